Background: an optimization exercise with open tools, aiming at a short achievable clock period and few clock cycles. Do not read the settings as production practice.
RTL that was checked went through simulation tests only; none was proved equivalent to the original.
The runs stand in the order in which they began. Some may have run side by side, so a run need not build on the results above it, and the first need not be the original design.
Some runs may be left out. An edit can pass the tests and still lose a function that they never use.
No functional check of the RTL was part of runs 2 to 6.
No activity file was given, so power comes from the tool's default toggle rates.

### config.mk
export PLATFORM = sky130hd
export DESIGN_NAME = lc2k_core
export DESIGN_NICKNAME = lc2k_core
export VERILOG_FILES = /design/flow/design.v
export SDC_FILE = /design/flow/constraint.sdc
export NUM_CORES = 4
export LEC_CHECK = 0
export CAP_MARGIN = 20
export CORE_MARGIN = 2
export CORE_UTILIZATION = 40
export PLACE_DENSITY = 0.6
export SLEW_MARGIN = 20
### constraint.sdc
create_clock -name core_clock -period 6.0 [get_ports {clk}]
set_input_delay 1.2000 -clock core_clock [delete_from_list [all_inputs] [get_ports {clk}]]
set_output_delay 1.2000 -clock core_clock [all_outputs]
set_load 0.01 [all_outputs]
### design.v
module lc2k_core (
    input  wire        clk,
    input  wire        rst,           
    output wire [15:0] imem_addr,
    input  wire [31:0] imem_rdata,
    output wire [15:0] dmem_addr,
    input  wire [31:0] dmem_rdata,
    output wire        dmem_we,
    output wire [31:0] dmem_wdata,
    output wire        halted
);
    localparam [3:0] OP_ADD   = 4'd0,
                     OP_NOR   = 4'd1,
                     OP_LOAD  = 4'd2,
                     OP_STORE = 4'd3,
                     OP_BEQ   = 4'd4,
                     OP_JALR  = 4'd5,
                     OP_HALT  = 4'd6,
                     OP_NOOP  = 4'd7,
                     OP_INERT = 4'd8;
    localparam [31:0] NOOP_WORD = 32'h01C0_0000;
    localparam [3:0] DEST_NONE = 4'b0000;
    function [3:0] dec_op(input [31:0] w);
        dec_op = (w[31:25] == 7'd0) ? {1'b0, w[24:22]} : OP_INERT;
    endfunction
    function [3:0] dest_of(input [31:0] w);
        reg [3:0] op;
        begin
            op = dec_op(w);
            if (op == OP_ADD || op == OP_NOR)
                dest_of = {1'b1, w[2:0]};
            else if (op == OP_LOAD)
                dest_of = {1'b1, w[18:16]};
            else
                dest_of = DEST_NONE;
        end
    endfunction
    function is_writer(input [3:0] op);
        is_writer = (op == OP_ADD) || (op == OP_NOR) || (op == OP_LOAD);
    endfunction
    function is_user(input [3:0] op);
        is_user = (op == OP_ADD) || (op == OP_NOR) || (op == OP_BEQ) ||
                  (op == OP_STORE) || (op == OP_LOAD);
    endfunction
    reg [15:0] pc;
    reg [31:0] regs [0:7];
    reg [31:0] ifid_instr;
    reg [15:0] ifid_pcplus1;
    reg [31:0] idex_instr;
    reg [15:0] idex_pcplus1;
    reg [31:0] idex_rega;
    reg [31:0] idex_regb;
    reg [31:0] idex_offset;
    reg [3:0]  idex_op;
    reg [3:0]  idex_dest;
    reg [31:0] exmem_instr;
    reg [15:0] exmem_target;
    reg        exmem_eq;
    reg [31:0] exmem_alu;
    reg [31:0] exmem_regb;
    reg [3:0]  exmem_op;
    reg [3:0]  exmem_dest;
    reg [31:0] memwb_instr;
    reg [31:0] memwb_data;
    reg [3:0]  memwb_op;
    reg [3:0]  memwb_dest;
    reg [31:0] wbret_instr;
    reg [31:0] wbret_data;
    reg [3:0]  wbret_dest;
    assign halted = (memwb_op == OP_HALT);
    assign imem_addr = pc;
    wire [15:0] pc_plus1 = pc + 16'd1;
    wire [3:0]  id_op     = dec_op(ifid_instr);
    wire [2:0]  id_a      = ifid_instr[21:19];
    wire [2:0]  id_b      = ifid_instr[18:16];
    wire [31:0] id_offset = {{16{ifid_instr[15]}}, ifid_instr[15:0]};
    wire [3:0]  id_dest   = dest_of(ifid_instr);
    wire load_use = (idex_op == OP_LOAD) && is_user(id_op) &&
                    ((idex_dest == {1'b1, id_a}) ||
                     (id_op != OP_LOAD && idex_dest == {1'b1, id_b}));
    wire [2:0] ex_a = idex_instr[21:19];
    wire [2:0] ex_b = idex_instr[18:16];
    wire [3:0] wbret_op = dec_op(wbret_instr);
    function [31:0] fwd(input [2:0] r, input [31:0] v);
        if (exmem_dest == {1'b1, r} && is_writer(exmem_op))
            fwd = exmem_alu;
        else if (memwb_dest == {1'b1, r} && is_writer(memwb_op))
            fwd = memwb_data;
        else if (wbret_dest == {1'b1, r} && is_writer(wbret_op))
            fwd = wbret_data;
        else
            fwd = v;
    endfunction
    wire [31:0] ex_opa = fwd(ex_a, idex_rega);
    wire [31:0] ex_opb = fwd(ex_b, idex_regb);
    reg [31:0] ex_alu;
    always @(*) begin
        case (idex_op)
            OP_ADD:            ex_alu = ex_opa + ex_opb;
            OP_NOR:            ex_alu = ~(ex_opa | ex_opb);
            OP_LOAD, OP_STORE: ex_alu = ex_opa + idex_offset;
            default:           ex_alu = 32'd0;
        endcase
    end
    wire        ex_eq     = (ex_opa == ex_opb);
    wire [15:0] ex_target = idex_pcplus1 + idex_offset[15:0];
    assign dmem_addr  = exmem_alu[15:0];
    assign dmem_wdata = exmem_regb;
    assign dmem_we    = (exmem_op == OP_STORE) && !halted;
    wire [31:0] mem_data = (exmem_op == OP_LOAD) ? dmem_rdata : exmem_alu;
    wire        taken    = (exmem_op == OP_BEQ) && exmem_eq;
    integer i;
    always @(posedge clk) begin
        if (rst) begin
            pc <= 16'd0;
            for (i = 0; i < 8; i = i + 1)
                regs[i] <= 32'd0;
            ifid_instr   <= NOOP_WORD;
            ifid_pcplus1 <= 16'd0;
            idex_instr   <= NOOP_WORD;
            idex_pcplus1 <= 16'd0;
            idex_rega    <= 32'd0;
            idex_regb    <= 32'd0;
            idex_offset  <= 32'd0;
            idex_op      <= OP_NOOP;
            idex_dest    <= DEST_NONE;
            exmem_instr  <= NOOP_WORD;
            exmem_target <= 16'd0;
            exmem_eq     <= 1'b0;
            exmem_alu    <= 32'd0;
            exmem_regb   <= 32'd0;
            exmem_op     <= OP_NOOP;
            exmem_dest   <= DEST_NONE;
            memwb_instr  <= NOOP_WORD;
            memwb_data   <= 32'd0;
            memwb_op     <= OP_NOOP;
            memwb_dest   <= DEST_NONE;
            wbret_instr  <= NOOP_WORD;
            wbret_data   <= 32'd0;
            wbret_dest   <= DEST_NONE;
        end else if (!halted) begin
            if (is_writer(memwb_op))
                regs[memwb_dest[2:0]] <= memwb_data;
            wbret_instr <= memwb_instr;
            wbret_data  <= memwb_data;
            wbret_dest  <= memwb_dest;
            memwb_instr <= exmem_instr;
            memwb_data  <= mem_data;
            memwb_op    <= exmem_op;
            memwb_dest  <= exmem_dest;
            if (taken) begin
                pc           <= exmem_target;
                ifid_instr   <= NOOP_WORD;
                ifid_pcplus1 <= 16'd0;
                idex_instr   <= NOOP_WORD;
                idex_pcplus1 <= 16'd0;
                idex_rega    <= 32'd0;
                idex_regb    <= 32'd0;
                idex_offset  <= 32'd0;
                idex_op      <= OP_NOOP;
                idex_dest    <= DEST_NONE;
                exmem_instr  <= NOOP_WORD;
                exmem_target <= 16'd0;
                exmem_eq     <= 1'b0;
                exmem_alu    <= 32'd0;
                exmem_regb   <= 32'd0;
                exmem_op     <= OP_NOOP;
                exmem_dest   <= DEST_NONE;
            end else begin
                exmem_instr  <= idex_instr;
                exmem_target <= ex_target;
                exmem_eq     <= ex_eq;
                exmem_alu    <= ex_alu;
                exmem_regb   <= ex_opb;
                exmem_op     <= idex_op;
                exmem_dest   <= idex_dest;
                if (load_use) begin
                    pc           <= pc;
                    ifid_instr   <= ifid_instr;
                    ifid_pcplus1 <= pc;
                    idex_instr   <= NOOP_WORD;
                    idex_pcplus1 <= 16'd0;
                    idex_rega    <= 32'd0;
                    idex_regb    <= 32'd0;
                    idex_offset  <= 32'd0;
                    idex_op      <= OP_NOOP;
                    idex_dest    <= DEST_NONE;
                end else begin
                    pc           <= pc_plus1;
                    ifid_instr   <= imem_rdata;
                    ifid_pcplus1 <= pc_plus1;
                    idex_instr   <= ifid_instr;
                    idex_pcplus1 <= ifid_pcplus1;
                    idex_rega    <= regs[id_a];
                    idex_regb    <= regs[id_b];
                    idex_offset  <= id_offset;
                    idex_op      <= id_op;
                    idex_dest    <= id_dest;
                end
            end
        end
    end
endmodule
### run.sh
#!/bin/bash
# synth_recipe.tcl (not shown) runs the flow's synth.tcl, then flattens the netlist and writes it again
# the make line also repeats each setting of config.mk as NAME=value (left out here)
make -C /OpenROAD-flow-scripts/flow DESIGN_CONFIG=/design/flow/config.mk WORK_HOME=/design/flow/orfs CLKGATE_MAP_FILE= SYNTH_SCRIPT=/design/flow/synth_recipe.tcl finish
==> reports/metrics.yaml, run 1 <==
outcome:
  status: "no timing/DRC/antenna violations"
grt:
  grt_pass1_vias: 24300
  grt_first_pass_wirelength_mm: 148
  grt_usage_pct: 22.8
  grt_max_degree: 175
  antenna_found_initial: 0
  grt_overflow_total: 0
routing:
  ant_nets: 0
  firstDrtPassIters: 7
  wire_per_inst_microns: 22.3
  wirelength_mm: 97.7
  dr_total_vias: 24800
  drc: 0
  drt_iter0_drc: 1939
  avgViaCountPerCell: 5.67
timing:
  skew_ps: 25.2
  rsz0062_at_grt: "no"
  setup_slack_ps: 575
  finalHoldViolCount: 0
  period_share_pct: 90.4
  maxSlewViolCount: 0
  setup_viol: 0
  fmax_mhz: 184
  max_slew.worst_pin.slew_ps: 1120
  slew_headroom_pct: 25.3
  fin_tns_setup_ps: 0
  fin_crit_ps: 5430
clock_tree:
  cts-root-buf: "clkbuf_16"
  cts_sinks: 641
  cts_tree: "done"
  clk_pin_slew_ps: 60
  clockBufferDepth: 3
  cts_buffers: 69
  htreeDepth: 3
  insertion_delay_ps: 630
synth:
  synth_edf_count: 256
  synth_ff_type: "dfxtp_1"
  synth_common_cells: "nor2_1 (503), dfxtp_1 (385), a21oi_1 (309)"
  syn_avg_cell_area_sq_um: 9.98
  synth.yosys.seq_area_share_pct: 46.9
  synth_area_sq_um: 32800
  synth_top_area_share_pct: 23.5
  post-synth-top-count-cell: "nor2_1"
  synth.distinct_cells: 67
  syn_inst: 3286
  yosys_warnings: 1
  synth_seq_cells: 641
  synthTopCellsByArea: "dfxtp_1 (23%), edfxtp_1 (23%), mux4_2 (8.8%)"
  syn-num-nets: 3433
  synth_top_area_cell: "dfxtp_1"
  async_flop_share_pct: 0
setup_path:
  reg2reg_from: "wbret_instr[26]"
  crit_type: "register to register"
  endpoint_kind: "register"
  cp.required_ps: 6490
  reg2reg_slack_ps: 570
  cp-start-kind: "register"
  reg2reg_to: "exmem_alu[19]"
  cp_max_fo: 28
  cpPeakStageDelay_ps: 630
  slowest_stage: "nor4_4"
  worstPathArrival_ps: 5910
  startpoint: "wbret_instr[26]"
  r2r_cells: 18
  cpMostUsedCell: "a211oi_1"
  crit_chain: "nor4_1 -> nand4_1 -> nor4_4 -> buf_6 -> mux2i_1 -> a211oi_1 -> a21oi_1 -> a21oi_1 -> ha_1 -> o21a_1 -> o21a_1 -> a211oi_1 -> o21ai_1 -> a211oi_1 -> o21ai_1 -> xor2_1 -> a222oi_1 -> nor2_1"
pwr:
  power_mw: 11.0
  vdd_drop_max_v: 0.000284
  leakagePower_nw: 13.8
  powerDensity_nw_per_um2: 296
layout:
  regMostFlops: "regs"
  final_cells: 4373
  area_delta_synth_final_pct: 13.1
  largest_reg_flops: 256
  diodes: 0
  drive_gt1_share_pct: 10.6
  final_nets: 3395
floorplanning:
  start_util_pct: 40.2
  pin_count: 132
  coreArea_sq_um: 81600
  rows: 105
  die_h_microns: 290
  die_w_microns: 290
  dieArea_sq_um: 84300
placed_design:
  dp_cells: 4247
  gp_congestion: 0.928
  hpwl_mm: 63.3
  preCtsSetupSlack_ps: 530
  io_buffers: 131
job:
  drv_cap: 0
min_path:
  worst_hold_path_type: "register to register"
  min_path_cells: 2
  hold_start: "ifid_pcplus1[14]"
  worstHoldEndpoint: "ifid_pcplus1[14]"
==> layer usage <==
metal  share of wire (%)  vias to the layer above  global-route usage (%)
met4                 2.5                        0                    6.35
met2                  48                      598                    38.2
met5                   0                        -                       0
met3                 4.5                      124                    2.81
li1                    -                    11700                       -
met1                  45                    12400                    31.0
==> cell usage in the layout, fill, tap and decap left out, types with 19 or more instances in the layout <==
| master | count |
|---|---|
| ha_1 | 79 |
| mux2i_1 | 167 |
| nand2b_1 | 19 |
| and2_1 | 260 |
| mux4_2 | 128 |
| a22oi_1 | 109 |
| edfxtp_1 | 256 |
| nor3_1 | 36 |
| nand2_1 | 209 |
| a211oi_1 | 106 |
| clkbuf_16 | 70 |
| a21o_1 | 46 |
| inv_2 | 24 |
| buf_4 | 50 |
| clkdlybuf4s50_1 | 130 |
| a21oi_1 | 309 |
| clkbuf_1 | 20 |
| nor2_1 | 494 |
| o21ai_1 | 26 |
| o21ai_0 | 29 |
| inv_1 | 21 |
| nand3_1 | 35 |
| dfxtp_1 | 379 |
| xor2_1 | 39 |
| xnor2_1 | 33 |
==> through the flow <==
stage               hold slack [ps]  instance area, sq um  utilization, %
finish                          448                 37100            45.5
global route                    466                 37100            45.5
CTS                             450                 37100            45.5
detailed placement              442                 34900            42.7
global placement                439                 34900            42.7
floorplan                       425                 32800               -
==> repair_timing <==
item                       in CTS  in global routing
hold buffers                    0                  0
setup endpoints to repair       0                  1
gates resized for setup         0                  1
setup buffers                   0                  0
==> cell type report <==
class | instances | area [sq um]
repair buffers | 185 | 1760
fillers | 7706 | 44500
clock inverters | 23 | 228
multi-input cells | 2305 | 16200
inverters | 46 | 180
clock buffers | 103 | 2010
well taps | 1070 | 1340
flip-flops and latches | 641 | 15400
==> worst max-delay path, delay by kind of cell, from the launching register on <==
| family | cells | cell delay, ps |
|---|---|---|
| AOI/OAI and AO/OA | 10 | 2460 |
| and+or+nand+nor | 4 | 1340 |
| DFF | 1 | 310 |
| muxes | 1 | 250 |
| buffers and inverters | 1 | 390 |
| adders and majority gates | 1 | 360 |
| xor gates and xnor gates | 1 | 160 |
==> report_power, final <==
part	switching, mW	internal [mW]
logic	0.998	0.692
clock network	1.85	2.43
registers	0.274	4.75
==> kinds of logic (layout without fill, tap and decap cells) <==
logic type      after synthesis  count (layout)  share of synthesized area [%]
buf+inv                     340             357                           4.10
fa+ha+maj                    81              81                           3.14
mux                         297             297                           14.0
xor+xnor                     72              72                           1.92
compound gates              700             700                           13.4
simple gates               1155            1155                           16.6
flops                       641             641                           46.9
==> worst max path at each step <==
stage                               end  cells past startpoint
final                     exmem_alu[19]                     18
after detailed placement  exmem_alu[31]                     18
after CTS                 exmem_alu[31]                     18
after global placement    exmem_alu[31]                     18
after floorplan           exmem_alu[28]                     20
after global routing      exmem_alu[19]                     18
Testbench counts, summed over its fixed seeds: cycles 75,995.
==> run 2, diff against run 1 <==
==> design.v (replaced) <==
module lc2k_core (
    input  wire        clk,
    input  wire        rst,           
    output wire [15:0] imem_addr,
    input  wire [31:0] imem_rdata,
    output wire [15:0] dmem_addr,
    input  wire [31:0] dmem_rdata,
    output wire        dmem_we,
    output wire [31:0] dmem_wdata,
    output wire        halted
);
    localparam integer NT = 8;        
    reg [31:0] regs [0:7];
    reg [15:0] pc;
    reg [15:0] last_pc;               
    reg        last_seq;              
    reg [NT-1:0] t_v;
    reg [15:0]   t_tag [0:NT-1];      
    reg [15:0]   t_tgt [0:NT-1];      
    reg [2:0]    t_ptr;
    reg        d_valid;
    reg [31:0] d_instr;
    reg [15:0] d_pc1;
    reg        e_add, e_nor, e_lw, e_sw, e_beq, e_halt, e_wr;
    reg [2:0]  e_rd;
    reg [31:0] e_a, e_b, e_sd;
    reg        e_fa, e_fb, e_fsa, e_fsl;
    reg [15:0] e_target;
    reg        m_lw, m_sw, m_wr;
    reg [2:0]  m_rd;
    reg [31:0] m_alu, m_sd;
    reg        halt_r;
    assign halted = halt_r;
    assign imem_addr = pc;
    wire [15:0] pc1 = pc + 16'd1;
    wire        f_beq_same = (imem_rdata[31:22] == 10'b0000000100) &&
                             (imem_rdata[21:19] == imem_rdata[18:16]);
    wire [15:0] f_target   = pc1 + imem_rdata[15:0];
    reg        t_hit;
    reg [15:0] t_hit_tgt;
    integer j;
    always @(*) begin
        t_hit = 1'b0;
        t_hit_tgt = 16'd0;
        for (j = 0; j < NT; j = j + 1)
            if (t_v[j] && t_tag[j] == pc) begin
                t_hit = 1'b1;
                t_hit_tgt = t_hit_tgt | t_tgt[j];
            end
    end
    wire       d_ok  = d_valid && (d_instr[31:25] == 7'd0);
    wire [2:0] d_opc = d_instr[24:22];
    wire       d_add = d_ok && d_opc == 3'd0;
    wire       d_nor = d_ok && d_opc == 3'd1;
    wire       d_lw  = d_ok && d_opc == 3'd2;
    wire       d_sw  = d_ok && d_opc == 3'd3;
    wire       d_beq = d_ok && d_opc == 3'd4;
    wire       d_hlt = d_ok && d_opc == 3'd6;
    wire [2:0] d_ra  = d_instr[21:19];
    wire [2:0] d_rb  = d_instr[18:16];
    wire [2:0] d_rd  = d_lw ? d_rb : d_instr[2:0];
    wire       d_wr  = d_add || d_nor || d_lw;
    wire       d_usea = d_add || d_nor || d_beq || d_lw || d_sw;
    wire       d_useb = d_add || d_nor || d_beq;
    wire [31:0] d_off = {{16{d_instr[15]}}, d_instr[15:0]};
    wire       e_wr_alu = e_add || e_nor;
    wire stall = e_lw && ((d_usea && e_rd == d_ra) || (d_useb && e_rd == d_rb));
    wire [31:0] m_res = m_lw ? dmem_rdata : m_alu;
    wire [31:0] d_va  = (m_wr && m_rd == d_ra) ? m_res : regs[d_ra];
    wire [31:0] d_vb  = (m_wr && m_rd == d_rb) ? m_res : regs[d_rb];
    wire [31:0] opa   = e_fa ? m_alu : e_a;
    wire [31:0] opb   = e_fb ? m_alu : e_b;
    wire [31:0] e_res = e_nor ? ~(opa | opb) : opa + opb;
    wire        e_taken = e_beq && (opa == opb);
    wire [31:0] e_sdata = e_fsl ? dmem_rdata : (e_fsa ? m_alu : e_sd);
    assign dmem_addr  = m_alu[15:0];
    assign dmem_wdata = m_sd;
    assign dmem_we    = m_sw;
    integer i;
    always @(posedge clk) begin
        if (rst) begin
            for (i = 0; i < 8; i = i + 1)
                regs[i] <= 32'd0;
            pc       <= 16'd0;
            last_seq <= 1'b0;
            t_v      <= {NT{1'b0}};
            t_ptr    <= 3'd0;
            d_valid  <= 1'b0;
            e_add <= 1'b0; e_nor <= 1'b0; e_lw <= 1'b0; e_sw <= 1'b0;
            e_beq <= 1'b0; e_halt <= 1'b0; e_wr <= 1'b0;
            m_lw <= 1'b0; m_sw <= 1'b0; m_wr <= 1'b0;
            halt_r   <= 1'b0;
        end else if (!halt_r) begin
            if (m_wr)
                regs[m_rd] <= m_res;
            m_lw  <= e_lw;
            m_sw  <= e_sw;
            m_wr  <= e_wr;
            m_rd  <= e_rd;
            m_alu <= e_res;
            m_sd  <= e_sdata;
            halt_r <= e_halt;
            e_a      <= d_va;
            e_b      <= (d_lw || d_sw) ? d_off : d_vb;
            e_sd     <= d_vb;
            e_rd     <= d_rd;
            e_target <= d_pc1 + d_instr[15:0];
            e_fa     <= e_wr_alu && e_rd == d_ra;
            e_fb     <= d_useb && e_wr_alu && e_rd == d_rb;
            e_fsa    <= e_wr_alu && e_rd == d_rb;
            e_fsl    <= e_lw && e_rd == d_rb;
            if (e_taken || stall) begin
                e_add <= 1'b0; e_nor <= 1'b0; e_lw <= 1'b0; e_sw <= 1'b0;
                e_beq <= 1'b0; e_halt <= 1'b0; e_wr <= 1'b0;
            end else begin
                e_add <= d_add; e_nor <= d_nor; e_lw <= d_lw; e_sw <= d_sw;
                e_beq <= d_beq; e_halt <= d_hlt; e_wr <= d_wr;
            end
            if (e_taken) begin
                d_valid  <= 1'b0;
                pc       <= e_target;
                last_seq <= 1'b0;
            end else if (!stall) begin
                d_valid <= !f_beq_same;
                d_instr <= imem_rdata;
                d_pc1   <= pc1;
                last_pc <= pc;
                if (t_hit) begin
                    pc       <= t_hit_tgt;
                    last_seq <= 1'b0;
                end else if (f_beq_same) begin
                    pc       <= f_target;
                    last_seq <= 1'b0;
                    if (last_seq) begin
                        t_v[t_ptr]   <= 1'b1;
                        t_tag[t_ptr] <= last_pc;
                        t_tgt[t_ptr] <= f_target;
                        t_ptr        <= (t_ptr == NT - 1) ? 3'd0 : t_ptr + 3'd1;
                    end
                end else begin
                    pc       <= pc1;
                    last_seq <= 1'b1;
                end
            end
        end
    end
endmodule
==> reports/metrics.yaml, run 2 <==
layout:
  top_regs: "regs (256), t_tag (128), t_tgt (128)"
  fin_util_pct: 45.9
  area_delta_synth_final_pct: 14.3
  final_cells: 4463
  largest_reg_flops: 256
  fin_area_sq_um: 45800
  final_nets: 3258
  mostFrequentLayoutCell: "edfxtp_1"
  final_cell_mix: "edfxtp_1 (762), nor2_1 (334), mux2i_1 (197)"
  drive_gt1_share_pct: 14.7
  regMostFlops: "regs"
floorplanning:
  pin_count: 132
  die_h_microns: 321
  coreArea_sq_um: 99700
  rows: 116
  die_w_microns: 321
  start_util_pct: 40.2
  dieArea_sq_um: 103000
setup_path:
  crit_type: "register to register"
  slowest_stage: "edfxtp_1"
  crit_chain: "buf_4 -> mux2i_1 -> ha_1 -> nor4_1 -> nand2_1 -> or4_4 -> a21o_1 -> nor3_4 -> buf_12"
  cp_max_fo: 44
  cpPeakStageDelay_ps: 800
  reg2reg_from: "e_fb"
  startpoint: "e_fb"
  worstPathArrival_ps: 5160
  endpoint_kind: "register"
  cp-start-kind: "register"
  cp.required_ps: 6330
  reg2reg_slack_ps: 1170
routing:
  wire_per_inst_microns: 27.1
  ant_nets: 0
  met3_length_mm: 10.8
  firstDrtPassIters: 6
  drc: 0
  drt_iter0_drc: 3179
  route.met2.wl_mm: 54.0
  wirelength_mm: 121
  drt-met1-wl_mm: 52.2
  avgViaCountPerCell: 5.95
  dr_total_vias: 26500
  highest_layer: "met5"
timing:
  period_share_pct: 80.5
  fmax_mhz: 207
  holdWs_ps: 466
  rsz0062_at_grt: "no"
  skew_ps: 30.6
  max_slew.worst_pin.slew_ps: 1200
  fin_crit_ps: 4830
  slew_headroom_pct: 20.2
  finalHoldViolCount: 0
  setup_slack_ps: 1170
  setup_viol: 0
  maxSlewViolCount: 0
  fin_tns_setup_ps: 0
synth:
  synthMuxAreaShare_pct: 14.1
  async_flop_share_pct: 0
  synth_comb_area_leader: "multiplexers"
  syn-num-nets: 3147
  synth_seq_cells: 805
  synth_common_cells: "edfxtp_1 (762), nor2_1 (335), mux2i_1 (197)"
  synth.yosys.seq_area_share_pct: 59.3
  synth_top_area_share_pct: 57.1
  syn_avg_cell_area_sq_um: 13.5
  synthTopCellsByArea: "edfxtp_1 (57%), mux4_2 (7.2%), mux2i_1 (4.9%)"
  synth.distinct_cells: 86
  synth_xor_area_share_pct: 4.45
  synth_ff_type: "edfxtp_1"
  synth_compound_area_share_pct: 6.18
  yosys_warnings: 1
  synth_fa_ha_area_share_pct: 3.24
  post-synth-top-count-cell: "edfxtp_1"
  synth_top_area_cell: "edfxtp_1"
  synth_area_sq_um: 40100
  synth_edf_count: 762
  synthSimpleGateAreaFrac_pct: 9.72
  syn_inst: 2979
min_path:
  hold_start: "e_sw"
  worst_hold_path_type: "register to register"
pwr:
  power_mw: 14.9
  power.switching_mw: 4.11
  intPower_mw: 10.8
  leakagePower_nw: 16.4
  p_comb_share_pct: 16.1
  powerDensity_nw_per_um2: 325
  clkPwrFrac_pct: 37.2
  power_frac_seq_pct: 46.7
  p_sw_share_pct: 27.6
  vdd_drop_max_v: 0.000234
clock_tree:
  insertion_delay_ps: 660
  clk_pin_slew_ps: 60
  cts_buffers: 87
  post_cts_buffers: 0
  cts_hold_buf: 0
  clockBufferDepth: 3
  cts_resized: 0
  htreeDepth: 3
  cts-root-buf: "clkbuf_16"
  cts_tree: "done"
  cts_sinks: 805
job:
  drv_cap: 0
outcome:
  status: "no timing/DRC/antenna violations"
grt:
  grt_pass1_vias: 26700
  grt_first_pass_wirelength_mm: 176
  grt_max_degree: 73
  antenna_found_initial: 2
  grt_overflow_total: 0
  grt_usage_pct: 23.3
placed_design:
  gp_congestion: 0.890
  dp_cells: 4299
  io_buffers: 131
  hpwl_mm: 76.6
  post_dp_cell_area_sq_um: 42800
  preCtsSetupSlack_ps: 1150
[run 2: changes by cell type in the layout (fill, tap and decap cells not counted), moves of 97 or more]
cell and delta:
a211oi_1 -97, a21oi_1 -250, and2_1 -243, dfxtp_1 -343, edfxtp_1 +506, nor2_1 -160, xnor2_1 +134
[run 2: kinds of logic (layout without fill, tap and decap cells)]
family,Yosys count,after routing
other cells,0,3
mux,395,395
compound gates,369,369
flops,805,805
simple gates,820,820
buf+inv,286,469
fa+ha+maj,102,102
xor+xnor,202,202
[run 2: area by class of cell]
class,count,area (sq um)
fillers,8665,53900
flip-flops and latches,805,23800
multi-input cells,1888,15200
clock buffers,111,2400
repair buffers,207,1900
well taps,1298,1620
clock inverters,50,515
inverters,101,379
diodes,3,7.51
[run 2: final timing paths]
check / cells after the start / to
max: 9 / last_pc[7]
min: 1 / e_sw
max reg2reg: 9 / last_pc[7]
min reg2reg: 1 / e_sw
[run 2: power groups by stage]
stage / Sequential, mW / Clock [mW] / Combinational [mW]
5_1_grt: 6.97 / 5.81 / 2.62
3_5_place_dp: 7.05 / 0 / 2.36
2_1_floorplan: 6.83 / 0 / 1.69
6_report: 6.94 / 5.53 / 2.39
4_1_cts: 6.94 / 5.61 / 2.38
3_3_place_gp: 7.04 / 0 / 2.32
[run 2: metal layers]
layer | GRT usage (%) | vias to the layer above
met2 | 35.3 | 1362
met5 | 0.662 | -
met1 | 33.0 | 13500
met3 | 4.60 | 225
li1 | - | 11500
met4 | 8.82 | 2
[run 2: worst max-delay path, delay by kind of cell (launching register included)]
family	cells	cell delay [ps]
fa+ha+maj	1	370
compound gates	1	400
flops	1	800
mux	1	250
buf+inv	2	610
simple gates	4	1990
==> run 3, diff against run 2 <==
--- a/config.mk
+++ b/config.mk
@@ -5,8 +5,11 @@
 export SDC_FILE = /design/flow/constraint.sdc
 export NUM_CORES = 4
 export LEC_CHECK = 0
+export ABC_CLOCK_PERIOD_IN_PS = 2500
 export CAP_MARGIN = 20
 export CORE_MARGIN = 2
 export CORE_UTILIZATION = 40
 export PLACE_DENSITY = 0.6
+export SETUP_SLACK_MARGIN = 3.5
 export SLEW_MARGIN = 20
+export TNS_END_PERCENT = 100
==> reports/metrics.yaml, run 3 <==
outcome:
  status: "no timing/DRC/antenna violations"
synth:
  synth_edf_count: 762
  synth_top_area_cell: "edfxtp_1"
  synth.distinct_cells: 86
  post-synth-top-count-cell: "edfxtp_1"
  async_flop_share_pct: 0
  synth.yosys.seq_area_share_pct: 59.3
  synth_top_area_share_pct: 57.1
  syn_inst: 2979
  syn_avg_cell_area_sq_um: 13.5
  synth_seq_cells: 805
  yosys_warnings: 1
  syn-num-nets: 3147
  synth_common_cells: "edfxtp_1 (762), nor2_1 (335), mux2i_1 (197)"
  synthTopCellsByArea: "edfxtp_1 (57%), mux4_2 (7.2%), mux2i_1 (4.9%)"
  synth_ff_type: "edfxtp_1"
  synth_area_sq_um: 40100
grt:
  grt_overflow_total: 0
  grt_max_degree: 71
  grt_first_pass_wirelength_mm: 191
  grt_usage_pct: 25.3
  antenna_found_initial: 3
  grt_pass1_vias: 28500
timing:
  fmax_mhz: 274
  maxSlewViolCount: 0
  max_slew.worst_pin.slew_ps: 912
  period_share_pct: 60.7
  slew_headroom_pct: 38.7
  setup_viol: 0
  fin_tns_setup_ps: 0
  fin_crit_ps: 3640
  skew_ps: 29.5
  rsz0062_at_grt: "yes"
  finalHoldViolCount: 0
layout:
  mostFrequentLayoutCell: "edfxtp_1"
  top_regs: "regs (256), t_tag (128), t_tgt (128)"
  regMostFlops: "regs"
  final_cell_mix: "edfxtp_1 (762), nor2_1 (328), buf_4 (181)"
  drive_gt1_share_pct: 31.5
  final_nets: 3562
  largest_reg_flops: 256
  diodes: 0
  area_delta_synth_final_pct: 29.7
  fin_util_pct: 52.1
setup_path:
  cp_num_buf_inv: 3
  cp_num_cells: 13
  r2r_cells: 13
  cp-start-kind: "register"
  crit_type: "register to register"
  endpoint_kind: "register"
  cp_max_fo: 16
  slowest_stage: "edfxtp_1"
  cp.required_ps: 6520
  worstPathArrival_ps: 4160
  crit_family: "simple AND/OR/NAND/NOR gates"
  cpMostUsedCell: "nor4_4"
  crit_chain: "buf_12 -> mux2i_2 -> ha_4 -> nor4_4 -> nand2_2 -> buf_6 -> nor4_4 -> buf_4 -> nor3_1 -> and3_1 -> nand3_2 -> or3_1 -> a21oi_1"
  cpPeakStageDelay_ps: 420
clock_tree:
  cts-root-buf: "clkbuf_16"
  cts_sinks: 805
  clockBufferDepth: 3
  htreeDepth: 3
  insertion_delay_ps: 680
  cts_buffers: 88
  clk_pin_slew_ps: 60
  cts_hold_buf: 0
  cts_tree: "done"
floorplanning:
  dieArea_sq_um: 103000
  coreArea_sq_um: 99700
  start_util_pct: 40.2
  die_w_microns: 321
  rows: 116
  pin_count: 132
  die_h_microns: 321
routing:
  wire_per_inst_microns: 28.2
  highest_layer: "met5"
  met3_length_mm: 15.8
  ant_nets: 0
  drc: 0
  wirelength_mm: 135
  firstDrtPassIters: 7
  dr_total_vias: 28600
  drt_iter0_drc: 3880
  drt-met1-wl_mm: 55.3
  avgViaCountPerCell: 6.00
  route.met2.wl_mm: 59.5
pwr:
  p_comb_share_pct: 21.9
  power.switching_mw: 4.57
  clkPwrFrac_pct: 35.2
  power_frac_seq_pct: 43.0
  vdd_drop_max_v: 0.000200
  leakagePower_nw: 19.1
  p_sw_share_pct: 28.5
  intPower_mw: 11.5
  powerDensity_nw_per_um2: 309
job:
  drv_cap: 0
placed_design:
  gp_congestion: 0.909
  hpwl_mm: 75.3
  io_buffers: 131
min_path:
  min_path_cells: 2
  worst_hold_path_type: "register to register"
==> run 3: cell count changes in the layout (fill, tap and decap cells not counted), moves of 20 or more <==
cell             previous run  this run
mux2i_4                     0        35
o21ai_0                   116        64
buf_12                      2        54
clkdlybuf4s50_1           130        58
a21oi_1                    59        39
buf_2                       1        25
buf_6                       0       125
ha_4                        0        33
mux2i_1                   197       127
o21ai_1                     0        44
ha_1                       99        63
buf_4                      74       181
mux2i_2                     0        35
==> run 3: kinds of logic after synthesis <==
kind of cell | after synthesis | synth area share (%)
XOR/XNOR | 202 | 4.45
adder cells (fa/ha/maj) | 102 | 3.24
buffers and inverters | 286 | 3.07
AND/OR/NAND/NOR | 820 | 9.72
AO/OA/AOI/OAI | 369 | 6.18
flip-flops | 805 | 59.3
multiplexers | 395 | 14.1
==> run 3: repair_timing <==
action | in CTS | in global routing
pin swaps | 96 | 69
gates resized for setup | 808 | 157
gates cloned | 30 | 12
setup endpoints to repair | 1021 | 793
setup buffers | 208 | 60
==> run 3: routing by layer <==
layer | vias up | global-route usage (%)
met5 | - | 0
li1 | 12100 | -
met1 | 14500 | 36.3
met2 | 1751 | 37.9
met4 | 2 | 8.34
met3 | 272 | 5.82
==> run 3: final timing paths <==
kind           from  slack (ps)      to
max reg2reg    e_fb        2360  t_v[6]
min          e_halt         460  halt_r
min reg2reg  e_halt         460  halt_r
max            e_fb        2360  t_v[6]
==> run 3: per-stage QoR <==
step | cells | cell area [sq um] | hold WS (ps) | power [mW] | setup slack (ps)
2_1_floorplan | 2979 | 40200 | 434 | 8.53 | 687
3_3_place_gp | 4292 | 42900 | 456 | 9.37 | 1410
3_5_place_dp | 4292 | 42900 | 455 | 9.42 | 1280
4_1_cts | 4693 | 50500 | 463 | 15.8 | 2450
5_1_grt | 4765 | 52000 | 501 | 16.6 | 2220
6_report | 4765 | 52000 | 457 | 16.0 | 2360
==> run 3: cell type report <==
type,instances,area [sq um]
fill,7968,47700
clock inverter,60,678
timing repair buffer,506,5760
tap,1298,1620
inverter,101,379
multi-input combinational,1892,17400
sequential,805,23800
clock buffer,103,2280
==> run 3: power by group through the flow <==
stage               combinational (mW)  sequential (mW)  clock, mW
floorplan                         1.70             6.82          0
global placement                  2.36             7.01          0
detailed placement                2.39             7.02          0
CTS                               3.26             6.86       5.70
global route                      3.76             6.92       5.92
finish                            3.51             6.89       5.64
==> run 3: worst register-to-register path: cells and delay by family (launching register included) <==
family                   cells  cell delay, ps
AND/OR/NAND/NOR              7            1670
buffers and inverters        3             720
flip-flops                   1             420
multiplexers                 1             350
adder cells (fa/ha/maj)      1             290
AO/OA/AOI/OAI                1              70
==> run 4, diff against run 3 <==
--- a/design.v
+++ b/design.v
@@ -68,10 +68,17 @@
     wire [31:0] m_res = m_lw ? dmem_rdata : m_alu;
     wire [31:0] d_va  = (m_wr && m_rd == d_ra) ? m_res : regs[d_ra];
     wire [31:0] d_vb  = (m_wr && m_rd == d_rb) ? m_res : regs[d_rb];
+    wire [31:0] s_ab, s_mb, s_am;
+    lc2k_add32 add_ab (.a(e_a),   .b(e_b),   .s(s_ab));
+    lc2k_add32 add_mb (.a(m_alu), .b(e_b),   .s(s_mb));
+    lc2k_add32 add_am (.a(e_a),   .b(m_alu), .s(s_am));
     wire [31:0] opa   = e_fa ? m_alu : e_a;
     wire [31:0] opb   = e_fb ? m_alu : e_b;
-    wire [31:0] e_res = e_nor ? ~(opa | opb) : opa + opb;
-    wire        e_taken = e_beq && (opa == opb);
+    wire [31:0] e_res = e_nor ? ~(opa | opb) :
+                        (e_fa && e_fb) ? {m_alu[30:0], 1'b0} :
+                        e_fa ? s_mb : e_fb ? s_am : s_ab;
+    wire        e_eq  = e_fa ? (m_alu == e_b) : e_fb ? (e_a == m_alu) : (e_a == e_b);
+    wire        e_taken = e_beq && e_eq;
     wire [31:0] e_sdata = e_fsl ? dmem_rdata : (e_fsa ? m_alu : e_sd);
     assign dmem_addr  = m_alu[15:0];
     assign dmem_wdata = m_sd;
@@ -116,27 +123,29 @@
                 e_add <= d_add; e_nor <= d_nor; e_lw <= d_lw; e_sw <= d_sw;
                 e_beq <= d_beq; e_halt <= d_hlt; e_wr <= d_wr;
             end
+            if (!stall) begin
+                d_instr <= imem_rdata;
+                d_pc1   <= pc1;
+                last_pc <= pc;
+                if (!t_hit && f_beq_same && last_seq) begin
+                    t_v[t_ptr]   <= 1'b1;
+                    t_tag[t_ptr] <= last_pc;
+                    t_tgt[t_ptr] <= f_target;
+                    t_ptr        <= (t_ptr == NT - 1) ? 3'd0 : t_ptr + 3'd1;
+                end
+            end
             if (e_taken) begin
                 d_valid  <= 1'b0;
                 pc       <= e_target;
                 last_seq <= 1'b0;
             end else if (!stall) begin
                 d_valid <= !f_beq_same;
-                d_instr <= imem_rdata;
-                d_pc1   <= pc1;
-                last_pc <= pc;
                 if (t_hit) begin
                     pc       <= t_hit_tgt;
                     last_seq <= 1'b0;
                 end else if (f_beq_same) begin
                     pc       <= f_target;
                     last_seq <= 1'b0;
-                    if (last_seq) begin
-                        t_v[t_ptr]   <= 1'b1;
-                        t_tag[t_ptr] <= last_pc;
-                        t_tgt[t_ptr] <= f_target;
-                        t_ptr        <= (t_ptr == NT - 1) ? 3'd0 : t_ptr + 3'd1;
-                    end
                 end else begin
                     pc       <= pc1;
                     last_seq <= 1'b1;
@@ -145,3 +154,21 @@
         end
     end
 endmodule
+module lc2k_add32 (
+    input  wire [31:0] a,
+    input  wire [31:0] b,
+    output wire [31:0] s
+);
+    wire [31:0] g0 = a & b;
+    wire [31:0] p0 = a ^ b;
+    wire [31:0] g1 = g0 | (p0 & {g0[30:0], 1'b0});
+    wire [31:0] p1 = p0 & {p0[30:0], 1'b0};
+    wire [31:0] g2 = g1 | (p1 & {g1[29:0], 2'b0});
+    wire [31:0] p2 = p1 & {p1[29:0], 2'b0};
+    wire [31:0] g3 = g2 | (p2 & {g2[27:0], 4'b0});
+    wire [31:0] p3 = p2 & {p2[27:0], 4'b0};
+    wire [31:0] g4 = g3 | (p3 & {g3[23:0], 8'b0});
+    wire [31:0] p4 = p3 & {p3[23:0], 8'b0};
+    wire [31:0] g5 = g4 | (p4 & {g4[15:0], 16'b0});
+    assign s = p0 ^ {g5[30:0], 1'b0};
+endmodule
==> reports/metrics.yaml, run 4 <==
outcome:
  status: "no timing/DRC/antenna violations"
grt:
  antenna_found_initial: 0
  grt_first_pass_wirelength_mm: 223
  grt_pass1_vias: 32800
  grt_usage_pct: 27.2
  grt_max_degree: 142
  grt_overflow_total: 0
synth:
  synth_top_area_share_pct: 52.4
  synth_seq_cells: 805
  synth_ff_type: "edfxtp_1"
  async_flop_share_pct: 0
  synth.yosys.seq_area_share_pct: 54.4
  yosys_warnings: 1
  post-synth-top-count-cell: "edfxtp_1"
  syn-num-nets: 3714
  syn_inst: 3514
  syn_avg_cell_area_sq_um: 12.4
  synth.distinct_cells: 85
  synth_area_sq_um: 43700
  synth_edf_count: 762
  synth_top_area_cell: "edfxtp_1"
  synthTopCellsByArea: "edfxtp_1 (52%), mux4_2 (6.9%), mux2i_1 (4.1%)"
  synth_common_cells: "edfxtp_1 (762), nor2_1 (410), nand2_1 (233)"
layout:
  drive_gt1_share_pct: 32.6
  nFillCells: 8640
  top_regs: "regs (256), t_tag (128), t_tgt (128)"
  final_nets: 4238
  final_cells: 5526
  mostFrequentLayoutCell: "edfxtp_1"
  largest_reg_flops: 256
  regMostFlops: "regs"
  fin_area_sq_um: 58200
  area_delta_synth_final_pct: 33.3
  final_cell_mix: "edfxtp_1 (762), nor2_1 (391), buf_4 (256)"
routing:
  drt_iter0_drc: 4118
  ant_nets: 0
  drc: 0
  avgViaCountPerCell: 6.17
  firstDrtPassIters: 8
  wire_per_inst_microns: 28.5
  wirelength_mm: 157
  dr_total_vias: 34100
timing:
  maxSlewViolCount: 0
  holdWs_ps: 472
  fmax_mhz: 285
  slew_headroom_pct: 34.9
  fin_crit_ps: 3510
  finalHoldViolCount: 0
  fin_tns_setup_ps: 0
  max_slew.worst_pin.slew_ps: 977
  skew_ps: 49.2
  period_share_pct: 58.6
  setup_viol: 0
  rsz0062_at_grt: "yes"
  setup_slack_ps: 2490
placed_design:
  gp_congestion: 0.921
  post_dp_cell_area_sq_um: 46700
  preCtsSetupSlack_ps: 951
  io_buffers: 131
  dp_cells: 4925
  hpwl_mm: 89.0
setup_path:
  reg2reg_from: "pc[3]"
  cp.required_ps: 6540
  r2r_cells: 16
  reg2reg_slack_ps: 2490
  reg2reg_to: "pc[14]"
  cp_max_fo: 4
  worstPathArrival_ps: 4050
  endpoint_kind: "register"
  cp-start-kind: "register"
  crit_type: "register to register"
floorplanning:
  die_w_microns: 334
  coreArea_sq_um: 109000
  start_util_pct: 40.2
  dieArea_sq_um: 112000
  pin_count: 132
  die_h_microns: 334
  rows: 121
clock_tree:
  clockBufferDepth: 3
  insertion_delay_ps: 700
  cts_tree: "done"
  cts_sinks: 805
  cts-root-buf: "clkbuf_16"
  htreeDepth: 3
  cts_buffers: 89
  clk_pin_slew_ps: 60
min_path:
  min_path_cells: 2
  worstHoldEndpoint: "halt_r"
  worst_hold_path_type: "register to register"
  hold_start: "e_halt"
pwr:
  vdd_drop_max_v: 0.000264
  powerDensity_nw_per_um2: 279
  leakagePower_nw: 21.8
job:
  drv_cap: 0
run 4: report_power, final:
group          internal (mW)  switching [mW]
logic                   1.75            2.22
clock network           3.20            2.40
registers               6.46           0.238
run 4: repair_timing:
action                     in CTS  in global routing
cloned                         41                  2
setup buffers                 315                 78
hold buffers                    0                  0
resized for setup             956                198
setup endpoints to repair    1248                557
pin swaps                     174                133
run 4: cell type report:
class	instances	area [sq um]	area share, %
inverter	75	308	0.529
antenna	1	2.50	0.00430
clock inverter	39	478	0.821
timing repair buffer	632	7220	12.4
tap	1414	1770	3.04
clock buffer	125	2470	4.25
multi-input combinational	2435	22200	38.1
sequential	805	23800	40.9
run 4: metal layers:
metal / part of all wire (%) / GRT usage (%)
met1: 40 / 37.4
met2: 45 / 41.8
met3: 9.4 / 4.61
met4: 5.5 / 13.2
met5: 0.090 / 0.912
run 4: cells by family after synthesis:
family	after synthesis	synth area share [%]
simple gates	982	10.5
flops	805	54.4
compound gates	636	9.83
mux	384	12.8
xor+xnor	291	5.84
buf+inv	282	2.71
fa+ha+maj	134	3.92
run 4: critical path: stages (launching register included):
cell and delay (ps):
dfxtp_4 360, and3_4 190, and2_4 150, and3_4 190, nand4_1 190, xnor2_2 340, ha_4 260, buf_6 110
and2_4 160, and3_4 220, nor4_2 350, a31oi_1 80, o21ai_0 140, nor4_2 90, or3_1 320, o211ai_1 90
a21oi_1 90
run 4: per-stage QoR:
step	utilization [%]	total power, mW
after detailed placement	43.0	9.72
after global placement	43.0	9.70
after CTS	52.2	16.0
after global routing	53.6	16.8
final	53.6	16.3
after floorplan	-	8.74
run 4: worst max-delay path by stage:
stage | end | slack [ps] | from | depth (start not counted)
global placement | pc[12] | 980 | imem_rdata[0] | 13
detailed placement | pc[12] | 950 | imem_rdata[0] | 13
finish | pc[14] | 2490 | pc[3] | 16
floorplan | e_a[30] | 650 | rst | 7
CTS | m_alu[30] | 2580 | e_a[0] | 15
global route | m_alu[28] | 2420 | e_b[5] | 11
==> run 5, diff against run 4 <==
==> design.v (replaced) <==
module lc2k_core (
    input  wire        clk,
    input  wire        rst,           
    output wire [15:0] imem_addr,
    input  wire [31:0] imem_rdata,
    output wire [15:0] dmem_addr,
    input  wire [31:0] dmem_rdata,
    output wire        dmem_we,
    output wire [31:0] dmem_wdata,
    output wire        halted
);
    localparam integer NT = 8;        
    reg [31:0] regs [0:7];
    reg [15:0] pc;
    reg [15:0] last_pc;               
    reg        last_seq;              
    reg [NT-1:0] t_v;
    reg [15:0]   t_tag [0:NT-1];      
    reg [15:0]   t_tgt [0:NT-1];      
    reg [2:0]    t_ptr;
    reg        d_valid;
    reg [31:0] d_instr;
    reg [15:0] d_pc1;
    reg        e_lw, e_sw, e_beq, e_halt, e_wr;
    reg [2:0]  e_rd;
    reg [31:0] e_a, e_b, e_sd;
    reg [15:0] e_target;
    reg        s_ab, s_mb, s_am, s_lb, s_al, s_mm, s_ll, s_nor;
    reg        n_ma, n_la, n_mb, n_lb;   
    reg        e_fsa, e_fsl;             
    reg        m_lw, m_sw, m_wr;
    reg [2:0]  m_rd;
    reg [31:0] m_alu, m_sd;
    reg        halt_r;
    assign halted = halt_r;
    assign imem_addr = pc;
    wire [15:0] pc1 = pc + 16'd1;
    wire        f_beq_same = (imem_rdata[31:22] == 10'b0000000100) &&
                             (imem_rdata[21:19] == imem_rdata[18:16]);
    wire [15:0] f_target   = pc1 + imem_rdata[15:0];
    reg        t_hit;
    reg [15:0] t_hit_tgt;
    integer j;
    always @(*) begin
        t_hit = 1'b0;
        t_hit_tgt = 16'd0;
        for (j = 0; j < NT; j = j + 1)
            if (t_v[j] && t_tag[j] == pc) begin
                t_hit = 1'b1;
                t_hit_tgt = t_hit_tgt | t_tgt[j];
            end
    end
    wire       d_ok  = d_valid && (d_instr[31:25] == 7'd0);
    wire [2:0] d_opc = d_instr[24:22];
    wire       d_add = d_ok && d_opc == 3'd0;
    wire       d_nor = d_ok && d_opc == 3'd1;
    wire       d_lw  = d_ok && d_opc == 3'd2;
    wire       d_sw  = d_ok && d_opc == 3'd3;
    wire       d_beq = d_ok && d_opc == 3'd4;
    wire       d_hlt = d_ok && d_opc == 3'd6;
    wire [2:0] d_ra  = d_instr[21:19];
    wire [2:0] d_rb  = d_instr[18:16];
    wire [2:0] d_rd  = d_lw ? d_rb : d_instr[2:0];
    wire       d_wr  = d_add || d_nor || d_lw;
    wire       d_useb = d_add || d_nor || d_beq;
    wire [31:0] d_off = {{16{d_instr[15]}}, d_instr[15:0]};
    wire       fa = e_wr && e_rd == d_ra;
    wire       fb = e_wr && e_rd == d_rb && d_useb;
    wire [31:0] m_res = m_lw ? dmem_rdata : m_alu;
    wire [31:0] d_va  = (m_wr && m_rd == d_ra) ? m_res : regs[d_ra];
    wire [31:0] d_vb  = (m_wr && m_rd == d_rb) ? m_res : regs[d_rb];
    wire [31:0] ld = dmem_rdata;
    wire [31:0] sum_ab = e_a + e_b;
    wire [31:0] sum_mb = m_alu + e_b;
    wire [31:0] sum_am = e_a + m_alu;
    wire [31:0] sum_lb = ld + e_b;
    wire [31:0] sum_al = e_a + ld;
    wire [31:0] nor_a = n_ma ? m_alu : n_la ? ld : e_a;
    wire [31:0] nor_b = n_mb ? m_alu : n_lb ? ld : e_b;
    wire [31:0] e_res = ({32{s_ab}}  & sum_ab) |
                        ({32{s_mb}}  & sum_mb) |
                        ({32{s_am}}  & sum_am) |
                        ({32{s_lb}}  & sum_lb) |
                        ({32{s_al}}  & sum_al) |
                        ({32{s_mm}}  & {m_alu[30:0], 1'b0}) |
                        ({32{s_ll}}  & {ld[30:0], 1'b0}) |
                        ({32{s_nor}} & ~(nor_a | nor_b));
    wire e_eq = (s_ab && e_a == e_b) ||
                (s_mb && m_alu == e_b) ||
                (s_am && e_a == m_alu) ||
                (s_lb && ld == e_b) ||
                (s_al && e_a == ld);
    wire e_taken = e_beq && e_eq;
    wire [31:0] e_sdata = e_fsl ? ld : (e_fsa ? m_alu : e_sd);
    assign dmem_addr  = m_alu[15:0];
    assign dmem_wdata = m_sd;
    assign dmem_we    = m_sw;
    integer i;
    always @(posedge clk) begin
        if (rst) begin
            for (i = 0; i < 8; i = i + 1)
                regs[i] <= 32'd0;
            pc       <= 16'd0;
            last_seq <= 1'b0;
            t_v      <= {NT{1'b0}};
            t_ptr    <= 3'd0;
            d_valid  <= 1'b0;
            e_lw <= 1'b0; e_sw <= 1'b0; e_beq <= 1'b0; e_halt <= 1'b0; e_wr <= 1'b0;
            m_lw <= 1'b0; m_sw <= 1'b0; m_wr <= 1'b0;
            halt_r   <= 1'b0;
        end else begin
            if (m_wr)
                regs[m_rd] <= m_res;
            m_lw  <= e_lw;
            m_sw  <= e_sw && !halt_r;
            m_wr  <= e_wr;
            m_rd  <= e_rd;
            m_alu <= e_res;
            m_sd  <= e_sdata;
            halt_r <= halt_r || e_halt;
            e_a      <= d_va;
            e_b      <= (d_lw || d_sw) ? d_off : d_vb;
            e_sd     <= d_vb;
            e_rd     <= d_rd;
            e_target <= d_pc1 + d_instr[15:0];
            s_nor    <= d_nor;
            s_ab     <= !d_nor && !fa && !fb;
            s_mb     <= !d_nor &&  fa && !fb && !e_lw;
            s_am     <= !d_nor && !fa &&  fb && !e_lw;
            s_lb     <= !d_nor &&  fa && !fb &&  e_lw;
            s_al     <= !d_nor && !fa &&  fb &&  e_lw;
            s_mm     <= !d_nor &&  fa &&  fb && !e_lw;
            s_ll     <= !d_nor &&  fa &&  fb &&  e_lw;
            n_ma     <= fa && !e_lw;
            n_la     <= fa &&  e_lw;
            n_mb     <= fb && !e_lw;
            n_lb     <= fb &&  e_lw;
            e_fsa    <= e_wr && e_rd == d_rb && !e_lw;
            e_fsl    <= e_wr && e_rd == d_rb &&  e_lw;
            if (e_taken) begin
                e_lw <= 1'b0; e_sw <= 1'b0; e_beq <= 1'b0; e_halt <= 1'b0; e_wr <= 1'b0;
            end else begin
                e_lw <= d_lw; e_sw <= d_sw; e_beq <= d_beq; e_halt <= d_hlt; e_wr <= d_wr;
            end
            d_instr <= imem_rdata;
            d_pc1   <= pc1;
            last_pc <= pc;
            if (!t_hit && f_beq_same && last_seq) begin
                t_v[t_ptr]   <= 1'b1;
                t_tag[t_ptr] <= last_pc;
                t_tgt[t_ptr] <= f_target;
                t_ptr        <= (t_ptr == NT - 1) ? 3'd0 : t_ptr + 3'd1;
            end
            if (e_taken) begin
                d_valid  <= 1'b0;
                pc       <= e_target;
                last_seq <= 1'b0;
            end else begin
                d_valid <= !f_beq_same;
                if (t_hit) begin
                    pc       <= t_hit_tgt;
                    last_seq <= 1'b0;
                end else if (f_beq_same) begin
                    pc       <= f_target;
                    last_seq <= 1'b0;
                end else begin
                    pc       <= pc1;
                    last_seq <= 1'b1;
                end
            end
        end
    end
endmodule
==> reports/metrics.yaml, run 5 <==
setup_path:
  cp_max_fo: 5
  endpoint_kind: "register"
  slowest_stage: "edfxtp_1"
  crit_type: "register to register"
  cp-start-kind: "register"
  cpPeakStageDelay_ps: 510
  worstPathArrival_ps: 4010
  crit_chain: "ha_2 -> fa_2 -> a21oi_4 -> o2111ai_2 -> a21oi_2 -> a211oi_2 -> o2111ai_4 -> a21boi_2 -> o2111ai_1 -> o31ai_1 -> a2111o_1"
  reg2reg_slack_ps: 2410
  cp.required_ps: 6420
  r2r_cells: 11
layout:
  top_regs: "regs (256), t_tag (128), t_tgt (128)"
  final_cells: 6169
  nFillCells: 9816
  largest_reg_flops: 256
  drive_gt1_share_pct: 33.1
  regMostFlops: "regs"
  mostFrequentLayoutCell: "edfxtp_1"
  area_delta_synth_final_pct: 31.9
  final_nets: 4820
  final_cell_mix: "edfxtp_1 (772), nor2_1 (404), buf_4 (339)"
pwr:
  powerDensity_nw_per_um2: 272
  vdd_drop_max_v: 0.000236
  leakagePower_nw: 23.3
synth:
  synth_common_cells: "edfxtp_1 (772), nor2_1 (426), nand2_1 (239)"
  synth_ff_type: "edfxtp_1"
  synth_seq_cells: 813
  synth_edf_count: 772
  synth.yosys.seq_area_share_pct: 50.6
  synth.distinct_cells: 99
  post-synth-top-count-cell: "edfxtp_1"
  syn_inst: 4010
  syn_avg_cell_area_sq_um: 11.8
  synth_top_area_share_pct: 48.9
  async_flop_share_pct: 0
  yosys_warnings: 1
  synth_top_area_cell: "edfxtp_1"
  syn-num-nets: 4274
  synth_area_sq_um: 47400
  synthTopCellsByArea: "edfxtp_1 (49%), mux4_2 (6.1%), ha_1 (5.0%)"
grt:
  antenna_found_initial: 7
  grt_usage_pct: 29.7
  grt_max_degree: 70
  grt_first_pass_wirelength_mm: 261
  grt_overflow_total: 0
  grt_pass1_vias: 37100
clock_tree:
  cts-root-buf: "clkbuf_16"
  cts_hold_buf: 0
  clk_pin_slew_ps: 60
  insertion_delay_ps: 720
  cts_tree: "done"
  cts_sinks: 813
  cts_buffers: 91
  clockBufferDepth: 3
  htreeDepth: 3
routing:
  firstDrtPassIters: 7
  dr_total_vias: 38900
  highest_layer: "met5"
  avgViaCountPerCell: 6.31
  route.met2.wl_mm: 86.2
  drc: 0
  ant_nets: 0
  wirelength_mm: 187
  met3_length_mm: 17.3
  drt-met1-wl_mm: 70.5
  wire_per_inst_microns: 30.3
  drt_iter0_drc: 4931
timing:
  maxSlewViolCount: 0
  fmax_mhz: 279
  setup_viol: 0
  max_slew.worst_pin.slew_ps: 1070
  holdWs_ps: 453
  slew_headroom_pct: 28.8
  fin_tns_setup_ps: 0
  fin_crit_ps: 3590
  rsz0062_at_grt: "yes"
  period_share_pct: 59.8
  finalHoldViolCount: 0
  skew_ps: 59.1
placed_design:
  hpwl_mm: 116
  io_buffers: 131
  dp_cells: 5519
  gp_congestion: 0.986
floorplanning:
  start_util_pct: 40.3
  die_w_microns: 348
  dieArea_sq_um: 121000
  coreArea_sq_um: 118000
  pin_count: 132
  die_h_microns: 348
  rows: 126
outcome:
  status: "no timing/DRC/antenna violations"
min_path:
  worst_hold_path_type: "register to register"
  min_path_cells: 2
job:
  drv_cap: 0
run 5: kinds of logic (layout without fill, tap and decap cells):
logic type	Yosys count	after routing	synth area share [%]
adders and majority gates	198	198	5.33
and+or+nand+nor	1104	1113	11.0
xor gates and xnor gates	305	305	5.66
muxes	374	374	11.4
AOI/OAI and AO/OA	900	900	13.2
DFF	813	813	50.6
buffers and inverters	316	928	2.83
other	0	2	0
run 5: worst max-delay path, delay by kind of cell (launching register included):
family                     cells  cell delay, ps
AOI/OAI and AO/OA              9            2130
adders and majority gates      2             660
DFF                            1             510
run 5: power by group:
group / internal (mW) / total, mW / switching [mW]
clock: 3.05 / 5.56 / 2.51
sequential: 6.50 / 6.78 / 0.276
combinational: 2.01 / 4.69 / 2.68
run 5: worst paths after layout:
| check | start | endpoint |
|---|---|---|
| setup / recovery | e_b[0] | m_alu[28] |
| hold / removal | e_halt | halt_r |
| setup reg to reg | e_b[0] | m_alu[28] |
| hold reg to reg | e_halt | halt_r |
run 5: layer usage:
metal	up-vias	track usage (%)
met5	-	0
met1	19400	38.5
met4	4	17.0
li1	16600	-
met2	2325	47.2
met3	547	4.75
run 5: stage by stage:
step,area [sq um],util [%],total power [mW],worst slack [ps]
3_5_place_dp,50900,43.2,10.4,1110
2_1_floorplan,48100,-,9.13,2070
5_1_grt,62500,53.1,17.6,2400
3_3_place_gp,50900,43.2,10.4,1080
4_1_cts,60000,51.0,16.6,2410
6_report,62600,53.1,17.0,2410
run 5: layout make-up:
type | count | area, sq um | share of cell area, %
multi-input cells | 2890 | 26300 | 42.0
clock inverters | 62 | 611 | 0.976
repair buffers | 695 | 7070 | 11.3
flip-flops and latches | 813 | 24100 | 38.5
clock buffers | 106 | 2330 | 3.73
diodes | 2 | 5.00 | 0.00800
inverters | 64 | 260 | 0.416
well taps | 1536 | 1920 | 3.07
repair inverters | 1 | 8.76 | 0.0140
run 5: timing repair:
item                                     CTS  global route
setup buffers                            330           120
pin swaps                                220           191
endpoints found under the setup margin   935           592
resized for setup                       1063           329
gates cloned                              26             4
==> run 6, diff against run 5 <==
==> design.v (replaced) <==
module lc2k_core (
    input  wire        clk,
    input  wire        rst,           
    output wire [15:0] imem_addr,
    input  wire [31:0] imem_rdata,
    output wire [15:0] dmem_addr,
    input  wire [31:0] dmem_rdata,
    output wire        dmem_we,
    output wire [31:0] dmem_wdata,
    output wire        halted
);
    localparam integer NT = 8;        
    localparam integer NB = 3;        
    reg [31:0] regs [0:7];
    reg [15:0] pc;
    reg [15:0] last_pc;               
    reg        last_seq;              
    reg        last_side;             
    reg [NT-1:0] last_hit;            
    reg        last_ok;               
    reg [NT-1:0] t_v;
    reg [15:0]   t_tag  [0:NT-1];
    reg [15:0]   t_nxt  [0:NT-1];
    reg [NT-1:0] t_c;
    reg [NT-1:0] t_ch;
    reg [2:0]    t_ca   [0:NT-1];
    reg [2:0]    t_cb   [0:NT-1];
    reg [15:0]   t_ctgt [0:NT-1];
    reg [NB-1:0] t_ptr;
    reg        d_valid;
    reg [31:0] d_instr;
    reg [15:0] d_pc1;
    reg        d_sc;                  
    reg [2:0]  d_sca, d_scb;
    reg [15:0] d_sctgt;
    reg        e_lw, e_sw, e_beq, e_halt, e_wr;
    reg [2:0]  e_rd;
    reg [31:0] e_a, e_b, e_sd;
    reg [15:0] e_target;
    reg        s_ab, s_mb, s_am, s_lb, s_al, s_mm, s_ll, s_nor;
    reg        n_ma, n_la, n_mb, n_lb;   
    reg        e_fsa, e_fsl;             
    reg        e_sc;
    reg [31:0] e_sva, e_svb;             
    reg        e_sfam, e_sfal, e_sfbm, e_sfbl;
    reg        e_swa, e_swb;             
    reg [15:0] e_sctgt;
    reg        m_lw, m_sw, m_wr;
    reg [2:0]  m_rd;
    reg [31:0] m_alu, m_sd;
    reg        m_sc;
    reg [31:0] m_sva, m_svb;
    reg        m_swa, m_swb;
    reg [15:0] m_sctgt;
    reg        halt_r;
    assign halted = halt_r;
    assign imem_addr = pc;
    wire [15:0] pc1 = pc + 16'd1;
    wire        f_isbeq    = (imem_rdata[31:22] == 10'b0000000100);
    wire        f_same     = (imem_rdata[21:19] == imem_rdata[18:16]);
    wire        f_beq_same = f_isbeq && f_same;
    wire        f_beq_cond = f_isbeq && !f_same;
    wire        f_ishalt   = (imem_rdata[31:22] == 10'b0000000110);
    wire [15:0] f_target   = pc1 + imem_rdata[15:0];
    reg [NT-1:0] h_sel;
    reg          h_hit, h_c, h_ch;
    reg [15:0]   h_nxt, h_ctgt;
    reg [2:0]    h_ca, h_cb;
    integer j;
    always @(*) begin
        h_hit = 1'b0;
        h_c = 1'b0;
        h_ch = 1'b0;
        h_nxt = 16'd0;
        h_ctgt = 16'd0;
        h_ca = 3'd0;
        h_cb = 3'd0;
        for (j = 0; j < NT; j = j + 1) begin
            h_sel[j] = t_v[j] && t_tag[j] == pc;
            if (h_sel[j]) begin
                h_hit  = 1'b1;
                h_c    = h_c | t_c[j];
                h_ch   = h_ch | t_ch[j];
                h_nxt  = h_nxt | t_nxt[j];
                h_ctgt = h_ctgt | t_ctgt[j];
                h_ca   = h_ca | t_ca[j];
                h_cb   = h_cb | t_cb[j];
            end
        end
    end
    wire new_u = f_beq_same && last_seq && !last_side;
    wire new_c = f_beq_cond && last_seq && !last_side && last_ok;
    wire chain = f_beq_same && last_seq && last_side;
    wire       d_ok  = d_valid && (d_instr[31:25] == 7'd0);
    wire [2:0] d_opc = d_instr[24:22];
    wire       d_add = d_ok && d_opc == 3'd0;
    wire       d_nor = d_ok && d_opc == 3'd1;
    wire       d_lw  = d_ok && d_opc == 3'd2;
    wire       d_sw  = d_ok && d_opc == 3'd3;
    wire       d_beq = d_ok && d_opc == 3'd4;
    wire       d_hlt = d_ok && d_opc == 3'd6;
    wire [2:0] d_ra  = d_instr[21:19];
    wire [2:0] d_rb  = d_instr[18:16];
    wire [2:0] d_rd  = d_lw ? d_rb : d_instr[2:0];
    wire       d_wr  = d_add || d_nor || d_lw;
    wire       d_useb = d_add || d_nor || d_beq;
    wire [31:0] d_off = {{16{d_instr[15]}}, d_instr[15:0]};
    wire       fa = e_wr && e_rd == d_ra;
    wire       fb = e_wr && e_rd == d_rb && d_useb;
    wire [31:0] m_res = m_lw ? dmem_rdata : m_alu;
    wire [31:0] d_va  = (m_wr && m_rd == d_ra)  ? m_res : regs[d_ra];
    wire [31:0] d_vb  = (m_wr && m_rd == d_rb)  ? m_res : regs[d_rb];
    wire [31:0] d_sva = (m_wr && m_rd == d_sca) ? m_res : regs[d_sca];
    wire [31:0] d_svb = (m_wr && m_rd == d_scb) ? m_res : regs[d_scb];
    wire [31:0] ld = dmem_rdata;
    wire [31:0] sum_ab = e_a + e_b;
    wire [31:0] sum_mb = m_alu + e_b;
    wire [31:0] sum_am = e_a + m_alu;
    wire [31:0] sum_lb = ld + e_b;
    wire [31:0] sum_al = e_a + ld;
    wire [31:0] nor_a = n_ma ? m_alu : n_la ? ld : e_a;
    wire [31:0] nor_b = n_mb ? m_alu : n_lb ? ld : e_b;
    wire [31:0] e_res = ({32{s_ab}}  & sum_ab) |
                        ({32{s_mb}}  & sum_mb) |
                        ({32{s_am}}  & sum_am) |
                        ({32{s_lb}}  & sum_lb) |
                        ({32{s_al}}  & sum_al) |
                        ({32{s_mm}}  & {m_alu[30:0], 1'b0}) |
                        ({32{s_ll}}  & {ld[30:0], 1'b0}) |
                        ({32{s_nor}} & ~(nor_a | nor_b));
    wire e_eq = (s_ab && e_a == e_b) ||
                (s_mb && m_alu == e_b) ||
                (s_am && e_a == m_alu) ||
                (s_lb && ld == e_b) ||
                (s_al && e_a == ld);
    wire [31:0] e_sdata = e_fsl ? ld : (e_fsa ? m_alu : e_sd);
    wire [31:0] e_sa = e_sfam ? m_alu : e_sfal ? ld : e_sva;
    wire [31:0] e_sb = e_sfbm ? m_alu : e_sfbl ? ld : e_svb;
    assign dmem_addr  = m_alu[15:0];
    assign dmem_wdata = m_sd;
    assign dmem_we    = m_sw;
    wire m_seq = m_swa ? (m_res == m_svb) :
                 m_swb ? (m_sva == m_res) : (m_sva == m_svb);
    wire m_taken = m_sc && m_seq;
    wire e_taken = e_beq && e_eq && !m_taken;
    wire flush_e = m_taken || e_taken;    
    integer i;
    always @(posedge clk) begin
        if (rst) begin
            for (i = 0; i < 8; i = i + 1)
                regs[i] <= 32'd0;
            pc        <= 16'd0;
            last_seq  <= 1'b0;
            last_side <= 1'b0;
            t_v       <= {NT{1'b0}};
            t_ptr     <= {NB{1'b0}};
            d_valid   <= 1'b0;
            d_sc      <= 1'b0;
            e_lw <= 1'b0; e_sw <= 1'b0; e_beq <= 1'b0; e_halt <= 1'b0; e_wr <= 1'b0;
            e_sc      <= 1'b0;
            m_lw <= 1'b0; m_sw <= 1'b0; m_wr <= 1'b0;
            m_sc      <= 1'b0;
            halt_r    <= 1'b0;
        end else begin
            if (m_wr)
                regs[m_rd] <= m_res;
            m_lw    <= e_lw;
            m_sw    <= e_sw && !m_taken && !halt_r;
            m_wr    <= e_wr && !m_taken;
            m_sc    <= e_sc && !m_taken;
            halt_r  <= halt_r || (e_halt && !m_taken);
            if (flush_e) begin
                e_lw <= 1'b0; e_sw <= 1'b0; e_beq <= 1'b0; e_halt <= 1'b0; e_wr <= 1'b0;
                e_sc <= 1'b0;
            end else begin
                e_lw <= d_lw; e_sw <= d_sw; e_beq <= d_beq; e_halt <= d_hlt; e_wr <= d_wr;
                e_sc <= d_sc && d_valid;
            end
            if (new_u || new_c) begin
                t_v[t_ptr] <= 1'b1;
                t_ptr      <= (t_ptr == NT - 1) ? {NB{1'b0}} : t_ptr + 1'b1;
            end
            if (m_taken) begin
                d_valid   <= 1'b0;
                d_sc      <= 1'b0;
                pc        <= m_sctgt;
                last_seq  <= 1'b0;
                last_side <= 1'b0;
            end else if (e_taken) begin
                d_valid   <= 1'b0;
                d_sc      <= 1'b0;
                pc        <= e_target;
                last_seq  <= 1'b0;
                last_side <= 1'b0;
            end else if (h_hit) begin
                d_valid   <= 1'b1;
                d_sc      <= h_c;
                pc        <= h_nxt;
                last_seq  <= h_c && !h_ch;
                last_side <= h_c && !h_ch;
            end else begin
                d_valid   <= !f_beq_same;
                d_sc      <= 1'b0;
                pc        <= f_beq_same ? f_target : pc1;
                last_seq  <= !f_beq_same;
                last_side <= 1'b0;
            end
        end
    end
    integer k;
    always @(posedge clk) begin
        m_rd    <= e_rd;
        m_alu   <= e_res;
        m_sd    <= e_sdata;
        m_sva   <= e_sa;
        m_svb   <= e_sb;
        m_swa   <= e_swa;
        m_swb   <= e_swb;
        m_sctgt <= e_sctgt;
        e_a      <= d_va;
        e_b      <= (d_lw || d_sw) ? d_off : d_vb;
        e_sd     <= d_vb;
        e_rd     <= d_rd;
        e_target <= d_pc1 + d_instr[15:0];
        s_nor    <= d_nor;
        s_ab     <= !d_nor && !fa && !fb;
        s_mb     <= !d_nor &&  fa && !fb && !e_lw;
        s_am     <= !d_nor && !fa &&  fb && !e_lw;
        s_lb     <= !d_nor &&  fa && !fb &&  e_lw;
        s_al     <= !d_nor && !fa &&  fb &&  e_lw;
        s_mm     <= !d_nor &&  fa &&  fb && !e_lw;
        s_ll     <= !d_nor &&  fa &&  fb &&  e_lw;
        n_ma     <= fa && !e_lw;
        n_la     <= fa &&  e_lw;
        n_mb     <= fb && !e_lw;
        n_lb     <= fb &&  e_lw;
        e_fsa    <= e_wr && e_rd == d_rb && !e_lw;
        e_fsl    <= e_wr && e_rd == d_rb &&  e_lw;
        e_sva    <= d_sva;
        e_svb    <= d_svb;
        e_sfam   <= e_wr && e_rd == d_sca && !e_lw;
        e_sfal   <= e_wr && e_rd == d_sca &&  e_lw;
        e_sfbm   <= e_wr && e_rd == d_scb && !e_lw;
        e_sfbl   <= e_wr && e_rd == d_scb &&  e_lw;
        e_swa    <= d_wr && d_rd == d_sca;
        e_swb    <= d_wr && d_rd == d_scb;
        e_sctgt  <= d_sctgt;
        d_instr  <= imem_rdata;
        d_pc1    <= pc1;
        d_sca    <= h_ca;
        d_scb    <= h_cb;
        d_sctgt  <= h_ctgt;
        last_pc  <= pc;
        last_hit <= h_sel;
        last_ok  <= !f_isbeq && !f_ishalt;
        if (new_u || new_c) begin
            t_tag[t_ptr]  <= last_pc;
            t_nxt[t_ptr]  <= new_u ? f_target : pc1;
            t_c[t_ptr]    <= new_c;
            t_ch[t_ptr]   <= 1'b0;
            t_ca[t_ptr]   <= imem_rdata[21:19];
            t_cb[t_ptr]   <= imem_rdata[18:16];
            t_ctgt[t_ptr] <= f_target;
        end
        if (chain)
            for (k = 0; k < NT; k = k + 1)
                if (last_hit[k]) begin
                    t_nxt[k] <= f_target;
                    t_ch[k]  <= 1'b1;
                end
    end
endmodule
==> reports/metrics.yaml, run 6 <==
outcome:
  status: "no timing/DRC/antenna violations"
synth:
  synth.yosys.seq_area_share_pct: 48.1
  post-synth-top-count-cell: "edfxtp_1"
  syn-num-nets: 6034
  synth_common_cells: "edfxtp_1 (696), nor2_1 (619), dfxtp_1 (509)"
  synthTopCellsByArea: "edfxtp_1 (32%), dfxtp_1 (16%), mux4_2 (8.9%)"
  synth_top_area_cell: "edfxtp_1"
  synth_edf_count: 696
  yosys_warnings: 1
  syn_inst: 5770
  synth_seq_cells: 1205
  synth.distinct_cells: 105
  synth_ff_type: "edfxtp_1"
  synth_area_sq_um: 64600
  syn_avg_cell_area_sq_um: 11.2
  async_flop_share_pct: 0
  synth_top_area_share_pct: 32.3
timing:
  fin_crit_ps: 3800
  rsz0062_at_grt: "yes"
  fmax_mhz: 263
  slew_headroom_pct: 13.8
  skew_ps: 57.4
  max_slew.worst_pin.slew_ps: 1280
  maxSlewViolCount: 0
  period_share_pct: 63.3
  setup_viol: 0
  fin_tns_setup_ps: 0
  setup_slack_ps: 2200
  finalHoldViolCount: 0
  holdWs_ps: 326
pwr:
  vdd_drop_max_v: 0.000321
  leakagePower_nw: 32.1
  powerDensity_nw_per_um2: 287
  power_mw: 25.0
placed_design:
  dp_cells: 7800
  gp_congestion: 0.963
  hpwl_mm: 169
  post_dp_cell_area_sq_um: 69200
  preCtsSetupSlack_ps: 826
  io_buffers: 131
min_path:
  worstHoldEndpoint: "m_swb"
  worst_hold_path_type: "register to register"
  hold_start: "e_swb"
  min_path_cells: 0
floorplanning:
  start_util_pct: 40.3
  die_w_microns: 406
  coreArea_sq_um: 161000
  pin_count: 132
  rows: 147
  dieArea_sq_um: 165000
  die_h_microns: 406
clock_tree:
  cts_tree: "done"
  cts-root-buf: "clkbuf_16"
  insertion_delay_ps: 830
  cts_hold_buf: 0
  cts_buffers: 135
  clockBufferDepth: 3
  cts_sinks: 1205
  htreeDepth: 4
  clk_pin_slew_ps: 60
setup_path:
  endpoint_kind: "register"
  cp.required_ps: 6550
  slowest_stage: "dfxtp_2"
  cpPeakStageDelay_ps: 340
  cp_max_fo: 5
  reg2reg_to: "t_nxt[5][15]"
  cp-start-kind: "register"
  crit_type: "register to register"
  crit_chain: "buf_12 -> ha_4 -> nand3_4 -> buf_6 -> buf_6 -> xnor2_4 -> ha_4 -> o21a_1 -> o21ai_2 -> buf_4 -> o21ai_4 -> a31oi_4 -> o21ai_1 -> a21o_1 -> a21oi_2 -> xnor2_2 -> buf_6 -> o21ai_0"
  reg2reg_slack_ps: 2200
  worstPathArrival_ps: 4350
  reg2reg_from: "pc[1]"
  r2r_cells: 18
  cpMostUsedCell: "buf_6"
grt:
  grt_pass1_vias: 53000
  grt_usage_pct: 32.4
  grt_first_pass_wirelength_mm: 382
  grt_overflow_total: 0
  antenna_found_initial: 14
  grt_max_degree: 65
layout:
  fin_area_sq_um: 87400
  drive_gt1_share_pct: 37.0
  final_cell_mix: "edfxtp_1 (696), nor2_1 (568), buf_4 (430)"
  final_cells: 8762
  largest_reg_flops: 256
  mostFrequentLayoutCell: "edfxtp_1"
  nFillCells: 13000
  area_delta_synth_final_pct: 35.1
  final_nets: 6740
  fin_util_pct: 54.4
  regMostFlops: "regs"
routing:
  wirelength_mm: 291
  drc: 0
  avgViaCountPerCell: 6.43
  dr_total_vias: 56400
  drt_iter0_drc: 7719
  firstDrtPassIters: 14
  ant_nets: 0
  wire_per_inst_microns: 33.3
job:
  drv_cap: 0
[run 6: how the worst max path moves through the flow]
stage | startpoint | end | slack, ps
6_report | pc[1] | t_nxt[5][15] | 2200
4_1_cts | pc[0] | t_nxt[3][14] | 2680
5_1_grt | pc[1] | t_nxt[0][13] | 2090
3_5_place_dp | imem_rdata[27] | t_nxt[7][8] | 830
3_3_place_gp | imem_rdata[27] | t_nxt[7][15] | 930
2_1_floorplan | imem_rdata[27] | t_nxt[2][0] | 2160
[run 6: cell families (layout without fill, tap and decap cells)]
group                      after synthesis  in the layout  share of synthesized area [%]
AOI/OAI and AO/OA                     1258           1260                           12.9
xor gates and xnor gates               390            390                           5.32
adders and majority gates              198            198                           3.91
buffers and inverters                  511           1314                           3.33
DFF                                   1205           1205                           48.1
muxes                                  646            646                           15.3
other                                    0             13                              0
and+or+nand+nor                       1562           1576                           11.2
[run 6: timing repair]
item                                     CTS  global route
resized for setup                       1544           444
setup buffers                            450           168
pin swaps                                300           283
gates cloned                              46            35
endpoints found under the setup margin  1017           814
[run 6: area by class of cell]
cell class	count	area [sq um]	area share, %
multi-input combinational	4070	36900	42.3
sequential	1205	31400	36.0
timing repair buffer	979	11200	12.9
clock buffer	190	3910	4.48
tap	2160	2700	3.09
clock inverter	60	741	0.848
inverter	85	365	0.418
antenna	13	32.5	0.0372
[run 6: layer usage]
layer	track usage [%]	share of wire, %	vias to the layer above
met2	50.7	44	4176
met3	7.19	11	1303
li1	-	-	23100
met5	0	0.037	-
met4	23.4	9.4	12
met1	39.6	35	27700
[run 6: report_power, final]
group          internal (mW)  switching [mW]
Combinational           2.84            3.84
Clock                   5.04            3.71
Sequential              9.05           0.549
Total                   16.9            8.11
[run 6: worst max-delay path, delay by kind of cell (launching register included)]
family / cells / cell delay [ps]
xor+xnor: 2 / 490
simple gates: 1 / 90
buf+inv: 5 / 820
flops: 1 / 340
compound gates: 8 / 1370
fa+ha+maj: 2 / 440
==> run 7, diff against run 6 <==
==> design.v (replaced) <==
module lc2k_core (
    input  wire        clk,
    input  wire        rst,           
    output wire [15:0] imem_addr,
    input  wire [31:0] imem_rdata,
    output wire [15:0] dmem_addr,
    input  wire [31:0] dmem_rdata,
    output wire        dmem_we,
    output wire [31:0] dmem_wdata,
    output wire        halted
);
    localparam integer NT = 8;        
    localparam integer NB = 3;        
    reg [31:0] regs [0:7];
    reg [15:0] pc;
    reg [15:0] last_pc;               
    reg        last_seq;              
    reg        last_ext;              
    reg [NT-1:0] last_hit;
    reg        last_cfree;            
    reg        last_okc;              
    reg        last_ok;               
    reg [NT-1:0] t_v;
    reg [15:0]   t_tag  [0:NT-1];
    reg [15:0]   t_nxt  [0:NT-1];
    reg [NT-1:0] t_c;
    reg [NT-1:0] t_ext;
    reg [NT-1:0] t_ok;
    reg [2:0]    t_ca   [0:NT-1];
    reg [2:0]    t_cb   [0:NT-1];
    reg [15:0]   t_ctgt [0:NT-1];
    reg [NB-1:0] t_ptr;
    reg          w_new, w_grow;       
    reg [NT-1:0] w_sel;               
    reg          w_jmp, w_sb, w_ok;
    reg [15:0]   w_tag, w_nxt, w_ctgt;
    reg [2:0]    w_ca, w_cb;
    reg        d_valid;
    reg [31:0] d_instr;
    reg [15:0] d_pc1;
    reg        d_sc;                  
    reg [2:0]  d_sca, d_scb;
    reg [15:0] d_sctgt;
    reg        e_nor, e_lw, e_sw, e_beq, e_halt, e_wr, e_sc;
    reg [2:0]  e_rd;
    reg [31:0] e_a, e_b, e_sd;
    reg [15:0] e_tgt;                    
    reg        s_ab, s_mb, s_am, s_lb, s_al, s_mm, s_ll, s_nor;
    reg        n_ma, n_la, n_mb, n_lb;   
    reg        e_fsa, e_fsl;             
    reg [31:0] e_sva, e_svb;             
    reg        e_sfam, e_sfal, e_sfbm, e_sfbl;
    reg        e_swa, e_swb;             
    reg        m_nor, m_lw, m_sw, m_wr, m_beq, m_sc;
    reg [2:0]  m_rd;
    reg [15:0] m_lo;                     
    reg        m_c16;                    
    reg [15:0] m_ahi, m_bhi;             
    reg        m_eqlo;                   
    reg [31:0] m_sd;
    reg [31:0] m_sx, m_sy;               
    reg        m_k_none, m_k_add, m_k_nor, m_k_lw;
    reg [15:0] m_tgt;
    reg        halt_r;
    assign halted = halt_r;
    assign imem_addr = pc;
    wire [15:0] pc1 = pc + 16'd1;
    wire        f_isbeq    = (imem_rdata[31:22] == 10'b0000000100);
    wire        f_same     = (imem_rdata[21:19] == imem_rdata[18:16]);
    wire        f_beq_same = f_isbeq && f_same;
    wire        f_beq_cond = f_isbeq && !f_same;
    wire        f_ishalt   = (imem_rdata[31:22] == 10'b0000000110);
    wire        f_nop      = (imem_rdata[31:25] != 7'd0) ||
                             (imem_rdata[24:22] == 3'd5) ||
                             (imem_rdata[24:22] == 3'd7);
    wire [16:0] f_sum      = {pc, 1'b1} + {imem_rdata[15:0], 1'b1};
    wire [15:0] f_target   = f_sum[16:1];
    reg [NT-1:0] h_sel;
    reg          h_hit, h_c, h_ext, h_ok;
    reg [15:0]   h_nxt, h_ctgt;
    reg [2:0]    h_ca, h_cb;
    integer j;
    always @(*) begin
        h_hit = 1'b0;
        h_c = 1'b0;
        h_ext = 1'b0;
        h_ok = 1'b0;
        h_nxt = 16'd0;
        h_ctgt = 16'd0;
        h_ca = 3'd0;
        h_cb = 3'd0;
        for (j = 0; j < NT; j = j + 1) begin
            h_sel[j] = t_v[j] && t_tag[j] == pc && !(w_new && w_sel[j]);
            if (h_sel[j]) begin
                h_hit  = 1'b1;
                h_c    = h_c | t_c[j];
                h_ext  = h_ext | t_ext[j];
                h_ok   = h_ok | t_ok[j];
                h_nxt  = h_nxt | t_nxt[j];
                h_ctgt = h_ctgt | t_ctgt[j];
                h_ca   = h_ca | t_ca[j];
                h_cb   = h_cb | t_cb[j];
            end
        end
    end
    wire f_miss   = !h_hit;
    wire grow_nop = f_miss && f_nop && last_ext;
    wire grow_jmp = f_miss && f_beq_same && last_ext;
    wire grow_sb  = f_miss && f_beq_cond && last_ext && last_cfree && last_okc;
    wire grow     = grow_nop || grow_jmp || grow_sb;
    wire new_nop  = f_miss && f_nop && !last_ext && last_seq;
    wire new_jmp  = f_miss && f_beq_same && !last_ext && last_seq;
    wire new_sb   = f_miss && f_beq_cond && !last_ext && last_seq && last_ok;
    wire new_e    = new_nop || new_jmp || new_sb;
    wire [NT-1:0] ptr_sel = {{(NT-1){1'b0}}, 1'b1} << t_ptr;
    wire [31:0] ld     = dmem_rdata;
    wire [16:0] m_hadd = {m_ahi, m_c16} + {m_bhi, m_c16};
    wire [15:0] m_hsum = m_hadd[16:1];
    wire [15:0] m_hi   = m_nor ? ~(m_ahi | m_bhi) : m_hsum;
    wire [31:0] m_alu  = {m_hi, m_lo};
    wire [31:0] m_res  = m_lw ? ld : m_alu;
    wire       d_ok  = d_valid && (d_instr[31:25] == 7'd0);
    wire [2:0] d_opc = d_instr[24:22];
    wire       d_add = d_ok && d_opc == 3'd0;
    wire       d_nor = d_ok && d_opc == 3'd1;
    wire       d_lw  = d_ok && d_opc == 3'd2;
    wire       d_sw  = d_ok && d_opc == 3'd3;
    wire       d_beq = d_ok && d_opc == 3'd4;
    wire       d_hlt = d_ok && d_opc == 3'd6;
    wire [2:0] d_ra  = d_instr[21:19];
    wire [2:0] d_rb  = d_instr[18:16];
    wire [2:0] d_rd  = d_lw ? d_rb : d_instr[2:0];
    wire       d_wr  = d_add || d_nor || d_lw;
    wire       d_useb = d_add || d_nor || d_beq;
    wire [31:0] d_off = {{16{d_instr[15]}}, d_instr[15:0]};
    wire       fa = e_wr && e_rd == d_ra;
    wire       fb = e_wr && e_rd == d_rb && d_useb;
    wire [31:0] d_va  = (m_wr && m_rd == d_ra)  ? m_res : regs[d_ra];
    wire [31:0] d_vb  = (m_wr && m_rd == d_rb)  ? m_res : regs[d_rb];
    wire [31:0] d_sva = (m_wr && m_rd == d_sca) ? m_res : regs[d_sca];
    wire [31:0] d_svb = (m_wr && m_rd == d_scb) ? m_res : regs[d_scb];
    wire [15:0] a_lo = e_a[15:0];
    wire [15:0] b_lo = e_b[15:0];
    wire [15:0] p_lo = m_lo;              
    wire [15:0] l_lo = ld[15:0];          
    wire [16:0] sum_ab = a_lo + b_lo;
    wire [16:0] sum_mb = p_lo + b_lo;
    wire [16:0] sum_am = a_lo + p_lo;
    wire [16:0] sum_lb = l_lo + b_lo;
    wire [16:0] sum_al = a_lo + l_lo;
    wire [15:0] nor_a = n_ma ? p_lo : n_la ? l_lo : a_lo;
    wire [15:0] nor_b = n_mb ? p_lo : n_lb ? l_lo : b_lo;
    wire [16:0] e_lo = ({17{s_ab}}  & sum_ab) |
                       ({17{s_mb}}  & sum_mb) |
                       ({17{s_am}}  & sum_am) |
                       ({17{s_lb}}  & sum_lb) |
                       ({17{s_al}}  & sum_al) |
                       ({17{s_mm}}  & {p_lo, 1'b0}) |
                       ({17{s_ll}}  & {l_lo, 1'b0}) |
                       ({17{s_nor}} & {1'b0, ~(nor_a | nor_b)});
    wire e_eqlo = (s_ab && a_lo == b_lo) ||
                  (s_mb && p_lo == b_lo) ||
                  (s_am && a_lo == p_lo) ||
                  (s_lb && l_lo == b_lo) ||
                  (s_al && a_lo == l_lo);
    wire [31:0] e_fa_v = n_ma ? m_alu : n_la ? ld : e_a;
    wire [31:0] e_fb_v = n_mb ? m_alu : n_lb ? ld : e_b;
    wire [31:0] e_sdata = e_fsl ? ld : (e_fsa ? m_alu : e_sd);
    wire [31:0] e_sa = e_sfam ? m_alu : e_sfal ? ld : e_sva;
    wire [31:0] e_sb = e_sfbm ? m_alu : e_sfbl ? ld : e_svb;
    assign dmem_addr  = m_lo;
    assign dmem_wdata = m_sd;
    assign dmem_we    = m_sw;
    wire m_eqhi = (m_ahi == m_bhi);
    wire [15:0] k_s   = m_ahi ^ m_bhi ^ m_sx[31:16];
    wire [15:0] k_c   = (m_ahi & m_bhi) | ((m_ahi ^ m_bhi) & k_s);
    wire        k_add = (k_s == {k_c[14:0], m_c16});
    wire m_seq = (m_k_none && m_sx == m_sy) ||
                 (m_k_add  && m_lo == m_sx[15:0] && k_add) ||
                 (m_k_nor  && m_lo == m_sx[15:0] && ~(m_ahi | m_bhi) == m_sx[31:16]) ||
                 (m_k_lw   && ld == m_sx);
    wire m_taken = (m_sc && m_seq) || (m_beq && m_eqlo && m_eqhi);
    integer i;
    always @(posedge clk) begin
        if (rst) begin
            for (i = 0; i < 8; i = i + 1)
                regs[i] <= 32'd0;
            pc        <= 16'd0;
            last_seq  <= 1'b0;
            last_ext  <= 1'b0;
            t_v       <= {NT{1'b0}};
            t_ptr     <= {NB{1'b0}};
            w_new     <= 1'b0;
            w_grow    <= 1'b0;
            d_valid   <= 1'b0;
            d_sc      <= 1'b0;
            e_lw <= 1'b0; e_sw <= 1'b0; e_beq <= 1'b0; e_halt <= 1'b0; e_wr <= 1'b0;
            e_sc      <= 1'b0;
            m_lw <= 1'b0; m_sw <= 1'b0; m_wr <= 1'b0; m_beq <= 1'b0;
            m_sc      <= 1'b0;
            halt_r    <= 1'b0;
        end else begin
            if (m_wr)
                regs[m_rd] <= m_res;
            m_lw    <= e_lw;
            m_sw    <= e_sw && !m_taken && !halt_r;
            m_wr    <= e_wr && !m_taken;
            m_beq   <= e_beq && !m_taken;
            m_sc    <= e_sc && !m_taken;
            halt_r  <= halt_r || (e_halt && !m_taken);
            if (m_taken) begin
                e_lw <= 1'b0; e_sw <= 1'b0; e_beq <= 1'b0; e_halt <= 1'b0; e_wr <= 1'b0;
                e_sc <= 1'b0;
            end else begin
                e_lw <= d_lw; e_sw <= d_sw; e_beq <= d_beq; e_halt <= d_hlt; e_wr <= d_wr;
                e_sc <= d_sc;
            end
            w_new  <= new_e;
            w_grow <= grow;
            if (new_e)
                t_ptr <= (t_ptr == NT - 1) ? {NB{1'b0}} : t_ptr + 1'b1;
            if (w_new)
                t_v <= t_v | w_sel;
            if (m_taken) begin
                d_valid   <= 1'b0;
                d_sc      <= 1'b0;
                pc        <= m_tgt;
                last_seq  <= 1'b0;
                last_ext  <= 1'b0;
            end else if (h_hit) begin
                d_valid   <= !f_nop;
                d_sc      <= h_c;
                pc        <= h_nxt;
                last_seq  <= 1'b0;
                last_ext  <= h_ext;
            end else begin
                d_valid   <= !f_nop && !f_beq_same;
                d_sc      <= 1'b0;
                pc        <= f_beq_same ? f_target : pc1;
                last_seq  <= !f_beq_same && !(w_new && w_tag == pc);
                last_ext  <= (grow || new_e) && !f_beq_same;
            end
        end
    end
    integer k;
    always @(posedge clk) begin
        m_nor   <= e_nor;
        m_rd    <= e_rd;
        m_lo    <= e_lo[15:0];
        m_c16   <= e_lo[16];
        m_ahi   <= e_fa_v[31:16];
        m_bhi   <= e_fb_v[31:16];
        m_eqlo  <= e_eqlo;
        m_sd    <= e_sdata;
        m_sx    <= e_swa ? e_sb : e_sa;
        m_sy    <= e_sb;
        m_k_none <= !e_swa && !e_swb;
        m_k_add  <= (e_swa || e_swb) && !e_nor && !e_lw;
        m_k_nor  <= (e_swa || e_swb) && e_nor;
        m_k_lw   <= (e_swa || e_swb) && e_lw;
        m_tgt   <= e_tgt;
        e_nor    <= d_nor;
        e_a      <= d_va;
        e_b      <= (d_lw || d_sw) ? d_off : d_vb;
        e_sd     <= d_vb;
        e_rd     <= d_rd;
        e_tgt    <= d_sc ? d_sctgt : d_pc1 + d_instr[15:0];
        s_nor    <= d_nor;
        s_ab     <= !d_nor && !fa && !fb;
        s_mb     <= !d_nor &&  fa && !fb && !e_lw;
        s_am     <= !d_nor && !fa &&  fb && !e_lw;
        s_lb     <= !d_nor &&  fa && !fb &&  e_lw;
        s_al     <= !d_nor && !fa &&  fb &&  e_lw;
        s_mm     <= !d_nor &&  fa &&  fb && !e_lw;
        s_ll     <= !d_nor &&  fa &&  fb &&  e_lw;
        n_ma     <= fa && !e_lw;
        n_la     <= fa &&  e_lw;
        n_mb     <= fb && !e_lw;
        n_lb     <= fb &&  e_lw;
        e_fsa    <= e_wr && e_rd == d_rb && !e_lw;
        e_fsl    <= e_wr && e_rd == d_rb &&  e_lw;
        e_sva    <= d_sva;
        e_svb    <= d_svb;
        e_sfam   <= e_wr && e_rd == d_sca && !e_lw;
        e_sfal   <= e_wr && e_rd == d_sca &&  e_lw;
        e_sfbm   <= e_wr && e_rd == d_scb && !e_lw;
        e_sfbl   <= e_wr && e_rd == d_scb &&  e_lw;
        e_swa    <= d_wr && d_rd == d_sca;
        e_swb    <= d_wr && d_rd == d_scb;
        d_instr  <= imem_rdata;
        d_pc1    <= pc1;
        d_sca    <= h_ca;
        d_scb    <= h_cb;
        d_sctgt  <= h_ctgt;
        last_pc  <= pc;
        last_ok  <= !f_isbeq && !f_ishalt;
        if (h_hit) begin
            last_hit   <= h_sel;
            last_cfree <= !h_c;
            last_okc   <= h_ok;
        end else if (new_e) begin
            last_hit   <= ptr_sel;
            last_cfree <= !new_sb;
            last_okc   <= last_ok;
        end else if (grow_sb) begin
            last_cfree <= 1'b0;
        end
        w_sel  <= new_e ? ptr_sel : last_hit;
        w_jmp  <= f_beq_same;
        w_sb   <= f_beq_cond;
        w_ok   <= last_ok;
        w_tag  <= last_pc;
        w_nxt  <= f_beq_same ? f_target : pc1;
        w_ctgt <= f_target;
        w_ca   <= imem_rdata[21:19];
        w_cb   <= imem_rdata[18:16];
        for (k = 0; k < NT; k = k + 1)
            if (w_sel[k]) begin
                if (w_new) begin
                    t_tag[k]  <= w_tag;
                    t_ok[k]   <= w_ok;
                    t_c[k]    <= w_sb;
                end
                if (w_new || w_grow) begin
                    t_nxt[k]  <= w_nxt;
                    t_ext[k]  <= !w_jmp;
                end
                if ((w_new || w_grow) && w_sb) begin
                    t_c[k]    <= 1'b1;
                    t_ca[k]   <= w_ca;
                    t_cb[k]   <= w_cb;
                    t_ctgt[k] <= w_ctgt;
                end
            end
    end
endmodule
==> reports/metrics.yaml, run 7 <==
setup_path:
  cp.required_ps: 6680
  startpoint: "dmem_rdata[0]"
  reg2reg_to: "m_c16"
  reg2reg_from: "e_a[0]"
  cp-start-kind: "input port"
  crit_type: "input port to register"
  worstPathArrival_ps: 3730
  cp_max_fo: 3
  reg2reg_slack_ps: 3030
  endpoint_kind: "register"
  r2r_cells: 10
timing:
  finalHoldViolCount: 0
  slew_headroom_pct: 25.9
  setup_viol: 0
  fin_crit_ps: 3060
  skew_ps: 73.9
  rsz0062_at_grt: "yes"
  period_share_pct: 50.9
  max_slew.worst_pin.slew_ps: 1080
  maxSlewViolCount: 0
  fmax_mhz: 327
  fin_tns_setup_ps: 0
placed_design:
  io_buffers: 131
  dp_cells: 7162
  gp_congestion: 0.939
  hpwl_mm: 144
  post_dp_cell_area_sq_um: 66700
layout:
  largest_reg_flops: 256
  regMostFlops: "regs"
  area_delta_synth_final_pct: 28.0
  fin_area_sq_um: 80500
  final_cell_mix: "edfxtp_1 (714), dfxtp_1 (457), nor2_1 (447)"
  final_nets: 5923
  mostFrequentLayoutCell: "edfxtp_1"
  drive_gt1_share_pct: 34.2
  final_cells: 7866
floorplanning:
  coreArea_sq_um: 156000
  rows: 145
  pin_count: 132
  die_h_microns: 401
  start_util_pct: 40.3
  dieArea_sq_um: 160000
  die_w_microns: 401
pwr:
  p_comb_share_pct: 20.3
  vdd_drop_max_v: 0.000317
  power_mw: 23.8
  leakagePower_nw: 29.1
  clkPwrFrac_pct: 37.6
  power_frac_seq_pct: 42.1
  intPower_mw: 16.8
  powerDensity_nw_per_um2: 296
  p_sw_share_pct: 29.2
  power.switching_mw: 6.95
synth:
  yosys_warnings: 6
  synth_top_area_share_pct: 34.1
  post-synth-top-count-cell: "edfxtp_1"
  synth_top_area_cell: "edfxtp_1"
  synth_common_cells: "edfxtp_1 (714), dfxtp_1 (568), nor2_1 (521)"
  synth.distinct_cells: 103
  synth_ff_type: "edfxtp_1"
  async_flop_share_pct: 0
  synthTopCellsByArea: "edfxtp_1 (34%), dfxtp_1 (18%), mux4_2 (9.2%)"
  syn_inst: 5212
  synth_edf_count: 714
  synth_area_sq_um: 62900
  syn-num-nets: 5449
  synth.yosys.seq_area_share_pct: 52.2
  synth_seq_cells: 1282
  syn_avg_cell_area_sq_um: 12.1
grt:
  grt_max_degree: 65
  antenna_found_initial: 6
  grt_overflow_total: 0
  grt_first_pass_wirelength_mm: 328
  grt_pass1_vias: 45400
  grt_usage_pct: 28.0
routing:
  ant_nets: 0
  avgViaCountPerCell: 6.00
  dr_total_vias: 47200
  drc: 0
  firstDrtPassIters: 6
  wirelength_mm: 234
  drt_iter0_drc: 5131
  wire_per_inst_microns: 29.8
outcome:
  status: "no timing/DRC/antenna violations"
min_path:
  hold_start: "last_pc[15]"
  min_path_cells: 0
  worst_hold_path_type: "register to register"
  worstHoldEndpoint: "w_tag[15]"
clock_tree:
  cts_buffers: 142
  cts_tree: "done"
  cts-root-buf: "clkbuf_16"
  clockBufferDepth: 3
  clk_pin_slew_ps: 60
  cts_sinks: 1282
  insertion_delay_ps: 810
  htreeDepth: 4
  cts_hold_buf: 0
job:
  drv_cap: 0
run 7: changes by cell type after synthesis, sizes merged, moves of 36 or more:
cell    change
a211oi     +51
a21o       -41
a21oi     -171
clkbuf     -95
dfxtp      +59
ha         -43
nand2      -67
nand2b     -36
nor2       -98
o21ai      -57
xnor2      -60
xor2       +55
run 7: worst max-delay path by stage:
stage | end | slack [ps] | cells after the start
finish | m_c16 | 2940 | 12
global route | m_c16 | 2920 | 10
CTS | m_lo[14] | 2860 | 12
detailed placement | e_sc | 980 | 9
global placement | m_sw | 1050 | 9
floorplan | m_lo[14] | 2570 | 10
run 7: metal layers:
layer  track usage [%]  routed length (microns)  vias up  share of wire, %
li1                  -                        -    20400                 -
met2              45.4                   110000     2469                47
met5                 0                       40        -             0.017
met3              5.04                    20200      553               8.6
met4              13.0                    12800        6               5.4
met1              36.5                    91300    23800                39
run 7: kinds of logic (layout without fill, tap and decap cells):
logic type / count (synthesis) / in the layout / synth area share (%)
mux: 637 / 637 / 15.4
fa+ha+maj: 171 / 171 / 3.68
compound gates: 924 / 927 / 10.1
simple gates: 1342 / 1351 / 9.93
other cells: 0 / 1 / 0
flops: 1282 / 1282 / 52.2
buf+inv: 471 / 1054 / 3.28
xor+xnor: 385 / 385 / 5.36
run 7: final cells by class:
class / count / area, sq um
Antenna cell: 1 / 2.50
Clock buffer: 200 / 3960
Clock inverter: 65 / 841
Fill cell: 13200 / 75700
Inverter: 112 / 479
Multi-Input combinational cell: 3471 / 32500
Sequential cell: 1282 / 33100
Tap cell: 2058 / 2570
Timing Repair Buffer: 677 / 7040
run 7: stage by stage:
stage	hold slack [ps]	setup slack, ps	util [%]
floorplan	310	2570	-
global placement	310	1050	42.7
detailed placement	312	980	42.7
CTS	325	2860	49.8
global route	331	2920	51.5
finish	326	2940	51.5
run 7: power groups by stage:
| stage | Sequential [mW] | Clock [mW] | Combinational (mW) |
|---|---|---|---|
| finish | 10.0 | 8.94 | 4.82 |
| global route | 10.1 | 9.39 | 5.05 |
| CTS | 10.0 | 9.03 | 4.30 |
| detailed placement | 10.3 | 0 | 3.34 |
| global placement | 10.2 | 0 | 3.32 |
| floorplan | 10.0 | 0 | 2.21 |
run 7: timing repair:
item,CTS,global route
setup buffers,310,98
hold endpoints to repair,0,0
setup endpoints to repair,531,357
gates resized for setup,1210,418
pin swaps,264,248
gates cloned,21,9
run 7: critical path, stage by stage:
cell and delay, ps:
buf_12 110, buf_8 130, ha_4 160, fa_2 340
a211o_1 270, o211ai_2 80, a21boi_2 90, o31a_1 300
o41a_4 420, a21oi_2 160, o211ai_1 100, a2111o_1 350
Testbench counts for the RTL of run 7, summed over its fixed seeds: cycles 44,572.
==> run 8, diff against run 7 <==
--- a/design.v
+++ b/design.v
@@ -51,6 +51,9 @@
     reg [31:0] e_sva, e_svb;             
     reg        e_sfam, e_sfal, e_sfbm, e_sfbl;
     reg        e_swa, e_swb;             
+    reg        e_early_b, e_early_s;     
+    reg        e_k_none, e_k_add, e_k_nor;
+    reg [31:0] e_x;                      
     reg        m_nor, m_lw, m_sw, m_wr, m_beq, m_sc;
     reg [2:0]  m_rd;
     reg [15:0] m_lo;                     
@@ -168,6 +171,13 @@
     wire [31:0] e_sdata = e_fsl ? ld : (e_fsa ? m_alu : e_sd);
     wire [31:0] e_sa = e_sfam ? m_alu : e_sfal ? ld : e_sva;
     wire [31:0] e_sb = e_sfbm ? m_alu : e_sfbl ? ld : e_svb;
+    wire [31:0] q_s   = e_a ^ e_b ^ e_x;
+    wire [31:0] q_c   = (e_a & e_b) | ((e_a ^ e_b) & q_s);
+    wire        q_add = (q_s == {q_c[30:0], 1'b0});
+    wire e_taken = (e_early_s && ((e_k_none && e_sva == e_svb) ||
+                                  (e_k_add && q_add) ||
+                                  (e_k_nor && ~(e_a | e_b) == e_x))) ||
+                   (e_early_b && e_a == e_b);
     assign dmem_addr  = m_lo;
     assign dmem_wdata = m_sd;
     assign dmem_we    = m_sw;
@@ -180,6 +190,8 @@
                  (m_k_nor  && m_lo == m_sx[15:0] && ~(m_ahi | m_bhi) == m_sx[31:16]) ||
                  (m_k_lw   && ld == m_sx);
     wire m_taken = (m_sc && m_seq) || (m_beq && m_eqlo && m_eqhi);
+    wire e_redir = e_taken && !m_taken;
+    wire flush_d = m_taken || e_taken;    
     integer i;
     always @(posedge clk) begin
         if (rst) begin
@@ -196,6 +208,8 @@
             d_sc      <= 1'b0;
             e_lw <= 1'b0; e_sw <= 1'b0; e_beq <= 1'b0; e_halt <= 1'b0; e_wr <= 1'b0;
             e_sc      <= 1'b0;
+            e_early_s <= 1'b0;
+            e_early_b <= 1'b0;
             m_lw <= 1'b0; m_sw <= 1'b0; m_wr <= 1'b0; m_beq <= 1'b0;
             m_sc      <= 1'b0;
             halt_r    <= 1'b0;
@@ -205,15 +219,21 @@
             m_lw    <= e_lw;
             m_sw    <= e_sw && !m_taken && !halt_r;
             m_wr    <= e_wr && !m_taken;
-            m_beq   <= e_beq && !m_taken;
-            m_sc    <= e_sc && !m_taken;
+            m_beq   <= e_beq && !e_early_b && !m_taken;
+            m_sc    <= e_sc && !e_early_s && !m_taken;
             halt_r  <= halt_r || (e_halt && !m_taken);
-            if (m_taken) begin
+            if (flush_d) begin
                 e_lw <= 1'b0; e_sw <= 1'b0; e_beq <= 1'b0; e_halt <= 1'b0; e_wr <= 1'b0;
                 e_sc <= 1'b0;
+                e_early_s <= 1'b0;
+                e_early_b <= 1'b0;
             end else begin
                 e_lw <= d_lw; e_sw <= d_sw; e_beq <= d_beq; e_halt <= d_hlt; e_wr <= d_wr;
                 e_sc <= d_sc;
+                e_early_s <= d_sc && !(e_wr && (e_rd == d_sca || e_rd == d_scb)) &&
+                             !((d_wr && (d_rd == d_sca || d_rd == d_scb)) &&
+                               (d_lw || fa || fb));
+                e_early_b <= d_beq && !fa && !fb;
             end
             w_new  <= new_e;
             w_grow <= grow;
@@ -227,6 +247,12 @@
                 pc        <= m_tgt;
                 last_seq  <= 1'b0;
                 last_ext  <= 1'b0;
+            end else if (e_taken) begin
+                d_valid   <= 1'b0;
+                d_sc      <= 1'b0;
+                pc        <= e_tgt;
+                last_seq  <= 1'b0;
+                last_ext  <= 1'b0;
             end else if (h_hit) begin
                 d_valid   <= !f_nop;
                 d_sc      <= h_c;
@@ -286,6 +312,10 @@
         e_sfbm   <= e_wr && e_rd == d_scb && !e_lw;
         e_sfbl   <= e_wr && e_rd == d_scb &&  e_lw;
         e_swa    <= d_wr && d_rd == d_sca;
+        e_k_none <= !(d_wr && (d_rd == d_sca || d_rd == d_scb));
+        e_k_add  <= d_add && (d_rd == d_sca || d_rd == d_scb);
+        e_k_nor  <= d_nor && (d_rd == d_sca || d_rd == d_scb);
+        e_x      <= (d_wr && d_rd == d_sca) ? d_svb : d_sva;
         e_swb    <= d_wr && d_rd == d_scb;
         d_instr  <= imem_rdata;
         d_pc1    <= pc1;
--- a/config.mk
+++ b/config.mk
@@ -10,6 +10,6 @@
 export CORE_MARGIN = 2
 export CORE_UTILIZATION = 40
 export PLACE_DENSITY = 0.6
-export SETUP_SLACK_MARGIN = 3.5
+export SETUP_SLACK_MARGIN = 3.0
 export SLEW_MARGIN = 20
 export TNS_END_PERCENT = 100
==> reports/metrics.yaml, run 8 <==
outcome:
  status: "no timing/DRC/antenna violations"
routing:
  wirelength_mm: 230
  dr_total_vias: 47000
  drt_iter0_drc: 5664
  drc: 0
  firstDrtPassIters: 7
  avgViaCountPerCell: 5.84
  wire_per_inst_microns: 28.6
  ant_nets: 0
layout:
  multi_input_area_sq_um: 31800
  area_delta_synth_final_pct: 19.0
  diodes: 0
  fin_util_pct: 48.0
  largest_reg_flops: 256
  ff_latch_area_sq_um: 33900
  regMostFlops: "regs"
  fin_area_sq_um: 78100
  drive_gt1_share_pct: 22.2
  nFillCells: 14300
  final_cell_mix: "edfxtp_1 (714), nor2_1 (510), dfxtp_1 (475)"
  final_cells: 8049
  final_nets: 6053
  mostFrequentLayoutCell: "edfxtp_1"
setup_path:
  worstPathArrival_ps: 3760
  endpoint_kind: "register"
  cp-start-kind: "register"
  slowest_stage: "fa_1"
  crit_type: "register to register"
  crit_chain: "inv_1 -> fa_1 -> xnor2_2 -> nor4_2 -> nand4_1 -> a211oi_2 -> nor3_4 -> buf_12 -> and3_4 -> nor4b_4 -> nor2b_2"
  cpPeakStageDelay_ps: 530
  cp_max_fo: 8
  cp.required_ps: 6660
timing:
  slew_headroom_pct: 21.4
  holdWs_ps: 326
  setup_viol: 0
  period_share_pct: 51.7
  fin_crit_ps: 3100
  finalHoldViolCount: 0
  fmax_mhz: 322
  skew_ps: 55.9
  max_slew.worst_pin.slew_ps: 1150
  setup_slack_ps: 2900
  maxSlewViolCount: 0
  rsz0062_at_grt: "yes"
  fin_tns_setup_ps: 0
synth:
  yosys_warnings: 6
  synth_top_area_cell: "edfxtp_1"
  synth.distinct_cells: 90
  synth.yosys.seq_area_share_pct: 51.1
  syn-num-nets: 5858
  syn_inst: 5558
  async_flop_share_pct: 0
  synthTopCellsByArea: "edfxtp_1 (33%), dfxtp_1 (18%), mux4_2 (8.8%)"
  synth_seq_cells: 1319
  synth_top_area_share_pct: 32.7
  synth_common_cells: "edfxtp_1 (714), dfxtp_1 (605), nor2_1 (515)"
  synth_ff_type: "edfxtp_1"
  syn_avg_cell_area_sq_um: 11.8
  post-synth-top-count-cell: "edfxtp_1"
  synth_area_sq_um: 65600
  synth_edf_count: 714
clock_tree:
  cts_tree: "done"
  cts_buffers: 144
  cts-root-buf: "clkbuf_16"
  cts_sinks: 1319
  cts_hold_buf: 0
  htreeDepth: 4
  clk_pin_slew_ps: 60
  insertion_delay_ps: 800
  clockBufferDepth: 3
pwr:
  clkPwrFrac_pct: 39.2
  powerDensity_nw_per_um2: 307
  power.switching_mw: 6.83
  leakagePower_nw: 28.9
  vdd_drop_max_v: 0.000302
  power_frac_seq_pct: 43.3
  p_comb_share_pct: 17.6
  p_sw_share_pct: 28.5
  power_mw: 24.0
  intPower_mw: 17.1
placed_design:
  gp_congestion: 0.999
  hpwl_mm: 157
  preCtsSetupSlack_ps: 1310
  io_buffers: 131
  post_dp_cell_area_sq_um: 69500
  dp_cells: 7638
floorplanning:
  start_util_pct: 40.3
  rows: 148
  coreArea_sq_um: 163000
  dieArea_sq_um: 167000
  pin_count: 132
  die_h_microns: 409
  die_w_microns: 409
grt:
  grt_first_pass_wirelength_mm: 327
  grt_pass1_vias: 45400
  antenna_found_initial: 8
  grt_max_degree: 65
  grt_overflow_total: 0
  grt_usage_pct: 26.9
min_path:
  worst_hold_path_type: "register to register"
job:
  drv_cap: 0
-- run 8: what timing repair did --
action | CTS | global route
setup buffers | 97 | 43
gates resized for setup | 452 | 217
pin swaps | 54 | 88
endpoints found under the setup margin | 370 | 219
cloned | 3 | 1
-- run 8: logic make-up (layout without fill, tap and decap cells) --
kind of cell / count (synthesis) / count (layout) / share of synthesized area [%]
buffers and inverters: 573 / 889 / 3.45
muxes: 641 / 641 / 14.9
AOI/OAI and AO/OA: 923 / 923 / 9.20
and+or+nand+nor: 1380 / 1380 / 9.77
DFF: 1319 / 1319 / 51.1
adders and majority gates: 234 / 234 / 5.08
xor gates and xnor gates: 488 / 488 / 6.51
-- run 8: power by group through the flow --
stage	combinational [mW]	clock [mW]	sequential (mW)
final	4.21	9.40	10.4
after global routing	4.45	9.86	10.4
after CTS	3.97	9.50	10.4
after detailed placement	3.53	0	10.6
after global placement	3.50	0	10.6
after floorplan	2.29	0	10.3
-- run 8: final cells by class --
cell class,count,share of cell area (%)
sequential,1319,43.3
multi-input combinational,3666,40.7
clock buffer,203,5.30
timing repair buffer,404,4.94
tap,2175,3.48
clock inverter,64,1.16
inverter,218,1.09
-- run 8: final timing paths --
path / cells past startpoint / from / slack, ps / end
max reg2reg: 11 / m_sx[20] / 2900 / e_early_b
max: 11 / m_sx[20] / 2900 / e_early_b
min: 0 / last_pc[7] / 330 / w_tag[7]
min reg2reg: 0 / last_pc[7] / 330 / w_tag[7]
-- run 8: worst max-delay path: cells and delay by family (launching register included) --
family          cells  cell delay, ps
compound gates      1             390
flops               1             350
simple gates        6            1260
buf+inv             2             240
fa+ha+maj           1             530
xor+xnor            1             190
-- run 8: per-layer routing --
metal  part of all wire, %  routed length [microns]  global-route usage, %
met5                 0.025                       57                      0
met2                    47                   108000                   43.4
met1                    41                    94600                   36.4
met3                   7.7                    17800                   4.27
met4                   4.2                     9720                   10.0
Testbench counts for the RTL of run 8, summed over its fixed seeds: cycles 44,105.
==> run 9, diff against run 8 <==
--- a/design.v
+++ b/design.v
@@ -20,19 +20,26 @@
     reg        last_cfree;            
     reg        last_okc;              
     reg        last_ok;               
+    reg        last_lw;               
+    reg [2:0]  last_lrd;              
+    reg        last_elw;              
+    reg [2:0]  last_elrd;             
     reg [NT-1:0] t_v;
     reg [15:0]   t_tag  [0:NT-1];
     reg [15:0]   t_nxt  [0:NT-1];
     reg [NT-1:0] t_c;
     reg [NT-1:0] t_ext;
     reg [NT-1:0] t_ok;
+    reg [NT-1:0] t_lw;                
+    reg [2:0]    t_lrd  [0:NT-1];     
     reg [2:0]    t_ca   [0:NT-1];
     reg [2:0]    t_cb   [0:NT-1];
     reg [15:0]   t_ctgt [0:NT-1];
     reg [NB-1:0] t_ptr;
     reg          w_new, w_grow;       
     reg [NT-1:0] w_sel;               
-    reg          w_jmp, w_sb, w_ok;
+    reg          w_jmp, w_sb, w_ok, w_lw;
+    reg [2:0]    w_lrd;
     reg [15:0]   w_tag, w_nxt, w_ctgt;
     reg [2:0]    w_ca, w_cb;
     reg        d_valid;
@@ -46,14 +53,14 @@
     reg [31:0] e_a, e_b, e_sd;
     reg [15:0] e_tgt;                    
     reg        s_ab, s_mb, s_am, s_lb, s_al, s_mm, s_ll, s_nor;
+    reg        s_ld;                     
     reg        n_ma, n_la, n_mb, n_lb;   
     reg        e_fsa, e_fsl;             
     reg [31:0] e_sva, e_svb;             
     reg        e_sfam, e_sfal, e_sfbm, e_sfbl;
     reg        e_swa, e_swb;             
-    reg        e_early_b, e_early_s;     
-    reg        e_k_none, e_k_add, e_k_nor;
-    reg [31:0] e_x;                      
+    reg        e_early;                  
+    reg [31:0] e_z;                      
     reg        m_nor, m_lw, m_sw, m_wr, m_beq, m_sc;
     reg [2:0]  m_rd;
     reg [15:0] m_lo;                     
@@ -62,7 +69,7 @@
     reg        m_eqlo;                   
     reg [31:0] m_sd;
     reg [31:0] m_sx, m_sy;               
-    reg        m_k_none, m_k_add, m_k_nor, m_k_lw;
+    reg        m_k_none, m_k_add, m_k_nor;
     reg [15:0] m_tgt;
     reg        halt_r;
     assign halted = halt_r;
@@ -73,13 +80,15 @@
     wire        f_beq_same = f_isbeq && f_same;
     wire        f_beq_cond = f_isbeq && !f_same;
     wire        f_ishalt   = (imem_rdata[31:22] == 10'b0000000110);
+    wire        f_islw     = (imem_rdata[31:22] == 10'b0000000010);
     wire        f_nop      = (imem_rdata[31:25] != 7'd0) ||
                              (imem_rdata[24:22] == 3'd5) ||
                              (imem_rdata[24:22] == 3'd7);
     wire [16:0] f_sum      = {pc, 1'b1} + {imem_rdata[15:0], 1'b1};
     wire [15:0] f_target   = f_sum[16:1];
     reg [NT-1:0] h_sel;
-    reg          h_hit, h_c, h_ext, h_ok;
+    reg          h_hit, h_c, h_ext, h_ok, h_lw;
+    reg [2:0]    h_lrd;
     reg [15:0]   h_nxt, h_ctgt;
     reg [2:0]    h_ca, h_cb;
     integer j;
@@ -88,6 +97,8 @@
         h_c = 1'b0;
         h_ext = 1'b0;
         h_ok = 1'b0;
+        h_lw = 1'b0;
+        h_lrd = 3'd0;
         h_nxt = 16'd0;
         h_ctgt = 16'd0;
         h_ca = 3'd0;
@@ -99,6 +110,8 @@
                 h_c    = h_c | t_c[j];
                 h_ext  = h_ext | t_ext[j];
                 h_ok   = h_ok | t_ok[j];
+                h_lw   = h_lw | t_lw[j];
+                h_lrd  = h_lrd | t_lrd[j];
                 h_nxt  = h_nxt | t_nxt[j];
                 h_ctgt = h_ctgt | t_ctgt[j];
                 h_ca   = h_ca | t_ca[j];
@@ -109,11 +122,17 @@
     wire f_miss   = !h_hit;
     wire grow_nop = f_miss && f_nop && last_ext;
     wire grow_jmp = f_miss && f_beq_same && last_ext;
-    wire grow_sb  = f_miss && f_beq_cond && last_ext && last_cfree && last_okc;
+    wire sb_dep_e = last_elw && (last_elrd == imem_rdata[21:19] ||
+                                 last_elrd == imem_rdata[18:16]);
+    wire sb_dep_n = last_lw  && (last_lrd  == imem_rdata[21:19] ||
+                                 last_lrd  == imem_rdata[18:16]);
+    wire grow_sb  = f_miss && f_beq_cond && last_ext && last_cfree && last_okc &&
+                    !sb_dep_e;
     wire grow     = grow_nop || grow_jmp || grow_sb;
     wire new_nop  = f_miss && f_nop && !last_ext && last_seq;
     wire new_jmp  = f_miss && f_beq_same && !last_ext && last_seq;
-    wire new_sb   = f_miss && f_beq_cond && !last_ext && last_seq && last_ok;
+    wire new_sb   = f_miss && f_beq_cond && !last_ext && last_seq && last_ok &&
+                    !sb_dep_n;
     wire new_e    = new_nop || new_jmp || new_sb;
     wire [NT-1:0] ptr_sel = {{(NT-1){1'b0}}, 1'b1} << t_ptr;
     wire [31:0] ld     = dmem_rdata;
@@ -142,6 +161,40 @@
     wire [31:0] d_vb  = (m_wr && m_rd == d_rb)  ? m_res : regs[d_rb];
     wire [31:0] d_sva = (m_wr && m_rd == d_sca) ? m_res : regs[d_sca];
     wire [31:0] d_svb = (m_wr && m_rd == d_scb) ? m_res : regs[d_scb];
+    wire [31:0] r_a  = regs[d_ra];
+    wire [31:0] r_b  = regs[d_rb];
+    wire [31:0] r_sa = regs[d_sca];
+    wire [31:0] r_sb = regs[d_scb];
+    function busy(input [2:0] r);
+        busy = (e_wr && e_rd == r) || (m_wr && m_rd == r);
+    endfunction
+    function [31:0] sum_diff(input [31:0] a, input [31:0] b, input [31:0] x);
+        reg [31:0] s, c;
+        begin
+            s = a ^ b ^ x;
+            c = (a & b) | ((a ^ b) & s);
+            sum_diff = s ^ {c[30:0], 1'b0};
+        end
+    endfunction
+    wire [31:0] z_none  = r_sa ^ r_sb;
+    wire [31:0] z_adda  = sum_diff(r_a, r_b, r_sb);
+    wire [31:0] z_addb  = sum_diff(r_a, r_b, r_sa);
+    wire [31:0] z_nora  = ~(r_a | r_b) ^ r_sb;
+    wire [31:0] z_norb  = ~(r_a | r_b) ^ r_sa;
+    wire [31:0] z_word  = r_a ^ r_b;
+    wire        d_swa  = d_wr && d_rd == d_sca;
+    wire        d_swb  = d_wr && d_rd == d_scb;
+    wire        z_alu  = (d_instr[31:23] == 9'd0);
+    wire        z_wa   = z_alu && d_instr[2:0] == d_sca;
+    wire        z_wb   = z_alu && d_instr[2:0] == d_scb;
+    wire [31:0] d_z    = !d_sc ? z_word :
+                         z_wa ? (d_instr[22] ? z_nora : z_adda) :
+                         z_wb ? (d_instr[22] ? z_norb : z_addb) : z_none;
+    wire        d_early_s = d_sc && !busy(d_sca) && !busy(d_scb) &&
+                            (!(d_swa || d_swb) ||
+                             ((d_add || d_nor) && !busy(d_ra) && !busy(d_rb)));
+    wire        d_early_b = d_beq && !busy(d_ra) && !busy(d_rb);
+    wire        d_early   = d_early_s || d_early_b;
     wire [15:0] a_lo = e_a[15:0];
     wire [15:0] b_lo = e_b[15:0];
     wire [15:0] p_lo = m_lo;              
@@ -153,14 +206,13 @@
     wire [16:0] sum_al = a_lo + l_lo;
     wire [15:0] nor_a = n_ma ? p_lo : n_la ? l_lo : a_lo;
     wire [15:0] nor_b = n_mb ? p_lo : n_lb ? l_lo : b_lo;
-    wire [16:0] e_lo = ({17{s_ab}}  & sum_ab) |
-                       ({17{s_mb}}  & sum_mb) |
-                       ({17{s_am}}  & sum_am) |
-                       ({17{s_lb}}  & sum_lb) |
-                       ({17{s_al}}  & sum_al) |
-                       ({17{s_mm}}  & {p_lo, 1'b0}) |
-                       ({17{s_ll}}  & {l_lo, 1'b0}) |
-                       ({17{s_nor}} & {1'b0, ~(nor_a | nor_b)});
+    wire [16:0] e_lo_r = ({17{s_ab}}  & sum_ab) |
+                         ({17{s_mb}}  & sum_mb) |
+                         ({17{s_am}}  & sum_am) |
+                         ({17{s_mm}}  & {p_lo, 1'b0}) |
+                         ({17{s_nor}} & {1'b0, ~(nor_a | nor_b)});
+    wire [16:0] e_lo_l = s_lb ? sum_lb : s_al ? sum_al : {l_lo, 1'b0};
+    wire [16:0] e_lo   = s_ld ? e_lo_l : e_lo_r;
     wire e_eqlo = (s_ab && a_lo == b_lo) ||
                   (s_mb && p_lo == b_lo) ||
                   (s_am && a_lo == p_lo) ||
@@ -171,13 +223,7 @@
     wire [31:0] e_sdata = e_fsl ? ld : (e_fsa ? m_alu : e_sd);
     wire [31:0] e_sa = e_sfam ? m_alu : e_sfal ? ld : e_sva;
     wire [31:0] e_sb = e_sfbm ? m_alu : e_sfbl ? ld : e_svb;
-    wire [31:0] q_s   = e_a ^ e_b ^ e_x;
-    wire [31:0] q_c   = (e_a & e_b) | ((e_a ^ e_b) & q_s);
-    wire        q_add = (q_s == {q_c[30:0], 1'b0});
-    wire e_taken = (e_early_s && ((e_k_none && e_sva == e_svb) ||
-                                  (e_k_add && q_add) ||
-                                  (e_k_nor && ~(e_a | e_b) == e_x))) ||
-                   (e_early_b && e_a == e_b);
+    wire e_taken = e_early && (e_z == 32'd0);
     assign dmem_addr  = m_lo;
     assign dmem_wdata = m_sd;
     assign dmem_we    = m_sw;
@@ -187,8 +233,7 @@
     wire        k_add = (k_s == {k_c[14:0], m_c16});
     wire m_seq = (m_k_none && m_sx == m_sy) ||
                  (m_k_add  && m_lo == m_sx[15:0] && k_add) ||
-                 (m_k_nor  && m_lo == m_sx[15:0] && ~(m_ahi | m_bhi) == m_sx[31:16]) ||
-                 (m_k_lw   && ld == m_sx);
+                 (m_k_nor  && m_lo == m_sx[15:0] && ~(m_ahi | m_bhi) == m_sx[31:16]);
     wire m_taken = (m_sc && m_seq) || (m_beq && m_eqlo && m_eqhi);
     wire e_redir = e_taken && !m_taken;
     wire flush_d = m_taken || e_taken;    
@@ -208,8 +253,7 @@
             d_sc      <= 1'b0;
             e_lw <= 1'b0; e_sw <= 1'b0; e_beq <= 1'b0; e_halt <= 1'b0; e_wr <= 1'b0;
             e_sc      <= 1'b0;
-            e_early_s <= 1'b0;
-            e_early_b <= 1'b0;
+            e_early   <= 1'b0;
             m_lw <= 1'b0; m_sw <= 1'b0; m_wr <= 1'b0; m_beq <= 1'b0;
             m_sc      <= 1'b0;
             halt_r    <= 1'b0;
@@ -219,21 +263,17 @@
             m_lw    <= e_lw;
             m_sw    <= e_sw && !m_taken && !halt_r;
             m_wr    <= e_wr && !m_taken;
-            m_beq   <= e_beq && !e_early_b && !m_taken;
-            m_sc    <= e_sc && !e_early_s && !m_taken;
+            m_beq   <= e_beq && !e_early && !m_taken;
+            m_sc    <= e_sc && !e_early && !m_taken;
             halt_r  <= halt_r || (e_halt && !m_taken);
             if (flush_d) begin
                 e_lw <= 1'b0; e_sw <= 1'b0; e_beq <= 1'b0; e_halt <= 1'b0; e_wr <= 1'b0;
                 e_sc <= 1'b0;
-                e_early_s <= 1'b0;
-                e_early_b <= 1'b0;
+                e_early <= 1'b0;
             end else begin
                 e_lw <= d_lw; e_sw <= d_sw; e_beq <= d_beq; e_halt <= d_hlt; e_wr <= d_wr;
                 e_sc <= d_sc;
-                e_early_s <= d_sc && !(e_wr && (e_rd == d_sca || e_rd == d_scb)) &&
-                             !((d_wr && (d_rd == d_sca || d_rd == d_scb)) &&
-                               (d_lw || fa || fb));
-                e_early_b <= d_beq && !fa && !fb;
+                e_early <= d_early;
             end
             w_new  <= new_e;
             w_grow <= grow;
@@ -283,7 +323,6 @@
         m_k_none <= !e_swa && !e_swb;
         m_k_add  <= (e_swa || e_swb) && !e_nor && !e_lw;
         m_k_nor  <= (e_swa || e_swb) && e_nor;
-        m_k_lw   <= (e_swa || e_swb) && e_lw;
         m_tgt   <= e_tgt;
         e_nor    <= d_nor;
         e_a      <= d_va;
@@ -299,6 +338,7 @@
         s_al     <= !d_nor && !fa &&  fb &&  e_lw;
         s_mm     <= !d_nor &&  fa &&  fb && !e_lw;
         s_ll     <= !d_nor &&  fa &&  fb &&  e_lw;
+        s_ld     <= !d_nor && (fa || fb) && e_lw;
         n_ma     <= fa && !e_lw;
         n_la     <= fa &&  e_lw;
         n_mb     <= fb && !e_lw;
@@ -306,16 +346,13 @@
         e_fsa    <= e_wr && e_rd == d_rb && !e_lw;
         e_fsl    <= e_wr && e_rd == d_rb &&  e_lw;
         e_sva    <= d_sva;
+        e_z      <= d_z;
         e_svb    <= d_svb;
         e_sfam   <= e_wr && e_rd == d_sca && !e_lw;
         e_sfal   <= e_wr && e_rd == d_sca &&  e_lw;
         e_sfbm   <= e_wr && e_rd == d_scb && !e_lw;
         e_sfbl   <= e_wr && e_rd == d_scb &&  e_lw;
         e_swa    <= d_wr && d_rd == d_sca;
-        e_k_none <= !(d_wr && (d_rd == d_sca || d_rd == d_scb));
-        e_k_add  <= d_add && (d_rd == d_sca || d_rd == d_scb);
-        e_k_nor  <= d_nor && (d_rd == d_sca || d_rd == d_scb);
-        e_x      <= (d_wr && d_rd == d_sca) ? d_svb : d_sva;
         e_swb    <= d_wr && d_rd == d_scb;
         d_instr  <= imem_rdata;
         d_pc1    <= pc1;
@@ -324,14 +361,20 @@
         d_sctgt  <= h_ctgt;
         last_pc  <= pc;
         last_ok  <= !f_isbeq && !f_ishalt;
+        last_lw  <= f_islw;
+        last_lrd <= imem_rdata[18:16];
         if (h_hit) begin
             last_hit   <= h_sel;
             last_cfree <= !h_c;
             last_okc   <= h_ok;
+            last_elw   <= h_lw;
+            last_elrd  <= h_lrd;
         end else if (new_e) begin
             last_hit   <= ptr_sel;
             last_cfree <= !new_sb;
             last_okc   <= last_ok;
+            last_elw   <= last_lw;
+            last_elrd  <= last_lrd;
         end else if (grow_sb) begin
             last_cfree <= 1'b0;
         end
@@ -339,6 +382,8 @@
         w_jmp  <= f_beq_same;
         w_sb   <= f_beq_cond;
         w_ok   <= last_ok;
+        w_lw   <= last_lw;
+        w_lrd  <= last_lrd;
         w_tag  <= last_pc;
         w_nxt  <= f_beq_same ? f_target : pc1;
         w_ctgt <= f_target;
@@ -349,6 +394,8 @@
                 if (w_new) begin
                     t_tag[k]  <= w_tag;
                     t_ok[k]   <= w_ok;
+                    t_lw[k]   <= w_lw;
+                    t_lrd[k]  <= w_lrd;
                     t_c[k]    <= w_sb;
                 end
                 if (w_new || w_grow) begin
--- a/config.mk
+++ b/config.mk
@@ -10,6 +10,6 @@
 export CORE_MARGIN = 2
 export CORE_UTILIZATION = 40
 export PLACE_DENSITY = 0.6
-export SETUP_SLACK_MARGIN = 3.0
+export SETUP_SLACK_MARGIN = 3.5
 export SLEW_MARGIN = 20
 export TNS_END_PERCENT = 100
==> reports/metrics.yaml, run 9 <==
setup_path:
  cpPeakStageDelay_ps: 570
  cp_max_fo: 6
  cp.required_ps: 6700
  crit_type: "register to register"
  cp-start-kind: "register"
  slowest_stage: "or4b_4"
  worstPathArrival_ps: 3770
  endpoint_kind: "register"
  crit_chain: "inv_2 -> ha_4 -> nor2b_4 -> o31a_1 -> o21a_4 -> o31ai_4 -> a211oi_4 -> or4b_4 -> buf_6 -> a41o_4 -> mux2i_1"
floorplanning:
  die_w_microns: 420
  coreArea_sq_um: 172000
  pin_count: 132
  rows: 152
  die_h_microns: 420
  dieArea_sq_um: 176000
  start_util_pct: 40.3
grt:
  grt_usage_pct: 29.2
  antenna_found_initial: 7
  grt_pass1_vias: 52100
  grt_overflow_total: 0
  grt_max_degree: 64
  grt_first_pass_wirelength_mm: 370
layout:
  final_cell_mix: "edfxtp_1 (750), dfxtp_1 (484), buf_4 (469)"
  largest_reg_flops: 256
  mostFrequentLayoutCell: "edfxtp_1"
  regMostFlops: "regs"
  area_delta_synth_final_pct: 31.9
  nFillCells: 14300
  drive_gt1_share_pct: 34.8
  final_nets: 6817
  fin_util_pct: 53.1
job:
  drv_cap: 0
synth:
  synth.distinct_cells: 94
  synth_top_area_share_pct: 32.6
  synth_common_cells: "edfxtp_1 (750), dfxtp_1 (605), nor2_1 (524)"
  syn-num-nets: 6153
  synth_seq_cells: 1355
  synth_edf_count: 750
  post-synth-top-count-cell: "edfxtp_1"
  synth_ff_type: "edfxtp_1"
  synth_area_sq_um: 69100
  synth_top_area_cell: "edfxtp_1"
  syn_inst: 5822
  syn_avg_cell_area_sq_um: 11.9
  synth.yosys.seq_area_share_pct: 50.1
  async_flop_share_pct: 0
  synthTopCellsByArea: "edfxtp_1 (33%), dfxtp_1 (18%), mux4_2 (8.3%)"
  yosys_warnings: 7
outcome:
  status: "no timing/DRC/antenna violations"
clock_tree:
  insertion_delay_ps: 850
  cts_sinks: 1355
  cts_hold_buf: 0
  cts-root-buf: "clkbuf_16"
  cts_buffers: 150
  htreeDepth: 4
  clk_pin_slew_ps: 60
  clockBufferDepth: 3
  cts_tree: "done"
routing:
  wire_per_inst_microns: 29.7
  wirelength_mm: 265
  avgViaCountPerCell: 5.97
  dr_total_vias: 53300
  drt_iter0_drc: 5648
  firstDrtPassIters: 9
  ant_nets: 0
  drc: 0
timing:
  maxSlewViolCount: 0
  max_slew.worst_pin.slew_ps: 1130
  skew_ps: 76.6
  slew_headroom_pct: 24.6
  fin_crit_ps: 3070
  fin_tns_setup_ps: 0
  fmax_mhz: 326
  setup_viol: 0
  rsz0062_at_grt: "yes"
  finalHoldViolCount: 0
  period_share_pct: 51.1
min_path:
  worst_hold_path_type: "register to register"
placed_design:
  io_buffers: 131
  hpwl_mm: 153
  gp_congestion: 0.912
pwr:
  powerDensity_nw_per_um2: 285
  vdd_drop_max_v: 0.000323
  leakagePower_nw: 33.7
==> run 9: metal layers <==
| metal | part of all wire [%] | up-vias | track usage (%) | routed length [microns] |
|---|---|---|---|---|
| met2 | 48 | 2891 | 48.1 | 126000 |
| met5 | 0.018 | - | 0 | 48 |
| met4 | 7.2 | 10 | 17.8 | 19200 |
| li1 | - | 23000 | - | - |
| met1 | 37 | 26700 | 35.2 | 97600 |
| met3 | 8.4 | 776 | 5.81 | 22200 |
==> run 9: final timing paths <==
check	endpoint	cells after the start	startpoint	slack, ps
setup / recovery	e_sva[31]	11	m_bhi[1]	2930
hold / removal	w_tag[15]	0	last_pc[15]	320
setup reg to reg	e_sva[31]	11	m_bhi[1]	2930
hold reg to reg	w_tag[15]	0	last_pc[15]	320
==> run 9: area by class of cell <==
type | instances | area [sq um] | area share [%]
inverters | 170 | 697 | 0.764
flip-flops and latches | 1355 | 34900 | 38.3
multi-input cells | 3917 | 37500 | 41.2
clock buffers | 204 | 4260 | 4.67
well taps | 2310 | 2890 | 3.17
clock inverters | 77 | 1030 | 1.13
repair buffers | 890 | 9800 | 10.8
diodes | 7 | 17.5 | 0.0192
repair inverters | 2 | 10.0 | 0.0110
==> run 9: cells by family (layout without fill, tap and decap cells) <==
logic type | count (synthesis) | in the layout | share of synthesized area, %
simple gates | 1399 | 1405 | 9.62
flops | 1355 | 1355 | 50.1
compound gates | 1036 | 1040 | 10.1
mux | 683 | 683 | 14.6
buf+inv | 560 | 1343 | 3.21
xor+xnor | 524 | 524 | 6.64
fa+ha+maj | 265 | 265 | 5.72
other cells | 0 | 7 | 0
==> run 9: through the flow <==
step	std cells	setup WS, ps	power, mW	hold WS (ps)	instance area [sq um]
6_report	8932	2930	26.0	324	91200
5_1_grt	8925	2840	26.8	328	91200
3_3_place_gp	8007	1620	14.8	310	74700
2_1_floorplan	5822	2610	13.5	310	71500
4_1_cts	8766	2960	25.5	324	87700
3_5_place_dp	8008	1550	14.8	312	74700
==> run 9: timing repair <==
item / CTS / global route
gates resized for setup: 1129 / 476
pin swaps: 249 / 242
setup endpoints to repair: 618 / 491
setup buffers: 436 / 144
cloned: 41 / 13
==> run 9: critical path, delay by kind of cell, from the launching register on <==
| kind | cells | cell delay (ps) |
|---|---|---|
| DFF | 1 | 370 |
| buffers and inverters | 2 | 200 |
| adders and majority gates | 1 | 220 |
| muxes | 1 | 140 |
| AOI/OAI and AO/OA | 5 | 1320 |
| and+or+nand+nor | 2 | 690 |
==> run 9: power by group <==
part | internal, mW | switching (mW)
Combinational | 2.57 | 3.07
Sequential | 10.2 | 0.380
Clock | 5.59 | 4.15
Testbench counts for the RTL of run 9, summed over its fixed seeds: cycles 44,330.
==> run 10, diff against run 9 <==
--- a/design.v
+++ b/design.v
@@ -24,6 +24,10 @@
     reg [2:0]  last_lrd;              
     reg        last_elw;              
     reg [2:0]  last_elrd;             
+    reg        last_wr;               
+    reg [2:0]  last_wrd;              
+    reg        last_ewr;              
+    reg [2:0]  last_ewrd;             
     reg [NT-1:0] t_v;
     reg [15:0]   t_tag  [0:NT-1];
     reg [15:0]   t_nxt  [0:NT-1];
@@ -32,21 +36,29 @@
     reg [NT-1:0] t_ok;
     reg [NT-1:0] t_lw;                
     reg [2:0]    t_lrd  [0:NT-1];     
-    reg [2:0]    t_ca   [0:NT-1];
+    reg [NT-1:0] t_wr;                
+    reg [2:0]    t_wrd  [0:NT-1];
+    reg [NT-1:0] t_k;                 
+    reg [NT-1:0] t_cnor;              
+    reg [2:0]    t_crd  [0:NT-1];     
+    reg [2:0]    t_ca   [0:NT-1];     
     reg [2:0]    t_cb   [0:NT-1];
     reg [15:0]   t_ctgt [0:NT-1];
     reg [NB-1:0] t_ptr;
     reg          w_new, w_grow;       
     reg [NT-1:0] w_sel;               
-    reg          w_jmp, w_sb, w_ok, w_lw;
-    reg [2:0]    w_lrd;
+    reg          w_jmp, w_sb, w_sa, w_ok, w_lw, w_wr, w_cnor;
+    reg [2:0]    w_lrd, w_wrd, w_crd;
     reg [15:0]   w_tag, w_nxt, w_ctgt;
     reg [2:0]    w_ca, w_cb;
     reg        d_valid;
     reg [31:0] d_instr;
     reg [15:0] d_pc1;
     reg        d_sc;                  
-    reg [2:0]  d_sca, d_scb;
+    reg        d_so;                  
+    reg        d_snor;
+    reg [2:0]  d_srd;
+    reg [2:0]  d_sca, d_scb;          
     reg [15:0] d_sctgt;
     reg        e_nor, e_lw, e_sw, e_beq, e_halt, e_wr, e_sc;
     reg [2:0]  e_rd;
@@ -61,6 +73,9 @@
     reg        e_swa, e_swb;             
     reg        e_early;                  
     reg [31:0] e_z;                      
+    reg        e_so, e_snor;             
+    reg [2:0]  e_srd;
+    reg        x_a, x_b, x_sd, x_sa, x_sb;
     reg        m_nor, m_lw, m_sw, m_wr, m_beq, m_sc;
     reg [2:0]  m_rd;
     reg [15:0] m_lo;                     
@@ -71,6 +86,9 @@
     reg [31:0] m_sx, m_sy;               
     reg        m_k_none, m_k_add, m_k_nor;
     reg [15:0] m_tgt;
+    reg        m_so;                     
+    reg [2:0]  m_srd;
+    reg [31:0] m_sres;
     reg        halt_r;
     assign halted = halt_r;
     assign imem_addr = pc;
@@ -81,14 +99,16 @@
     wire        f_beq_cond = f_isbeq && !f_same;
     wire        f_ishalt   = (imem_rdata[31:22] == 10'b0000000110);
     wire        f_islw     = (imem_rdata[31:22] == 10'b0000000010);
+    wire        f_alu      = (imem_rdata[31:23] == 9'd0);
+    wire [2:0]  f_wrd      = f_islw ? imem_rdata[18:16] : imem_rdata[2:0];
     wire        f_nop      = (imem_rdata[31:25] != 7'd0) ||
                              (imem_rdata[24:22] == 3'd5) ||
                              (imem_rdata[24:22] == 3'd7);
     wire [16:0] f_sum      = {pc, 1'b1} + {imem_rdata[15:0], 1'b1};
     wire [15:0] f_target   = f_sum[16:1];
     reg [NT-1:0] h_sel;
-    reg          h_hit, h_c, h_ext, h_ok, h_lw;
-    reg [2:0]    h_lrd;
+    reg          h_hit, h_c, h_ext, h_ok, h_lw, h_wr, h_k, h_cnor;
+    reg [2:0]    h_lrd, h_wrd, h_crd;
     reg [15:0]   h_nxt, h_ctgt;
     reg [2:0]    h_ca, h_cb;
     integer j;
@@ -99,6 +119,11 @@
         h_ok = 1'b0;
         h_lw = 1'b0;
         h_lrd = 3'd0;
+        h_wr = 1'b0;
+        h_wrd = 3'd0;
+        h_k = 1'b0;
+        h_cnor = 1'b0;
+        h_crd = 3'd0;
         h_nxt = 16'd0;
         h_ctgt = 16'd0;
         h_ca = 3'd0;
@@ -112,6 +137,11 @@
                 h_ok   = h_ok | t_ok[j];
                 h_lw   = h_lw | t_lw[j];
                 h_lrd  = h_lrd | t_lrd[j];
+                h_wr   = h_wr | t_wr[j];
+                h_wrd  = h_wrd | t_wrd[j];
+                h_k    = h_k | t_k[j];
+                h_cnor = h_cnor | t_cnor[j];
+                h_crd  = h_crd | t_crd[j];
                 h_nxt  = h_nxt | t_nxt[j];
                 h_ctgt = h_ctgt | t_ctgt[j];
                 h_ca   = h_ca | t_ca[j];
@@ -128,12 +158,24 @@
                                  last_lrd  == imem_rdata[18:16]);
     wire grow_sb  = f_miss && f_beq_cond && last_ext && last_cfree && last_okc &&
                     !sb_dep_e;
-    wire grow     = grow_nop || grow_jmp || grow_sb;
+    wire sa_dep_e = last_ewr && (last_ewrd == imem_rdata[21:19] ||
+                                 last_ewrd == imem_rdata[18:16] ||
+                                 last_ewrd == imem_rdata[2:0]);
+    wire sa_dep_n = last_wr  && (last_wrd  == imem_rdata[21:19] ||
+                                 last_wrd  == imem_rdata[18:16] ||
+                                 last_wrd  == imem_rdata[2:0]);
+    wire grow_sa  = f_miss && f_alu && last_ext && last_cfree && last_okc &&
+                    !sa_dep_e;
+    wire grow_a   = grow_nop || grow_jmp || grow_sb || grow_sa;
     wire new_nop  = f_miss && f_nop && !last_ext && last_seq;
     wire new_jmp  = f_miss && f_beq_same && !last_ext && last_seq;
     wire new_sb   = f_miss && f_beq_cond && !last_ext && last_seq && last_ok &&
                     !sb_dep_n;
-    wire new_e    = new_nop || new_jmp || new_sb;
+    wire new_sa   = f_miss && f_alu && !last_ext && last_seq && last_ok &&
+                    !sa_dep_n;
+    wire new_a    = new_nop || new_jmp || new_sb || new_sa;
+    wire grow     = grow_a && f_adv;
+    wire new_e    = new_a && f_adv;
     wire [NT-1:0] ptr_sel = {{(NT-1){1'b0}}, 1'b1} << t_ptr;
     wire [31:0] ld     = dmem_rdata;
     wire [16:0] m_hadd = {m_ahi, m_c16} + {m_bhi, m_c16};
@@ -157,16 +199,26 @@
     wire [31:0] d_off = {{16{d_instr[15]}}, d_instr[15:0]};
     wire       fa = e_wr && e_rd == d_ra;
     wire       fb = e_wr && e_rd == d_rb && d_useb;
-    wire [31:0] d_va  = (m_wr && m_rd == d_ra)  ? m_res : regs[d_ra];
-    wire [31:0] d_vb  = (m_wr && m_rd == d_rb)  ? m_res : regs[d_rb];
-    wire [31:0] d_sva = (m_wr && m_rd == d_sca) ? m_res : regs[d_sca];
-    wire [31:0] d_svb = (m_wr && m_rd == d_scb) ? m_res : regs[d_scb];
+    wire [31:0] e_soa  = {x_sa ? m_sres[31:16] : e_sva[31:16], e_sva[15:0]};
+    wire [31:0] e_sob  = {x_sb ? m_sres[31:16] : e_svb[31:16], e_svb[15:0]};
+    wire [31:0] e_sres = e_snor ? ~(e_soa | e_sob) : e_soa + e_sob;
+    function [31:0] rd_byp(input [2:0] r);
+        rd_byp = (e_so && e_srd == r) ? {16'd0, e_sres[15:0]} :
+                 (m_so && m_srd == r) ? m_sres :
+                 (m_wr && m_rd == r)  ? m_res  : regs[r];
+    endfunction
+    wire [31:0] d_va  = rd_byp(d_ra);
+    wire [31:0] d_vb  = rd_byp(d_rb);
+    wire [31:0] d_sva = rd_byp(d_sca);
+    wire [31:0] d_svb = rd_byp(d_scb);
+    wire stall   = d_so && e_wr && (e_rd == d_sca || e_rd == d_scb);
     wire [31:0] r_a  = regs[d_ra];
     wire [31:0] r_b  = regs[d_rb];
     wire [31:0] r_sa = regs[d_sca];
     wire [31:0] r_sb = regs[d_scb];
     function busy(input [2:0] r);
-        busy = (e_wr && e_rd == r) || (m_wr && m_rd == r);
+        busy = (e_wr && e_rd == r) || (m_wr && m_rd == r) ||
+               (e_so && e_srd == r) || (m_so && m_srd == r);
     endfunction
     function [31:0] sum_diff(input [31:0] a, input [31:0] b, input [31:0] x);
         reg [31:0] s, c;
@@ -218,11 +270,14 @@
                   (s_am && a_lo == p_lo) ||
                   (s_lb && l_lo == b_lo) ||
                   (s_al && a_lo == l_lo);
-    wire [31:0] e_fa_v = n_ma ? m_alu : n_la ? ld : e_a;
-    wire [31:0] e_fb_v = n_mb ? m_alu : n_lb ? ld : e_b;
-    wire [31:0] e_sdata = e_fsl ? ld : (e_fsa ? m_alu : e_sd);
-    wire [31:0] e_sa = e_sfam ? m_alu : e_sfal ? ld : e_sva;
-    wire [31:0] e_sb = e_sfbm ? m_alu : e_sfbl ? ld : e_svb;
+    wire [31:0] e_ax   = {x_a ? m_sres[31:16] : e_a[31:16], e_a[15:0]};
+    wire [31:0] e_bx   = {x_b ? m_sres[31:16] : e_b[31:16], e_b[15:0]};
+    wire [31:0] e_fa_v = n_ma ? m_alu : n_la ? ld : e_ax;
+    wire [31:0] e_fb_v = n_mb ? m_alu : n_lb ? ld : e_bx;
+    wire [31:0] e_sdata = e_fsl ? ld : e_fsa ? m_alu :
+                          {x_sd ? m_sres[31:16] : e_sd[31:16], e_sd[15:0]};
+    wire [31:0] e_sa = e_sfam ? m_alu : e_sfal ? ld : e_soa;
+    wire [31:0] e_sb = e_sfbm ? m_alu : e_sfbl ? ld : e_sob;
     wire e_taken = e_early && (e_z == 32'd0);
     assign dmem_addr  = m_lo;
     assign dmem_wdata = m_sd;
@@ -237,6 +292,8 @@
     wire m_taken = (m_sc && m_seq) || (m_beq && m_eqlo && m_eqhi);
     wire e_redir = e_taken && !m_taken;
     wire flush_d = m_taken || e_taken;    
+    wire f_adv   = !stall;                
+    wire d_hold  = stall;                 
     integer i;
     always @(posedge clk) begin
         if (rst) begin
@@ -251,6 +308,9 @@
             w_grow    <= 1'b0;
             d_valid   <= 1'b0;
             d_sc      <= 1'b0;
+            d_so      <= 1'b0;
+            e_so      <= 1'b0;
+            m_so      <= 1'b0;
             e_lw <= 1'b0; e_sw <= 1'b0; e_beq <= 1'b0; e_halt <= 1'b0; e_wr <= 1'b0;
             e_sc      <= 1'b0;
             e_early   <= 1'b0;
@@ -260,19 +320,24 @@
         end else begin
             if (m_wr)
                 regs[m_rd] <= m_res;
+            if (m_so)
+                regs[m_srd] <= m_sres;
             m_lw    <= e_lw;
             m_sw    <= e_sw && !m_taken && !halt_r;
             m_wr    <= e_wr && !m_taken;
             m_beq   <= e_beq && !e_early && !m_taken;
             m_sc    <= e_sc && !e_early && !m_taken;
+            m_so    <= e_so && !m_taken;
             halt_r  <= halt_r || (e_halt && !m_taken);
-            if (flush_d) begin
+            if (flush_d || d_hold) begin
                 e_lw <= 1'b0; e_sw <= 1'b0; e_beq <= 1'b0; e_halt <= 1'b0; e_wr <= 1'b0;
                 e_sc <= 1'b0;
+                e_so <= 1'b0;
                 e_early <= 1'b0;
             end else begin
                 e_lw <= d_lw; e_sw <= d_sw; e_beq <= d_beq; e_halt <= d_hlt; e_wr <= d_wr;
                 e_sc <= d_sc;
+                e_so <= d_so;
                 e_early <= d_early;
             end
             w_new  <= new_e;
@@ -284,24 +349,29 @@
             if (m_taken) begin
                 d_valid   <= 1'b0;
                 d_sc      <= 1'b0;
+                d_so      <= 1'b0;
                 pc        <= m_tgt;
                 last_seq  <= 1'b0;
                 last_ext  <= 1'b0;
             end else if (e_taken) begin
                 d_valid   <= 1'b0;
                 d_sc      <= 1'b0;
+                d_so      <= 1'b0;
                 pc        <= e_tgt;
                 last_seq  <= 1'b0;
                 last_ext  <= 1'b0;
+            end else if (stall) begin
             end else if (h_hit) begin
                 d_valid   <= !f_nop;
-                d_sc      <= h_c;
+                d_sc      <= h_c && !h_k;
+                d_so      <= h_c && h_k;
                 pc        <= h_nxt;
                 last_seq  <= 1'b0;
                 last_ext  <= h_ext;
             end else begin
                 d_valid   <= !f_nop && !f_beq_same;
                 d_sc      <= 1'b0;
+                d_so      <= 1'b0;
                 pc        <= f_beq_same ? f_target : pc1;
                 last_seq  <= !f_beq_same && !(w_new && w_tag == pc);
                 last_ext  <= (grow || new_e) && !f_beq_same;
@@ -354,36 +424,60 @@
         e_sfbl   <= e_wr && e_rd == d_scb &&  e_lw;
         e_swa    <= d_wr && d_rd == d_sca;
         e_swb    <= d_wr && d_rd == d_scb;
-        d_instr  <= imem_rdata;
-        d_pc1    <= pc1;
-        d_sca    <= h_ca;
-        d_scb    <= h_cb;
-        d_sctgt  <= h_ctgt;
-        last_pc  <= pc;
-        last_ok  <= !f_isbeq && !f_ishalt;
-        last_lw  <= f_islw;
-        last_lrd <= imem_rdata[18:16];
-        if (h_hit) begin
-            last_hit   <= h_sel;
-            last_cfree <= !h_c;
-            last_okc   <= h_ok;
-            last_elw   <= h_lw;
-            last_elrd  <= h_lrd;
-        end else if (new_e) begin
-            last_hit   <= ptr_sel;
-            last_cfree <= !new_sb;
-            last_okc   <= last_ok;
-            last_elw   <= last_lw;
-            last_elrd  <= last_lrd;
-        end else if (grow_sb) begin
-            last_cfree <= 1'b0;
+        e_snor   <= d_snor;
+        e_srd    <= d_srd;
+        x_a      <= e_so && e_srd == d_ra;
+        x_b      <= e_so && e_srd == d_rb && !(d_lw || d_sw);
+        x_sd     <= e_so && e_srd == d_rb;
+        x_sa     <= e_so && e_srd == d_sca;
+        x_sb     <= e_so && e_srd == d_scb;
+        m_srd    <= e_srd;
+        m_sres   <= e_sres;
+        if (f_adv) begin
+            d_instr  <= imem_rdata;
+            d_pc1    <= pc1;
+            d_sca    <= h_ca;
+            d_scb    <= h_cb;
+            d_sctgt  <= h_ctgt;
+            d_snor   <= h_cnor;
+            d_srd    <= h_crd;
+            last_pc  <= pc;
+            last_ok  <= !f_isbeq && !f_ishalt;
+            last_lw  <= f_islw;
+            last_lrd <= imem_rdata[18:16];
+            last_wr  <= f_alu || f_islw;
+            last_wrd <= f_wrd;
+            if (h_hit) begin
+                last_hit   <= h_sel;
+                last_cfree <= !h_c;
+                last_okc   <= h_ok;
+                last_elw   <= h_lw;
+                last_elrd  <= h_lrd;
+                last_ewr   <= h_wr;
+                last_ewrd  <= h_wrd;
+            end else if (new_e) begin
+                last_hit   <= ptr_sel;
+                last_cfree <= !(new_sb || new_sa);
+                last_okc   <= last_ok;
+                last_elw   <= last_lw;
+                last_elrd  <= last_lrd;
+                last_ewr   <= last_wr;
+                last_ewrd  <= last_wrd;
+            end else if (grow_sb || grow_sa) begin
+                last_cfree <= 1'b0;
+            end
         end
         w_sel  <= new_e ? ptr_sel : last_hit;
         w_jmp  <= f_beq_same;
         w_sb   <= f_beq_cond;
+        w_sa   <= f_alu;
         w_ok   <= last_ok;
         w_lw   <= last_lw;
         w_lrd  <= last_lrd;
+        w_wr   <= last_wr;
+        w_wrd  <= last_wrd;
+        w_cnor <= imem_rdata[22];
+        w_crd  <= imem_rdata[2:0];
         w_tag  <= last_pc;
         w_nxt  <= f_beq_same ? f_target : pc1;
         w_ctgt <= f_target;
@@ -396,14 +490,19 @@
                     t_ok[k]   <= w_ok;
                     t_lw[k]   <= w_lw;
                     t_lrd[k]  <= w_lrd;
-                    t_c[k]    <= w_sb;
+                    t_wr[k]   <= w_wr;
+                    t_wrd[k]  <= w_wrd;
+                    t_c[k]    <= w_sb || w_sa;
                 end
                 if (w_new || w_grow) begin
                     t_nxt[k]  <= w_nxt;
                     t_ext[k]  <= !w_jmp;
                 end
-                if ((w_new || w_grow) && w_sb) begin
+                if ((w_new || w_grow) && (w_sb || w_sa)) begin
                     t_c[k]    <= 1'b1;
+                    t_k[k]    <= w_sa;
+                    t_cnor[k] <= w_cnor;
+                    t_crd[k]  <= w_crd;
                     t_ca[k]   <= w_ca;
                     t_cb[k]   <= w_cb;
                     t_ctgt[k] <= w_ctgt;
==> reports/metrics.yaml, run 10 <==
synth:
  synth_top_area_cell: "edfxtp_1"
  synth_ff_type: "edfxtp_1"
  synth_seq_cells: 1513
  synthTopCellsByArea: "edfxtp_1 (34%), dfxtp_1 (14%), mux4_2 (7.0%)"
  synth_common_cells: "edfxtp_1 (930), nand2_1 (763), dfxtp_1 (583)"
  synth_top_area_share_pct: 34.1
  post-synth-top-count-cell: "edfxtp_1"
  synth_area_sq_um: 81900
  syn-num-nets: 7831
  syn_inst: 7436
  synth.yosys.seq_area_share_pct: 48.4
  synth_edf_count: 930
  yosys_warnings: 9
  async_flop_share_pct: 0
  synth.distinct_cells: 87
  syn_avg_cell_area_sq_um: 11.0
timing:
  setup_viol: 0
  slew_headroom_pct: 12.7
  period_share_pct: 53.4
  maxSlewViolCount: 0
  max_slew.worst_pin.slew_ps: 1300
  skew_ps: 60.6
  fmax_mhz: 312
  finalHoldViolCount: 0
  rsz0062_at_grt: "yes"
  fin_crit_ps: 3200
  fin_tns_setup_ps: 0
clock_tree:
  clockBufferDepth: 3
  htreeDepth: 4
  insertion_delay_ps: 840
  cts_sinks: 1513
  cts_tree: "done"
  cts_hold_buf: 0
  clk_pin_slew_ps: 70
  cts-root-buf: "clkbuf_16"
  cts_buffers: 157
placed_design:
  hpwl_mm: 191
  io_buffers: 131
  dp_cells: 9863
  post_dp_cell_area_sq_um: 87800
  gp_congestion: 0.946
layout:
  ff_latch_area_sq_um: 39900
  final_cells: 11000
  largest_reg_flops: 256
  mostFrequentLayoutCell: "edfxtp_1"
  final_nets: 8595
  fin_area_sq_um: 108000
  nFillCells: 17000
  final_cell_mix: "edfxtp_1 (930), nand2_1 (721), buf_4 (576)"
  area_delta_synth_final_pct: 32.1
  drive_gt1_share_pct: 35.4
  multi_input_area_sq_um: 46200
  regMostFlops: "regs"
  fin_util_pct: 53.0
floorplanning:
  coreArea_sq_um: 204000
  rows: 166
  die_h_microns: 456
  die_w_microns: 456
  start_util_pct: 40.1
  dieArea_sq_um: 208000
  pin_count: 132
setup_path:
  crit_type: "register to register"
  cp.required_ps: 6770
  startpoint: "pc[5]"
  cp-start-kind: "register"
  reg2reg_to: "pc[11]"
  reg2reg_from: "pc[5]"
  worstPathArrival_ps: 3970
  critPathCapture: "pc[11]"
  r2r_cells: 15
  reg2reg_slack_ps: 2800
  cp_max_fo: 6
  endpoint_kind: "register"
pwr:
  power.switching_mw: 8.51
  powerDensity_nw_per_um2: 263
  leakagePower_nw: 39.8
  power_mw: 28.5
  p_sw_share_pct: 29.9
  clkPwrFrac_pct: 35.1
  p_comb_share_pct: 22.6
  vdd_drop_max_v: 0.000294
  intPower_mw: 20.0
  power_frac_seq_pct: 42.2
min_path:
  worst_hold_path_type: "register to register"
  min_path_cells: 0
routing:
  wirelength_mm: 325
  avgViaCountPerCell: 6.14
  firstDrtPassIters: 9
  drc: 0
  ant_nets: 0
  dr_total_vias: 67700
  wire_per_inst_microns: 29.5
  drt_iter0_drc: 8267
job:
  drv_cap: 0
outcome:
  status: "no timing/DRC/antenna violations"
grt:
  antenna_found_initial: 10
  grt_overflow_total: 0
  grt_first_pass_wirelength_mm: 453
  grt_max_degree: 76
  grt_pass1_vias: 65600
  grt_usage_pct: 29.7
[run 10: cell count changes in the layout (fill, tap and decap cells not counted), moves of 104 or more]
cell and change:
nand2_1 +393, edfxtp_1 +180, o21ai_0 +166, a21oi_1 +109
buf_4 +107, o21ai_2 +104
[run 10: metrics by stage]
stage                     hold slack (ps)  worst slack, ps
after floorplan                       323             2350
after global placement                324             1200
after detailed placement              327             1110
after CTS                             341             2920
after global routing                  347             2760
final                                 340             2800
[run 10: critical path, stage by stage (launching register included)]
cell      delay [ps]
dfxtp_4          390
buf_6            130
buf_8            140
ha_4             160
buf_4            140
o21ai_0          400
a21oi_1          140
o21a_2           170
a211oi_4         300
buf_4            180
mux2i_1          220
and2_4           180
nor2_1            50
or3_1            330
a21oi_2          130
a21o_1            80
[run 10: final cells by class]
cell class,instances,share of cell area [%]
inverters,268,0.995
repair inverters,3,0.0243
diodes,1,0.00231
repair buffers,1136,11.4
clock buffers,212,4.02
clock inverters,80,0.817
well taps,2688,3.11
flip-flops and latches,1513,36.9
multi-input cells,5121,42.7
[run 10: worst min-delay path by stage]
stage / start / to / slack (ps)
after floorplan: d_snor / e_snor / 320
after global placement: last_pc[1] / w_tag[1] / 320
after detailed placement: last_pc[10] / w_tag[10] / 330
after CTS: last_pc[7] / w_tag[7] / 340
after global routing: last_pc[13] / w_tag[13] / 350
final: last_pc[7] / w_tag[7] / 340
[run 10: kinds of logic after synthesis]
group / after synthesis / share of synthesized area (%)
AND/OR/NAND/NOR: 1749 / 9.56
XOR/XNOR: 592 / 6.33
adder cells (fa/ha/maj): 329 / 5.82
buffers and inverters: 817 / 3.93
AO/OA/AOI/OAI: 1705 / 12.9
flip-flops: 1513 / 48.4
multiplexers: 731 / 13.0
[run 10: power by group through the flow]
stage          Combinational, mW  Sequential (mW)  Clock, mW
4_1_cts                     5.73             12.0       10.0
5_1_grt                     6.76             12.1       10.5
3_3_place_gp                4.18             12.3          0
6_report                    6.44             12.0       10.0
2_1_floorplan               3.04             11.9          0
3_5_place_dp                4.25             12.3          0
[run 10: repair_timing]
action	in CTS	in global routing
endpoints found under the setup margin	1094	691
gates resized for setup	1545	652
endpoints found under the hold margin	0	0
setup buffers	594	216
gates cloned	46	10
pin swaps	441	403
[run 10: per-layer routing]
layer | vias to the layer above | part of all wire [%] | track usage [%]
li1 | 28900 | - | -
met5 | - | 0.017 | 0
met4 | 8 | 7.5 | 18.7
met3 | 1044 | 9.9 | 6.27
met2 | 4073 | 47 | 48.0
met1 | 33700 | 36 | 36.2
Testbench counts for the RTL of run 10, summed over its fixed seeds: cycles 41,330.
==> run 11, diff against run 10 <==
--- a/config.mk
+++ b/config.mk
@@ -8,8 +8,8 @@
 export ABC_CLOCK_PERIOD_IN_PS = 2500
 export CAP_MARGIN = 20
 export CORE_MARGIN = 2
-export CORE_UTILIZATION = 40
-export PLACE_DENSITY = 0.6
+export CORE_UTILIZATION = 55
+export PLACE_DENSITY = 0.7
 export SETUP_SLACK_MARGIN = 3.5
 export SLEW_MARGIN = 20
 export TNS_END_PERCENT = 100
==> reports/metrics.yaml, run 11 <==
timing:
  setup_viol: 0
  finalHoldViolCount: 0
  slew_headroom_pct: 0.0639
  skew_ps: 68.0
  fin_tns_setup_ps: 0
  period_share_pct: 57.8
  fin_crit_ps: 3470
  maxSlewViolCount: 0
  fmax_mhz: 288
  max_slew.worst_pin.slew_ps: 1490
  holdWs_ps: 340
  rsz0062_at_grt: "yes"
synth:
  yosys_warnings: 9
  synth_comb_area_leader: "multiplexers"
  synth_ff_type: "edfxtp_1"
  synth_top_area_cell: "edfxtp_1"
  async_flop_share_pct: 0
  synth_common_cells: "edfxtp_1 (930), nand2_1 (763), dfxtp_1 (583)"
  synth_top_area_share_pct: 34.1
  synthMuxAreaShare_pct: 13.0
  synth_edf_count: 930
  synthTopCellsByArea: "edfxtp_1 (34%), dfxtp_1 (14%), mux4_2 (7.0%)"
  syn_avg_cell_area_sq_um: 11.0
  synth.distinct_cells: 87
  synthSimpleGateAreaFrac_pct: 9.56
  synth_compound_area_share_pct: 12.9
  synth_xor_area_share_pct: 6.33
  synth_seq_cells: 1513
  syn-num-nets: 7831
  post-synth-top-count-cell: "edfxtp_1"
  synth_area_sq_um: 81900
  syn_inst: 7436
  synth_fa_ha_area_share_pct: 5.82
  synth.yosys.seq_area_share_pct: 48.4
routing:
  wire_per_inst_microns: 33.1
  avgViaCountPerCell: 6.96
  ant_nets: 0
  route.met2.wl_mm: 150
  drt-met1-wl_mm: 107
  met3_length_mm: 44.6
  wirelength_mm: 341
  drc: 0
  firstDrtPassIters: 12
  drt_iter0_drc: 10600
  dr_total_vias: 71600
  highest_layer: "met5"
pwr:
  leakagePower_nw: 40.1
  vdd_drop_max_v: 0.000352
  power_mw: 29.2
  powerDensity_nw_per_um2: 271
clock_tree:
  insertion_delay_ps: 880
  clockBufferDepth: 3
  cts_tree: "done"
  cts-root-buf: "clkbuf_16"
  htreeDepth: 4
  cts_buffers: 160
  cts_hold_buf: 0
  clk_pin_slew_ps: 60
  cts_sinks: 1513
min_path:
  hold_start: "last_pc[3]"
  worstHoldEndpoint: "w_tag[3]"
  worst_hold_path_type: "register to register"
  min_path_cells: 0
layout:
  regMostFlops: "regs"
  fin_util_pct: 73.0
  area_delta_synth_final_pct: 31.9
  final_cell_mix: "edfxtp_1 (930), nand2_1 (720), buf_4 (602)"
  drive_gt1_share_pct: 35.5
  mostFrequentLayoutCell: "edfxtp_1"
  largest_reg_flops: 256
  nFillCells: 9183
  final_nets: 8605
floorplanning:
  die_h_microns: 390
  die_w_microns: 390
  pin_count: 132
  coreArea_sq_um: 148000
  start_util_pct: 55.4
  dieArea_sq_um: 152000
  rows: 141
placed_design:
  hpwl_mm: 183
  gp_congestion: 0.987
  io_buffers: 131
setup_path:
  endpoint_kind: "register"
  slowest_stage: "nor3_1"
  reg2reg_slack_ps: 2740
  crit_type: "input port to register"
  cp_max_fo: 7
  worstPathArrival_ps: 4220
  crit_chain: "dlygate4sd2_1 -> nor3_4 -> nand4b_1 -> buf_4 -> nor3_1 -> buf_4 -> mux2_4 -> a21oi_2 -> nor3_2"
  r2r_cells: 11
  cpMostUsedCell: "buf_4"
  reg2reg_to: "last_ext"
  cp.required_ps: 6750
  startpoint: "imem_rdata[27]"
  reg2reg_from: "pc[0]"
  cpPeakStageDelay_ps: 1150
  cp-start-kind: "input port"
grt:
  grt_max_degree: 78
  grt_usage_pct: 41.8
  grt_pass1_vias: 67800
  grt_first_pass_wirelength_mm: 460
  antenna_found_initial: 19
  grt_overflow_total: 0
outcome:
  status: "finished with violations"
  so_faults: "capacitance limit"
job:
  drv_cap: 1
## run 11: final cells by class
cell class	count	area [sq um]	area share [%]
Clock buffer	221	4430	4.11
Antenna cell	12	30.0	0.0278
Sequential cell	1513	40000	37.1
Timing Repair inverter	1	8.76	0.00811
Clock inverter	76	1140	1.06
Inverter	268	1070	0.992
Multi-Input combinational cell	5120	46500	43.1
Tap cell	1930	2410	2.24
Timing Repair Buffer	1146	12400	11.5
## run 11: metal layers
metal / vias up / global-route usage (%)
met3: 2065 / 12.2
li1: 28900 / -
met2: 6141 / 65.1
met1: 34400 / 47.3
met5: - / 0
met4: 21 / 36.3
## run 11: what timing repair did
| action | 4_1_cts | 5_1_grt |
|---|---|---|
| setup buffers | 588 | 224 |
| gates cloned | 53 | 10 |
| setup endpoints to repair | 1022 | 895 |
| pin swaps | 424 | 372 |
| gates resized for setup | 1529 | 703 |
## run 11: stage by stage
stage          cells  worst slack, ps  cell area (sq um)
4_1_cts        10000             2910             103000
5_1_grt        10300             2620             108000
3_3_place_gp    9102             1270              86800
6_report       10300             2530             108000
3_5_place_dp    9103             1230              86800
2_1_floorplan   7436             2350              84500
## run 11: logic make-up after synthesis
logic type                 Yosys count
AOI/OAI and AO/OA                 1705
xor gates and xnor gates           592
adders and majority gates          329
buffers and inverters              817
DFF                               1513
muxes                              731
and+or+nand+nor                   1749
## run 11: worst max-delay path: cells and delay by family
| kind | cells | cell delay (ps) |
|---|---|---|
| AOI/OAI and AO/OA | 1 | 180 |
| muxes | 1 | 350 |
| and+or+nand+nor | 4 | 1620 |
| buffers and inverters | 3 | 870 |
## run 11: power by group
| part | switching, mW | internal, mW |
|---|---|---|
| Clock | 4.57 | 6.03 |
| Combinational | 3.59 | 2.94 |
| Sequential | 0.585 | 11.5 |
## run 11: how the worst max path moves through the flow
stage | end | slack (ps)
final | pc[13] | 2530
after global routing | pc[13] | 2620
after CTS | last_hit[0] | 2910
after detailed placement | last_hit[7] | 1230
after global placement | last_hit[7] | 1270
after floorplan | last_elrd[0] | 2350
==> run 12, diff against run 11 <==
--- a/design.v
+++ b/design.v
@@ -71,6 +71,7 @@
     reg [31:0] e_sva, e_svb;             
     reg        e_sfam, e_sfal, e_sfbm, e_sfbl;
     reg        e_swa, e_swb;             
+    reg        e_xe;                     
     reg        e_early;                  
     reg [31:0] e_z;                      
     reg        e_so, e_snor;             
@@ -247,6 +248,11 @@
                              ((d_add || d_nor) && !busy(d_ra) && !busy(d_rb)));
     wire        d_early_b = d_beq && !busy(d_ra) && !busy(d_rb);
     wire        d_early   = d_early_s || d_early_b;
+    function busy_m(input [2:0] r);
+        busy_m = (e_wr && e_rd == r) || (m_wr && m_rd == r);
+    endfunction
+    wire        d_xe = d_beq && !busy_m(d_ra) && !busy_m(d_rb) &&
+                       e_so && (e_srd == d_ra || e_srd == d_rb);
     wire [15:0] a_lo = e_a[15:0];
     wire [15:0] b_lo = e_b[15:0];
     wire [15:0] p_lo = m_lo;              
@@ -278,7 +284,7 @@
                           {x_sd ? m_sres[31:16] : e_sd[31:16], e_sd[15:0]};
     wire [31:0] e_sa = e_sfam ? m_alu : e_sfal ? ld : e_soa;
     wire [31:0] e_sb = e_sfbm ? m_alu : e_sfbl ? ld : e_sob;
-    wire e_taken = e_early && (e_z == 32'd0);
+    wire e_taken = (e_early && (e_z == 32'd0)) || (e_xe && e_ax == e_bx);
     assign dmem_addr  = m_lo;
     assign dmem_wdata = m_sd;
     assign dmem_we    = m_sw;
@@ -314,6 +320,7 @@
             e_lw <= 1'b0; e_sw <= 1'b0; e_beq <= 1'b0; e_halt <= 1'b0; e_wr <= 1'b0;
             e_sc      <= 1'b0;
             e_early   <= 1'b0;
+            e_xe      <= 1'b0;
             m_lw <= 1'b0; m_sw <= 1'b0; m_wr <= 1'b0; m_beq <= 1'b0;
             m_sc      <= 1'b0;
             halt_r    <= 1'b0;
@@ -325,7 +332,7 @@
             m_lw    <= e_lw;
             m_sw    <= e_sw && !m_taken && !halt_r;
             m_wr    <= e_wr && !m_taken;
-            m_beq   <= e_beq && !e_early && !m_taken;
+            m_beq   <= e_beq && !e_early && !e_xe && !m_taken;
             m_sc    <= e_sc && !e_early && !m_taken;
             m_so    <= e_so && !m_taken;
             halt_r  <= halt_r || (e_halt && !m_taken);
@@ -334,11 +341,13 @@
                 e_sc <= 1'b0;
                 e_so <= 1'b0;
                 e_early <= 1'b0;
+                e_xe    <= 1'b0;
             end else begin
                 e_lw <= d_lw; e_sw <= d_sw; e_beq <= d_beq; e_halt <= d_hlt; e_wr <= d_wr;
                 e_sc <= d_sc;
                 e_so <= d_so;
                 e_early <= d_early;
+                e_xe    <= d_xe;
             end
             w_new  <= new_e;
             w_grow <= grow;
--- a/config.mk
+++ b/config.mk
@@ -8,8 +8,8 @@
 export ABC_CLOCK_PERIOD_IN_PS = 2500
 export CAP_MARGIN = 20
 export CORE_MARGIN = 2
-export CORE_UTILIZATION = 55
-export PLACE_DENSITY = 0.7
+export CORE_UTILIZATION = 40
+export PLACE_DENSITY = 0.6
 export SETUP_SLACK_MARGIN = 3.5
 export SLEW_MARGIN = 20
 export TNS_END_PERCENT = 100
==> reports/metrics.yaml, run 12 <==
outcome:
  status: "no timing/DRC/antenna violations"
timing:
  fin_tns_setup_ps: 0
  period_share_pct: 52.2
  max_slew.worst_pin.slew_ps: 1170
  fin_crit_ps: 3130
  finalHoldViolCount: 0
  fmax_mhz: 319
  maxSlewViolCount: 0
  setup_viol: 0
  rsz0062_at_grt: "yes"
  skew_ps: 67.8
  slew_headroom_pct: 21.6
setup_path:
  cpPeakStageDelay_ps: 550
  reg2reg_slack_ps: 2870
  slowest_stage: "mux4_2"
  endpoint_kind: "register"
  worstPathArrival_ps: 3820
  reg2reg_to: "e_z[31]"
  cp-start-kind: "register"
  crit_type: "register to register"
  cp_max_fo: 7
  cp.required_ps: 6690
  r2r_cells: 13
  cpMostUsedCell: "buf_12"
  crit_chain: "buf_12 -> buf_12 -> buf_16 -> mux4_2 -> mux2i_4 -> inv_2 -> fa_2 -> xor2_1 -> o21ai_1 -> mux2i_1 -> xnor2_1 -> a21oi_1 -> a21oi_2"
layout:
  mostFrequentLayoutCell: "edfxtp_1"
  final_nets: 8835
  drive_gt1_share_pct: 35.4
  regMostFlops: "regs"
  largest_reg_flops: 256
  area_delta_synth_final_pct: 33.7
  final_cells: 11400
  final_cell_mix: "edfxtp_1 (930), nand2_1 (766), buf_4 (551)"
job:
  drv_cap: 0
synth:
  synth_seq_cells: 1514
  synth_ff_type: "edfxtp_1"
  synth.distinct_cells: 89
  syn_avg_cell_area_sq_um: 10.9
  synth_edf_count: 930
  syn_inst: 7677
  synth_top_area_cell: "edfxtp_1"
  syn-num-nets: 8072
  post-synth-top-count-cell: "edfxtp_1"
  async_flop_share_pct: 0
  synthTopCellsByArea: "edfxtp_1 (33%), dfxtp_1 (14%), mux4_2 (6.9%)"
  yosys_warnings: 9
  synth_common_cells: "edfxtp_1 (930), nand2_1 (807), dfxtp_1 (584)"
  synth_area_sq_um: 83600
  synth_top_area_share_pct: 33.4
  synth.yosys.seq_area_share_pct: 47.4
routing:
  drt_iter0_drc: 9195
  dr_total_vias: 70900
  wire_per_inst_microns: 30.1
  firstDrtPassIters: 8
  drc: 0
  wirelength_mm: 342
  ant_nets: 0
  avgViaCountPerCell: 6.24
grt:
  antenna_found_initial: 8
  grt_overflow_total: 0
  grt_pass1_vias: 68000
  grt_usage_pct: 30.7
  grt_max_degree: 134
  grt_first_pass_wirelength_mm: 474
pwr:
  leakagePower_nw: 40.6
  vdd_drop_max_v: 0.000331
  powerDensity_nw_per_um2: 261
floorplanning:
  coreArea_sq_um: 207000
  die_h_microns: 461
  dieArea_sq_um: 213000
  start_util_pct: 40.3
  rows: 167
  pin_count: 132
  die_w_microns: 461
min_path:
  worst_hold_path_type: "register to register"
  hold_start: "last_pc[4]"
  worstHoldEndpoint: "w_tag[4]"
  min_path_cells: 0
placed_design:
  hpwl_mm: 206
  gp_congestion: 0.952
  dp_cells: 10200
  io_buffers: 131
clock_tree:
  cts_tree: "done"
  clk_pin_slew_ps: 70
  insertion_delay_ps: 870
  clockBufferDepth: 3
  cts_sinks: 1514
  cts_buffers: 158
  htreeDepth: 4
  cts-root-buf: "clkbuf_16"
## run 12: worst max-delay path, delay by kind of cell, from the launching register on
| kind | cells | cell delay [ps] |
|---|---|---|
| muxes | 3 | 900 |
| buffers and inverters | 4 | 530 |
| AOI/OAI and AO/OA | 3 | 430 |
| DFF | 1 | 420 |
| adders and majority gates | 1 | 360 |
| xor gates and xnor gates | 2 | 320 |
## run 12: cell families (layout without fill, tap and decap cells)
family / after synthesis / after routing / share of synthesized area, %
flops: 1514 / 1514 / 47.4
mux: 710 / 711 / 12.5
simple gates: 1894 / 1913 / 10.4
other cells: 0 / 6 / 0
compound gates: 1763 / 1764 / 13.6
xor+xnor: 605 / 605 / 6.34
buf+inv: 862 / 1740 / 4.11
fa+ha+maj: 329 / 329 / 5.69
## run 12: power by group
| group | internal, mW | switching [mW] | leakage (nW) |
|---|---|---|---|
| combinational | 3.09 | 3.78 | 24.0 |
| clock | 5.59 | 4.61 | 2.57 |
| sequential | 11.5 | 0.575 | 14.0 |
| total | 20.2 | 8.97 | 40.6 |
## run 12: timing repair
item,in CTS,in global routing
setup buffers,557,216
setup endpoints to repair,1135,707
resized for setup,1725,687
gates cloned,64,21
pin swaps,425,367
hold buffers,0,0
## run 12: final cells by class
| cell class | count | area, sq um |
|---|---|---|
| inverter | 295 | 1170 |
| sequential | 1514 | 40100 |
| tap | 2788 | 3490 |
| multi-input combinational | 5322 | 48500 |
| fill | 17200 | 95700 |
| clock buffer | 209 | 4340 |
| timing repair buffer | 1148 | 13200 |
| clock inverter | 87 | 1030 |
| antenna | 6 | 15.0 |
| timing repair inverter | 1 | 8.76 |
## run 12: worst max-delay path by stage
stage              startpoint           to  slack (ps)  depth (start not counted)
2_1_floorplan   imem_rdata[0]       pc[12]        2650                         13
3_3_place_gp   imem_rdata[16]  last_hit[1]        1380                          9
3_5_place_dp   imem_rdata[16]  last_hit[1]        1320                          9
4_1_cts              m_sx[29]       pc[14]        2910                         11
5_1_grt              register      e_z[31]        2790                         13
6_report             register      e_z[31]        2870                         13
## run 12: through the flow
step                      area [sq um]  setup slack (ps)  power [mW]  hold slack [ps]  utilization [%]
after floorplan                  86200              2650        15.2              323                -
after global placement           89700              1380        16.8              324             43.2
after detailed placement         89700              1320        16.9              327             43.2
after CTS                       107000              2910        28.4              342             51.5
after global routing            112000              2790        30.0              344             53.9
final                           112000              2870        29.1              340             53.9
## run 12: metal layers
layer / vias to the layer above / share of wire, % / GRT usage [%]
li1: 29900 / - / -
met1: 35200 / 36 / 37.8
met2: 4556 / 46 / 49.8
met3: 1184 / 9.8 / 6.08
met4: 4 / 7.7 / 18.3
met5: - / 0.0094 / 0
Testbench counts for the RTL of run 12, summed over its fixed seeds: cycles 41,101.
==> run 13, diff against run 12 <==
--- a/design.v
+++ b/design.v
@@ -9,8 +9,8 @@
     output wire [31:0] dmem_wdata,
     output wire        halted
 );
-    localparam integer NT = 8;        
-    localparam integer NB = 3;        
+    localparam integer NT = 10;       
+    localparam integer NB = 4;        
     reg [31:0] regs [0:7];
     reg [15:0] pc;
     reg [15:0] last_pc;               
==> reports/metrics.yaml, run 13 <==
setup_path:
  reg2reg_from: "m_ahi[9]"
  cp-start-kind: "register"
  cp_num_buf_inv: 3
  cp.required_ps: 6690
  worstPathArrival_ps: 4080
  cp_max_fo: 5
  reg2reg_to: "pc[9]"
  startpoint: "m_ahi[9]"
  reg2reg_slack_ps: 2600
  r2r_cells: 12
  crit_type: "register to register"
  cpPeakStageDelay_ps: 560
  endpoint_kind: "register"
  slowest_stage: "fa_1"
  crit_chain: "fa_1 -> xor2_1 -> nand4_1 -> or4_4 -> o32ai_4 -> a211o_4 -> nand3b_1 -> buf_6 -> buf_12 -> buf_4 -> a211oi_2 -> nor4_1"
  crit_family: "simple AND/OR/NAND/NOR gates"
routing:
  drt_iter0_drc: 8966
  wirelength_mm: 351
  avgViaCountPerCell: 6.18
  wire_per_inst_microns: 30.3
  dr_total_vias: 71600
  firstDrtPassIters: 9
  drc: 0
  ant_nets: 0
timing:
  finalHoldViolCount: 0
  max_slew.worst_pin.slew_ps: 1260
  setup_slack_ps: 2600
  fin_tns_setup_ps: 0
  period_share_pct: 56.6
  setup_viol: 0
  skew_ps: 38.4
  slew_headroom_pct: 15.6
  rsz0062_at_grt: "yes"
  maxSlewViolCount: 0
  fin_crit_ps: 3400
  fmax_mhz: 294
layout:
  mostFrequentLayoutCell: "edfxtp_1"
  regMostFlops: "regs"
  largest_reg_flops: 256
  final_cell_mix: "edfxtp_1 (1072), nand2_1 (768), buf_4 (597)"
  area_delta_synth_final_pct: 31.4
  final_cells: 11600
  drive_gt1_share_pct: 35.1
  final_nets: 8952
synth:
  async_flop_share_pct: 0
  synth_edf_count: 1072
  post-synth-top-count-cell: "edfxtp_1"
  synth_ff_type: "edfxtp_1"
  syn_avg_cell_area_sq_um: 11.3
  synth.distinct_cells: 105
  synth.yosys.seq_area_share_pct: 49.9
  synth_seq_cells: 1661
  synth_top_area_cell: "edfxtp_1"
  synthTopCellsByArea: "edfxtp_1 (36%), dfxtp_1 (13%), mux4_2 (6.5%)"
  yosys_warnings: 9
  synth_area_sq_um: 88200
  syn_inst: 7795
  syn-num-nets: 8186
  synth_top_area_share_pct: 36.5
  synth_common_cells: "edfxtp_1 (1072), nand2_1 (806), dfxtp_1 (589)"
clock_tree:
  cts_sinks: 1661
  clockBufferDepth: 3
  cts_buffers: 171
  cts-root-buf: "clkbuf_16"
  cts_hold_buf: 0
  clk_pin_slew_ps: 60
  insertion_delay_ps: 840
  htreeDepth: 4
  cts_tree: "done"
min_path:
  min_path_cells: 0
  worst_hold_path_type: "register to register"
  worstHoldEndpoint: "w_tag[2]"
  hold_start: "last_pc[2]"
pwr:
  powerDensity_nw_per_um2: 266
  intPower_mw: 21.8
  power_mw: 30.8
  leakagePower_nw: 42.8
  p_sw_share_pct: 29.4
  p_comb_share_pct: 21.9
  clkPwrFrac_pct: 35.2
  power.switching_mw: 9.07
  power_frac_seq_pct: 42.9
  vdd_drop_max_v: 0.000333
floorplanning:
  start_util_pct: 40.2
  dieArea_sq_um: 224000
  die_h_microns: 474
  die_w_microns: 474
  coreArea_sq_um: 220000
  pin_count: 132
  rows: 172
outcome:
  status: "no timing/DRC/antenna violations"
grt:
  grt_overflow_total: 0
  grt_usage_pct: 30.0
  grt_pass1_vias: 70000
  grt_first_pass_wirelength_mm: 490
  antenna_found_initial: 12
  grt_max_degree: 100
placed_design:
  gp_congestion: 0.956
  hpwl_mm: 211
  preCtsSetupSlack_ps: 1260
  dp_cells: 10400
  io_buffers: 131
job:
  drv_cap: 0
run 13: cell count changes after synthesis, moves of 26 or more:
cell	before	now
nor4_1	61	88
nand3_1	126	87
xnor2_1	397	363
a221oi_1	94	68
a22oi_1	124	177
edfxtp_1	930	1072
nor3_1	95	67
o211ai_1	115	87
xor2_1	208	270
run 13: stage by stage:
step                      hold WS [ps]  instance area [sq um]  util, %
after floorplan                    323                  90800        -
after global placement             324                  94500     43.1
after detailed placement           327                  94500     43.1
after CTS                          342                 111000     50.4
after global routing               353                 116000     52.8
final                              341                 116000     52.8
run 13: area by class of cell:
cell class / count / area, sq um
repair inverters: 1 / 8.76
flip-flops and latches: 1661 / 44400
inverters: 285 / 1150
clock buffers: 240 / 4710
repair buffers: 1154 / 12700
multi-input cells: 5287 / 48400
fillers: 18200 / 104000
well taps: 2871 / 3590
diodes: 9 / 22.5
clock inverters: 78 / 896
run 13: worst reg2reg max path, cell delays in order (launching register included):
cell and delay, ps:
dfxtp_1 360, fa_1 560, xor2_1 200, nand4_1 190
or4_4 540, o32ai_4 190, a211o_4 270, nand3b_1 170
buf_6 150, buf_12 120, buf_4 130, a211oi_2 50
nor4_1 330
run 13: cells by family after synthesis:
kind of cell / after synthesis / share of synthesized area, %
buffers and inverters: 857 / 3.92
adders and majority gates: 325 / 5.34
and+or+nand+nor: 1825 / 9.44
AOI/OAI and AO/OA: 1746 / 12.8
xor gates and xnor gates: 633 / 6.29
muxes: 748 / 12.3
DFF: 1661 / 49.9
run 13: how the worst max path moves through the flow:
stage / to / depth (start not counted) / slack, ps
after floorplan: last_hit[4] / 10 / 2430
after global placement: t_ptr[1] / 10 / 1260
after detailed placement: last_hit[9] / 10 / 1260
after CTS: pc[6] / 13 / 2850
after global routing: pc[9] / 12 / 2520
final: pc[9] / 12 / 2600
run 13: repair_timing:
action / 4_1_cts / 5_1_grt
gates cloned: 43 / 11
resized for setup: 1613 / 716
pin swaps: 441 / 374
setup buffers: 535 / 245
setup endpoints to repair: 1353 / 909
run 13: power by group through the flow:
stage	Clock, mW	Combinational [mW]	Sequential [mW]
2_1_floorplan	0	3.13	13.2
3_3_place_gp	0	4.40	13.5
3_5_place_dp	0	4.47	13.6
4_1_cts	10.9	5.91	13.2
5_1_grt	11.4	7.06	13.2
6_report	10.9	6.74	13.2
run 13: metal layers:
layer | GRT usage (%) | part of all wire (%) | up-vias
li1 | - | - | 30400
met1 | 36.0 | 36 | 35700
met2 | 49.4 | 47 | 4249
met3 | 5.90 | 9.5 | 1179
met4 | 19.3 | 8.0 | 4
met5 | 0 | 0.055 | -
Testbench counts for the RTL of run 13, summed over its fixed seeds: cycles 40,820.
==> run 14, diff against run 13 <==
--- a/config.mk
+++ b/config.mk
@@ -8,8 +8,8 @@
 export ABC_CLOCK_PERIOD_IN_PS = 2500
 export CAP_MARGIN = 20
 export CORE_MARGIN = 2
-export CORE_UTILIZATION = 40
-export PLACE_DENSITY = 0.6
+export CORE_UTILIZATION = 30
+export PLACE_DENSITY = 0.5
 export SETUP_SLACK_MARGIN = 3.5
 export SLEW_MARGIN = 20
 export TNS_END_PERCENT = 100
==> reports/metrics.yaml, run 14 <==
outcome:
  status: "no timing/DRC/antenna violations"
synth:
  synth_top_area_cell: "edfxtp_1"
  synth_common_cells: "edfxtp_1 (1072), nand2_1 (806), dfxtp_1 (589)"
  synth_edf_count: 1072
  async_flop_share_pct: 0
  synthTopCellsByArea: "edfxtp_1 (36%), dfxtp_1 (13%), mux4_2 (6.5%)"
  yosys_warnings: 9
  syn-num-nets: 8186
  synth_area_sq_um: 88200
  post-synth-top-count-cell: "edfxtp_1"
  synth_seq_cells: 1661
  syn_inst: 7795
  synth_ff_type: "edfxtp_1"
  syn_avg_cell_area_sq_um: 11.3
  synth.yosys.seq_area_share_pct: 49.9
  synth.distinct_cells: 105
  synth_top_area_share_pct: 36.5
floorplanning:
  start_util_pct: 30.1
  rows: 199
  die_h_microns: 546
  dieArea_sq_um: 298000
  pin_count: 132
  coreArea_sq_um: 293000
  die_w_microns: 546
layout:
  mostFrequentLayoutCell: "edfxtp_1"
  ff_latch_area_sq_um: 44400
  fin_area_sq_um: 119000
  final_nets: 9031
  final_cells: 12700
  nFillCells: 27600
  regMostFlops: "regs"
  final_cell_mix: "edfxtp_1 (1072), nand2_1 (767), buf_4 (610)"
  multi_input_area_sq_um: 48400
  largest_reg_flops: 256
  area_delta_synth_final_pct: 34.8
  drive_gt1_share_pct: 35.9
pwr:
  p_sw_share_pct: 29.1
  power_frac_seq_pct: 42.0
  powerDensity_nw_per_um2: 264
  clkPwrFrac_pct: 36.3
  vdd_drop_max_v: 0.000209
  leakagePower_nw: 43.6
  power.switching_mw: 9.14
  intPower_mw: 22.2
  p_comb_share_pct: 21.7
setup_path:
  cp.required_ps: 6770
  reg2reg_from: "m_sx[29]"
  worstPathArrival_ps: 3950
  reg2reg_to: "pc[1]"
  cp_max_fo: 8
  reg2reg_slack_ps: 2820
  cp-start-kind: "register"
  crit_type: "register to register"
  endpoint_kind: "register"
  r2r_cells: 12
placed_design:
  post_dp_cell_area_sq_um: 95900
  dp_cells: 11500
  preCtsSetupSlack_ps: 1240
  io_buffers: 131
  hpwl_mm: 219
  gp_congestion: 0.898
clock_tree:
  cts_tree: "done"
  htreeDepth: 4
  cts_sinks: 1661
  cts-root-buf: "clkbuf_16"
  cts_buffers: 182
  insertion_delay_ps: 910
  clockBufferDepth: 4
  clk_pin_slew_ps: 70
  cts_hold_buf: 0
routing:
  drt_iter0_drc: 7886
  ant_nets: 0
  avgViaCountPerCell: 5.56
  wirelength_mm: 370
  drc: 0
  wire_per_inst_microns: 29.1
  dr_total_vias: 70600
  firstDrtPassIters: 6
grt:
  grt_first_pass_wirelength_mm: 515
  grt_usage_pct: 23.8
  grt_max_degree: 100
  grt_pass1_vias: 69600
  antenna_found_initial: 18
  grt_overflow_total: 0
timing:
  setup_viol: 0
  skew_ps: 85.5
  max_slew.worst_pin.slew_ps: 1190
  maxSlewViolCount: 0
  finalHoldViolCount: 0
  fmax_mhz: 315
  slew_headroom_pct: 20.4
  holdWs_ps: 315
  rsz0062_at_grt: "yes"
  period_share_pct: 53.0
  fin_crit_ps: 3180
  fin_tns_setup_ps: 0
  setup_slack_ps: 2820
min_path:
  min_path_cells: 0
  hold_start: "e_tgt[2]"
  worst_hold_path_type: "register to register"
  worstHoldEndpoint: "m_tgt[2]"
job:
  drv_cap: 0
-- run 14: worst max-delay path: stages, from the launching register on --
cell and delay (ps):
dfxtp_2 350, inv_2 40, fa_2 600, xor2_2 170
nand4_1 170, or4_4 560, o32ai_4 180, a211o_4 260
nand3b_1 170, buf_12 150, buf_12 160, a21oi_1 50
o31a_1 240
-- run 14: timing repair --
| action | 4_1_cts | 5_1_grt |
|---|---|---|
| endpoints found under the setup margin | 1399 | 834 |
| hold endpoints to repair | 0 | 0 |
| setup buffers | 633 | 190 |
| cloned | 69 | 4 |
| gates resized for setup | 1808 | 593 |
| pin swaps | 495 | 382 |
-- run 14: stage by stage --
stage / utilization (%) / power, mW
after floorplan: - / 16.3
after global placement: 32.7 / 18.0
after detailed placement: 32.7 / 18.1
after CTS: 39.2 / 30.8
after global routing: 40.5 / 32.3
final: 40.5 / 31.4
-- run 14: logic make-up (layout without fill, tap and decap cells) --
kind of cell | count (synthesis) | in the layout | synth area share [%]
buffers and inverters | 857 | 1831 | 3.92
XOR/XNOR | 633 | 633 | 6.29
AO/OA/AOI/OAI | 1746 | 1746 | 12.8
other | 0 | 7 | 0
adder cells (fa/ha/maj) | 325 | 325 | 5.34
AND/OR/NAND/NOR | 1825 | 1835 | 9.44
multiplexers | 748 | 748 | 12.3
flip-flops | 1661 | 1661 | 49.9
-- run 14: power by group through the flow --
stage               Combinational (mW)  Sequential [mW]  Clock [mW]
floorplan                         3.13             13.2           0
CTS                               6.15             13.2        11.5
detailed placement                4.58             13.5           0
global placement                  4.52             13.5           0
finish                            6.80             13.2        11.4
global route                      7.16             13.2        11.9
-- run 14: worst max path at each step --
stage	start	to	cells after the start
final	m_sx[29]	pc[1]	12
after global routing	m_sx[28]	pc[3]	12
after detailed placement	imem_rdata[31]	last_hit[9]	10
after floorplan	imem_rdata[31]	last_hit[4]	10
after global placement	imem_rdata[31]	t_ptr[1]	10
after CTS	m_sx[29]	pc[1]	12
-- run 14: area by class of cell --
type / instances / share of cell area (%)
Antenna cell: 7 / 0.0147
Clock buffer: 239 / 4.25
Clock inverter: 84 / 0.680
Inverter: 285 / 0.958
Multi-Input combinational cell: 5287 / 40.7
Sequential cell: 1661 / 37.4
Tap cell: 3919 / 4.12
Timing Repair Buffer: 1222 / 11.9
Timing Repair inverter: 1 / 0.00737
-- run 14: metal layers --
metal | part of all wire [%] | wire [microns] | track usage (%) | vias up
met5 | 0.011 | 41 | 0 | -
met4 | 5.5 | 20300 | 11.4 | 6
met3 | 8.0 | 29600 | 3.91 | 808
met2 | 48 | 176000 | 39.6 | 3382
met1 | 39 | 144000 | 30.1 | 35800
li1 | - | - | - | 30600
==> run 15, diff against run 14 <==
--- a/design.v
+++ b/design.v
@@ -9,8 +9,8 @@
     output wire [31:0] dmem_wdata,
     output wire        halted
 );
-    localparam integer NT = 10;       
-    localparam integer NB = 4;        
+    localparam integer NT = 8;        
+    localparam integer NB = 3;        
     reg [31:0] regs [0:7];
     reg [15:0] pc;
     reg [15:0] last_pc;               
==> reports/metrics.yaml, run 15 <==
outcome:
  status: "no timing/DRC/antenna violations"
routing:
  wirelength_mm: 359
  avgViaCountPerCell: 5.68
  dr_total_vias: 69900
  firstDrtPassIters: 6
  drc: 0
  wire_per_inst_microns: 29.2
  ant_nets: 0
  drt_iter0_drc: 8189
clock_tree:
  htreeDepth: 4
  clk_pin_slew_ps: 60
  cts_hold_buf: 0
  insertion_delay_ps: 880
  clockBufferDepth: 4
  cts_tree: "done"
  cts-root-buf: "clkbuf_16"
  cts_buffers: 174
  cts_sinks: 1514
setup_path:
  cp-start-kind: "register"
  worstPathArrival_ps: 3810
  crit_type: "register to register"
  cp.required_ps: 6660
  reg2reg_slack_ps: 2850
  endpoint_kind: "register"
  reg2reg_to: "e_z[14]"
  r2r_cells: 12
  cp_max_fo: 6
min_path:
  min_path_cells: 0
  worstHoldEndpoint: "w_tag[0]"
  worst_hold_path_type: "register to register"
  hold_start: "last_pc[0]"
grt:
  busiest_layer: "met2"
  grt_overflow_total: 0
  gr-usage-met3_pct: 4.29
  grt_max_degree: 92
  grt_use_met2_pct: 39.5
  grt_first_pass_wirelength_mm: 495
  grt_usage_pct: 24.0
  grt_pass1_vias: 67800
  met1_usage_pct: 30.7
  antenna_found_initial: 16
timing:
  period_share_pct: 52.5
  fmax_mhz: 318
  fin_tns_setup_ps: 0
  finalHoldViolCount: 0
  skew_ps: 117
  rsz0062_at_grt: "yes"
  max_slew.worst_pin.slew_ps: 1170
  fin_crit_ps: 3150
  setup_viol: 0
  slew_headroom_pct: 20.1
  maxSlewViolCount: 0
synth:
  synth_common_cells: "edfxtp_1 (930), nand2_1 (807), dfxtp_1 (584)"
  syn_avg_cell_area_sq_um: 10.9
  synth_seq_cells: 1514
  synth_edf_count: 930
  synth.distinct_cells: 89
  post-synth-top-count-cell: "edfxtp_1"
  syn_inst: 7677
  async_flop_share_pct: 0
  synth_ff_type: "edfxtp_1"
  synth_area_sq_um: 83600
  synth_top_area_cell: "edfxtp_1"
  syn-num-nets: 8072
  synth.yosys.seq_area_share_pct: 47.4
  synth_top_area_share_pct: 33.4
  yosys_warnings: 9
  synthTopCellsByArea: "edfxtp_1 (33%), dfxtp_1 (14%), mux4_2 (6.9%)"
floorplanning:
  die_h_microns: 532
  die_w_microns: 532
  rows: 193
  dieArea_sq_um: 283000
  start_util_pct: 30.2
  pin_count: 132
  coreArea_sq_um: 277000
pwr:
  powerDensity_nw_per_um2: 262
  vdd_drop_max_v: 0.000246
  leakagePower_nw: 40.7
layout:
  final_nets: 8851
  area_delta_synth_final_pct: 35.2
  final_cell_mix: "edfxtp_1 (930), nand2_1 (765), buf_4 (570)"
  mostFrequentLayoutCell: "edfxtp_1"
  regMostFlops: "regs"
  drive_gt1_share_pct: 35.5
  largest_reg_flops: 256
  fin_area_sq_um: 113000
job:
  drv_cap: 0
placed_design:
  post_dp_cell_area_sq_um: 90800
  io_buffers: 131
  hpwl_mm: 218
  gp_congestion: 0.929
[run 15: changes by cell type in the layout (fill, tap and decap cells not counted), sizes merged, moves of 16 or more]
cell and delta:
a211oi +25, a221oi +25, a22oi -53, buf -78
edfxtp -142, mux2 -27, nand3 +39, nor2 -16
nor3 +30, nor4 -34, o211ai +28, or3 +22
xnor2 +34, xor2 -62
[run 15: cell families (layout without fill, tap and decap cells)]
family | count (synthesis) | in the layout | synth area share [%]
DFF | 1514 | 1514 | 47.4
xor gates and xnor gates | 605 | 605 | 6.34
buffers and inverters | 862 | 1755 | 4.11
adders and majority gates | 329 | 329 | 5.69
AOI/OAI and AO/OA | 1763 | 1765 | 13.6
other | 0 | 3 | 0
and+or+nand+nor | 1894 | 1914 | 10.4
muxes | 710 | 710 | 12.5
[run 15: per-layer routing]
layer  share of wire (%)  up-vias  routed length (microns)
met3                 8.6      840                    31000
met4                 5.7        2                    20500
li1                    -    30000                        -
met5              0.0036        -                       13
met1                  39    35300                   140000
met2                  47     3687                   167000
[run 15: per-stage QoR]
stage          utilization (%)  hold slack (ps)  worst slack, ps  power (mW)  instances
2_1_floorplan                -              323             2650        15.2       7677
3_3_place_gp              32.8              324             1310        16.9      11100
3_5_place_dp              32.8              327             1290        17.0      11100
4_1_cts                   39.1              341             2880        29.0      12100
5_1_grt                   40.8              347             2760        30.5      12300
6_report                  40.8              340             2850        29.6      12300
[run 15: critical path: stages (launching register included)]
cell,delay (ps)
dfxtp_4,430
buf_12,160
buf_12,140
buf_6,110
mux4_2,530
mux2i_4,180
buf_12,140
fa_1,440
xnor2_1,150
o211ai_1,250
o21ai_1,150
a21oi_1,180
a21oi_2,90
[run 15: power breakdown]
| group | switching (mW) | internal [mW] |
|---|---|---|
| Sequential | 0.588 | 11.5 |
| Combinational | 3.74 | 3.08 |
| Clock | 4.58 | 6.15 |
[run 15: repair_timing]
action	CTS	global route
setup endpoints to repair	1075	773
pin swaps	438	401
setup buffers	559	215
gates resized for setup	1709	660
gates cloned	72	12
[run 15: layout make-up]
class | instances | area, sq um
clock buffer | 226 | 4750
sequential | 1514 | 40100
timing repair inverter | 1 | 8.76
multi-input combinational | 5323 | 48600
inverter | 295 | 1170
timing repair buffer | 1147 | 13000
fill | 26000 | 164000
antenna | 3 | 7.51
clock inverter | 86 | 838
tap | 3705 | 4640
[run 15: worst max-delay path by stage]
stage	startpoint	end	slack [ps]	cells past startpoint
floorplan	imem_rdata[0]	pc[12]	2650	13
global placement	imem_rdata[30]	last_hit[2]	1310	9
detailed placement	imem_rdata[30]	last_hit[0]	1290	9
CTS	d_instr[20]	e_early	2880	11
global route	x_sa	m_sres[31]	2760	12
finish	register	e_z[14]	2850	12
Testbench counts for the RTL of run 15, summed over its fixed seeds: cycles 41,101.
==> run 16, diff against run 15 <==
--- a/config.mk
+++ b/config.mk
@@ -8,8 +8,8 @@
 export ABC_CLOCK_PERIOD_IN_PS = 2500
 export CAP_MARGIN = 20
 export CORE_MARGIN = 2
-export CORE_UTILIZATION = 30
-export PLACE_DENSITY = 0.5
+export CORE_UTILIZATION = 35
+export PLACE_DENSITY = 0.55
 export SETUP_SLACK_MARGIN = 3.5
 export SLEW_MARGIN = 20
 export TNS_END_PERCENT = 100
==> reports/metrics.yaml, run 16 <==
timing:
  slew_headroom_pct: 19.2
  setup_slack_ps: 2760
  period_share_pct: 53.9
  skew_ps: 72.3
  holdWs_ps: 330
  max_slew.worst_pin.slew_ps: 1200
  rsz0062_at_grt: "yes"
  fin_crit_ps: 3240
  fmax_mhz: 309
  fin_tns_setup_ps: 0
  maxSlewViolCount: 0
  finalHoldViolCount: 0
  setup_viol: 0
layout:
  mostFrequentLayoutCell: "edfxtp_1"
  largest_reg_flops: 256
  nFillCells: 21200
  multi_input_area_sq_um: 48400
  regMostFlops: "regs"
  final_cell_mix: "edfxtp_1 (930), nand2_1 (760), buf_4 (547)"
  ff_latch_area_sq_um: 40000
  final_nets: 8774
  area_delta_synth_final_pct: 33.3
  drive_gt1_share_pct: 34.7
synth:
  yosys_warnings: 9
  synth_top_area_cell: "edfxtp_1"
  synth_ff_type: "edfxtp_1"
  syn_inst: 7677
  synth.yosys.seq_area_share_pct: 47.4
  synth_common_cells: "edfxtp_1 (930), nand2_1 (807), dfxtp_1 (584)"
  synth.distinct_cells: 89
  syn_avg_cell_area_sq_um: 10.9
  async_flop_share_pct: 0
  synth_top_area_share_pct: 33.4
  synth_edf_count: 930
  synth_seq_cells: 1514
  synth_area_sq_um: 83600
  post-synth-top-count-cell: "edfxtp_1"
  synthTopCellsByArea: "edfxtp_1 (33%), dfxtp_1 (14%), mux4_2 (6.9%)"
  syn-num-nets: 8072
setup_path:
  startpoint: "m_ahi[13]"
  r2r_cells: 11
  endpoint_kind: "register"
  reg2reg_to: "pc[14]"
  cp_max_fo: 3
  worstPathArrival_ps: 3900
  reg2reg_from: "m_ahi[13]"
  reg2reg_slack_ps: 2760
  cp.required_ps: 6660
  cp-start-kind: "register"
  crit_type: "register to register"
min_path:
  hold_start: "last_pc[5]"
  worstHoldEndpoint: "w_tag[5]"
  worst_hold_path_type: "register to register"
  min_path_cells: 0
clock_tree:
  cts-root-buf: "clkbuf_16"
  htreeDepth: 4
  cts_tree: "done"
  clk_pin_slew_ps: 60
  clockBufferDepth: 3
  insertion_delay_ps: 870
  cts_sinks: 1514
  cts_buffers: 164
floorplanning:
  die_h_microns: 493
  pin_count: 132
  coreArea_sq_um: 238000
  start_util_pct: 35.2
  die_w_microns: 493
  dieArea_sq_um: 243000
  rows: 179
job:
  drv_cap: 0
routing:
  wire_per_inst_microns: 29.8
  ant_nets: 0
  firstDrtPassIters: 8
  drt_iter0_drc: 8046
  avgViaCountPerCell: 5.94
  drc: 0
  dr_total_vias: 69500
  wirelength_mm: 349
grt:
  antenna_found_initial: 14
  grt_max_degree: 90
  grt_pass1_vias: 68200
  grt_first_pass_wirelength_mm: 486
  grt_overflow_total: 0
  grt_usage_pct: 27.6
pwr:
  power_frac_seq_pct: 41.2
  powerDensity_nw_per_um2: 264
  p_comb_share_pct: 22.5
  vdd_drop_max_v: 0.000226
  clkPwrFrac_pct: 36.3
  leakagePower_nw: 40.3
  p_sw_share_pct: 30.3
  power_mw: 29.4
  power.switching_mw: 8.90
  intPower_mw: 20.5
placed_design:
  preCtsSetupSlack_ps: 1310
  gp_congestion: 0.918
  io_buffers: 131
  hpwl_mm: 211
outcome:
  status: "no timing/DRC/antenna violations"
## run 16: cell count changes in the layout (fill, tap and decap cells not counted), sizes merged, moves of 4 or more
cell           previous run  this run
clkinvlp                 15         6
buf                    1074      1012
dlygate4sd2              15        11
or3                      58        54
diode                     3         7
clkinv                   54        60
dlymetal6s2s              1         6
clkdlybuf4s15            11         7
## run 16: area by class of cell
type | instances | area share [%]
clock buffer | 225 | 4.15
multi-input combinational | 5322 | 43.5
timing repair buffer | 1081 | 10.9
inverter | 295 | 1.05
clock inverter | 80 | 0.931
antenna | 7 | 0.0157
sequential | 1514 | 35.9
timing repair inverter | 1 | 0.00786
tap | 3167 | 3.56
## run 16: kinds of logic after synthesis
logic type      Yosys count  share of synthesized area (%)
xor+xnor                605                           6.34
compound gates         1763                           13.6
fa+ha+maj               329                           5.69
buf+inv                 862                           4.11
simple gates           1894                           10.4
mux                     710                           12.5
flops                  1514                           47.4
## run 16: worst max path at each step
stage,endpoint,depth (start not counted),slack (ps)
after detailed placement,pc[12],14,1310
after CTS,pc[12],14,2850
final,pc[14],11,2760
after floorplan,pc[12],13,2650
after global routing,e_early,12,2600
after global placement,m_lo[14],13,1380
## run 16: metrics by stage
step                utilization [%]  instances  area, sq um
floorplan                         -       7677        86200
global placement               37.9      10600        90100
detailed placement             37.9      10600        90100
CTS                            45.1      11500       107000
global route                   46.9      11700       111000
finish                         46.9      11700       111000
## run 16: what timing repair did
item,4_1_cts,5_1_grt
pin swaps,400,346
cloned,61,7
setup endpoints to repair,1115,851
setup buffers,533,181
hold buffers,0,0
gates resized for setup,1647,664
## run 16: metal layers
metal  up-vias  GRT usage (%)  share of wire [%]
met5         -              0              0.049
met4         8           14.7                6.2
met3       963           6.52                9.9
met2      3872           44.6                 46
met1     34800           34.2                 37
li1      29900              -                  -
## run 16: worst max-delay path: stages, from the launching register on
cell	delay, ps
dfxtp_2	340
fa_1	570
xor2_2	270
buf_4	170
nand4_1	90
nor2_1	110
or4bb_4	520
a2111oi_4	310
or3_4	260
nor4b_1	70
a31oi_1	240
o21ai_1	130
## run 16: power groups by stage
stage	Sequential (mW)	Combinational [mW]	Clock [mW]
after floorplan	12.0	3.18	0
after global placement	12.4	4.44	0
after detailed placement	12.4	4.51	0
after CTS	12.1	5.93	10.7
after global routing	12.1	6.96	11.2
final	12.1	6.62	10.7
==> run 17, diff against run 16 <==
--- a/design.v
+++ b/design.v
@@ -9,8 +9,8 @@
     output wire [31:0] dmem_wdata,
     output wire        halted
 );
-    localparam integer NT = 8;        
-    localparam integer NB = 3;        
+    localparam integer NT = 9;        
+    localparam integer NB = 4;        
     reg [31:0] regs [0:7];
     reg [15:0] pc;
     reg [15:0] last_pc;               
--- a/config.mk
+++ b/config.mk
@@ -8,8 +8,8 @@
 export ABC_CLOCK_PERIOD_IN_PS = 2500
 export CAP_MARGIN = 20
 export CORE_MARGIN = 2
-export CORE_UTILIZATION = 35
-export PLACE_DENSITY = 0.55
+export CORE_UTILIZATION = 30
+export PLACE_DENSITY = 0.5
 export SETUP_SLACK_MARGIN = 3.5
 export SLEW_MARGIN = 20
 export TNS_END_PERCENT = 100
==> reports/metrics.yaml, run 17 <==
timing:
  slew_headroom_pct: 17.0
  max_slew.worst_pin.slew_ps: 1210
  setup_viol: 0
  rsz0062_at_grt: "yes"
  holdWs_ps: 332
  maxSlewViolCount: 0
  setup_slack_ps: 2780
  fin_tns_setup_ps: 0
  skew_ps: 73.9
  fmax_mhz: 310
  fin_crit_ps: 3220
  period_share_pct: 53.7
  finalHoldViolCount: 0
synth:
  synth_ff_type: "edfxtp_1"
  synth.yosys.seq_area_share_pct: 48.4
  async_flop_share_pct: 0
  post-synth-top-count-cell: "edfxtp_1"
  synthSimpleGateAreaFrac_pct: 10.7
  synth_top_area_share_pct: 34.8
  synth.distinct_cells: 98
  synth_top_area_cell: "edfxtp_1"
  synthTopCellsByArea: "edfxtp_1 (35%), dfxtp_1 (14%), mux4_2 (6.7%)"
  syn_avg_cell_area_sq_um: 11.0
  syn_inst: 7845
  synth_edf_count: 1001
  synth_common_cells: "edfxtp_1 (1001), nand2_1 (794), dfxtp_1 (587)"
  synth_compound_area_share_pct: 13.0
  syn-num-nets: 8240
  synth_area_sq_um: 86300
  synth_comb_area_leader: "compound AO/OA/AOI/OAI gates"
  synth_xor_area_share_pct: 6.25
  synthMuxAreaShare_pct: 12.3
  synth_fa_ha_area_share_pct: 5.52
  synth_seq_cells: 1588
  yosys_warnings: 9
routing:
  avgViaCountPerCell: 5.68
  wire_per_inst_microns: 29.7
  drt_iter0_drc: 7802
  firstDrtPassIters: 9
  wirelength_mm: 373
  drc: 0
  ant_nets: 0
  dr_total_vias: 71400
setup_path:
  reg2reg_from: "e_b[14]"
  endpoint_kind: "register"
  r2r_cells: 12
  crit_family: "simple AND/OR/NAND/NOR gates"
  cpPeakStageDelay_ps: 580
  reg2reg_slack_ps: 2780
  cp_max_fo: 8
  reg2reg_to: "pc[9]"
  crit_chain: "ha_2 -> nor4_2 -> nand4_1 -> buf_6 -> nor4bb_4 -> nand4_1 -> or4_4 -> a21oi_4 -> buf_6 -> a22oi_2 -> o21a_1 -> a211oi_2"
  crit_type: "register to register"
  worstPathArrival_ps: 4000
  cp_num_buf_inv: 2
  cp.required_ps: 6780
  cp-start-kind: "register"
  slowest_stage: "or4_4"
grt:
  grt_pass1_vias: 69600
  grt_max_degree: 81
  grt_usage_pct: 24.4
  antenna_found_initial: 15
  grt_first_pass_wirelength_mm: 515
  grt_overflow_total: 0
layout:
  largest_reg_flops: 256
  mostFrequentLayoutCell: "edfxtp_1"
  drive_gt1_share_pct: 34.7
  final_cell_mix: "edfxtp_1 (1001), nand2_1 (755), buf_4 (600)"
  area_delta_synth_final_pct: 34.4
  multi_input_area_sq_um: 49000
  fin_area_sq_um: 116000
  ff_latch_area_sq_um: 42200
  final_cells: 12600
  regMostFlops: "regs"
  final_nets: 9061
  fin_util_pct: 40.6
  nFillCells: 26800
placed_design:
  io_buffers: 131
  gp_congestion: 0.943
  preCtsSetupSlack_ps: 933
  post_dp_cell_area_sq_um: 94200
  hpwl_mm: 229
  dp_cells: 11400
clock_tree:
  cts_buffers: 178
  cts_hold_buf: 0
  insertion_delay_ps: 880
  cts_sinks: 1588
  cts_tree: "done"
  htreeDepth: 4
  cts-root-buf: "clkbuf_16"
  clk_pin_slew_ps: 70
  clockBufferDepth: 4
pwr:
  powerDensity_nw_per_um2: 264
  power_mw: 30.6
  leakagePower_nw: 42.1
  vdd_drop_max_v: 0.000323
floorplanning:
  coreArea_sq_um: 286000
  start_util_pct: 30.2
  dieArea_sq_um: 292000
  die_w_microns: 540
  die_h_microns: 540
  pin_count: 132
  rows: 196
min_path:
  worstHoldEndpoint: "e_srd[0]"
  hold_start: "d_srd[0]"
  worst_hold_path_type: "register to register"
  min_path_cells: 0
job:
  drv_cap: 0
outcome:
  status: "no timing/DRC/antenna violations"
[run 17: cell types whose count changed after synthesis, sizes merged, moves of 41 or more]
cell | before | now
a221oi | 94 | 28
a222oi | 1 | 52
clkbuf | 404 | 445
edfxtp | 930 | 1001
nand4 | 97 | 154
nor2 | 418 | 467
[run 17: routing by layer]
layer  GRT usage, %  wire length, microns
met1           30.6                144000
met2           40.3                175000
met3           4.33                 31200
met4           12.2                 22800
met5              0                   109
[run 17: repair_timing]
action	4_1_cts	5_1_grt
endpoints found under the setup margin	1299	754
pin swaps	454	394
cloned	47	8
resized for setup	1640	600
setup buffers	622	217
[run 17: how the worst max path moves through the flow]
| stage | from | end | slack, ps | cells past startpoint |
|---|---|---|---|---|
| global placement | imem_rdata[28] | last_hit[6] | 910 | 11 |
| floorplan | imem_rdata[31] | last_hit[7] | 2370 | 10 |
| CTS | pc[13] | pc[14] | 2830 | 12 |
| finish | e_b[14] | pc[9] | 2780 | 12 |
| global route | e_b[1] | pc[6] | 2690 | 12 |
| detailed placement | imem_rdata[28] | last_hit[7] | 930 | 11 |
[run 17: where the power goes]
group	internal, mW	switching, mW	total, mW
Clock	6.36	4.77	11.1
Sequential	12.0	0.579	12.6
Combinational	3.15	3.71	6.85
Total	21.5	9.06	30.6
[run 17: logic make-up after synthesis]
group / after synthesis
fa+ha+maj: 329
buf+inv: 849
compound gates: 1750
xor+xnor: 616
mux: 731
flops: 1588
simple gates: 1982
[run 17: final cells by class]
type                            instances  share of cell area (%)
Antenna cell                            4                 0.00862
Clock buffer                          223                    4.18
Clock inverter                         92                   0.755
Inverter                              274                   0.953
Multi-Input combinational cell       5425                    42.2
Sequential cell                      1588                    36.4
Tap cell                             3762                    4.06
Timing Repair Buffer                 1199                    11.4
[run 17: worst register-to-register path: stages, from the launching register on]
cell and delay [ps]:
dfxtp_1 460, ha_2 380, nor4_2 210, nand4_1 160, buf_6 180, nor4bb_4 250, nand4_1 140, or4_4 580
a21oi_4 340, buf_6 140, a22oi_2 50, o21a_1 110, a211oi_2 170
Testbench counts for the RTL of run 17, summed over its fixed seeds: cycles 40,820.
==> run 18, diff against run 17 <==
--- a/config.mk
+++ b/config.mk
@@ -8,8 +8,8 @@
 export ABC_CLOCK_PERIOD_IN_PS = 2500
 export CAP_MARGIN = 20
 export CORE_MARGIN = 2
-export CORE_UTILIZATION = 30
-export PLACE_DENSITY = 0.5
+export CORE_UTILIZATION = 40
+export PLACE_DENSITY = 0.6
 export SETUP_SLACK_MARGIN = 3.5
 export SLEW_MARGIN = 20
 export TNS_END_PERCENT = 100
==> reports/metrics.yaml, run 18 <==
grt:
  grt_use_met2_pct: 50.3
  grt_first_pass_wirelength_mm: 492
  busiest_layer: "met2"
  grt_max_degree: 133
  grt_usage_pct: 30.9
  antenna_found_initial: 14
  grt_pass1_vias: 70400
  met1_usage_pct: 36.8
  grt_overflow_total: 0
  gr-usage-met3_pct: 6.75
layout:
  largest_reg_flops: 256
  final_nets: 9064
  mostFrequentLayoutCell: "edfxtp_1"
  area_delta_synth_final_pct: 33.5
  final_cell_mix: "edfxtp_1 (1001), nand2_1 (761), buf_4 (631)"
  fin_area_sq_um: 115000
  regMostFlops: "regs"
  drive_gt1_share_pct: 34.8
floorplanning:
  die_w_microns: 469
  coreArea_sq_um: 215000
  pin_count: 132
  start_util_pct: 40.2
  dieArea_sq_um: 220000
  rows: 170
  die_h_microns: 469
pwr:
  powerDensity_nw_per_um2: 267
  vdd_drop_max_v: 0.000303
  leakagePower_nw: 42.4
timing:
  finalHoldViolCount: 0
  fin_tns_setup_ps: 0
  holdWs_ps: 340
  max_slew.worst_pin.slew_ps: 1040
  slew_headroom_pct: 30.4
  maxSlewViolCount: 0
  setup_viol: 0
  setup_slack_ps: 2760
  fmax_mhz: 309
  fin_crit_ps: 3240
  period_share_pct: 54.0
  rsz0062_at_grt: "yes"
  skew_ps: 56.0
setup_path:
  slowest_stage: "or4_4"
  crit_chain: "buf_4 -> mux2i_1 -> xnor2_1 -> nor4bb_4 -> nand4_1 -> or4_4 -> a21oi_4 -> buf_6 -> a22oi_2 -> o21a_1 -> o22ai_1"
  worstPathArrival_ps: 4000
  cp-start-kind: "register"
  reg2reg_from: "m_sres[24]"
  reg2reg_slack_ps: 2760
  cpPeakStageDelay_ps: 580
  r2r_cells: 11
  reg2reg_to: "pc[1]"
  endpoint_kind: "register"
  cp.required_ps: 6760
  crit_type: "register to register"
  cp_max_fo: 17
routing:
  wirelength_mm: 353
  ant_nets: 0
  firstDrtPassIters: 8
  drt_iter0_drc: 8696
  avgViaCountPerCell: 6.25
  dr_total_vias: 72800
  wire_per_inst_microns: 30.3
  drc: 0
clock_tree:
  insertion_delay_ps: 860
  clk_pin_slew_ps: 60
  cts_tree: "done"
  cts-root-buf: "clkbuf_16"
  htreeDepth: 4
  cts_buffers: 168
  cts_sinks: 1588
  cts_hold_buf: 0
  clockBufferDepth: 3
synth:
  synth.yosys.seq_area_share_pct: 48.4
  syn_avg_cell_area_sq_um: 11.0
  yosys_warnings: 9
  async_flop_share_pct: 0
  synthTopCellsByArea: "edfxtp_1 (35%), dfxtp_1 (14%), mux4_2 (6.7%)"
  synth.distinct_cells: 98
  synth_edf_count: 1001
  synth_area_sq_um: 86300
  synth_common_cells: "edfxtp_1 (1001), nand2_1 (794), dfxtp_1 (587)"
  syn-num-nets: 8240
  synth_top_area_share_pct: 34.8
  syn_inst: 7845
  synth_ff_type: "edfxtp_1"
  synth_top_area_cell: "edfxtp_1"
  post-synth-top-count-cell: "edfxtp_1"
  synth_seq_cells: 1588
placed_design:
  hpwl_mm: 216
  post_dp_cell_area_sq_um: 92900
  gp_congestion: 0.967
  io_buffers: 131
  preCtsSetupSlack_ps: 1400
min_path:
  min_path_cells: 0
  hold_start: "last_pc[4]"
  worstHoldEndpoint: "w_tag[4]"
  worst_hold_path_type: "register to register"
job:
  drv_cap: 0
outcome:
  status: "no timing/DRC/antenna violations"
[run 18: changes by cell type in the layout (fill, tap and decap cells not counted), sizes merged, moves of 2 or more]
cell	change
clkbuf	+7
bufinv	+7
dlygate4sd2	-3
dlymetal6s2s	+2
clkinv	-13
clkdlybuf4s50	+5
clkdlybuf4s15	-7
buf	+13
inv	+3
[run 18: logic make-up (layout without fill, tap and decap cells)]
kind of cell | count (synthesis) | after routing | synth area share, %
and+or+nand+nor | 1982 | 1995 | 10.7
buffers and inverters | 849 | 1803 | 3.79
adders and majority gates | 329 | 329 | 5.52
xor gates and xnor gates | 616 | 616 | 6.25
other | 0 | 4 | 0
AOI/OAI and AO/OA | 1750 | 1752 | 13.0
muxes | 731 | 732 | 12.3
DFF | 1588 | 1588 | 48.4
[run 18: what timing repair did]
| action | 4_1_cts | 5_1_grt |
|---|---|---|
| gates cloned | 39 | 10 |
| setup buffers | 640 | 223 |
| pin swaps | 402 | 437 |
| resized for setup | 1536 | 730 |
| endpoints found under the setup margin | 1373 | 938 |
[run 18: how the worst max path moves through the flow]
stage | start | endpoint | slack [ps] | cells after the start
5_1_grt | m_sres[24] | pc[10] | 2720 | 10
3_3_place_gp | imem_rdata[16] | last_hit[5] | 1390 | 11
2_1_floorplan | imem_rdata[31] | last_hit[7] | 2370 | 10
3_5_place_dp | imem_rdata[17] | last_hit[6] | 1400 | 11
6_report | m_sres[24] | pc[1] | 2760 | 11
4_1_cts | e_b[0] | pc[9] | 2880 | 11
[run 18: cell type report]
type	instances	area, sq um
antenna	4	10.0
tap	2838	3550
multi-input combinational	5424	49200
fill	17700	99300
clock buffer	227	4750
sequential	1588	42200
timing repair buffer	1212	13200
timing repair inverter	1	7.51
inverter	274	1120
clock inverter	89	1230
[run 18: report_power, final]
part | leakage (nW) | switching (mW) | total (mW) | internal (mW)
clock | 2.91 | 4.79 | 11.4 | 6.58
sequential | 14.9 | 0.553 | 12.6 | 12.0
combinational | 24.6 | 3.70 | 6.85 | 3.14
[run 18: routing by layer]
layer | up-vias | wire length, microns
li1 | 30800 | -
met1 | 36100 | 125000
met2 | 4579 | 163000
met3 | 1313 | 35700
met4 | 12 | 29000
met5 | - | 210
[run 18: critical path, delay by kind of cell (launching register included)]
kind,cells,cell delay [ps]
flip-flops,1,310
XOR/XNOR,1,480
AND/OR/NAND/NOR,3,1000
multiplexers,1,260
AO/OA/AOI/OAI,4,640
buffers and inverters,2,450
[run 18: per-stage QoR]
step	utilization, %	cells	power [mW]
3_5_place_dp	43.3	10400	17.4
3_3_place_gp	43.3	10400	17.3
6_report	53.7	11700	30.8
4_1_cts	51.3	11400	30.0
5_1_grt	53.7	11700	31.6
2_1_floorplan	-	7845	15.7

[re-timing with driven ports]
No port has a modelled driver above. Below, the same layouts with a new extraction and two added sets of constraints.
Step 1 sets driving cells, clkbuf_16 on the clock port and buf_2 on the other inputs (assumed; they add their load-dependent delay and slew).
Step 2 moves the port delays by t, midway between the first and last clock arrival at a register: inputs arrive t later, outputs are due t later. That takes back most of the time a late clock gives input paths.
Three values: no drivers, after step 1, after step 2; two values: the first two.
| run | shift t [ns] | slack for setup (ns) | pins driven straight from the clock port |
|---|---|---|---|
| run 1 | 0.680 | 0.575 / 0.575 / 0.575 | 1 |
| run 2 | 0.721 | 1.170 / 1.170 / 1.148 | 1 |
| run 3 | 0.737 | 2.356 / 2.356 / 1.733 | 1 |
| run 4 | 0.753 | 2.486 / 2.486 / 1.948 | 1 |
| run 5 | 0.771 | 2.415 / 2.415 / 1.803 | 1 |
| run 6 | 0.875 | 2.199 / 2.199 / 1.591 | 1 |
| run 7 | 0.860 | 2.944 / 2.984 / 2.124 | 1 |
| run 8 | 0.867 | 2.897 / 2.897 / 2.129 | 1 |
| run 9 | 0.891 | 2.932 / 2.932 / 2.205 | 1 |
| run 10 | 0.899 | 2.795 / 2.795 / 2.033 | 1 |
| run 11 | 0.929 | 2.529 / 2.570 / 1.641 | 1 |
| run 12 | 0.924 | 2.867 / 2.867 / 2.170 | 1 |
| run 13 | 0.915 | 2.602 / 2.602 / 1.931 | 1 |
| run 14 | 0.965 | 2.822 / 2.822 / 1.965 | 1 |
| run 15 | 0.909 | 2.852 / 2.852 / 2.019 | 1 |
| run 16 | 0.907 | 2.763 / 2.763 / 1.969 | 1 |
| run 17 | 0.944 | 2.779 / 2.779 / 1.960 | 1 |
| run 18 | 0.924 | 2.760 / 2.760 / 1.959 | 1 |
The setup slack of run 11, which loses most, moves by +0.041 ns with the drivers and by -0.888 ns with both steps.
